This is an optimization exercise on Yosys and OpenROAD, whose aim is small area and few clock cycles, not a production implementation. At most, simulation tests tie the RTL to the original design; equivalence was not proved. Runs are listed by start time; runs that overlapped did not see each other's results, and the first one shown may already differ from the original design. The series may have gaps, and a smaller design here may also do less where the tests do not look. Function not checked in run 1: the RTL went through the layout flow alone.

`design/flow/config.mk`:
```
export PLATFORM = sky130hd
export DESIGN_NAME = bms_codec
export DESIGN_NICKNAME = bms_codec
export VERILOG_FILES = /design/flow/design.v
export SDC_FILE = /design/flow/constraint.sdc
export NUM_CORES = 4
export LEC_CHECK = 0
export CAP_MARGIN = 20
export CORE_MARGIN = 2
export CORE_UTILIZATION = 40
export PLACE_DENSITY = 0.6
export SLEW_MARGIN = 20
```
`design/flow/constraint.sdc`:
```
create_clock -name core_clock -period 6.5 [get_ports {clk}]
set_input_delay 1.3000 -clock core_clock [delete_from_list [all_inputs] [get_ports {clk}]]
set_output_delay 1.3000 -clock core_clock [all_outputs]
set_load 0.01 [all_outputs]
```
`design/flow/design.v`:
```
module bms_frame_byte (
    input  wire [5:0]  idx,
    input  wire        soi_sel,
    input  wire [7:0]  addr,
    input  wire [7:0]  cid2,
    input  wire        has_info,
    input  wire [15:0] info,
    input  wire        len_dbl,
    input  wire        chk_dbl,
    input  wire [15:0] csum,       
    output reg  [7:0]  byte_out,
    output wire [5:0]  total_len,
    output wire        in_body
);
    localparam [7:0]  PROTO_VER  = 8'h22;
    localparam [7:0]  CID1       = 8'h46;
    localparam [11:0] INFO_LENID = 12'h002;
    function [7:0] hexchar;
        input [3:0] n;
        hexchar = (n < 4'd10) ? (8'h30 + {4'd0, n}) : (8'h37 + {4'd0, n});
    endfunction
    function [3:0] lchkf;
        input [11:0] l;
        reg   [5:0]  s;
        begin
            s = {2'd0, l[11:8]} + {2'd0, l[7:4]} + {2'd0, l[3:0]};
            lchkf = (~s[3:0]) + 4'd1;
        end
    endfunction
    function [7:0] nib_char;
        input [15:0] v;
        input [1:0]  k;
        case (k)
            2'd0: nib_char = hexchar(v[15:12]);
            2'd1: nib_char = hexchar(v[11:8]);
            2'd2: nib_char = hexchar(v[7:4]);
            default: nib_char = hexchar(v[3:0]);
        endcase
    endfunction
    function [7:0] field_byte;
        input [15:0] v;
        input [2:0]  p;
        input        dbl;
        reg   [7:0]  ch;
        begin
            if (dbl) begin
                ch = nib_char(v, p[2:1]);
                field_byte = p[0] ? hexchar(ch[3:0]) : hexchar(ch[7:4]);
            end else begin
                field_byte = nib_char(v, p[1:0]);
            end
        end
    endfunction
    wire [15:0] length_val = {lchkf(INFO_LENID), INFO_LENID};
    wire [5:0] l_len = (has_info && len_dbl) ? 6'd8 : 6'd4;
    wire [5:0] n_len = has_info ? (len_dbl ? 6'd8 : 6'd4) : 6'd0;
    wire [5:0] c_len = chk_dbl ? 6'd8 : 6'd4;
    wire [5:0] info_start = 6'd9 + l_len;
    wire [5:0] chk_start  = info_start + n_len;
    wire [5:0] eoi_pos    = chk_start + c_len;
    assign total_len = eoi_pos + 6'd1;
    assign in_body   = (idx != 6'd0) && (idx < chk_start);
    wire [5:0] p_len  = idx - 6'd9;
    wire [5:0] p_info = idx - info_start;
    wire [5:0] p_chk  = idx - chk_start;
    always @(*) begin
        if (idx == 6'd0)
            byte_out = soi_sel ? 8'h7E : 8'h3E;
        else if (idx == 6'd1)
            byte_out = hexchar(PROTO_VER[7:4]);
        else if (idx == 6'd2)
            byte_out = hexchar(PROTO_VER[3:0]);
        else if (idx == 6'd3)
            byte_out = hexchar(addr[7:4]);
        else if (idx == 6'd4)
            byte_out = hexchar(addr[3:0]);
        else if (idx == 6'd5)
            byte_out = hexchar(CID1[7:4]);
        else if (idx == 6'd6)
            byte_out = hexchar(CID1[3:0]);
        else if (idx == 6'd7)
            byte_out = hexchar(cid2[7:4]);
        else if (idx == 6'd8)
            byte_out = hexchar(cid2[3:0]);
        else if (idx < info_start)
            byte_out = has_info ? field_byte(length_val, p_len[2:0], len_dbl) : 8'h30;
        else if (idx < chk_start)
            byte_out = field_byte(info, p_info[2:0], len_dbl);
        else if (idx < eoi_pos)
            byte_out = field_byte(csum, p_chk[2:0], chk_dbl);
        else
            byte_out = 8'h0D;
    end
endmodule
module bms_codec (
    input  wire        clk,
    input  wire        rst,
    input  wire        req_valid,
    output wire        req_ready,
    input  wire [31:0] req_word,
    input  wire        din_valid,
    output wire        din_ready,
    input  wire [7:0]  din_byte,
    output reg         rsp_valid,
    output reg  [3:0]  rsp_status,
    output reg  [31:0] rsp_value,
    output reg         rsd_valid,
    output reg  [7:0]  rsd_byte,
    output reg         tx_valid,
    output reg  [7:0]  tx_byte,
    output reg         rxf_valid,
    output reg  [7:0]  rxf_byte
);
    localparam integer RX_CAP = 64;
    localparam [7:0] PROTO_VER    = 8'h22;
    localparam [7:0] CID2_TIME    = 8'h4D;
    localparam [7:0] CID2_PVER    = 8'h4F;
    localparam [7:0] CID2_DADDR   = 8'h50;
    localparam [7:0] CID2_MANUF   = 8'h51;
    localparam [7:0] CID2_ANALOG0 = 8'h42;
    localparam [7:0] CID2_ANALOG1 = 8'h43;
    localparam [15:0] ANALOG_INFO = 16'h00FF;
    localparam [3:0] ST_OK        = 4'h0;
    localparam [3:0] ST_LEN_OVF   = 4'h1;
    localparam [3:0] ST_ZERO_CHK  = 4'h3;
    localparam [3:0] ST_MALFORMED = 4'h4;
    localparam [3:0] ST_BAD_VER   = 4'h5;
    localparam [3:0] ST_ILLEGAL   = 4'h6;
    localparam [3:0] ST_CAP_FAULT = 4'h7;
    localparam [2:0] S_IDLE  = 3'd0;
    localparam [2:0] S_DRAIN = 3'd1;
    localparam [2:0] S_PCHK  = 3'd2;
    localparam [2:0] S_PUSH  = 3'd3;
    localparam [2:0] S_VALID = 3'd4;
    localparam [2:0] S_RXF   = 3'd5;
    localparam [2:0] S_PEEK  = 3'd6;
    localparam [2:0] S_ENC   = 3'd7;
    reg  [7:0]  cfg_addr;
    reg         cfg_soi_sel;
    reg         cfg_len_dbl;
    reg         cfg_chk_dbl;
    reg         fault;
    reg  [7:0]  rxbuf [0:RX_CAP-1];
    reg  [6:0]  rx_len;
    reg  [2:0]  state;
    reg  [15:0] cnt;           
    reg  [15:0] sum;           
    reg  [6:0]  idx;           
    reg  [3:0]  pend_status;   
    reg         set_fault;     
    reg  [7:0]  enc_cid2;
    reg         enc_has_info;
    reg  [15:0] enc_info;
    assign req_ready = (state == S_IDLE);
    assign din_ready = (state == S_DRAIN) || (state == S_PCHK) || (state == S_PUSH);
    wire req_fire = req_valid && req_ready;
    wire din_fire = din_valid && din_ready;
    wire [3:0]  op   = req_word[31:28];
    wire [15:0] n16  = req_word[15:0];
    wire        has_data = (op == 4'h6) || (op == 4'h7);
    reg legal;
    always @(*) begin
        case (op)
            4'h1: legal = (req_word[27:11] == 17'd0);
            4'h2: legal = (req_word[27:0] == 28'd0);
            4'h3: legal = req_word[24] ? (req_word[27:25] == 3'd0)
                                       : (req_word[27:24] == 4'd0 && req_word[15:0] == 16'd0);
            4'h4: legal = (req_word[27:4] == 24'd0) && (req_word[3:0] <= 4'h5);
            4'h5: legal = (req_word[27:16] == 12'd0);
            4'h6: legal = (req_word[27:16] == 12'd0);
            4'h7: legal = (req_word[27:16] == 12'd0);
            4'h8: legal = (req_word[27:0] == 28'd0);
            default: legal = 1'b0;
        endcase
    end
    reg  [7:0]  cmd_cid2;
    reg         cmd_has_info;
    always @(*) begin
        cmd_has_info = 1'b0;
        case (req_word[2:0])
            3'd0: cmd_cid2 = CID2_TIME;
            3'd1: cmd_cid2 = CID2_PVER;
            3'd2: cmd_cid2 = CID2_DADDR;
            3'd3: cmd_cid2 = CID2_MANUF;
            3'd4: begin cmd_cid2 = CID2_ANALOG0; cmd_has_info = 1'b1; end
            default: begin cmd_cid2 = CID2_ANALOG1; cmd_has_info = 1'b1; end
        endcase
    end
    wire [5:0] lsum = {2'd0, n16[11:8]} + {2'd0, n16[7:4]} + {2'd0, n16[3:0]};
    wire [3:0] lchk = (~lsum[3:0]) + 4'd1;
    wire [7:0]  frame_byte;
    wire [5:0]  frame_len;
    wire        frame_in_body;
    wire [15:0] frame_csum = (~sum) + 16'd1;
    bms_frame_byte u_frame (
        .idx       (idx[5:0]),
        .soi_sel   (cfg_soi_sel),
        .addr      (cfg_addr),
        .cid2      (enc_cid2),
        .has_info  (enc_has_info),
        .info      (enc_info),
        .len_dbl   (cfg_len_dbl),
        .chk_dbl   (cfg_chk_dbl),
        .csum      (frame_csum),
        .byte_out  (frame_byte),
        .total_len (frame_len),
        .in_body   (frame_in_body)
    );
    wire [6:0] rx_last_idx = rx_len - 7'd1;
    reg  [3:0] val_status;
    always @(*) begin
        if (rx_len < 7'd3)
            val_status = ST_MALFORMED;
        else if (rxbuf[0] != 8'h3E && rxbuf[0] != 8'h7E)
            val_status = ST_MALFORMED;
        else if (rxbuf[1] != PROTO_VER)
            val_status = ST_BAD_VER;
        else if (rxbuf[rx_last_idx[5:0]] != 8'h0D)
            val_status = ST_MALFORMED;
        else
            val_status = ST_OK;
    end
    wire [16:0] push_len = {10'd0, rx_len} + {1'b0, n16};
    wire [15:0] sum_next = sum + {8'd0, din_byte};
    always @(posedge clk) begin
        if (rst) begin
            cfg_addr     <= 8'h01;
            cfg_soi_sel  <= 1'b0;
            cfg_len_dbl  <= 1'b0;
            cfg_chk_dbl  <= 1'b0;
            fault        <= 1'b0;
            rx_len       <= 7'd0;
            state        <= S_IDLE;
            cnt          <= 16'd0;
            sum          <= 16'd0;
            idx          <= 7'd0;
            pend_status  <= ST_OK;
            set_fault    <= 1'b0;
            enc_cid2     <= 8'd0;
            enc_has_info <= 1'b0;
            enc_info     <= 16'd0;
            rsp_valid    <= 1'b0;
            rsp_status   <= 4'd0;
            rsp_value    <= 32'd0;
            rsd_valid    <= 1'b0;
            rsd_byte     <= 8'd0;
            tx_valid     <= 1'b0;
            tx_byte      <= 8'd0;
            rxf_valid    <= 1'b0;
            rxf_byte     <= 8'd0;
        end else begin
            rsp_valid <= 1'b0;
            rsd_valid <= 1'b0;
            tx_valid  <= 1'b0;
            rxf_valid <= 1'b0;
            case (state)
            S_IDLE: begin
                if (req_fire) begin
                    rsp_status <= ST_OK;
                    rsp_value  <= 32'd0;
                    cnt        <= n16;
                    sum        <= 16'd0;
                    idx        <= 7'd0;
                    set_fault  <= 1'b0;
                    if (fault || !legal) begin
                        pend_status <= fault ? ST_CAP_FAULT : ST_ILLEGAL;
                        if (has_data && n16 != 16'd0) begin
                            state <= S_DRAIN;
                        end else begin
                            rsp_valid  <= 1'b1;
                            rsp_status <= fault ? ST_CAP_FAULT : ST_ILLEGAL;
                        end
                    end else begin
                        case (op)
                        4'h1: begin  
                            cfg_addr    <= req_word[7:0];
                            cfg_soi_sel <= req_word[8];
                            cfg_len_dbl <= req_word[9];
                            cfg_chk_dbl <= req_word[10];
                            rsp_valid   <= 1'b1;
                        end
                        4'h2: begin  
                            rsp_valid <= 1'b1;
                            rsp_value <= {21'd0, cfg_chk_dbl, cfg_len_dbl, cfg_soi_sel, cfg_addr};
                        end
                        4'h3: begin  
                            enc_cid2     <= req_word[23:16];
                            enc_has_info <= req_word[24];
                            enc_info     <= req_word[15:0];
                            state        <= S_ENC;
                        end
                        4'h4: begin  
                            enc_cid2     <= cmd_cid2;
                            enc_has_info <= cmd_has_info;
                            enc_info     <= ANALOG_INFO;
                            state        <= S_ENC;
                        end
                        4'h5: begin  
                            rsp_valid <= 1'b1;
                            if (n16 > 16'h0FFF)
                                rsp_status <= ST_LEN_OVF;
                            else
                                rsp_value <= {28'd0, lchk};
                        end
                        4'h6: begin  
                            if (n16 == 16'd0) begin
                                rsp_valid  <= 1'b1;
                                rsp_status <= ST_ZERO_CHK;
                            end else begin
                                state <= S_PCHK;
                            end
                        end
                        4'h7: begin  
                            if (push_len > RX_CAP) begin
                                set_fault   <= 1'b1;
                                pend_status <= ST_CAP_FAULT;
                                if (n16 != 16'd0) begin
                                    state <= S_DRAIN;
                                end else begin
                                    fault      <= 1'b1;
                                    rsp_valid  <= 1'b1;
                                    rsp_status <= ST_CAP_FAULT;
                                end
                            end else if (n16 == 16'd0) begin
                                state <= S_VALID;
                            end else begin
                                state <= S_PUSH;
                            end
                        end
                        default: begin  
                            if (rx_len == 7'd0)
                                rsp_valid <= 1'b1;
                            else
                                state <= S_PEEK;
                        end
                        endcase
                    end
                end
            end
            S_DRAIN: begin
                if (din_fire) begin
                    cnt <= cnt - 16'd1;
                    if (cnt == 16'd1) begin
                        if (set_fault)
                            fault <= 1'b1;
                        rsp_valid  <= 1'b1;
                        rsp_status <= pend_status;
                        state      <= S_IDLE;
                    end
                end
            end
            S_PCHK: begin
                if (din_fire) begin
                    cnt <= cnt - 16'd1;
                    sum <= sum_next;
                    if (cnt == 16'd1) begin
                        rsp_valid <= 1'b1;
                        if (sum_next == 16'd0)
                            rsp_status <= ST_ZERO_CHK;
                        else
                            rsp_value <= {16'd0, (~sum_next) + 16'd1};
                        state <= S_IDLE;
                    end
                end
            end
            S_PUSH: begin
                if (din_fire) begin
                    rxbuf[rx_len[5:0]] <= din_byte;
                    rx_len <= rx_len + 7'd1;
                    cnt    <= cnt - 16'd1;
                    if (cnt == 16'd1)
                        state <= S_VALID;
                end
            end
            S_VALID: begin
                if (rx_len == 7'd0) begin
                    rsp_valid <= 1'b1;   
                    state     <= S_IDLE;
                end else if (val_status != ST_OK) begin
                    rsp_valid  <= 1'b1;
                    rsp_status <= val_status;
                    state      <= S_IDLE;
                end else begin
                    idx   <= 7'd0;
                    state <= S_RXF;
                end
            end
            S_RXF: begin
                rxf_valid <= 1'b1;
                rxf_byte  <= rxbuf[idx[5:0]];
                idx       <= idx + 7'd1;
                if (idx == rx_last_idx) begin
                    rx_len    <= 7'd0;
                    rsp_valid <= 1'b1;
                    rsp_value <= 32'd1;
                    state     <= S_IDLE;
                end
            end
            S_PEEK: begin
                rsd_valid <= 1'b1;
                rsd_byte  <= rxbuf[idx[5:0]];
                idx       <= idx + 7'd1;
                if (idx == rx_last_idx) begin
                    rsp_valid <= 1'b1;
                    rsp_value <= {25'd0, rx_len};
                    state     <= S_IDLE;
                end
            end
            S_ENC: begin
                tx_valid <= 1'b1;
                tx_byte  <= frame_byte;
                idx      <= idx + 7'd1;
                if (frame_in_body)
                    sum <= sum + {8'd0, frame_byte};
                if (idx[5:0] == frame_len - 6'd1) begin
                    rsp_valid <= 1'b1;
                    rsp_value <= {26'd0, frame_len};
                    state     <= S_IDLE;
                end
            end
            default: state <= S_IDLE;
            endcase
        end
    end
endmodule
```
`design/flow/run.sh`:
```
#!/bin/bash
# synth_recipe.tcl (not shown) runs the flow's synth.tcl, then flattens the netlist and writes it again
# the make line also repeats each setting of config.mk as NAME=value (left out here)
make -C /OpenROAD-flow-scripts/flow DESIGN_CONFIG=/design/flow/config.mk WORK_HOME=/design/flow/orfs CLKGATE_MAP_FILE= SYNTH_SCRIPT=/design/flow/synth_recipe.tcl finish
```
==> results of run 1 <==
==> repair_timing <==
item                       in CTS  in global routing
gates resized for setup         0                  4
setup buffers                   0                  0
hold endpoints to repair        0                  0
setup endpoints to repair       0                  6
==> area by class of cell <==
cell class                 count  area share
antenna                        2   0.0001280
clock buffer                  93     0.04970
clock inverter                37     0.01011
inverter                      76    0.007296
multi-input combinational   1957      0.3920
sequential                   653      0.4657
tap                         1144     0.03661
timing repair buffer         170     0.03853
==> registers in the layout (all words and copies together), names as in the netlist, 2 cells and up, named ones only <==
name	cells
rsp_value	16
cnt	16
rxbuf	512
enc_cid2	8
rsp_status	3
sum	16
enc_info	16
state	3
rx_len	7
rxf_byte	8
idx	7
cfg_addr	8
rsd_byte	8
pend_status	2
tx_byte	7
==> worst reg2reg max path, stage by stage (launching register included) <==
cell,delay (ns)
dfxtp_1,0.42
inv_1,0.17
ha_1,0.34
nor4b_4,0.48
nand4_1,0.18
xnor2_1,0.40
ha_1,0.33
o2111ai_1,0.13
a21boi_0,0.37
o21ai_0,0.15
a2111oi_0,0.53
a21oi_1,0.21
o21ai_1,0.25
ha_1,0.31
a21o_1,0.20
a21o_1,0.20
a2111oi_0,0.43
buf_4,0.20
or3_1,0.14
nor4_1,0.07
a32o_1,0.27
a22oi_1,0.18
nor2_1,0.06
==> Yosys cell counts, drive strengths merged (29+ instances only) <==
master and count:
edfxtp 512, buf 63, nand4 39, nor2 268
mux4 176, xor2 33, xnor2 54, o21ai 106
or4 29, clkbuf 134, a211oi 50, inv 74
nor3 83, nand2 199, nand3 83, a21oi 153
ha 65, dfxtp 141, nor4 59
==> layer usage <==
| layer | global-route usage | up-vias | routed length [µm] |
|---|---|---|---|
| met5 | 0 | - | 27 |
| met4 | 0.09127 | 4 | 4170 |
| met3 | 0.04952 | 248 | 10660 |
| met2 | 0.3897 | 1384 | 51090 |
| met1 | 0.3390 | 13090 | 45790 |
| li1 | - | 11360 | - |
==> per-stage QoR <==
step | hold slack (ns) | worst slack, ns | instances | util
final | 0.4531 | 0.3687 | 4132 | 0.4585
after global routing | 0.4785 | 0.005008 | 4131 | 0.4584
after CTS | 0.4579 | 0.2308 | 4129 | 0.4577
after detailed placement | 0.4496 | 0.2676 | 3999 | 0.4302
after global placement | 0.4442 | 0.3152 | 3999 | 0.4302
after floorplan | 0.4319 | 0.5715 | 2883 | -
==> cells by family (layout without fill, tap and decap cells) <==
family | Yosys count | after routing | share of synthesized area
AO/OA/AOI/OAI | 587 | 587 | 0.1153
buffers and inverters | 273 | 376 | 0.03252
AND/OR/NAND/NOR | 987 | 987 | 0.1503
other | 1 | 20 | 0.0001087
adder cells (fa/ha/maj) | 73 | 73 | 0.02820
multiplexers | 203 | 203 | 0.1228
XOR/XNOR | 89 | 89 | 0.02342
flip-flops | 653 | 653 | 0.5273
==> path summary, 6_finish.rpt <==
kind	cells past startpoint	slack [ns]	start	end
max	22	0.37	sum[1]$_SDFFE_PP0P_	sum[15]$_SDFFE_PP0P_
min reg2reg	2	0.45	rsp_value[12]$_SDFFE_PP0P_	rsp_value[12]$_SDFFE_PP0P_
max reg2reg	22	0.37	sum[1]$_SDFFE_PP0P_	sum[15]$_SDFFE_PP0P_
min	2	0.45	rsp_value[12]$_SDFFE_PP0P_	rsp_value[12]$_SDFFE_PP0P_
==> results by group, run 1 <==
Final layout
  – Most frequent cells in the layout: 512 x edfxtp_1, 265 x nor2_1, 199 x nand2_1
  – Area grow syn2layout: 13.28%
  – Most common cell after layout, fill and taps aside: edfxtp_1
  – Final Instance Area: 0.03910 mm²
  – FILL cells: 7729
  – Reg area: between 0.015 and 0.02 mm²
  – Proportion of layout cells with a drive suffix above 1: 0.1413
  – Multi-input logic area: 0.01532 mm²
  – # nets final: 3049

Synthesis
  – Sequential area share after synthesis: 0.5273
  – Unique cell type count in the Yosys netlist: 95
  – Top cell type's share of synthesized area: 0.4455
  – Number of synthesized flops with an enable pin: 512
  – FF+latch count, synth: 653
  – Post-Syn Area: approximately 0.035 mm²
  – Leading area contributor after synthesis: edfxtp_1
  – Mapped Cells: 2866
  – Synth async-reset ratio: 0
  – Area contributors post-synth: edfxtp_1 45%, mux4_2 11%, dfxtp_1 8.2%, nor2_1 2.9%, ha_1 2.4%
  – Top_reg_cell synth: edfxtp_1
  – Ys Warns: 2
  – Mapped Avg Cell Area: 12.04 µm²

Die
  – Chip width: 297.7 µm
  – Die height: 297.7 µm
  – Die area: 0.08865 mm²
  – Num rows: 107
  – Core area: 0.08528 mm²
  – Starting Density: 0.4047
  – I/O Pins: 110

Worst hold path
  – Hold Crit Class: flop to flop

Timing
  – Relative slew slack: 0.2469
  – Max Slew Vio Count: 0
  – TNS Setup: 0 ns
  – Achievable clock frequency: 0.1631 GHz
  – Pin slew with the least headroom to its limit: 1.125 ns
  – Finish-stage setup viols: 0
  – RSZ-0062 raised after global routing: false
  – Minimum clock period after layout: 6.131 ns
  – Tcrit/Tclk final: 0.9433
  – Final Hold Vio Count: 0
  – Final Skew: 0.04957 ns

Setup path
  – CP Launch Type: flop
  – CP peak stage delay: 0.53 ns
  – Most used cell, CP: ha_1
  – CP Cell Sequence: inv_1 > ha_1 > nor4b_4 > nand4_1 > xnor2_1 > ha_1 > o2111ai_1 > a21boi_0 > o21ai_0 > a2111oi_0 > a21oi_1 > o21ai_1 > ha_1 > a21o_1 > a21o_1 > a2111oi_0 > buf_4 > or3_1 > nor4_1 > a32o_1 > a22oi_1 > nor2_1
  – CP Max Fanout: 9
  – Worst path bufs/invs: 2
  – Crit path kind: flop to flop
  – Critical path endpoint category: flop
  – CP top delay family: compound AO/OA/AOI/OAI gates
  – Slowest CP cell: a2111oi_0
  – Critical Path RT: between 6 and 7 ns
  – CP arrival: 6.62 ns

Run status
  – Outcome: no timing/DRC/antenna violations

Drt
  – Drt via density: 6.313
  – Total Routed Length: 111700 µm
  – Routed Antenna Nets: 0
  – Drt drc: 0
  – Pre-antenna DRT Iters: 6
  – 1st-iter DRT viols: between 3000 and 4000
  – Per-cell routed wire length: 27.04 µm
  – Vias: roughly 26000

Clocking
  – Clock latency (worst-skew pair): around 0.66 ns
  – Hold_buf cts: 0
  – Clock Path Buffers: 3
  – Total CTS buffers: 74
  – Clock transition at path regs: 0.06 ns
  – Root buffer cell: clkbuf_16
  – TritonCTS clock tree: done
  – Sinks on Clock Net: 653
  – # H-tree levels: 3

Placement
  – Gpl congestion: 0.9567
  – Post-DP HPWL: 79020 µm
  – Port bufs: 91
  – Placed inst area: 0.03669 mm²

GRT
  – Number of global-route vias before repair: 25410
  – Initial antenna violation count: 6
  – Total GRT Usage: 0.2474
  – Grt ovf: 0
  – Pin count of the biggest net entering global routing: 73
  – Global-route wire length before repair: 166100 µm

Job
  – Max Cap Viol: 0
Power of run 1 is not shown: the default activity estimate is doubtful for this run.
==> run 2: changes to the inputs <==
==> design/flow/design.v (replaced) <==
module bms_frame_byte (
    input  wire [2:0]  seg,        
    input  wire [2:0]  ch,         
    input  wire        half,       
    input  wire        soi_sel,
    input  wire [7:0]  addr,
    input  wire [7:0]  cid2,
    input  wire        has_info,
    input  wire [15:0] info,
    input  wire        len_dbl,
    input  wire        chk_dbl,
    input  wire [15:0] csum,
    output reg  [7:0]  byte_out,
    output wire        dbl
);
    function [7:0] hexchar;
        input [3:0] n;
        hexchar = (n < 4'd10) ? (8'h30 + {4'd0, n}) : (8'h37 + {4'd0, n});
    endfunction
    function [3:0] nib4;
        input [15:0] v;
        input [1:0]  k;
        case (k)
            2'd0: nib4 = v[15:12];
            2'd1: nib4 = v[11:8];
            2'd2: nib4 = v[7:4];
            default: nib4 = v[3:0];
        endcase
    endfunction
    localparam [15:0] LENGTH_VAL = 16'hE002;
    reg [3:0] nib;
    always @(*) begin
        case (seg)
            3'd1: case (ch)
                3'd0, 3'd1: nib = 4'h2;
                3'd2: nib = addr[7:4];
                3'd3: nib = addr[3:0];
                3'd4: nib = 4'h4;
                3'd5: nib = 4'h6;
                3'd6: nib = cid2[7:4];
                default: nib = cid2[3:0];
            endcase
            3'd2: nib = has_info ? nib4(LENGTH_VAL, ch[1:0]) : 4'h0;
            3'd3: nib = nib4(info, ch[1:0]);
            default: nib = nib4(csum, ch[1:0]);
        endcase
    end
    assign dbl = ((seg == 3'd2) && has_info && len_dbl) ||
                 ((seg == 3'd3) && len_dbl) ||
                 ((seg == 3'd4) && chk_dbl);
    wire [7:0] chr = hexchar(nib);
    always @(*) begin
        if (seg == 3'd0)
            byte_out = soi_sel ? 8'h7E : 8'h3E;
        else if (seg == 3'd5)
            byte_out = 8'h0D;
        else if (dbl)
            byte_out = half ? hexchar(chr[3:0]) : hexchar(chr[7:4]);
        else
            byte_out = chr;
    end
endmodule
module bms_codec (
    input  wire        clk,
    input  wire        rst,
    input  wire        req_valid,
    output wire        req_ready,
    input  wire [31:0] req_word,
    input  wire        din_valid,
    output wire        din_ready,
    input  wire [7:0]  din_byte,
    output wire        rsp_valid,
    output wire [3:0]  rsp_status,
    output wire [31:0] rsp_value,
    output wire        rsd_valid,
    output wire [7:0]  rsd_byte,
    output wire        tx_valid,
    output wire [7:0]  tx_byte,
    output wire        rxf_valid,
    output wire [7:0]  rxf_byte
);
    localparam [7:0] PROTO_VER    = 8'h22;
    localparam [7:0] CID2_TIME    = 8'h4D;
    localparam [7:0] CID2_PVER    = 8'h4F;
    localparam [7:0] CID2_DADDR   = 8'h50;
    localparam [7:0] CID2_MANUF   = 8'h51;
    localparam [7:0] CID2_ANALOG0 = 8'h42;
    localparam [7:0] CID2_ANALOG1 = 8'h43;
    localparam [15:0] ANALOG_INFO = 16'h00FF;
    localparam [2:0] ST_OK        = 3'h0;
    localparam [2:0] ST_LEN_OVF   = 3'h1;
    localparam [2:0] ST_ZERO_CHK  = 3'h3;
    localparam [2:0] ST_MALFORMED = 3'h4;
    localparam [2:0] ST_BAD_VER   = 3'h5;
    localparam [2:0] ST_ILLEGAL   = 3'h6;
    localparam [2:0] ST_CAP_FAULT = 3'h7;
    localparam [2:0] K_RSP  = 3'd0;    
    localparam [2:0] K_CFGR = 3'd1;    
    localparam [2:0] K_PCHK = 3'd2;    
    localparam [2:0] K_ENC  = 3'd3;    
    localparam [2:0] K_RXF  = 3'd4;    
    localparam [2:0] K_PEEK = 3'd5;    
    localparam [1:0] M_DRAIN = 2'd0;
    localparam [1:0] M_PCHK  = 2'd1;
    localparam [1:0] M_PUSH  = 2'd2;
    reg  [7:0]  cfg_addr;
    reg         cfg_soi_sel;
    reg         cfg_len_dbl;
    reg         cfg_chk_dbl;
    reg         fault;
    reg  [7:0]  rxbuf [0:63];
    reg  [6:0]  rx_len;
    reg         rx_b0ok;      
    reg         rx_b1ok;      
    reg         rx_last0d;    
    reg         q_v   [0:3];
    reg         q_rdy [0:3];
    reg  [2:0]  q_kind[0:3];
    reg  [2:0]  q_st  [0:3];
    reg  [6:0]  q_val [0:3];
    reg  [1:0]  q_rp, q_wp;
    reg         ie_busy;
    reg  [1:0]  ie_mode;
    reg  [15:0] ie_cnt;
    reg  [1:0]  ie_slot;
    reg  [15:0] psum;
    reg  [7:0]  enc_cid2;
    reg         enc_has_info;
    reg  [15:0] enc_info;
    reg  [5:0]  o_idx;
    reg  [2:0]  o_seg;
    reg  [2:0]  o_ch;
    reg         o_half;
    reg  [10:0] o_sum;
    wire [1:0] h = q_rp;
    wire       h_go   = q_v[h] && q_rdy[h];
    wire [2:0] h_kind = q_kind[h];
    wire [6:0] h_val  = q_val[h];
    reg pend_enc, pend_cfgrd, pend_pchk, pend_rxf;
    integer i;
    always @(*) begin
        pend_enc = 1'b0; pend_cfgrd = 1'b0; pend_pchk = 1'b0; pend_rxf = 1'b0;
        for (i = 0; i < 4; i = i + 1) begin
            if (q_v[i] && q_kind[i] == K_ENC)  pend_enc   = 1'b1;
            if (q_v[i] && (q_kind[i] == K_ENC || q_kind[i] == K_CFGR)) pend_cfgrd = 1'b1;
            if (q_v[i] && q_kind[i] == K_PCHK) pend_pchk  = 1'b1;
            if (q_v[i] && q_kind[i] == K_RXF && i != h) pend_rxf = 1'b1;
        end
    end
    wire wr_ok = !pend_rxf && !(q_v[h] && h_kind == K_RXF && rx_len[5:0] > o_idx);
    assign din_ready = ie_busy && (ie_mode != M_PUSH || wr_ok);
    wire din_fire = din_valid && din_ready;
    wire ie_last  = din_fire && (ie_cnt == 16'd1);
    wire wr       = din_fire && (ie_mode == M_PUSH);
    wire [6:0] len_w  = rx_len + 7'd1;
    wire       b0_w   = (rx_len == 7'd0) ? (din_byte == 8'h3E || din_byte == 8'h7E) : rx_b0ok;
    wire       b1_w   = (rx_len == 7'd1) ? (din_byte == PROTO_VER) : rx_b1ok;
    wire       last_w = (din_byte == 8'h0D);
    function [2:0] vstat;
        input [6:0] len;
        input b0, b1, last;
        if (len < 7'd3 || !b0)  vstat = ST_MALFORMED;
        else if (!b1)           vstat = ST_BAD_VER;
        else if (!last)         vstat = ST_MALFORMED;
        else                    vstat = ST_OK;
    endfunction
    wire [2:0] st_w    = vstat(len_w, b0_w, b1_w, last_w);
    wire       deliver_w = (st_w == ST_OK);
    wire [6:0] rx_len1  = !wr ? rx_len : (ie_last && deliver_w) ? 7'd0 : len_w;
    wire       b0_1     = wr ? b0_w   : rx_b0ok;
    wire       b1_1     = wr ? b1_w   : rx_b1ok;
    wire       last_1   = wr ? last_w : rx_last0d;
    wire [3:0]  op   = req_word[31:28];
    wire [15:0] n16  = req_word[15:0];
    wire        has_data = (op == 4'h6) || (op == 4'h7);
    wire        n_zero   = (n16 == 16'd0);
    reg legal;
    always @(*) begin
        case (op)
            4'h1: legal = (req_word[27:11] == 17'd0);
            4'h2: legal = (req_word[27:0] == 28'd0);
            4'h3: legal = req_word[24] ? (req_word[27:25] == 3'd0)
                                       : (req_word[27:24] == 4'd0 && req_word[15:0] == 16'd0);
            4'h4: legal = (req_word[27:4] == 24'd0) && (req_word[3:0] <= 4'h5);
            4'h5: legal = (req_word[27:16] == 12'd0);
            4'h6: legal = (req_word[27:16] == 12'd0);
            4'h7: legal = (req_word[27:16] == 12'd0);
            4'h8: legal = (req_word[27:0] == 28'd0);
            default: legal = 1'b0;
        endcase
    end
    reg  [7:0]  cmd_cid2;
    always @(*) begin
        case (req_word[2:0])
            3'd0: cmd_cid2 = CID2_TIME;
            3'd1: cmd_cid2 = CID2_PVER;
            3'd2: cmd_cid2 = CID2_DADDR;
            3'd3: cmd_cid2 = CID2_MANUF;
            3'd4: cmd_cid2 = CID2_ANALOG0;
            default: cmd_cid2 = CID2_ANALOG1;
        endcase
    end
    wire cmd_has_info = (req_word[2:0] == 3'd4) || (req_word[2:0] == 3'd5);
    wire [5:0] lsum = {2'd0, n16[11:8]} + {2'd0, n16[7:4]} + {2'd0, n16[3:0]};
    wire [3:0] lchk = (~lsum[3:0]) + 4'd1;
    wire       ovf    = (n16[15:7] != 9'd0) || ({1'b0, rx_len1} + {1'b0, n16[6:0]} > 8'd64);
    wire [2:0] st_0   = vstat(rx_len1, b0_1, b1_1, last_1);
    wire stall = ((op == 4'h1) && pend_cfgrd) ||
                 ((op == 4'h3 || op == 4'h4) && pend_enc) ||
                 ((op == 4'h6) && pend_pchk);
    wire ie_free = !ie_busy || ie_last;
    assign req_ready = ie_free && !q_v[q_wp] && !stall;
    wire req_fire = req_valid && req_ready;
    wire [7:0] enc_byte;
    wire       enc_dbl;
    wire [15:0] csum = {5'b11111, (~o_sum) + 11'd1};
    bms_frame_byte u_frame (
        .seg      (o_seg),
        .ch       (o_ch),
        .half     (o_half),
        .soi_sel  (cfg_soi_sel),
        .addr     (cfg_addr),
        .cid2     (enc_cid2),
        .has_info (enc_has_info),
        .info     (enc_info),
        .len_dbl  (cfg_len_dbl),
        .chk_dbl  (cfg_chk_dbl),
        .csum     (csum),
        .byte_out (enc_byte),
        .dbl      (enc_dbl)
    );
    wire [5:0] flen = 6'd18 + (enc_has_info ? (cfg_len_dbl ? 6'd12 : 6'd4) : 6'd0)
                            + (cfg_chk_dbl ? 6'd4 : 6'd0);
    wire is_enc  = (h_kind == K_ENC);
    wire is_rxf  = (h_kind == K_RXF);
    wire is_peek = (h_kind == K_PEEK);
    wire buf_last = ({1'b0, o_idx} + 7'd1 == h_val);
    wire buf_empty = (h_val == 7'd0);
    assign tx_valid  = h_go && is_enc;
    assign rxf_valid = h_go && is_rxf;
    assign rsd_valid = h_go && is_peek && !buf_empty;
    assign rsp_valid = h_go && (is_enc  ? (o_seg == 3'd5) :
                                is_rxf  ? buf_last :
                                is_peek ? (buf_empty || buf_last) : 1'b1);
    wire [7:0] buf_byte = rxbuf[o_idx];
    assign tx_byte  = enc_byte;
    assign rxf_byte = buf_byte;
    assign rsd_byte = buf_byte;
    reg [2:0]  r_st;
    reg [15:0] r_val;
    wire [15:0] pval = (~psum) + 16'd1;
    always @(*) begin
        r_st  = ST_OK;
        r_val = 16'd0;
        case (h_kind)
            K_RSP:  begin r_st = q_st[h]; r_val = {9'd0, h_val}; end
            K_CFGR: r_val = {5'd0, cfg_chk_dbl, cfg_len_dbl, cfg_soi_sel, cfg_addr};
            K_PCHK: begin r_st = (psum == 16'd0) ? ST_ZERO_CHK : ST_OK; r_val = pval; end
            K_ENC:  r_val = {10'd0, flen};
            K_RXF:  r_val = 16'd1;
            default: r_val = {9'd0, h_val};
        endcase
    end
    assign rsp_status = {1'b0, r_st};
    assign rsp_value  = {16'd0, r_val};
    wire [2:0] seg_lastch = (o_seg == 3'd1) ? 3'd7 : (o_seg == 3'd0 || o_seg == 3'd5) ? 3'd0 : 3'd3;
    always @(posedge clk) begin
        if (rst) begin
            cfg_addr    <= 8'h01;
            cfg_soi_sel <= 1'b0;
            cfg_len_dbl <= 1'b0;
            cfg_chk_dbl <= 1'b0;
            fault       <= 1'b0;
            rx_len      <= 7'd0;
            q_v[0] <= 1'b0; q_v[1] <= 1'b0; q_v[2] <= 1'b0; q_v[3] <= 1'b0;
            q_rp        <= 2'd0;
            q_wp        <= 2'd0;
            ie_busy     <= 1'b0;
            o_idx       <= 6'd0;
            o_seg       <= 3'd0;
            o_ch        <= 3'd0;
            o_half      <= 1'b0;
        end else begin
            if (din_fire) begin
                ie_cnt <= ie_cnt - 16'd1;
                if (ie_mode == M_PCHK)
                    psum <= psum + {8'd0, din_byte};
                if (wr) begin
                    rxbuf[rx_len[5:0]] <= din_byte;
                    rx_len    <= rx_len1;
                    rx_b0ok   <= b0_w;
                    rx_b1ok   <= b1_w;
                    rx_last0d <= last_w;
                end
                if (ie_cnt == 16'd1) begin
                    ie_busy        <= 1'b0;
                    q_rdy[ie_slot] <= 1'b1;
                    if (ie_mode == M_PUSH) begin
                        q_kind[ie_slot] <= deliver_w ? K_RXF : K_RSP;
                        q_st[ie_slot]   <= st_w;
                        q_val[ie_slot]  <= deliver_w ? len_w : 7'd0;
                    end
                end
            end
            if (req_fire) begin
                q_v[q_wp]   <= 1'b1;
                q_rdy[q_wp] <= 1'b1;
                q_kind[q_wp] <= K_RSP;
                q_st[q_wp]  <= ST_OK;
                q_val[q_wp] <= 7'd0;
                q_wp        <= q_wp + 2'd1;
                ie_slot     <= q_wp;
                ie_cnt      <= n16;
                ie_mode     <= M_DRAIN;
                if (fault || !legal) begin
                    q_st[q_wp] <= fault ? ST_CAP_FAULT : ST_ILLEGAL;
                    if (has_data && !n_zero) begin
                        q_rdy[q_wp] <= 1'b0;
                        ie_busy     <= 1'b1;
                    end
                end else begin
                    case (op)
                    4'h1: begin  
                        cfg_addr    <= req_word[7:0];
                        cfg_soi_sel <= req_word[8];
                        cfg_len_dbl <= req_word[9];
                        cfg_chk_dbl <= req_word[10];
                    end
                    4'h2: q_kind[q_wp] <= K_CFGR;
                    4'h3: begin  
                        q_kind[q_wp] <= K_ENC;
                        enc_cid2     <= req_word[23:16];
                        enc_has_info <= req_word[24];
                        enc_info     <= req_word[15:0];
                    end
                    4'h4: begin  
                        q_kind[q_wp] <= K_ENC;
                        enc_cid2     <= cmd_cid2;
                        enc_has_info <= cmd_has_info;
                        enc_info     <= ANALOG_INFO;
                    end
                    4'h5: begin  
                        if (n16[15:12] != 4'd0)
                            q_st[q_wp] <= ST_LEN_OVF;
                        else
                            q_val[q_wp] <= {3'd0, lchk};
                    end
                    4'h6: begin  
                        if (n_zero) begin
                            q_st[q_wp] <= ST_ZERO_CHK;
                        end else begin
                            q_kind[q_wp] <= K_PCHK;
                            q_rdy[q_wp]  <= 1'b0;
                            ie_busy      <= 1'b1;
                            ie_mode      <= M_PCHK;
                            psum         <= 16'd0;
                        end
                    end
                    4'h7: begin  
                        if (ovf) begin
                            fault      <= 1'b1;
                            q_st[q_wp] <= ST_CAP_FAULT;
                            if (!n_zero) begin
                                q_rdy[q_wp] <= 1'b0;
                                ie_busy     <= 1'b1;
                            end
                        end else if (!n_zero) begin
                            q_rdy[q_wp] <= 1'b0;
                            ie_busy     <= 1'b1;
                            ie_mode     <= M_PUSH;
                        end else if (rx_len1 != 7'd0) begin
                            if (st_0 == ST_OK) begin
                                q_kind[q_wp] <= K_RXF;
                                q_val[q_wp]  <= rx_len1;
                                rx_len       <= 7'd0;
                            end else begin
                                q_st[q_wp] <= st_0;
                            end
                        end
                    end
                    default: begin  
                        q_kind[q_wp] <= K_PEEK;
                        q_val[q_wp]  <= rx_len1;
                    end
                    endcase
                end
            end
            if (h_go) begin
                if (rsp_valid) begin
                    q_v[h] <= 1'b0;
                    q_rp   <= q_rp + 2'd1;
                    o_idx  <= 6'd0;
                end else if (!is_enc) begin
                    o_idx  <= o_idx + 6'd1;
                end
                if (is_enc) begin
                    if (o_seg == 3'd0)
                        o_sum <= 11'd0;
                    else if (o_seg != 3'd4 && o_seg != 3'd5)
                        o_sum <= o_sum + {3'd0, enc_byte};
                    if (enc_dbl && !o_half) begin
                        o_half <= 1'b1;
                    end else begin
                        o_half <= 1'b0;
                        if (o_ch == seg_lastch) begin
                            o_ch <= 3'd0;
                            case (o_seg)
                                3'd2:    o_seg <= enc_has_info ? 3'd3 : 3'd4;
                                3'd5:    o_seg <= 3'd0;
                                default: o_seg <= o_seg + 3'd1;
                            endcase
                        end else begin
                            o_ch <= o_ch + 3'd1;
                        end
                    end
                end
            end
        end
    end
endmodule
==> results by group, run 2 <==
Clocking
  – # H-tree levels: 3 (unchanged)
  – Clock transition at path regs: 0.06 ns (about the same)
  – Post_cts resized: 0 (unchanged)
  – TritonCTS clock tree: done (unchanged)
  – Hold_buf cts: 0 (unchanged)
  – Clock latency (worst-skew pair): 0.65 ns (was 0.66 ns)
  – Root buffer cell: clkbuf_16 (unchanged)
  – Clock Path Buffers: 3 (unchanged)
  – Sinks on Clock Net: 694 (was 653)
  – Setup Buffers After CTS: 0 (unchanged)
  – Total CTS buffers: 77 (was 74)

Placement
  – Post-DP HPWL: 55990 µm (was 79020 µm)
  – Gpl congestion: 0.8758 (was 0.9567)
  – Port bufs: 91 (unchanged)

GRT
  – Global-route wire length before repair: 125900 µm (was 166100 µm)
  – Initial antenna violation count: 2 (was 6)
  – Number of global-route vias before repair: 19650 (was 25410)
  – Pin count of the biggest net entering global routing: 67 (was 73)
  – Total GRT Usage: 0.2021 (was 0.2474)
  – Grt ovf: 0 (unchanged)

Synthesis
  – Synth async-reset ratio: 0 (unchanged)
  – Unique cell type count in the Yosys netlist: 83 (was 95)
  – FF+latch count, synth: 694 (was 653)
  – Mapped Cells: 2176 (was 2866)
  – Ys Warns: 2 (unchanged)
  – Number of synthesized flops with an enable pin: 639 (was 512)
  – Top cell type's share of synthesized area: 0.5967 (was 0.4455)
  – Sequential area share after synthesis: 0.6309 (was 0.5273)
  – Mapped Avg Cell Area: 14.78 µm² (was 12.04 µm²)
  – Top_reg_cell synth: edfxtp_1 (unchanged)
  – Top post-synthesis cells by count: 639 x edfxtp_1, 220 x nor2_1, 182 x mux4_2 (was 512 x edfxtp_1, 266 x nor2_1, 199 x nand2_1)
  – Top-count cell post-synth: edfxtp_1 (unchanged)
  – Leading area contributor after synthesis: edfxtp_1 (unchanged)
  – Area contributors post-synth: edfxtp_1 60%, mux4_2 13%, dfxtp_1 3.4%, nor2_1 2.6%, ha_1 2.3% (was edfxtp_1 45%, mux4_2 11%, dfxtp_1 8.2%, nor2_1 2.9%, ha_1 2.4%)
  – Post-Syn Area: 0.03216 mm² (was 0.03451 mm²)

Setup path
  – Crit path kind: flop to output port (was flop to flop)
  – Critical Path RT: 5.20 ns (was 6.99 ns)
  – CP Cell Sequence: inv_1 > ha_1 > a222oi_1 > o21ai_0 > a22o_1 > a31o_2 > a31oi_1 > ha_1 > a22o_1 > a211oi_1 > or3_1 > clkdlybuf4s50_1 (was inv_1 > ha_1 > nor4b_4 > nand4_1 > xnor2_1 > ha_1 > o2111ai_1 > a21boi_0 > o21ai_0 > a2111oi_0 > a21oi_1 > o21ai_1 > ha_1 > a21o_1 > a21o_1 > a2111oi_0 > buf_4 > or3_1 > nor4_1 > a32o_1 > a22oi_1 > nor2_1)
  – Levels on crit path: 12 (was 22)
  – Critical R2R Launch: rx_len[0]$_SDFF_PP0_ (was sum[1]$_SDFFE_PP0P_)
  – Worst R2R End: q_st[1][2]$_DFFE_PP_ (was sum[15]$_SDFFE_PP0P_)
  – CP Max Fanout: 11 (was 9)
  – Worst path bufs/invs: 2 (unchanged)
  – CP arrival: 4.70 ns (was 6.62 ns)
  – Crit path launch: o_ch[0]$_SDFFE_PP0P_ (was sum[1]$_SDFFE_PP0P_)
  – Slowest CP cell: clkdlybuf4s50_1 (was a2111oi_0)
  – R2R depth: 21 (was 22)
  – Critical path endpoint category: output port (was flop)
  – CP endpoint: tx_byte[1] (was sum[15]$_SDFFE_PP0P_)
  – R2r setup slk: 0.83 ns (was 0.37 ns)
  – CP top delay family: compound AO/OA/AOI/OAI gates (unchanged)
  – CP Launch Type: flop (unchanged)
  – CP peak stage delay: 0.56 ns (was 0.53 ns)

Timing
  – Minimum clock period after layout: 6.001 ns (was 6.131 ns)
  – Tcrit/Tclk final: 0.9232 (was 0.9433)
  – Relative slew slack: 0.3297 (was 0.2469)
  – RSZ-0062 raised after global routing: false (unchanged)
  – TNS Setup: 0 ns (unchanged)
  – Finish-stage setup viols: 0 (unchanged)
  – Final Skew: 0.03679 ns (was 0.04957 ns)
  – Pin slew with the least headroom to its limit: 0.9986 ns (was 1.125 ns)
  – Max Slew Vio Count: 0 (unchanged)
  – Final Hold Vio Count: 0 (unchanged)
  – Achievable clock frequency: 0.1666 GHz (was 0.1631 GHz)

Die
  – I/O Pins: 110 (unchanged)
  – Die height: 287.5 µm (was 297.7 µm)
  – Core area: 0.07926 mm² (was 0.08528 mm²)
  – Die area: 0.08268 mm² (was 0.08865 mm²)
  – Num rows: 103 (was 107)
  – Starting Density: 0.4058 (was 0.4047)
  – Chip width: 287.5 µm (was 297.7 µm)

Final layout
  – Most frequent cells in the layout: 639 x edfxtp_1, 219 x nor2_1, 182 x mux4_2 (was 512 x edfxtp_1, 265 x nor2_1, 199 x nand2_1)
  – Max reg flops: 512 (unchanged)
  – Area grow syn2layout: 14.89% (was 13.28%)
  – # nets final: 2407 (was 3049)
  – Proportion of layout cells with a drive suffix above 1: 0.1706 (was 0.1413)
  – Most common cell after layout, fill and taps aside: edfxtp_1 (unchanged)
  – FILL cells: 6835 (was 7729)
  – Multi-input logic area: 0.01105 mm² (was 0.01532 mm²)
  – Reg area: 0.02030 mm² (was 0.01821 mm²)

Drt
  – Total Routed Length: 83140 µm (was 111700 µm)
  – Vias: 19660 (was 26090)
  – Routed Antenna Nets: 0 (unchanged)
  – Drt drc: 0 (unchanged)
  – Per-cell routed wire length: 24.40 µm (was 27.04 µm)
  – Drt via density: 5.772 (was 6.313)
  – 1st-iter DRT viols: 1923 (was 3370)
  – Pre-antenna DRT Iters: 5 (was 6)

Run status
  – Outcome: no timing/DRC/antenna violations (unchanged)

Job
  – Max Cap Viol: 0 (unchanged)

Worst hold path
  – Hold Crit Class: flop to flop (unchanged)
==> run 2: changes by cell type after synthesis, sizes merged, moves of 25 or more <==
| cell | before | now |
|---|---|---|
| edfxtp | 512 | 639 |
| nor4 | 59 | 11 |
| a211oi | 50 | 13 |
| nand2 | 199 | 126 |
| clkbuf | 134 | 80 |
| nor2 | 268 | 220 |
| and4b | 26 | 1 |
| nand4 | 39 | 8 |
| a21oi | 153 | 77 |
| nor3 | 83 | 44 |
| dfxtp | 141 | 55 |
| nand3 | 83 | 43 |
==> run 2: area by class of cell <==
| cell class | instances | share of cell area |
|---|---|---|
| Antenna cell | 1 | 0.00006773 |
| Multi-Input combinational cell | 1290 | 0.2990 |
| Sequential cell | 694 | 0.5494 |
| Clock inverter | 39 | 0.01172 |
| Clock buffer | 99 | 0.05808 |
| Inverter | 73 | 0.007416 |
| Timing Repair Buffer | 161 | 0.03881 |
| Tap cell | 1050 | 0.03556 |
==> run 2: worst min path at each step <==
stage                            end  slack [ns]        startpoint  cells after the start
finish              q_rdy[1]$_DFF_P_        0.49  q_rdy[1]$_DFF_P_                      2
global route        q_rdy[0]$_DFF_P_        0.54  q_rdy[0]$_DFF_P_                      2
CTS                 q_rdy[1]$_DFF_P_        0.49  q_rdy[1]$_DFF_P_                      2
detailed placement  q_rdy[1]$_DFF_P_        0.48  q_rdy[1]$_DFF_P_                      2
global placement    q_rdy[3]$_DFF_P_        0.47  q_rdy[3]$_DFF_P_                      2
floorplan           q_rdy[2]$_DFF_P_        0.45  q_rdy[2]$_DFF_P_                      2
==> run 2: stage by stage <==
stage | setup WS, ns | utilization | std cells | area [µm²] | hold slack [ns]
after floorplan | 1.292 | - | 2193 | 32220 | 0.4476
after global placement | 0.2304 | 0.4335 | 3267 | 34360 | 0.4702
after detailed placement | 0.1389 | 0.4335 | 3267 | 34360 | 0.4765
after global routing | 0.2188 | 0.4661 | 3406 | 36940 | 0.5419
final | 0.4991 | 0.4662 | 3407 | 36950 | 0.4879
after CTS | 0.5249 | 0.4660 | 3405 | 36940 | 0.4944
==> run 2: worst min-delay path: cells and delay by family, from the launching register on <==
kind | cells | cell delay, ns
DFF | 1 | 0.32
AOI/OAI and AO/OA | 2 | 0.13
==> run 2: cell families after synthesis <==
| family | after synthesis | synth area share |
|---|---|---|
| and+or+nand+nor | 600 | 0.08991 |
| other | 1 | 0.0001166 |
| buffers and inverters | 209 | 0.02786 |
| muxes | 215 | 0.1382 |
| DFF | 694 | 0.6309 |
| AOI/OAI and AO/OA | 313 | 0.06431 |
| xor gates and xnor gates | 74 | 0.02015 |
| adders and majority gates | 70 | 0.02856 |
==> run 2: metal layers <==
layer	up-vias	GRT usage	part of all wire
li1	8697	-	-
met1	10100	0.2844	0.44
met2	741	0.3243	0.47
met3	126	0.03629	0.067
met4	2	0.05326	0.024
met5	-	0	0.00013
Testbench counts for the RTL of run 2, summed over its fixed seeds: cycles 21,643.
Power of run 2 is not shown: the default activity estimate is doubtful for this run.
==> run 3: changes to the inputs <==
--- a/design/flow/design.v
+++ b/design/flow/design.v
@@ -96,8 +96,8 @@
     localparam [2:0] ST_CAP_FAULT = 3'h7;
-    localparam [2:0] K_RSP  = 3'd0;    
-    localparam [2:0] K_CFGR = 3'd1;    
-    localparam [2:0] K_PCHK = 3'd2;    
-    localparam [2:0] K_ENC  = 3'd3;    
-    localparam [2:0] K_RXF  = 3'd4;    
-    localparam [2:0] K_PEEK = 3'd5;    
+    localparam [3:0] K_LCHK = 4'd8;     
+    localparam [3:0] K_CFGR = 4'd9;     
+    localparam [3:0] K_PCHK = 4'd10;    
+    localparam [3:0] K_ENC  = 4'd11;    
+    localparam [3:0] K_RXF  = 4'd12;    
+    localparam [3:0] K_PEEK = 4'd13;    
     localparam [1:0] M_DRAIN = 2'd0;
@@ -105,2 +105,4 @@
     localparam [1:0] M_PUSH  = 2'd2;
+    localparam integer LSW = 3;
+    localparam integer LSR = 2;
     reg  [7:0]  cfg_addr;
@@ -110,3 +112,4 @@
     reg         fault;
-    reg  [7:0]  rxbuf [0:63];
+    reg  [511:0] ring;
+    reg  [5:0]  rd;
     reg  [6:0]  rx_len;
@@ -115,8 +118,8 @@
     reg         rx_last0d;    
-    reg         q_v   [0:3];
-    reg         q_rdy [0:3];
-    reg  [2:0]  q_kind[0:3];
-    reg  [2:0]  q_st  [0:3];
-    reg  [6:0]  q_val [0:3];
+    reg  [3:0]  q_v;
+    reg  [3:0]  q_kind [0:3];
     reg  [1:0]  q_rp, q_wp;
+    reg  [3:0]  lchk_val;
+    reg  [6:0]  rxf_len;
+    reg  [6:0]  peek_len;
     reg         ie_busy;
@@ -125,3 +128,3 @@
     reg  [1:0]  ie_slot;
-    reg  [15:0] psum;
+    reg  [15:0] psum;         
     reg  [7:0]  enc_cid2;
@@ -133,23 +136,22 @@
     reg         o_half;
-    reg  [10:0] o_sum;
-    wire [1:0] h = q_rp;
-    wire       h_go   = q_v[h] && q_rdy[h];
-    wire [2:0] h_kind = q_kind[h];
-    wire [6:0] h_val  = q_val[h];
-    reg pend_enc, pend_cfgrd, pend_pchk, pend_rxf;
+    reg  [10:0] o_sum;        
+    wire [1:0] h      = q_rp;
+    wire [3:0] h_kind = q_kind[h];
+    wire       h_go   = q_v[h] && !(ie_busy && ie_slot == h);
+    reg pend_enc, pend_cfgrd, pend_pchk, pend_lchk, pend_peek, pend_rxf;
     integer i;
     always @(*) begin
-        pend_enc = 1'b0; pend_cfgrd = 1'b0; pend_pchk = 1'b0; pend_rxf = 1'b0;
+        pend_enc = 1'b0; pend_cfgrd = 1'b0; pend_pchk = 1'b0;
+        pend_lchk = 1'b0; pend_peek = 1'b0; pend_rxf = 1'b0;
         for (i = 0; i < 4; i = i + 1) begin
-            if (q_v[i] && q_kind[i] == K_ENC)  pend_enc   = 1'b1;
-            if (q_v[i] && (q_kind[i] == K_ENC || q_kind[i] == K_CFGR)) pend_cfgrd = 1'b1;
-            if (q_v[i] && q_kind[i] == K_PCHK) pend_pchk  = 1'b1;
-            if (q_v[i] && q_kind[i] == K_RXF && i != h) pend_rxf = 1'b1;
+            if (q_v[i] && q_kind[i] == K_ENC)  pend_enc  = 1'b1;
+            if (q_v[i] && q_kind[i] == K_CFGR) pend_cfgrd = 1'b1;
+            if (q_v[i] && q_kind[i] == K_PCHK) pend_pchk = 1'b1;
+            if (q_v[i] && q_kind[i] == K_LCHK) pend_lchk = 1'b1;
+            if (q_v[i] && q_kind[i] == K_PEEK) pend_peek = 1'b1;
+            if (q_v[i] && q_kind[i] == K_RXF)  pend_rxf  = 1'b1;
         end
+        pend_cfgrd = pend_cfgrd || pend_enc;
     end
-    wire wr_ok = !pend_rxf && !(q_v[h] && h_kind == K_RXF && rx_len[5:0] > o_idx);
-    assign din_ready = ie_busy && (ie_mode != M_PUSH || wr_ok);
-    wire din_fire = din_valid && din_ready;
-    wire ie_last  = din_fire && (ie_cnt == 16'd1);
-    wire wr       = din_fire && (ie_mode == M_PUSH);
+    wire h_rxf = q_v[h] && (h_kind == K_RXF);
     wire [6:0] len_w  = rx_len + 7'd1;
@@ -166,4 +168,15 @@
     endfunction
-    wire [2:0] st_w    = vstat(len_w, b0_w, b1_w, last_w);
+    wire [2:0] st_w      = vstat(len_w, b0_w, b1_w, last_w);
     wire       deliver_w = (st_w == ST_OK);
+    wire       cnt_one   = (ie_cnt == 16'd1);
+    wire wr_ok = !(pend_rxf && (!h_rxf || rx_len[5:0] > o_idx || (cnt_one && deliver_w)));
+    wire       rebase = (rx_len == 7'd0) && !pend_rxf;
+    wire [5:0] wdel   = rd + 6'd1 - rx_len[5:0];         
+    wire [5:0] wdel1  = wdel - 6'd1;
+    wire       w_al   = rebase || (wdel1[LSW-1:0] == 0);
+    wire [5:0] wport  = rebase ? 6'd1 : wdel;
+    assign din_ready = ie_busy && (ie_mode != M_PUSH || (wr_ok && w_al));
+    wire din_fire = din_valid && din_ready;
+    wire ie_last  = din_fire && cnt_one;
+    wire wr       = din_fire && (ie_mode == M_PUSH);
     wire [6:0] rx_len1  = !wr ? rx_len : (ie_last && deliver_w) ? 7'd0 : len_w;
@@ -172,2 +185,3 @@
     wire       last_1   = wr ? last_w : rx_last0d;
+    wire       rxf_1    = pend_rxf || (wr && ie_last && deliver_w);
     wire [3:0]  op   = req_word[31:28];
@@ -209,3 +223,6 @@
                  ((op == 4'h3 || op == 4'h4) && pend_enc) ||
-                 ((op == 4'h6) && pend_pchk);
+                 ((op == 4'h5) && pend_lchk) ||
+                 ((op == 4'h6) && pend_pchk) ||
+                 ((op == 4'h7) && n_zero && rxf_1) ||
+                 ((op == 4'h8) && pend_peek);
     wire ie_free = !ie_busy || ie_last;
@@ -215,3 +232,2 @@
     wire       enc_dbl;
-    wire [15:0] csum = {5'b11111, (~o_sum) + 11'd1};
     bms_frame_byte u_frame (
@@ -227,3 +243,3 @@
         .chk_dbl  (cfg_chk_dbl),
-        .csum     (csum),
+        .csum     ({5'b11111, o_sum}),
         .byte_out (enc_byte),
@@ -236,11 +252,14 @@
     wire is_peek = (h_kind == K_PEEK);
-    wire buf_last = ({1'b0, o_idx} + 7'd1 == h_val);
-    wire buf_empty = (h_val == 7'd0);
+    wire [6:0] b_len = is_peek ? peek_len : rxf_len;
+    wire buf_last  = ({1'b0, o_idx} + 7'd1 == b_len);
+    wire buf_empty = (peek_len == 7'd0);
+    wire [5:0] rdel = rd - o_idx;                         
+    wire       r_al = (rdel[LSR-1:0] == 0);
+    wire [7:0] buf_byte = ring[{rdel[5:LSR], {LSR{1'b0}}}*8 +: 8];
     assign tx_valid  = h_go && is_enc;
-    assign rxf_valid = h_go && is_rxf;
-    assign rsd_valid = h_go && is_peek && !buf_empty;
+    assign rxf_valid = h_go && is_rxf && r_al;
+    assign rsd_valid = h_go && is_peek && !buf_empty && r_al;
     assign rsp_valid = h_go && (is_enc  ? (o_seg == 3'd5) :
-                                is_rxf  ? buf_last :
-                                is_peek ? (buf_empty || buf_last) : 1'b1);
-    wire [7:0] buf_byte = rxbuf[o_idx];
+                                is_rxf  ? (r_al && buf_last) :
+                                is_peek ? (buf_empty || (r_al && buf_last)) : 1'b1);
     assign tx_byte  = enc_byte;
@@ -250,13 +269,13 @@
     reg [15:0] r_val;
-    wire [15:0] pval = (~psum) + 16'd1;
     always @(*) begin
-        r_st  = ST_OK;
+        r_st  = h_kind[3] ? ST_OK : h_kind[2:0];
         r_val = 16'd0;
         case (h_kind)
-            K_RSP:  begin r_st = q_st[h]; r_val = {9'd0, h_val}; end
+            K_LCHK: r_val = {12'd0, lchk_val};
             K_CFGR: r_val = {5'd0, cfg_chk_dbl, cfg_len_dbl, cfg_soi_sel, cfg_addr};
-            K_PCHK: begin r_st = (psum == 16'd0) ? ST_ZERO_CHK : ST_OK; r_val = pval; end
+            K_PCHK: begin r_st = (psum == 16'd0) ? ST_ZERO_CHK : ST_OK; r_val = psum; end
             K_ENC:  r_val = {10'd0, flen};
             K_RXF:  r_val = 16'd1;
-            default: r_val = {9'd0, h_val};
+            K_PEEK: r_val = {9'd0, peek_len};
+            default: ;
         endcase
@@ -266,2 +285,19 @@
     wire [2:0] seg_lastch = (o_seg == 3'd1) ? 3'd7 : (o_seg == 3'd0 || o_seg == 3'd5) ? 3'd0 : 3'd3;
+    integer j;
+    always @(posedge clk) begin
+        for (j = 0; j < 64; j = j + 1) begin
+            if (((j - 1) % (1 << LSW)) == 0 && wr && wport == j)
+                ring[8*j +: 8] <= din_byte;
+            else
+                ring[8*j +: 8] <= ring[8*((j + 63) % 64) +: 8];
+        end
+    end
+    always @(posedge clk) begin
+        if (rst)
+            rd <= 6'd0;
+        else if (wr && rebase)
+            rd <= 6'd1;
+        else
+            rd <= rd + 6'd1;
+    end
     always @(posedge clk) begin
@@ -274,3 +310,3 @@
             rx_len      <= 7'd0;
-            q_v[0] <= 1'b0; q_v[1] <= 1'b0; q_v[2] <= 1'b0; q_v[3] <= 1'b0;
+            q_v         <= 4'd0;
             q_rp        <= 2'd0;
@@ -286,5 +322,4 @@
                 if (ie_mode == M_PCHK)
-                    psum <= psum + {8'd0, din_byte};
+                    psum <= psum - {8'd0, din_byte};
                 if (wr) begin
-                    rxbuf[rx_len[5:0]] <= din_byte;
                     rx_len    <= rx_len1;
@@ -294,9 +329,8 @@
                 end
-                if (ie_cnt == 16'd1) begin
-                    ie_busy        <= 1'b0;
-                    q_rdy[ie_slot] <= 1'b1;
+                if (cnt_one) begin
+                    ie_busy <= 1'b0;
                     if (ie_mode == M_PUSH) begin
-                        q_kind[ie_slot] <= deliver_w ? K_RXF : K_RSP;
-                        q_st[ie_slot]   <= st_w;
-                        q_val[ie_slot]  <= deliver_w ? len_w : 7'd0;
+                        q_kind[ie_slot] <= deliver_w ? K_RXF : {1'b0, st_w};
+                        if (deliver_w)
+                            rxf_len <= len_w;
                     end
@@ -305,17 +339,12 @@
             if (req_fire) begin
-                q_v[q_wp]   <= 1'b1;
-                q_rdy[q_wp] <= 1'b1;
-                q_kind[q_wp] <= K_RSP;
-                q_st[q_wp]  <= ST_OK;
-                q_val[q_wp] <= 7'd0;
-                q_wp        <= q_wp + 2'd1;
-                ie_slot     <= q_wp;
-                ie_cnt      <= n16;
-                ie_mode     <= M_DRAIN;
+                q_v[q_wp]    <= 1'b1;
+                q_kind[q_wp] <= {1'b0, ST_OK};
+                q_wp         <= q_wp + 2'd1;
+                ie_slot      <= q_wp;
+                ie_cnt       <= n16;
+                ie_mode      <= M_DRAIN;
                 if (fault || !legal) begin
-                    q_st[q_wp] <= fault ? ST_CAP_FAULT : ST_ILLEGAL;
-                    if (has_data && !n_zero) begin
-                        q_rdy[q_wp] <= 1'b0;
-                        ie_busy     <= 1'b1;
-                    end
+                    q_kind[q_wp] <= {1'b0, fault ? ST_CAP_FAULT : ST_ILLEGAL};
+                    if (has_data && !n_zero)
+                        ie_busy <= 1'b1;
                 end else begin
@@ -342,6 +371,8 @@
                     4'h5: begin  
-                        if (n16[15:12] != 4'd0)
-                            q_st[q_wp] <= ST_LEN_OVF;
-                        else
-                            q_val[q_wp] <= {3'd0, lchk};
+                        if (n16[15:12] != 4'd0) begin
+                            q_kind[q_wp] <= {1'b0, ST_LEN_OVF};
+                        end else begin
+                            q_kind[q_wp] <= K_LCHK;
+                            lchk_val     <= lchk;
+                        end
                     end
@@ -349,6 +380,5 @@
                         if (n_zero) begin
-                            q_st[q_wp] <= ST_ZERO_CHK;
+                            q_kind[q_wp] <= {1'b0, ST_ZERO_CHK};
                         end else begin
                             q_kind[q_wp] <= K_PCHK;
-                            q_rdy[q_wp]  <= 1'b0;
                             ie_busy      <= 1'b1;
@@ -360,12 +390,9 @@
                         if (ovf) begin
-                            fault      <= 1'b1;
-                            q_st[q_wp] <= ST_CAP_FAULT;
-                            if (!n_zero) begin
-                                q_rdy[q_wp] <= 1'b0;
-                                ie_busy     <= 1'b1;
-                            end
+                            fault        <= 1'b1;
+                            q_kind[q_wp] <= {1'b0, ST_CAP_FAULT};
+                            if (!n_zero)
+                                ie_busy <= 1'b1;
                         end else if (!n_zero) begin
-                            q_rdy[q_wp] <= 1'b0;
-                            ie_busy     <= 1'b1;
-                            ie_mode     <= M_PUSH;
+                            ie_busy <= 1'b1;
+                            ie_mode <= M_PUSH;
                         end else if (rx_len1 != 7'd0) begin
@@ -373,6 +400,6 @@
                                 q_kind[q_wp] <= K_RXF;
-                                q_val[q_wp]  <= rx_len1;
+                                rxf_len      <= rx_len1;
                                 rx_len       <= 7'd0;
                             end else begin
-                                q_st[q_wp] <= st_0;
+                                q_kind[q_wp] <= {1'b0, st_0};
                             end
@@ -382,3 +409,3 @@
                         q_kind[q_wp] <= K_PEEK;
-                        q_val[q_wp]  <= rx_len1;
+                        peek_len     <= rx_len1;
                     end
@@ -392,3 +419,3 @@
                     o_idx  <= 6'd0;
-                end else if (!is_enc) begin
+                end else if (!is_enc && r_al) begin
                     o_idx  <= o_idx + 6'd1;
@@ -399,3 +426,3 @@
                     else if (o_seg != 3'd4 && o_seg != 3'd5)
-                        o_sum <= o_sum + {3'd0, enc_byte};
+                        o_sum <= o_sum - {3'd0, enc_byte};
                     if (enc_dbl && !o_half) begin
==> results by group, run 3 <==
Synthesis
  – Top cell type's share of synthesized area: 0.4807 (was 0.5967)
  – Top post-synthesis cells by count: 561 x dfxtp_1, 159 x nand2_1, 140 x nor2_1 (was 639 x edfxtp_1, 220 x nor2_1, 182 x mux4_2)
  – Sequential area share after synthesis: 0.6208 (was 0.6309)
  – Mapped Avg Cell Area: 11.91 µm² (was 14.78 µm²)
  – FF+latch count, synth: 670 (was 694)
  – Area contributors post-synth: dfxtp_1 48%, edfxtp_1 14%, mux4_2 4.4%, ha_1 3.8%, nand2_1 2.6% (was edfxtp_1 60%, mux4_2 13%, dfxtp_1 3.4%, nor2_1 2.6%, ha_1 2.3%)
  – Leading area contributor after synthesis: dfxtp_1 (was edfxtp_1)
  – Mapped Cells: 1961 (was 2176)
  – Top_reg_cell synth: dfxtp_1 (was edfxtp_1)
  – Unique cell type count in the Yosys netlist: 82 (was 83)
  – Post-Syn Area: 0.02336 mm² (was 0.03216 mm²)
  – Synth async-reset ratio: 0 (unchanged)
  – Number of synthesized flops with an enable pin: 109 (was 639)
  – Ys Warns: 2 (unchanged)
  – Top-count cell post-synth: dfxtp_1 (was edfxtp_1)

Final layout
  – FILL cells: 5143 (was 6835)
  – Most common cell after layout, fill and taps aside: dfxtp_1 (was edfxtp_1)
  – Proportion of layout cells with a drive suffix above 1: 0.1220 (was 0.1706)
  – Reg area: 0.01450 mm² (was 0.02030 mm²)
  – Max reg flops: 512 (unchanged)
  – Most frequent cells in the layout: 561 x dfxtp_1, 159 x nand2_1, 140 x nor2_1 (was 639 x edfxtp_1, 219 x nor2_1, 182 x mux4_2)
  – # nets final: 2233 (was 2407)
  – # diodes: 0 (was 1)
  – Final Instance Area: 0.02776 mm² (was 0.03695 mm²)
  – Multi-input logic area: 0.008270 mm² (was 0.01105 mm²)
  – Post-Route Utilization: 0.4811 (was 0.4662)
  – Area grow syn2layout: 18.81% (was 14.89%)

Drt
  – Drt drc: 0 (unchanged)
  – Per-cell routed wire length: 18.81 µm (was 24.40 µm)
  – Total Routed Length: 55110 µm (was 83140 µm)
  – Drt via density: 5.104 (was 5.772)
  – Routed Antenna Nets: 0 (unchanged)
  – Vias: 14950 (was 19660)
  – Pre-antenna DRT Iters: 6 (was 5)
  – 1st-iter DRT viols: 1194 (was 1923)

Timing
  – Max Slew Vio Count: 0 (unchanged)
  – RSZ-0062 raised after global routing: false (unchanged)
  – Minimum clock period after layout: 6.014 ns (was 6.001 ns)
  – Tcrit/Tclk final: 0.9252 (was 0.9232)
  – Achievable clock frequency: 0.1663 GHz (was 0.1666 GHz)
  – Pin slew with the least headroom to its limit: 1.098 ns (was 0.9986 ns)
  – TNS Setup: 0 ns (unchanged)
  – Finish-stage setup viols: 0 (unchanged)
  – Relative slew slack: 0.2653 (was 0.3297)
  – Final Skew: 0.01869 ns (was 0.03679 ns)
  – Final Hold Vio Count: 0 (unchanged)

Die
  – I/O Pins: 110 (unchanged)
  – Core area: 0.05770 mm² (was 0.07926 mm²)
  – Die height: 245.7 µm (was 287.5 µm)
  – Num rows: 88 (was 103)
  – Die area: 0.06036 mm² (was 0.08268 mm²)
  – Starting Density: 0.4049 (was 0.4058)
  – Chip width: 245.7 µm (was 287.5 µm)

Placement
  – Post-DP HPWL: 38510 µm (was 55990 µm)
  – Port bufs: 91 (unchanged)
  – Placed inst area: 0.02534 mm² (was 0.03436 mm²)
  – Gpl congestion: 0.8876 (was 0.8758)

Clocking
  – Clock transition at path regs: 0.06 ns (about the same)
  – Sinks on Clock Net: 670 (was 694)
  – Hold_buf cts: 0 (unchanged)
  – Root buffer cell: clkbuf_16 (unchanged)
  – Clock Path Buffers: 3 (unchanged)
  – Setup Buffers After CTS: 0 (unchanged)
  – Post_cts resized: 0 (unchanged)
  – Total CTS buffers: 68 (was 77)
  – TritonCTS clock tree: done (unchanged)
  – Clock latency (worst-skew pair): 0.61 ns (was 0.65 ns)
  – # H-tree levels: 3 (unchanged)

Setup path
  – Critical path endpoint category: flop (was output port)
  – CP arrival: 6.36 ns (was 4.70 ns)
  – Crit path kind: input port to flop (was flop to output port)
  – Most used cell, CP: buf_4
  – CP peak stage delay: 0.59 ns (was 0.56 ns)
  – CP Launch Type: input port (was flop)
  – CP Cell Sequence: clkdlybuf4s50_1 > nor4bb_1 > nand4_1 > mux2i_1 > buf_4 > and4b_1 > or3_1 > o21ai_0 > ha_1 > fa_1 > a211o_1 > a21o_1 > a221oi_1 > a32o_1 > a22oi_1 > buf_4 > a21oi_1 > a31o_2 > a21oi_1 > nor4b_2 > buf_4 > a22oi_1 (was inv_1 > ha_1 > a222oi_1 > o21ai_0 > a22o_1 > a31o_2 > a31oi_1 > ha_1 > a22o_1 > a211oi_1 > or3_1 > clkdlybuf4s50_1)
  – CP Max Fanout: 6 (was 11)
  – Worst R2R End: q_kind[3][0]$_DFFE_PP_ (was q_st[1][2]$_DFFE_PP_)
  – Critical R2R Launch: rd[1]$_SDFF_PP0_ (was rx_len[0]$_SDFF_PP0_)
  – Slowest CP cell: clkdlybuf4s50_1 (unchanged)
  – Critical Path RT: 6.85 ns (was 5.20 ns)
  – R2R depth: 24 (was 21)
  – R2r setup slk: 0.50 ns (was 0.83 ns)

GRT
  – Initial antenna violation count: 0 (was 2)
  – Pin count of the biggest net entering global routing: 39 (was 67)
  – Total GRT Usage: 0.1849 (was 0.2021)
  – Number of global-route vias before repair: 14980 (was 19650)
  – Grt ovf: 0 (unchanged)
  – Global-route wire length before repair: 85990 µm (was 125900 µm)

Worst hold path
  – Hold path endpoint: ring[52]$_DFF_P_ (was q_rdy[1]$_DFF_P_)
  – Hold Crit Class: flop to flop (unchanged)
  – HP Start: ring[44]$_DFF_P_ (was q_rdy[1]$_DFF_P_)
  – Hold Path Depth: 0 (was 2)

Run status
  – Outcome: no timing/DRC/antenna violations (unchanged)

Job
  – Max Cap Viol: 0 (unchanged)
-- run 3: cell count changes after synthesis, sizes merged, moves of 33 or more --
cell | before | now
clkbuf | 80 | 42
dfxtp | 55 | 561
edfxtp | 639 | 109
mux4 | 182 | 46
nand2 | 126 | 159
nor2 | 220 | 142
-- run 3: critical path: cells and delay by family --
| kind | cells | cell delay (ns) |
|---|---|---|
| adders and majority gates | 2 | 0.67 |
| and+or+nand+nor | 5 | 1.39 |
| buffers and inverters | 4 | 1.08 |
| muxes | 1 | 0.22 |
| AOI/OAI and AO/OA | 10 | 1.68 |
-- run 3: how the worst max path moves through the flow --
stage,start,end,cells after the start
after floorplan,req_word[7],enc_cid2[0]$_DFFE_PP_,8
after global placement,din_byte[0],q_kind[0][0]$_DFFE_PP_,22
after detailed placement,din_byte[0],q_kind[2][0]$_DFFE_PP_,22
after CTS,din_byte[0],q_kind[1][0]$_DFFE_PP_,22
after global routing,rd[0]$_SDFF_PP0_,q_kind[3][0]$_DFFE_PP_,24
final,din_byte[0],q_kind[3][0]$_DFFE_PP_,22
-- run 3: routing by layer --
layer | vias up | part of all wire | track usage
li1 | 7211 | - | -
met1 | 7230 | 0.46 | 0.2503
met2 | 413 | 0.46 | 0.2941
met3 | 96 | 0.058 | 0.04125
met4 | 0 | 0.025 | 0.05918
met5 | - | 0 | 0
-- run 3: layout make-up --
class,instances,area share
clock buffer,93,0.07199
timing repair buffer,142,0.04706
sequential,670,0.5225
tap,765,0.03448
clock inverter,32,0.01501
multi-input combinational,1146,0.2980
inverter,81,0.01095
-- run 3: kinds of logic after synthesis --
| group | synth area share |
|---|---|
| compound gates | 0.08831 |
| xor+xnor | 0.02587 |
| fa+ha+maj | 0.04574 |
| buf+inv | 0.03106 |
| flops | 0.6208 |
| mux | 0.06780 |
| other cells | 0.0001605 |
| simple gates | 0.1202 |
-- run 3: stage by stage --
| step | setup slack, ns | instances | hold WS [ns] |
|---|---|---|---|
| 2_1_floorplan | 0.7889 | 1978 | 0.3096 |
| 3_3_place_gp | 0.04336 | 2804 | 0.3097 |
| 3_5_place_dp | -0.06629 | 2804 | 0.3121 |
| 4_1_cts | 0.5827 | 2929 | 0.3191 |
| 5_1_grt | 0.06797 | 2929 | 0.3230 |
| 6_report | 0.4860 | 2929 | 0.3158 |
Testbench counts for the RTL of run 3, summed over its fixed seeds: cycles 22,536.
Power of run 3 is not shown: the default activity estimate is doubtful for this run.
==> run 4: changes to the inputs <==
--- a/design/flow/config.mk
+++ b/design/flow/config.mk
@@ -10,2 +10,3 @@
 export CORE_UTILIZATION = 40
+export CTS_BUF_LIST = sky130_fd_sc_hd__clkbuf_4 sky130_fd_sc_hd__clkbuf_8
 export PLACE_DENSITY = 0.6
==> results by group, run 4 <==
Placement
  – Port bufs: 91 (unchanged)
  – Post-DP HPWL: 38510 µm (unchanged)
  – Gpl congestion: 0.8876 (unchanged)
  – Placed insts: 2804 (unchanged)

Timing
  – Max Slew Vio Count: 0 (unchanged)
  – Pin slew with the least headroom to its limit: 1.085 ns (was 1.098 ns)
  – Minimum clock period after layout: 6.046 ns (was 6.014 ns)
  – RSZ-0062 raised after global routing: false (unchanged)
  – Final Hold Vio Count: 0 (unchanged)
  – Final Skew: 0.04724 ns (was 0.01869 ns)
  – Finish-stage setup viols: 0 (unchanged)
  – Final hold slack: 0.3017 ns (was 0.3158 ns)
  – Tcrit/Tclk final: 0.9302 (was 0.9252)
  – Achievable clock frequency: 0.1654 GHz (was 0.1663 GHz)
  – Relative slew slack: 0.2738 (was 0.2653)

Synthesis
  – Top cell type's share of synthesized area: 0.4807 (unchanged)
  – Top-count cell post-synth: dfxtp_1 (unchanged)
  – Compound-Gate Fraction of Synth Area: 0.08831 (unchanged)
  – Synth async-reset ratio: 0 (unchanged)
  – Unique cell type count in the Yosys netlist: 82 (unchanged)
  – Ys Warns: 2 (unchanged)
  – Post-Syn Area: 0.02336 mm² (unchanged)
  – FF+latch count, synth: 670 (unchanged)
  – Top post-synthesis cells by count: 561 x dfxtp_1, 159 x nand2_1, 140 x nor2_1 (unchanged)
  – Top_reg_cell synth: dfxtp_1 (unchanged)
  – Simple logic cell fraction of the synthesized area: 0.1202 (unchanged)
  – Area contributors post-synth: dfxtp_1 48%, edfxtp_1 14%, mux4_2 4.4%, ha_1 3.8%, nand2_1 2.6% (unchanged)
  – Post-synthesis xor/xnor area fraction: 0.02587 (unchanged)
  – Multiplexer area fraction after synthesis: 0.06780 (unchanged)
  – Number of synthesized flops with an enable pin: 109 (unchanged)
  – Sequential area share after synthesis: 0.6208 (unchanged)
  – Leading area contributor after synthesis: dfxtp_1 (unchanged)
  – Adder-Cell Fraction of Synth Area: 0.04574 (unchanged)
  – Largest family of logic cells by synthesized area: simple AND/OR/NAND/NOR gates (unchanged)
  – Mapped Avg Cell Area: 11.91 µm² (unchanged)
  – Mapped Cells: 1961 (unchanged)

Worst hold path
  – HP Start: ring[412]$_DFF_P_ (was ring[44]$_DFF_P_)
  – Hold Crit Class: flop to flop (unchanged)
  – Hold path endpoint: ring[420]$_DFF_P_ (was ring[52]$_DFF_P_)
  – Hold Path Depth: 0 (unchanged)

GRT
  – Total GRT Usage: 0.1871 (was 0.1849)
  – Initial antenna violation count: 1 (was 0)
  – Grt ovf: 0 (unchanged)
  – Number of global-route vias before repair: 15340 (was 14980)
  – Global-route wire length before repair: 87160 µm (was 85990 µm)
  – Pin count of the biggest net entering global routing: 39 (unchanged)

Setup path
  – Crit path kind: flop to flop (was input port to flop)
  – Slowest CP cell: nor3b_1 (was clkdlybuf4s50_1)
  – Critical R2R Launch: rd[0]$_SDFF_PP0_ (was rd[1]$_SDFF_PP0_)
  – CP Cell Sequence: ha_1 > inv_1 > fa_1 > xor2_1 > nand3b_1 > o31ai_1 > nand2_1 > nor3b_1 > o21ai_0 > nand2_1 > nand2_1 > ha_1 > a211oi_1 > o21ai_0 > a221o_1 > a21bo_2 > a22oi_1 > nor2_1 > buf_4 > a31oi_1 > a21oi_1 > nor4b_2 > buf_4 > a22oi_1 (was clkdlybuf4s50_1 > nor4bb_1 > nand4_1 > mux2i_1 > buf_4 > and4b_1 > or3_1 > o21ai_0 > ha_1 > fa_1 > a211o_1 > a21o_1 > a221oi_1 > a32o_1 > a22oi_1 > buf_4 > a21oi_1 > a31o_2 > a21oi_1 > nor4b_2 > buf_4 > a22oi_1)
  – Worst R2R End: q_kind[3][0]$_DFFE_PP_ (unchanged)
  – Critical Path RT: 6.93 ns (was 6.85 ns)
  – CP peak stage delay: 0.54 ns (was 0.59 ns)
  – Critical path endpoint category: flop (unchanged)
  – CP arrival: 6.48 ns (was 6.36 ns)
  – CP Max Fanout: 5 (was 6)
  – Most used cell, CP: nand2_1 (was buf_4)
  – R2r setup slk: 0.45 ns (was 0.50 ns)
  – CP top delay family: compound AO/OA/AOI/OAI gates (unchanged)
  – CP Launch Type: flop (was input port)
  – R2R depth: 24 (unchanged)
  – Worst path bufs/invs: 3 (was 4)

Clocking
  – Root buffer cell: clkbuf_8 (was clkbuf_16)
  – # H-tree levels: 3 (unchanged)
  – Total CTS buffers: 102 (was 68)
  – Clock latency (worst-skew pair): 0.73 ns (was 0.61 ns)
  – Post_cts resized: 0 (unchanged)
  – Clock transition at path regs: 0.06 ns (about the same)
  – Sinks on Clock Net: 670 (unchanged)
  – Setup Buffers After CTS: 0 (unchanged)
  – Clock Path Buffers: 3 (unchanged)
  – Hold_buf cts: 0 (unchanged)
  – TritonCTS clock tree: done (unchanged)

Drt
  – Drt drc: 0 (unchanged)
  – Drt via density: 5.058 (was 5.104)
  – Pre-antenna DRT Iters: 8 (was 6)
  – Per-cell routed wire length: 18.61 µm (was 18.81 µm)
  – Routed Antenna Nets: 0 (unchanged)
  – Vias: 15150 (was 14950)
  – 1st-iter DRT viols: 1204 (was 1194)
  – Total Routed Length: 55740 µm (was 55110 µm)

Die
  – I/O Pins: 110 (unchanged)
  – Core area: 0.05770 mm² (unchanged)
  – Die area: 0.06036 mm² (unchanged)
  – Die height: 245.7 µm (unchanged)
  – Chip width: 245.7 µm (unchanged)
  – Starting Density: 0.4049 (unchanged)
  – Num rows: 88 (unchanged)

Final layout
  – Reg area: 0.01450 mm² (unchanged)
  – Area grow syn2layout: 18.60% (was 18.81%)
  – Proportion of layout cells with a drive suffix above 1: 0.1511 (was 0.1220)
  – Finished Layout Cells: 2995 (was 2929)
  – Most common cell after layout, fill and taps aside: dfxtp_1 (unchanged)
  – Max reg flops: 512 (unchanged)
  – FILL cells: 5157 (was 5143)
  – # nets final: 2267 (was 2233)
  – Most frequent cells in the layout: 561 x dfxtp_1, 159 x nand2_1, 140 x nor2_1 (unchanged)
  – Multi-input logic area: 0.008270 mm² (unchanged)
  – # diodes: 0 (unchanged)

Run status
  – Outcome: no timing/DRC/antenna violations (unchanged)

Job
  – Max Cap Viol: 0 (unchanged)
run 4: cells by family (layout without fill, tap and decap cells):
kind of cell,Yosys count,in the layout
fa+ha+maj,80,80
compound gates,324,324
xor+xnor,69,69
flops,670,670
buf+inv,162,414
other cells,1,18
simple gates,557,557
mux,98,98
run 4: worst max path at each step:
stage,startpoint,endpoint,cells past startpoint
after floorplan,req_word[7],enc_cid2[0]$_DFFE_PP_,8
after global placement,din_byte[0],q_kind[0][0]$_DFFE_PP_,22
after detailed placement,din_byte[0],q_kind[2][0]$_DFFE_PP_,22
after CTS,o_ch[0]$_SDFFE_PP0P_,tx_byte[1],14
after global routing,rd[0]$_SDFF_PP0_,q_kind[3][0]$_DFFE_PP_,24
final,rd[0]$_SDFF_PP0_,q_kind[3][0]$_DFFE_PP_,24
run 4: final cells by class:
type | count | area share
clock buffer | 160 | 0.07315
tap | 765 | 0.03455
timing repair buffer | 142 | 0.04714
multi-input combinational | 1146 | 0.2985
inverter | 81 | 0.01097
clock inverter | 31 | 0.01224
sequential | 670 | 0.5235
run 4: stage by stage:
step	util	worst slack, ns	instance area (µm²)	setup TNS [ns]
after floorplan	-	0.7889	23430	0
after global placement	0.4392	0.04336	25340	0
after detailed placement	0.4392	-0.06629	25340	-0.2472
after CTS	0.4802	0.5696	27710	0
after global routing	0.4802	0.05841	27710	0
final	0.4802	0.4539	27710	0
run 4: routing by layer:
metal / up-vias / wire length (µm) / global-route usage
met5: - / 7 / 0
met2: 479 / 25370 / 0.2969
met4: 2 / 1523 / 0.06578
met1: 7261 / 25110 / 0.2483
met3: 110 / 3722 / 0.04671
li1: 7297 / - / -
Power of run 4 is not shown: the default activity estimate is doubtful for this run.
==> run 5: changes to the inputs <==
--- a/design/flow/config.mk
+++ b/design/flow/config.mk
@@ -7,2 +7,3 @@
 export LEC_CHECK = 0
+export ABC_AREA = 1
 export CAP_MARGIN = 20
@@ -10,3 +11,2 @@
 export CORE_UTILIZATION = 40
-export CTS_BUF_LIST = sky130_fd_sc_hd__clkbuf_4 sky130_fd_sc_hd__clkbuf_8
 export PLACE_DENSITY = 0.6
==> results by group, run 5 <==
Final layout
  – Max reg flops: 512 (unchanged)
  – FILL cells: 5545 (was 5157)
  – Most frequent cells in the layout: 561 x dfxtp_1, 435 x nand2_1, 279 x inv_1 (was 561 x dfxtp_1, 159 x nand2_1, 140 x nor2_1)
  – Most common cell after layout, fill and taps aside: dfxtp_1 (unchanged)
  – # nets final: 2698 (was 2267)
  – Area grow syn2layout: 16.55% (was 18.60%)
  – Proportion of layout cells with a drive suffix above 1: 0.08082 (was 0.1511)

Timing
  – Minimum clock period after layout: 5.882 ns (was 6.046 ns)
  – Max Slew Vio Count: 0 (unchanged)
  – Final Hold Vio Count: 0 (unchanged)
  – Achievable clock frequency: 0.1700 GHz (was 0.1654 GHz)
  – TNS Setup: 0 ns (unchanged)
  – Tcrit/Tclk final: 0.9050 (was 0.9302)
  – Pin slew with the least headroom to its limit: 1.011 ns (was 1.085 ns)
  – RSZ-0062 raised after global routing: false (unchanged)
  – Relative slew slack: 0.3262 (was 0.2738)
  – Finish-stage setup viols: 0 (unchanged)
  – Final Skew: 0.01898 ns (was 0.04724 ns)

Clocking
  – Clock transition at path regs: 0.06 ns (about the same)
  – Root buffer cell: clkbuf_16 (was clkbuf_8)
  – Hold_buf cts: 0 (unchanged)
  – Clock Path Buffers: 3 (unchanged)
  – Setup Buffers After CTS: 0 (unchanged)
  – # H-tree levels: 3 (unchanged)
  – TritonCTS clock tree: done (unchanged)
  – Post_cts resized: 0 (unchanged)
  – Clock latency (worst-skew pair): 0.60 ns (was 0.73 ns)
  – Total CTS buffers: 68 (was 102)
  – Sinks on Clock Net: 670 (unchanged)

Synthesis
  – Number of synthesized flops with an enable pin: 109 (unchanged)
  – Sequential area share after synthesis: 0.6094 (was 0.6208)
  – Top post-synthesis cells by count: 561 x dfxtp_1, 436 x nand2_1, 279 x inv_1 (was 561 x dfxtp_1, 159 x nand2_1, 140 x nor2_1)
  – Leading area contributor after synthesis: dfxtp_1 (unchanged)
  – Ys Warns: 2 (unchanged)
  – Unique cell type count in the Yosys netlist: 64 (was 82)
  – Top-count cell post-synth: dfxtp_1 (unchanged)
  – Top_reg_cell synth: dfxtp_1 (unchanged)
  – Mapped Cells: 2452 (was 1961)
  – Post-Syn Area: 0.02380 mm² (was 0.02336 mm²)
  – Top cell type's share of synthesized area: 0.4719 (was 0.4807)
  – FF+latch count, synth: 670 (unchanged)
  – Mapped Avg Cell Area: 9.706 µm² (was 11.91 µm²)
  – Area contributors post-synth: dfxtp_1 47%, edfxtp_1 14%, nand2_1 6.9%, inv_1 4.4%, o21ai_0 3.8% (was dfxtp_1 48%, edfxtp_1 14%, mux4_2 4.4%, ha_1 3.8%, nand2_1 2.6%)
  – Synth async-reset ratio: 0 (unchanged)

GRT
  – Total GRT Usage: 0.1930 (was 0.1871)
  – Initial antenna violation count: 0 (was 1)
  – Global-route wire length before repair: 90930 µm (was 87160 µm)
  – Grt ovf: 0 (unchanged)
  – Number of global-route vias before repair: 16100 (was 15340)
  – Pin count of the biggest net entering global routing: 97 (was 39)

Die
  – Starting Density: 0.4040 (was 0.4049)
  – I/O Pins: 110 (unchanged)
  – Num rows: 89 (was 88)
  – Core area: 0.05891 mm² (was 0.05770 mm²)
  – Chip width: 247.9 µm (was 245.7 µm)
  – Die height: 247.9 µm (was 245.7 µm)
  – Die area: 0.06147 mm² (was 0.06036 mm²)

Drt
  – Per-cell routed wire length: 17.43 µm (was 18.61 µm)
  – Total Routed Length: 59210 µm (was 55740 µm)
  – Pre-antenna DRT Iters: 5 (was 8)
  – Drt drc: 0 (unchanged)
  – Routed Antenna Nets: 0 (unchanged)
  – Vias: 16810 (was 15150)
  – 1st-iter DRT viols: 1095 (was 1204)
  – Drt via density: 4.949 (was 5.058)

Setup path
  – CP Launch Type: input port (was flop)
  – Critical Path RT: 5.20 ns (was 6.93 ns)
  – Critical path endpoint category: output port (was flop)
  – CP Max Fanout: 11 (was 5)
  – CP arrival: 4.58 ns (was 6.48 ns)
  – Crit path kind: input port to output port (was flop to flop)

Placement
  – Port bufs: 91 (unchanged)
  – Post-DP HPWL: 42860 µm (was 38510 µm)
  – Gpl congestion: 0.9180 (was 0.8876)

Run status
  – Outcome: no timing/DRC/antenna violations (unchanged)

Job
  – Max Cap Viol: 0 (unchanged)

Worst hold path
  – Hold Crit Class: flop to flop (unchanged)
## run 5: stage by stage
step	setup slack [ns]	hold WS, ns	cell area, µm²	std cells	utilization
after global routing	0.2310	0.3219	27740	3396	0.4709
after detailed placement	0.2334	0.3121	25520	3276	0.4332
final	0.6176	0.3126	27740	3397	0.4709
after CTS	0.4911	0.3154	27710	3395	0.4704
after global placement	0.2954	0.3100	25520	3276	0.4332
after floorplan	1.312	0.3096	23860	2469	-
## run 5: logic make-up after synthesis
logic type,count (synthesis),share of synthesized area
AND/OR/NAND/NOR,796,0.1435
flip-flops,670,0.6094
AO/OA/AOI/OAI,462,0.1121
buffers and inverters,381,0.06534
other,1,0.0001576
multiplexers,17,0.008043
XOR/XNOR,45,0.01656
adder cells (fa/ha/maj),80,0.04490
## run 5: path summary, 6_finish.rpt
check | startpoint | endpoint | slack [ns] | cells after the start
min | ring[183]$_DFF_P_ | ring[191]$_DFF_P_ | 0.31 | 0
min reg2reg | ring[183]$_DFF_P_ | ring[191]$_DFF_P_ | 0.31 | 0
max | din_byte[4] | req_ready | 0.62 | 19
max reg2reg | o_ch[0]$_SDFFE_PP0P_ | o_sum[10]$_SDFFCE_PP0P_ | 1.24 | 26
## run 5: area by class of cell
class / count / area (µm²) / area share
flip-flops and latches: 670 / 14500 / 0.5228
multi-input cells: 1418 / 7844 / 0.2828
clock buffers: 94 / 1902 / 0.06856
inverters: 303 / 1137 / 0.04100
repair buffers: 113 / 1096 / 0.03951
well taps: 773 / 967.2 / 0.03487
clock inverters: 25 / 287.8 / 0.01037
diodes: 1 / 2.502 / 0.00009021
## run 5: critical path, cell delays in order
cell             delay (ns)
clkdlybuf4s50_1        0.51
inv_2                  0.21
nand2_1                0.07
nor2_1                 0.10
nand2_1                0.13
nand2_1                0.09
nand2_1                0.09
nor2_1                 0.18
nand4_2                0.20
nand2_1                0.16
nand2_1                0.06
nand2_1                0.09
nand2_1                0.11
nand4_1                0.12
buf_4                  0.19
nand2_1                0.09
nand2_2                0.12
and2_1                 0.21
clkdlybuf4s50_1        0.56
## run 5: layer usage
metal / global-route usage / part of all wire / wire (µm)
met5: 0 / 0 / 0
met4: 0.07555 / 0.036 / 2118
met3: 0.03601 / 0.052 / 3094
met2: 0.3033 / 0.45 / 26440
met1: 0.2627 / 0.47 / 27550
Power of run 5 is not shown: the default activity estimate is doubtful for this run.
==> run 6: changes to the inputs <==
--- a/design/flow/config.mk
+++ b/design/flow/config.mk
@@ -7,3 +7,2 @@
 export LEC_CHECK = 0
-export ABC_AREA = 1
 export CAP_MARGIN = 20
@@ -11,2 +10,4 @@
 export CORE_UTILIZATION = 40
+export CTS_CLUSTER_DIAMETER = 80
+export CTS_CLUSTER_SIZE = 30
 export PLACE_DENSITY = 0.6
==> results by group, run 6 <==
Run status
  – Outcome: no timing/DRC/antenna violations (unchanged)

Clocking
  – Clock Path Buffers: 3 (unchanged)
  – Setup Buffers After CTS: 0 (unchanged)
  – TritonCTS clock tree: done (unchanged)
  – Hold_buf cts: 0 (unchanged)
  – Clock transition at path regs: 0.10 ns (was 0.06 ns)
  – Root buffer cell: clkbuf_16 (unchanged)
  – Total CTS buffers: 34 (was 68)
  – Clock latency (worst-skew pair): 0.59 ns (was 0.60 ns)
  – Sinks on Clock Net: 670 (unchanged)
  – # H-tree levels: 2 (was 3)

Placement
  – Port bufs: 91 (unchanged)
  – Post-DP HPWL: 38510 µm (was 42860 µm)
  – DP Worst Slack: -0.06629 ns (was 0.2334 ns)
  – Gpl congestion: 0.8876 (was 0.9180)

Setup path
  – Critical path endpoint category: flop (was output port)
  – R2R depth: 22 (was 26)
  – CP peak stage delay: 0.59 ns (was 0.56 ns)
  – Worst path bufs/invs: 4 (unchanged)
  – Crit path launch: din_byte[0] (was din_byte[4])
  – Critical R2R Launch: rd[0]$_SDFF_PP0_ (was o_ch[0]$_SDFFE_PP0P_)
  – Most used cell, CP: buf_4 (was nand2_1)
  – CP endpoint: q_kind[0][0]$_DFFE_PP_ (was req_ready)
  – CP Max Fanout: 6 (was 11)
  – CP Launch Type: input port (unchanged)
  – Critical Path RT: 6.80 ns (was 5.20 ns)
  – CP top delay family: compound AO/OA/AOI/OAI gates (was simple AND/OR/NAND/NOR gates)
  – R2r setup slk: 0.52 ns (was 1.24 ns)
  – Slowest CP cell: clkdlybuf4s50_1 (unchanged)
  – Crit path kind: input port to flop (was input port to output port)
  – CP Cell Sequence: clkdlybuf4s50_1 > nor4bb_1 > nand4_1 > mux2i_1 > buf_4 > and4b_1 > or3_1 > o21ai_0 > ha_1 > fa_1 > a211o_1 > a21o_1 > a221oi_1 > a32o_1 > a22oi_1 > buf_4 > a21oi_1 > a31o_2 > a21oi_1 > nor4b_2 > buf_4 > a22oi_1 (was clkdlybuf4s50_1 > inv_2 > nand2_1 > nor2_1 > nand2_1 > nand2_1 > nand2_1 > nor2_1 > nand4_2 > nand2_1 > nand2_1 > nand2_1 > nand2_1 > nand4_1 > buf_4 > nand2_1 > nand2_2 > and2_1 > clkdlybuf4s50_1)
  – Worst R2R End: q_kind[0][0]$_DFFE_PP_ (was o_sum[10]$_SDFFCE_PP0P_)
  – Levels on crit path: 22 (was 19)
  – CP arrival: 6.31 ns (was 4.58 ns)

Synthesis
  – Leading area contributor after synthesis: dfxtp_1 (unchanged)
  – Largest family of logic cells by synthesized area: simple AND/OR/NAND/NOR gates (unchanged)
  – Mapped Avg Cell Area: 11.91 µm² (was 9.706 µm²)
  – Simple logic cell fraction of the synthesized area: 0.1202 (was 0.1435)
  – Number of synthesized flops with an enable pin: 109 (unchanged)
  – Sequential area share after synthesis: 0.6208 (was 0.6094)
  – Unique cell type count in the Yosys netlist: 82 (was 64)
  – Post-synthesis xor/xnor area fraction: 0.02587 (was 0.01656)
  – Mapped Cells: 1961 (was 2452)
  – Top_reg_cell synth: dfxtp_1 (unchanged)
  – Synth async-reset ratio: 0 (unchanged)
  – Compound-Gate Fraction of Synth Area: 0.08831 (was 0.1121)
  – Top-count cell post-synth: dfxtp_1 (unchanged)
  – Ys Warns: 2 (unchanged)
  – Post-Syn Area: 0.02336 mm² (was 0.02380 mm²)
  – Top post-synthesis cells by count: 561 x dfxtp_1, 159 x nand2_1, 140 x nor2_1 (was 561 x dfxtp_1, 436 x nand2_1, 279 x inv_1)
  – Multiplexer area fraction after synthesis: 0.06780 (was 0.008043)
  – Top cell type's share of synthesized area: 0.4807 (was 0.4719)
  – FF+latch count, synth: 670 (unchanged)
  – Adder-Cell Fraction of Synth Area: 0.04574 (was 0.04490)
  – Area contributors post-synth: dfxtp_1 48%, edfxtp_1 14%, mux4_2 4.4%, ha_1 3.8%, nand2_1 2.6% (was dfxtp_1 47%, edfxtp_1 14%, nand2_1 6.9%, inv_1 4.4%, o21ai_0 3.8%)

Die
  – I/O Pins: 110 (unchanged)
  – Chip width: 245.7 µm (was 247.9 µm)
  – Core area: 0.05770 mm² (was 0.05891 mm²)
  – Starting Density: 0.4049 (was 0.4040)
  – Num rows: 88 (was 89)
  – Die height: 245.7 µm (was 247.9 µm)
  – Die area: 0.06036 mm² (was 0.06147 mm²)

Drt
  – Per-cell routed wire length: 18.84 µm (was 17.43 µm)
  – 1st-iter DRT viols: 1218 (was 1095)
  – Pre-antenna DRT Iters: 6 (was 5)
  – Vias: 14610 (was 16810)
  – Routed Antenna Nets: 0 (unchanged)
  – Total Routed Length: 53740 µm (was 59210 µm)
  – Drt drc: 0 (unchanged)
  – Drt via density: 5.124 (was 4.949)

Timing
  – Final Skew: 0.05455 ns (was 0.01898 ns)
  – Final Hold Vio Count: 0 (unchanged)
  – Tcrit/Tclk final: 0.9249 (was 0.9050)
  – Pin slew with the least headroom to its limit: 1.033 ns (was 1.011 ns)
  – Max Slew Vio Count: 0 (unchanged)
  – Finish-stage setup viols: 0 (unchanged)
  – Post-route setup slack: 0.4883 ns (was 0.6176 ns)
  – Minimum clock period after layout: 6.012 ns (was 5.882 ns)
  – Relative slew slack: 0.3063 (was 0.3262)
  – RSZ-0062 raised after global routing: false (unchanged)
  – Achievable clock frequency: 0.1663 GHz (was 0.1700 GHz)

Final layout
  – # diodes: 0 (was 1)
  – Max reg flops: 512 (unchanged)
  – Area grow syn2layout: 12.96% (was 16.55%)
  – Most common cell after layout, fill and taps aside: dfxtp_1 (unchanged)
  – Proportion of layout cells with a drive suffix above 1: 0.09439 (was 0.08082)
  – # nets final: 2199 (was 2698)
  – Most frequent cells in the layout: 561 x dfxtp_1, 159 x nand2_1, 140 x nor2_1 (was 561 x dfxtp_1, 435 x nand2_1, 279 x inv_1)

GRT
  – Global-route wire length before repair: 83650 µm (was 90930 µm)
  – Initial antenna violation count: 0 (unchanged)
  – Grt ovf: 0 (unchanged)
  – Total GRT Usage: 0.1790 (was 0.1930)
  – Number of global-route vias before repair: 14480 (was 16100)
  – Pin count of the biggest net entering global routing: 39 (was 97)

Worst hold path
  – Hold Crit Class: flop to flop (unchanged)

Job
  – Max Cap Viol: 0 (unchanged)
==> run 6: cell types whose count changed in the layout (fill, tap and decap cells not counted), moves of 46 or more <==
cell	previous run	this run
inv_1	279	81
mux4_2	0	46
o21ai_0	180	99
nand2_1	435	159
o211ai_1	60	4
a21oi_1	139	77
==> run 6: layout make-up <==
| class | instances | area, µm² |
|---|---|---|
| inverters | 81 | 304.0 |
| multi-input cells | 1146 | 8275 |
| clock buffers | 37 | 883.3 |
| clock inverters | 11 | 160.2 |
| fillers | 5280 | 31310 |
| repair buffers | 142 | 1306 |
| well taps | 765 | 957.2 |
| flip-flops and latches | 670 | 14500 |
==> run 6: worst min-delay path by stage <==
stage | startpoint | endpoint | slack (ns) | cells after the start
detailed placement | ring[52]$_DFF_P_ | ring[60]$_DFF_P_ | 0.31 | 0
floorplan | ring[504]$_DFF_P_ | ring[0]$_DFF_P_ | 0.31 | 0
global placement | ring[247]$_DFF_P_ | ring[255]$_DFF_P_ | 0.31 | 0
global route | ring[204]$_DFF_P_ | ring[212]$_DFF_P_ | 0.33 | 0
CTS | ring[204]$_DFF_P_ | ring[212]$_DFF_P_ | 0.32 | 0
finish | ring[204]$_DFF_P_ | ring[212]$_DFF_P_ | 0.32 | 0
==> run 6: layer usage <==
layer | vias to the layer above | track usage | routed length, µm
li1 | 7101 | - | -
met1 | 7025 | 0.2462 | 24530
met2 | 415 | 0.2847 | 24300
met3 | 72 | 0.03296 | 3458
met4 | 0 | 0.05882 | 1448
met5 | - | 0 | 0
==> run 6: cells by family after synthesis <==
| group | count (synthesis) |
|---|---|
| muxes | 98 |
| and+or+nand+nor | 557 |
| xor gates and xnor gates | 69 |
| buffers and inverters | 162 |
| DFF | 670 |
| other | 1 |
| AOI/OAI and AO/OA | 324 |
| adders and majority gates | 80 |
==> run 6: repair_timing <==
| action | in CTS | in global routing |
|---|---|---|
| endpoints found under the hold margin | 0 | 0 |
| endpoints found under the setup margin | 0 | 1 |
| resized for setup | 0 | 1 |
==> run 6: through the flow <==
stage / setup TNS, ns / instances / utilization / hold WS [ns] / cell area (µm²)
after floorplan: 0 / 1978 / - / 0.3096 / 23430
after global placement: 0 / 2804 / 0.4392 / 0.3097 / 25340
after detailed placement: -0.2472 / 2804 / 0.4392 / 0.3121 / 25340
after CTS: 0 / 2852 / 0.4573 / 0.3190 / 26390
after global routing: 0 / 2852 / 0.4574 / 0.3313 / 26390
final: 0 / 2852 / 0.4574 / 0.3211 / 26390
Power of run 6 is not shown: the default activity estimate is doubtful for this run.
==> run 7: changes to the inputs <==
--- a/design/flow/config.mk
+++ b/design/flow/config.mk
@@ -10,4 +10,4 @@
 export CORE_UTILIZATION = 40
-export CTS_CLUSTER_DIAMETER = 80
-export CTS_CLUSTER_SIZE = 30
+export CTS_CLUSTER_DIAMETER = 90
+export CTS_CLUSTER_SIZE = 36
 export PLACE_DENSITY = 0.6
==> results by group, run 7 <==
Drt
  – Total Routed Length: 53280 µm (was 53740 µm)
  – Drt via density: 5.113 (was 5.124)
  – Per-cell routed wire length: 18.71 µm (was 18.84 µm)
  – Vias: 14560 (was 14610)
  – Routed Antenna Nets: 0 (unchanged)
  – Pre-antenna DRT Iters: 8 (was 6)
  – 1st-iter DRT viols: 1322 (was 1218)
  – Drt drc: 0 (unchanged)

Timing
  – Post-route setup slack: 0.5357 ns (was 0.4883 ns)
  – RSZ-0062 raised after global routing: false (unchanged)
  – Pin slew with the least headroom to its limit: 1.047 ns (was 1.033 ns)
  – Final hold slack: 0.2999 ns (was 0.3211 ns)
  – TNS Setup: 0 ns (unchanged)
  – Final Hold Vio Count: 0 (unchanged)
  – Minimum clock period after layout: 5.964 ns (was 6.012 ns)
  – Max Slew Vio Count: 0 (unchanged)
  – Tcrit/Tclk final: 0.9176 (was 0.9249)
  – Relative slew slack: 0.2964 (was 0.3063)
  – Finish-stage setup viols: 0 (unchanged)
  – Final Skew: 0.04021 ns (was 0.05455 ns)
  – Achievable clock frequency: 0.1677 GHz (was 0.1663 GHz)

Setup path
  – CP top delay family: compound AO/OA/AOI/OAI gates (unchanged)
  – CP Max Fanout: 5 (was 6)
  – CP Launch Type: flop (was input port)
  – CP peak stage delay: 0.43 ns (was 0.59 ns)
  – Levels on crit path: 25 (was 22)
  – R2R depth: 25 (was 22)
  – Worst path bufs/invs: 5 (was 4)
  – R2r setup slk: 0.54 ns (was 0.52 ns)
  – Critical path endpoint category: flop (unchanged)
  – Crit path kind: flop to flop (was input port to flop)
  – Critical Path RT: 6.84 ns (was 6.80 ns)
  – Slowest CP cell: fa_1 (was clkdlybuf4s50_1)
  – CP arrival: 6.31 ns (about the same)

Synthesis
  – Top_reg_cell synth: dfxtp_1 (unchanged)
  – FF+latch count, synth: 670 (unchanged)
  – Mapped Cells: 1961 (unchanged)
  – Top post-synthesis cells by count: 561 x dfxtp_1, 159 x nand2_1, 140 x nor2_1 (unchanged)
  – Synth async-reset ratio: 0 (unchanged)
  – Ys Warns: 2 (unchanged)
  – Sequential area share after synthesis: 0.6208 (unchanged)
  – Top-count cell post-synth: dfxtp_1 (unchanged)
  – Leading area contributor after synthesis: dfxtp_1 (unchanged)
  – Post-Syn Area: 0.02336 mm² (unchanged)
  – Unique cell type count in the Yosys netlist: 82 (unchanged)
  – Mapped Avg Cell Area: 11.91 µm² (unchanged)
  – Top cell type's share of synthesized area: 0.4807 (unchanged)
  – Number of synthesized flops with an enable pin: 109 (unchanged)
  – Area contributors post-synth: dfxtp_1 48%, edfxtp_1 14%, mux4_2 4.4%, ha_1 3.8%, nand2_1 2.6% (unchanged)

Placement
  – Port bufs: 91 (unchanged)
  – DP Worst Slack: -0.06629 ns (unchanged)
  – Gpl congestion: 0.8876 (unchanged)
  – Post-DP HPWL: 38510 µm (unchanged)

Worst hold path
  – Hold Crit Class: flop to flop (unchanged)
  – Hold Path Depth: 0 (unchanged)

Clocking
  – Sinks on Clock Net: 670 (unchanged)
  – Clock latency (worst-skew pair): 0.63 ns (was 0.59 ns)
  – Total CTS buffers: 29 (was 34)
  – Clock Path Buffers: 3 (unchanged)
  – Root buffer cell: clkbuf_16 (unchanged)
  – # H-tree levels: 1 (was 2)
  – Clock transition at path regs: 0.12 ns (was 0.10 ns)
  – TritonCTS clock tree: done (unchanged)

Final layout
  – Area grow syn2layout: 12.52% (was 12.96%)
  – Proportion of layout cells with a drive suffix above 1: 0.09265 (was 0.09439)
  – Most common cell after layout, fill and taps aside: dfxtp_1 (unchanged)
  – # diodes: 0 (unchanged)
  – Post-Route Utilization: 0.4556 (was 0.4574)
  – FILL cells: 5288 (was 5280)
  – Max reg flops: 512 (unchanged)
  – # nets final: 2194 (was 2199)
  – Most frequent cells in the layout: 561 x dfxtp_1, 159 x nand2_1, 140 x nor2_1 (unchanged)

Die
  – Num rows: 88 (unchanged)
  – Die area: 0.06036 mm² (unchanged)
  – Die height: 245.7 µm (unchanged)
  – Starting Density: 0.4049 (unchanged)
  – I/O Pins: 110 (unchanged)
  – Core area: 0.05770 mm² (unchanged)
  – Chip width: 245.7 µm (unchanged)

Run status
  – Outcome: no timing/DRC/antenna violations (unchanged)

GRT
  – Grt ovf: 0 (unchanged)
  – Global-route wire length before repair: 83060 µm (was 83650 µm)
  – Initial antenna violation count: 0 (unchanged)
  – Number of global-route vias before repair: 14420 (was 14480)
  – Total GRT Usage: 0.1765 (was 0.1790)
  – Pin count of the biggest net entering global routing: 39 (unchanged)

Job
  – Max Cap Viol: 0 (unchanged)
[run 7: cell counts after synthesis]
Identical to the previous run, type by type.
[run 7: final timing paths]
kind                            end              start
max reg2reg  q_kind[3][0]$_DFFE_PP_   rd[0]$_SDFF_PP0_
min               ring[212]$_DFF_P_  ring[204]$_DFF_P_
max          q_kind[3][0]$_DFFE_PP_   rd[0]$_SDFF_PP0_
min reg2reg       ring[212]$_DFF_P_  ring[204]$_DFF_P_
[run 7: what timing repair did]
item	CTS	global route
setup buffers	0	0
hold endpoints to repair	0	0
endpoints found under the setup margin	0	1
resized for setup	0	1
hold buffers	0	0
[run 7: cell type report]
cell class / instances / area (µm²) / share of cell area
Clock buffer: 31 / 733.2 / 0.02789
Clock inverter: 13 / 206.4 / 0.007854
Inverter: 81 / 304.0 / 0.01157
Multi-Input combinational cell: 1146 / 8275 / 0.3148
Sequential cell: 670 / 14500 / 0.5518
Tap cell: 765 / 957.2 / 0.03641
Timing Repair Buffer: 142 / 1306 / 0.04969
[run 7: worst register-to-register path: stages (launching register included)]
cell	delay [ns]
dfxtp_1	0.37
ha_1	0.33
inv_1	0.08
fa_1	0.43
xor2_1	0.18
nand3b_1	0.23
o31ai_1	0.30
nand2_1	0.30
nor2_1	0.20
nand2_1	0.11
buf_4	0.15
a22oi_1	0.22
inv_1	0.13
ha_1	0.29
a211oi_1	0.36
o21ai_0	0.20
a221o_1	0.34
a21bo_2	0.21
a22oi_1	0.24
nor2_1	0.10
buf_4	0.15
a31oi_1	0.14
a21oi_1	0.11
nor4b_2	0.27
buf_4	0.16
a22oi_1	0.08
[run 7: logic make-up (layout without fill, tap and decap cells)]
family | after synthesis | in the layout | share of synthesized area
muxes | 98 | 98 | 0.06780
other | 1 | 18 | 0.0001605
DFF | 670 | 670 | 0.6208
adders and majority gates | 80 | 80 | 0.04574
xor gates and xnor gates | 69 | 69 | 0.02587
and+or+nand+nor | 557 | 557 | 0.1202
buffers and inverters | 162 | 267 | 0.03106
AOI/OAI and AO/OA | 324 | 324 | 0.08831
[run 7: metal layers]
metal,wire [µm],vias to the layer above,track usage
li1,-,7097,-
met1,24470,6967,0.2443
met2,24100,426,0.2854
met3,3249,73,0.02990
met4,1460,0,0.04795
met5,0,-,0
[run 7: through the flow]
stage / instances / area [µm²]
floorplan: 1978 / 23430
global placement: 2804 / 25340
detailed placement: 2804 / 25340
CTS: 2848 / 26280
global route: 2848 / 26290
finish: 2848 / 26290
Power of run 7 is not shown: the default activity estimate is doubtful for this run.
==> run 8: changes to the inputs <==
--- a/design/flow/config.mk
+++ b/design/flow/config.mk
@@ -9,6 +9,6 @@
 export CORE_MARGIN = 2
-export CORE_UTILIZATION = 40
-export CTS_CLUSTER_DIAMETER = 90
-export CTS_CLUSTER_SIZE = 36
-export PLACE_DENSITY = 0.6
+export CORE_UTILIZATION = 60
+export CTS_CLUSTER_DIAMETER = 80
+export CTS_CLUSTER_SIZE = 30
+export PLACE_DENSITY = 0.8
 export SLEW_MARGIN = 20
==> results by group, run 8 <==
Setup path
  – Worst R2R End: q_kind[2][0]$_DFFE_PP_ (was q_kind[3][0]$_DFFE_PP_)
  – R2R depth: 23 (was 25)
  – Crit path kind: input port to flop (was flop to flop)
  – R2r setup slk: 0.50 ns (was 0.54 ns)
  – CP arrival: 6.46 ns (was 6.31 ns)
  – CP Launch Type: input port (was flop)
  – CP Max Fanout: 8 (was 5)
  – Critical path endpoint category: flop (unchanged)
  – Critical Path RT: 6.86 ns (was 6.84 ns)
  – Critical R2R Launch: rd[0]$_SDFF_PP0_ (unchanged)

Final layout
  – # diodes: 0 (unchanged)
  – Finished Layout Cells: 2585 (was 2848)
  – Most common cell after layout, fill and taps aside: dfxtp_1 (unchanged)
  – Proportion of layout cells with a drive suffix above 1: 0.08563 (was 0.09265)
  – Post-Route Utilization: 0.6701 (was 0.4556)
  – Most frequent cells in the layout: 561 x dfxtp_1, 159 x nand2_1, 140 x nor2_1 (unchanged)
  – Max reg flops: 512 (unchanged)
  – FILL cells: 2850 (was 5288)
  – Multi-input logic area: 0.008272 mm² (was 0.008275 mm²)
  – Area grow syn2layout: 10.60% (was 12.52%)
  – Reg area: 0.01450 mm² (unchanged)
  – # nets final: 2182 (was 2194)
  – Final Instance Area: 0.02584 mm² (was 0.02629 mm²)

Clocking
  – Total CTS buffers: 29 (unchanged)
  – TritonCTS clock tree: done (unchanged)
  – Clock latency (worst-skew pair): 0.63 ns (about the same)
  – Sinks on Clock Net: 670 (unchanged)
  – Setup Buffers After CTS: 0 (unchanged)
  – Clock Path Buffers: 3 (unchanged)
  – # H-tree levels: 1 (unchanged)
  – Root buffer cell: clkbuf_16 (unchanged)
  – Clock transition at path regs: 0.11 ns (was 0.12 ns)

Timing
  – Relative slew slack: 0.3306 (was 0.2964)
  – Pin slew with the least headroom to its limit: 0.9964 ns (was 1.047 ns)
  – Achievable clock frequency: 0.1640 GHz (was 0.1677 GHz)
  – Final hold slack: 0.3277 ns (was 0.2999 ns)
  – Final Hold Vio Count: 0 (unchanged)
  – Final Skew: 0.02740 ns (was 0.04021 ns)
  – RSZ-0062 raised after global routing: false (unchanged)
  – Minimum clock period after layout: 6.097 ns (was 5.964 ns)
  – Max Slew Vio Count: 0 (unchanged)
  – Tcrit/Tclk final: 0.9380 (was 0.9176)
  – Finish-stage setup viols: 0 (unchanged)

Die
  – I/O Pins: 110 (unchanged)
  – Num rows: 72 (was 88)
  – Starting Density: 0.6059 (was 0.4049)
  – Die area: 0.04053 mm² (was 0.06036 mm²)
  – Chip width: 201.3 µm (was 245.7 µm)
  – Die height: 201.3 µm (was 245.7 µm)
  – Core area: 0.03856 mm² (was 0.05770 mm²)

Synthesis
  – Top cell type's share of synthesized area: 0.4807 (unchanged)
  – Number of synthesized flops with an enable pin: 109 (unchanged)
  – Unique cell type count in the Yosys netlist: 82 (unchanged)
  – Ys Warns: 2 (unchanged)
  – Synth async-reset ratio: 0 (unchanged)
  – FF+latch count, synth: 670 (unchanged)
  – Top post-synthesis cells by count: 561 x dfxtp_1, 159 x nand2_1, 140 x nor2_1 (unchanged)
  – Leading area contributor after synthesis: dfxtp_1 (unchanged)
  – Sequential area share after synthesis: 0.6208 (unchanged)
  – Top-count cell post-synth: dfxtp_1 (unchanged)
  – Mapped Cells: 1961 (unchanged)
  – Area contributors post-synth: dfxtp_1 48%, edfxtp_1 14%, mux4_2 4.4%, ha_1 3.8%, nand2_1 2.6% (unchanged)
  – Post-Syn Area: 0.02336 mm² (unchanged)
  – Mapped Avg Cell Area: 11.91 µm² (unchanged)
  – Top_reg_cell synth: dfxtp_1 (unchanged)

GRT
  – Grt ovf: 0 (unchanged)
  – Total GRT Usage: 0.2605 (was 0.1765)
  – Initial antenna violation count: 1 (was 0)
  – Number of global-route vias before repair: 14950 (was 14420)
  – Global-route wire length before repair: 83420 µm (was 83060 µm)
  – Pin count of the biggest net entering global routing: 44 (was 39)

Worst hold path
  – Hold Crit Class: flop to flop (unchanged)
  – Hold Path Depth: 0 (unchanged)
  – HP Start: ring[53]$_DFF_P_ (was ring[204]$_DFF_P_)
  – Hold path endpoint: ring[61]$_DFF_P_ (was ring[212]$_DFF_P_)

Placement
  – Post-DP HPWL: 36910 µm (was 38510 µm)
  – Port bufs: 91 (unchanged)
  – Gpl congestion: 0.9008 (was 0.8876)
  – Placed insts: 2544 (was 2804)
  – Placed inst area: 0.02491 mm² (was 0.02534 mm²)

Drt
  – Routed Antenna Nets: 0 (unchanged)
  – Drt drc: 0 (unchanged)
  – Per-cell routed wire length: 20.41 µm (was 18.71 µm)
  – Drt via density: 5.805 (was 5.113)
  – 1st-iter DRT viols: 1474 (was 1322)
  – Total Routed Length: 52760 µm (was 53280 µm)
  – Pre-antenna DRT Iters: 6 (was 8)
  – Vias: 15010 (was 14560)

Job
  – Max Cap Viol: 0 (unchanged)

Run status
  – Outcome: no timing/DRC/antenna violations (unchanged)
## run 8: cell count changes in the layout (fill, tap and decap cells not counted), sizes merged
cell / previous run / this run
clkinvlp: 1 / 0
buf: 51 / 39
clkinv: 3 / 2
inv: 90 / 88
## run 8: layout make-up
cell class,instances,share of cell area
Multi-Input combinational cell,1146,0.3201
Clock inverter,9,0.005617
Timing Repair Buffer,130,0.04687
Inverter,81,0.01177
Tap cell,518,0.02508
Clock buffer,31,0.02920
Sequential cell,670,0.5613
## run 8: timing repair
| action | 4_1_cts | 5_1_grt |
|---|---|---|
| endpoints found under the hold margin | 0 | 0 |
| gates resized for setup | 0 | 2 |
| hold buffers | 0 | 0 |
| endpoints found under the setup margin | 0 | 4 |
## run 8: logic make-up (layout without fill, tap and decap cells)
family	after synthesis	count (layout)	synth area share
adder cells (fa/ha/maj)	80	80	0.04574
multiplexers	98	98	0.06780
buffers and inverters	162	251	0.03106
XOR/XNOR	69	69	0.02587
flip-flops	670	670	0.6208
AND/OR/NAND/NOR	557	557	0.1202
other	1	18	0.0001605
AO/OA/AOI/OAI	324	324	0.08831
## run 8: routing by layer
metal  vias up  wire length [µm]  global-route usage
met1      7321             22290              0.3490
li1       7041                 -                   -
met3        98              3003             0.03045
met5         -                 0                   0
met2       546             25970              0.4523
met4         0              1485             0.06723
## run 8: per-stage QoR
step	setup TNS, ns	setup WS (ns)
final	0	0.4027
after global routing	0	0.1165
after CTS	0	0.3583
after detailed placement	-1.715	-0.2843
after global placement	-0.1514	-0.04099
after floorplan	0	0.7889
## run 8: worst max-delay path by stage
| stage | slack [ns] | endpoint | start |
|---|---|---|---|
| 6_report | 0.40 | q_kind[2][0]$_DFFE_PP_ | din_byte[7] |
| 4_1_cts | 0.36 | q_kind[2][0]$_DFFE_PP_ | din_byte[7] |
| 3_5_place_dp | -0.28 | q_kind[2][0]$_DFFE_PP_ | din_byte[5] |
| 3_3_place_gp | -0.04 | q_kind[0][0]$_DFFE_PP_ | din_byte[1] |
| 2_1_floorplan | 0.79 | enc_cid2[0]$_DFFE_PP_ | req_word[7] |
| 5_1_grt | 0.12 | q_kind[3][0]$_DFFE_PP_ | rd[0]$_SDFF_PP0_ |
## run 8: worst max-delay path, cell delays in order
cell             delay [ns]
clkdlybuf4s50_1        0.57
nor4bb_2               0.42
nand4_1                0.19
mux2i_1                0.38
and4b_1                0.33
buf_4                  0.17
o21ai_0                0.09
a22o_1                 0.28
ha_1                   0.32
o21ai_0                0.11
or2_2                  0.32
a221o_1                0.33
a21bo_2                0.22
a22oi_2                0.25
nor2_1                 0.10
buf_4                  0.15
a31oi_1                0.18
a21oi_1                0.12
nor4b_2                0.46
a22oi_1                0.16
Power of run 8 is not shown: the default activity estimate is doubtful for this run.
==> run 9: changes to the inputs <==
==> design/flow/flow/run.sh (new file) <==
#!/bin/bash
# Layout flow: the standard flow (standard.sh, all steps) with two
# changes to how the layout is made:
#  - ports are buffered with the smallest buffer (sky130_fd_sc_hd__buf_1)
#    instead of the delay buffer the resizer picks by default;
#  - clock tree synthesis inserts no dummy loads.
# Each tool's full output stays in the ORFS logs under orfs/logs/; the
# output of standard.sh itself goes to standard.log in this folder.
set -e
export BUFFER_PORTS_ARGS="-buffer_cell sky130_fd_sc_hd__buf_1"
export CTS_ARGS="-sink_clustering_enable -repair_clock_nets -sink_clustering_size 30 -sink_clustering_max_diameter 80 -dont_use_dummy_load"
bash standard.sh > standard.log 2>&1
==> design/flow/standard.sh (new file) <==
#!/bin/bash
# synth_recipe.tcl (not shown) runs the flow's synth.tcl, then flattens the netlist and writes it again
# the make line also repeats each setting of config.mk as NAME=value (left out here)
make -C /OpenROAD-flow-scripts/flow DESIGN_CONFIG=/design/flow/config.mk WORK_HOME=/design/flow/orfs CLKGATE_MAP_FILE= SYNTH_SCRIPT=/design/flow/synth_recipe.tcl "${@:-finish}"
--- a/design/flow/config.mk
+++ b/design/flow/config.mk
@@ -9,6 +9,6 @@
 export CORE_MARGIN = 2
-export CORE_UTILIZATION = 60
+export CORE_UTILIZATION = 40
 export CTS_CLUSTER_DIAMETER = 80
 export CTS_CLUSTER_SIZE = 30
-export PLACE_DENSITY = 0.8
+export PLACE_DENSITY = 0.6
 export SLEW_MARGIN = 20
removed: design/flow/run.sh
==> results by group, run 9 <==
Clocking
  – Clock Path Buffers: 3 (unchanged)
  – Clock transition at path regs: 0.10 ns (was 0.11 ns)
  – Sinks on Clock Net: 670 (unchanged)
  – Total CTS buffers: 35 (was 29)
  – Clock latency (worst-skew pair): 0.58 ns (was 0.63 ns)
  – TritonCTS clock tree: done (unchanged)
  – Root buffer cell: clkbuf_16 (unchanged)
  – # H-tree levels: 2 (was 1)

Synthesis
  – Number of synthesized flops with an enable pin: 109 (unchanged)
  – Top post-synthesis cells by count: 561 x dfxtp_1, 159 x nand2_1, 140 x nor2_1 (unchanged)
  – Mapped Cells: 1961 (unchanged)
  – Area contributors post-synth: dfxtp_1 48%, edfxtp_1 14%, mux4_2 4.4%, ha_1 3.8%, nand2_1 2.6% (unchanged)
  – Mapped Avg Cell Area: 11.91 µm² (unchanged)
  – Post-Syn Area: 0.02336 mm² (unchanged)
  – Top-count cell post-synth: dfxtp_1 (unchanged)
  – Top_reg_cell synth: dfxtp_1 (unchanged)
  – Ys Warns: 2 (unchanged)
  – Sequential area share after synthesis: 0.6208 (unchanged)
  – FF+latch count, synth: 670 (unchanged)
  – Synth async-reset ratio: 0 (unchanged)
  – Top cell type's share of synthesized area: 0.4807 (unchanged)
  – Leading area contributor after synthesis: dfxtp_1 (unchanged)
  – Unique cell type count in the Yosys netlist: 82 (unchanged)

Drt
  – Met2 Wirelength: 24520 µm (was 25970 µm)
  – Met3 WL: 3085 µm (was 3003 µm)
  – 1st-iter DRT viols: 1137 (was 1474)
  – Total Routed Length: 53430 µm (was 52760 µm)
  – Routed Antenna Nets: 0 (unchanged)
  – Top routing layer in use: met4 (unchanged)
  – Per-cell routed wire length: 18.97 µm (was 20.41 µm)
  – Vias: 14450 (was 15010)
  – Pre-antenna DRT Iters: 6 (unchanged)
  – Met1 Routed Length: 24330 µm (was 22290 µm)
  – Drt via density: 5.131 (was 5.805)
  – Drt drc: 0 (unchanged)

Placement
  – Post-DP HPWL: 37810 µm (was 36910 µm)
  – Placed insts: 2781 (was 2544)
  – DP Worst Slack: -0.07319 ns (was -0.2843 ns)
  – Gpl congestion: 0.8787 (was 0.9008)
  – Placed inst area: 0.02459 mm² (was 0.02491 mm²)
  – Port bufs: 91 (unchanged)

Setup path
  – CP Launch Type: flop (was input port)
  – Critical R2R Launch: rd[0]$_SDFF_PP0_ (unchanged)
  – CP endpoint: rxf_len[2]$_DFFE_PN_ (was q_kind[2][0]$_DFFE_PP_)
  – Critical path endpoint category: flop (unchanged)
  – CP Max Fanout: 11 (was 8)
  – Critical Path RT: 6.74 ns (was 6.86 ns)
  – Crit path launch: rd[0]$_SDFF_PP0_ (was din_byte[7])
  – Crit path kind: flop to flop (was input port to flop)
  – Worst R2R End: rxf_len[2]$_DFFE_PN_ (was q_kind[2][0]$_DFFE_PP_)
  – CP arrival: 6.32 ns (was 6.46 ns)
  – R2R depth: 20 (was 23)
  – R2r setup slk: 0.43 ns (was 0.50 ns)

Timing
  – Pin slew with the least headroom to its limit: 1.009 ns (was 0.9964 ns)
  – Final Skew: 0.1020 ns (was 0.02740 ns)
  – Tcrit/Tclk final: 0.9345 (was 0.9380)
  – RSZ-0062 raised after global routing: false (unchanged)
  – Final Hold Vio Count: 0 (unchanged)
  – Finish-stage setup viols: 0 (unchanged)
  – Relative slew slack: 0.3252 (was 0.3306)
  – Final hold slack: 0.2192 ns (was 0.3277 ns)
  – Achievable clock frequency: 0.1646 GHz (was 0.1640 GHz)
  – Minimum clock period after layout: 6.075 ns (was 6.097 ns)
  – Max Slew Vio Count: 0 (unchanged)
  – Post-route setup slack: 0.4254 ns (was 0.4027 ns)

Job
  – Max Cap Viol: 0 (unchanged)

GRT
  – Grt ovf: 0 (unchanged)
  – Initial antenna violation count: 0 (was 1)
  – Pin count of the biggest net entering global routing: 36 (was 44)
  – Total GRT Usage: 0.1780 (was 0.2605)
  – Global-route wire length before repair: 83390 µm (was 83420 µm)
  – Number of global-route vias before repair: 14460 (was 14950)

Final layout
  – Final Instance Area: 0.02548 mm² (was 0.02584 mm²)
  – Area grow syn2layout: 9.067% (was 10.60%)
  – Most frequent cells in the layout: 561 x dfxtp_1, 159 x nand2_1, 139 x nor2_1 (was 561 x dfxtp_1, 159 x nand2_1, 140 x nor2_1)
  – Finished Layout Cells: 2816 (was 2585)
  – Max reg flops: 512 (unchanged)
  – # nets final: 2177 (was 2182)
  – Proportion of layout cells with a drive suffix above 1: 0.08045 (was 0.08563)
  – Most common cell after layout, fill and taps aside: dfxtp_1 (unchanged)
  – # diodes: 0 (unchanged)

Die
  – Die area: 0.06036 mm² (was 0.04053 mm²)
  – Starting Density: 0.4049 (was 0.6059)
  – Die height: 245.7 µm (was 201.3 µm)
  – Chip width: 245.7 µm (was 201.3 µm)
  – I/O Pins: 110 (unchanged)
  – Num rows: 88 (was 72)
  – Core area: 0.05770 mm² (was 0.03856 mm²)

Worst hold path
  – Hold Crit Class: flop to flop (unchanged)

Run status
  – Outcome: no timing/DRC/antenna violations (unchanged)
==> run 9: critical path: stages (launching register included) <==
cell and delay [ns]:
dfxtp_1 0.35, ha_1 0.33, inv_1 0.07, fa_1 0.43, xor2_1 0.17, nand3b_1 0.25
o31ai_1 0.25, nand2_1 0.26, or3_1 0.46, o21ai_0 0.45, ha_1 0.28, fa_1 0.42
or3_1 0.40, a221oi_1 0.31, a32o_1 0.19, a22oi_2 0.12, nor2_1 0.23, nor4b_4 0.34
buf_4 0.24, o21ai_0 0.09, and3_1 0.19
==> run 9: how the worst min path moves through the flow <==
| stage | from | to | slack [ns] | depth (start not counted) |
|---|---|---|---|---|
| after floorplan | ring[504]$_DFF_P_ | ring[0]$_DFF_P_ | 0.31 | 0 |
| after global placement | ring[392]$_DFF_P_ | ring[400]$_DFF_P_ | 0.31 | 0 |
| after detailed placement | ring[504]$_DFF_P_ | ring[0]$_DFF_P_ | 0.31 | 0 |
| after CTS | ring[348]$_DFF_P_ | ring[356]$_DFF_P_ | 0.22 | 0 |
| after global routing | ring[348]$_DFF_P_ | ring[356]$_DFF_P_ | 0.21 | 0 |
| final | ring[348]$_DFF_P_ | ring[356]$_DFF_P_ | 0.22 | 0 |
==> run 9: through the flow <==
step                      TNS (ns)  utilization
after global routing             0       0.4416
after floorplan                  0            -
after global placement           0       0.4261
after CTS                        0       0.4413
after detailed placement   -0.2721       0.4261
final                            0       0.4416
==> run 9: area by class of cell <==
| type | instances | area (µm²) |
|---|---|---|
| sequential | 670 | 14500 |
| inverter | 81 | 304.0 |
| tap | 765 | 957.2 |
| timing repair buffer | 119 | 553.0 |
| multi-input combinational | 1146 | 8287 |
| clock buffer | 35 | 875.8 |
| fill | 5373 | 32210 |
==> run 9: metal layers <==
metal | global-route usage | vias up
li1 | - | 7008
met1 | 0.2425 | 6967
met2 | 0.2863 | 396
met3 | 0.03296 | 78
met4 | 0.05668 | 0
met5 | 0 | -
==> run 9: what timing repair did <==
action | 4_1_cts | 5_1_grt
setup endpoints to repair | 0 | 4
resized for setup | 0 | 3
setup buffers | 0 | 0
hold buffers | 0 | 0
==> run 9: cell families after synthesis <==
family / after synthesis / synth area share
XOR/XNOR: 69 / 0.02587
AND/OR/NAND/NOR: 557 / 0.1202
adder cells (fa/ha/maj): 80 / 0.04574
flip-flops: 670 / 0.6208
other: 1 / 0.0001605
buffers and inverters: 162 / 0.03106
AO/OA/AOI/OAI: 324 / 0.08831
multiplexers: 98 / 0.06780
Power of run 9 is not shown: the default activity estimate is doubtful for this run.
==> run 10: changes to the inputs <==
--- a/design/flow/design.v
+++ b/design/flow/design.v
@@ -127,7 +127,5 @@
     reg  [15:0] ie_cnt;
-    reg  [1:0]  ie_slot;
     reg  [15:0] psum;         
-    reg  [7:0]  enc_cid2;
-    reg         enc_has_info;
-    reg  [15:0] enc_info;
+    reg  [24:0] enc_req;
+    reg         enc_cmd;
     reg  [5:0]  o_idx;
@@ -137,20 +135,8 @@
     reg  [10:0] o_sum;        
-    wire [1:0] h      = q_rp;
+    wire [1:0] h       = q_rp;
+    wire [1:0] ie_slot = q_wp - 2'd1;    
     wire [3:0] h_kind = q_kind[h];
     wire       h_go   = q_v[h] && !(ie_busy && ie_slot == h);
-    reg pend_enc, pend_cfgrd, pend_pchk, pend_lchk, pend_peek, pend_rxf;
-    integer i;
-    always @(*) begin
-        pend_enc = 1'b0; pend_cfgrd = 1'b0; pend_pchk = 1'b0;
-        pend_lchk = 1'b0; pend_peek = 1'b0; pend_rxf = 1'b0;
-        for (i = 0; i < 4; i = i + 1) begin
-            if (q_v[i] && q_kind[i] == K_ENC)  pend_enc  = 1'b1;
-            if (q_v[i] && q_kind[i] == K_CFGR) pend_cfgrd = 1'b1;
-            if (q_v[i] && q_kind[i] == K_PCHK) pend_pchk = 1'b1;
-            if (q_v[i] && q_kind[i] == K_LCHK) pend_lchk = 1'b1;
-            if (q_v[i] && q_kind[i] == K_PEEK) pend_peek = 1'b1;
-            if (q_v[i] && q_kind[i] == K_RXF)  pend_rxf  = 1'b1;
-        end
-        pend_cfgrd = pend_cfgrd || pend_enc;
-    end
+    reg pend_enc, pend_cfgr, pend_pchk, pend_lchk, pend_peek, pend_rxf;
+    wire pend_cfgrd = pend_cfgr || pend_enc;
     wire h_rxf = q_v[h] && (h_kind == K_RXF);
@@ -207,3 +193,3 @@
     always @(*) begin
-        case (req_word[2:0])
+        case (enc_req[2:0])
             3'd0: cmd_cid2 = CID2_TIME;
@@ -216,3 +202,6 @@
     end
-    wire cmd_has_info = (req_word[2:0] == 3'd4) || (req_word[2:0] == 3'd5);
+    wire cmd_has_info = (enc_req[2:0] == 3'd4) || (enc_req[2:0] == 3'd5);
+    wire [7:0]  enc_cid2     = enc_cmd ? cmd_cid2 : enc_req[23:16];
+    wire        enc_has_info = enc_cmd ? cmd_has_info : enc_req[24];
+    wire [15:0] enc_info     = enc_cmd ? ANALOG_INFO : enc_req[15:0];
     wire [5:0] lsum = {2'd0, n16[11:8]} + {2'd0, n16[7:4]} + {2'd0, n16[3:0]};
@@ -226,3 +215,4 @@
                  ((op == 4'h7) && n_zero && rxf_1) ||
-                 ((op == 4'h8) && pend_peek);
+                 ((op == 4'h8) && pend_peek) ||
+                 ((op == 4'h2) && pend_cfgr);
     wire ie_free = !ie_busy || ie_last;
@@ -302,2 +292,29 @@
     end
+    wire acc_ok   = req_fire && !fault && legal;
+    wire pop      = h_go && rsp_valid;
+    wire new_rxf  = (ie_last && ie_mode == M_PUSH && deliver_w) ||
+                    (acc_ok && op == 4'h7 && n_zero && !ovf && rx_len1 != 7'd0 && st_0 == ST_OK);
+    always @(posedge clk) begin
+        if (rst) begin
+            pend_enc  <= 1'b0;
+            pend_cfgr <= 1'b0;
+            pend_pchk <= 1'b0;
+            pend_lchk <= 1'b0;
+            pend_peek <= 1'b0;
+            pend_rxf  <= 1'b0;
+        end else begin
+            if (acc_ok && (op == 4'h3 || op == 4'h4))        pend_enc  <= 1'b1;
+            else if (pop && h_kind == K_ENC)                 pend_enc  <= 1'b0;
+            if (acc_ok && op == 4'h2)                        pend_cfgr <= 1'b1;
+            else if (pop && h_kind == K_CFGR)                pend_cfgr <= 1'b0;
+            if (acc_ok && op == 4'h6 && !n_zero)             pend_pchk <= 1'b1;
+            else if (pop && h_kind == K_PCHK)                pend_pchk <= 1'b0;
+            if (acc_ok && op == 4'h5 && n16[15:12] == 4'd0)  pend_lchk <= 1'b1;
+            else if (pop && h_kind == K_LCHK)                pend_lchk <= 1'b0;
+            if (acc_ok && op == 4'h8)                        pend_peek <= 1'b1;
+            else if (pop && h_kind == K_PEEK)                pend_peek <= 1'b0;
+            if (new_rxf)                                     pend_rxf  <= 1'b1;
+            else if (pop && h_kind == K_RXF)                 pend_rxf  <= 1'b0;
+        end
+    end
     always @(posedge clk) begin
@@ -342,3 +359,2 @@
                 q_wp         <= q_wp + 2'd1;
-                ie_slot      <= q_wp;
                 ie_cnt       <= n16;
@@ -358,13 +374,6 @@
                     4'h2: q_kind[q_wp] <= K_CFGR;
-                    4'h3: begin  
-                        q_kind[q_wp] <= K_ENC;
-                        enc_cid2     <= req_word[23:16];
-                        enc_has_info <= req_word[24];
-                        enc_info     <= req_word[15:0];
-                    end
-                    4'h4: begin  
+                    4'h3, 4'h4: begin  
                         q_kind[q_wp] <= K_ENC;
-                        enc_cid2     <= cmd_cid2;
-                        enc_has_info <= cmd_has_info;
-                        enc_info     <= ANALOG_INFO;
+                        enc_req      <= req_word[24:0];
+                        enc_cmd      <= op[2];
                     end
--- a/design/flow/config.mk
+++ b/design/flow/config.mk
@@ -9,6 +9,6 @@
 export CORE_MARGIN = 2
-export CORE_UTILIZATION = 40
+export CORE_UTILIZATION = 60
 export CTS_CLUSTER_DIAMETER = 80
 export CTS_CLUSTER_SIZE = 30
-export PLACE_DENSITY = 0.6
+export PLACE_DENSITY = 0.8
 export SLEW_MARGIN = 20
==> results by group, run 10 <==
Setup path
  – Crit path kind: input port to flop (was flop to flop)
  – CP arrival: 6.50 ns (was 6.32 ns)
  – CP Max Fanout: 9 (was 11)
  – CP Launch Type: input port (was flop)
  – Critical Path RT: 6.83 ns (was 6.74 ns)
  – Critical path endpoint category: flop (unchanged)

Synthesis
  – Mapped Cells: 1958 (was 1961)
  – FF+latch count, synth: 675 (was 670)
  – Number of synthesized flops with an enable pin: 108 (was 109)
  – Post-Syn Area: 0.02389 mm² (was 0.02336 mm²)
  – Top cell type's share of synthesized area: 0.4752 (was 0.4807)
  – Synth async-reset ratio: 0 (unchanged)
  – Unique cell type count in the Yosys netlist: 91 (was 82)
  – Top post-synthesis cells by count: 567 x dfxtp_1, 131 x nor2_1, 108 x edfxtp_1 (was 561 x dfxtp_1, 159 x nand2_1, 140 x nor2_1)
  – Top-count cell post-synth: dfxtp_1 (unchanged)
  – Mapped Avg Cell Area: 12.20 µm² (was 11.91 µm²)
  – Sequential area share after synthesis: 0.6109 (was 0.6208)
  – Top_reg_cell synth: dfxtp_1 (unchanged)
  – Ys Warns: 2 (unchanged)
  – Area contributors post-synth: dfxtp_1 48%, edfxtp_1 14%, mux4_2 4.4%, ha_1 3.8%, mux2_2 3.1% (was dfxtp_1 48%, edfxtp_1 14%, mux4_2 4.4%, ha_1 3.8%, nand2_1 2.6%)
  – Leading area contributor after synthesis: dfxtp_1 (unchanged)

Drt
  – 1st-iter DRT viols: 1362 (was 1137)
  – Vias: 15300 (was 14450)
  – Routed Antenna Nets: 0 (unchanged)
  – Pre-antenna DRT Iters: 8 (was 6)
  – Drt drc: 0 (unchanged)
  – Drt via density: 5.865 (was 5.131)
  – Total Routed Length: 55130 µm (was 53430 µm)
  – Per-cell routed wire length: 21.13 µm (was 18.97 µm)

Final layout
  – Multi-input logic area: 0.008662 mm² (was 0.008287 mm²)
  – Reg area: 0.01459 mm² (was 0.01450 mm²)
  – Most common cell after layout, fill and taps aside: dfxtp_1 (unchanged)
  – Most frequent cells in the layout: 567 x dfxtp_1, 130 x nor2_1, 108 x edfxtp_1 (was 561 x dfxtp_1, 159 x nand2_1, 139 x nor2_1)
  – # nets final: 2210 (was 2177)
  – Max reg flops: 512 (unchanged)
  – Proportion of layout cells with a drive suffix above 1: 0.1311 (was 0.08045)
  – FILL cells: 2893 (was 5373)
  – Area grow syn2layout: 8.391% (was 9.067%)

Worst hold path
  – Hold Crit Class: flop to flop (unchanged)

GRT
  – Pin count of the biggest net entering global routing: 44 (was 36)
  – Total GRT Usage: 0.2635 (was 0.1780)
  – Number of global-route vias before repair: 15060 (was 14460)
  – Grt ovf: 0 (unchanged)
  – Global-route wire length before repair: 84320 µm (was 83390 µm)
  – Initial antenna violation count: 0 (unchanged)

Clocking
  – # H-tree levels: 1 (was 2)
  – TritonCTS clock tree: done (unchanged)
  – Clock latency (worst-skew pair): 0.63 ns (was 0.58 ns)
  – Root buffer cell: clkbuf_16 (unchanged)
  – Clock Path Buffers: 3 (unchanged)
  – Setup Buffers After CTS: 0 (unchanged)
  – Total CTS buffers: 30 (was 35)
  – Sinks on Clock Net: 675 (was 670)
  – Clock transition at path regs: 0.10 ns (about the same)

Timing
  – Achievable clock frequency: 0.1620 GHz (was 0.1646 GHz)
  – Tcrit/Tclk final: 0.9496 (was 0.9345)
  – Pin slew with the least headroom to its limit: 1.029 ns (was 1.009 ns)
  – Finish-stage setup viols: 0 (unchanged)
  – Final Skew: 0.08053 ns (was 0.1020 ns)
  – Post-route setup slack: 0.3277 ns (was 0.4254 ns)
  – Final Hold Vio Count: 0 (unchanged)
  – Minimum clock period after layout: 6.172 ns (was 6.075 ns)
  – Relative slew slack: 0.3052 (was 0.3252)
  – RSZ-0062 raised after global routing: false (unchanged)
  – Max Slew Vio Count: 0 (unchanged)

Placement
  – Gpl congestion: 0.9459 (was 0.8787)
  – DP Worst Slack: -0.3006 ns (was -0.07319 ns)
  – Port bufs: 91 (unchanged)
  – Post-DP HPWL: 39150 µm (was 37810 µm)

Die
  – Num rows: 73 (was 88)
  – Chip width: 203.5 µm (was 245.7 µm)
  – Starting Density: 0.6040 (was 0.4049)
  – I/O Pins: 110 (unchanged)
  – Die height: 203.5 µm (was 245.7 µm)
  – Core area: 0.03955 mm² (was 0.05770 mm²)
  – Die area: 0.04142 mm² (was 0.06036 mm²)

Job
  – Max Cap Viol: 0 (unchanged)

Run status
  – Outcome: no timing/DRC/antenna violations (unchanged)
-- run 10: kinds of logic (layout without fill, tap and decap cells) --
kind of cell | count (synthesis) | in the layout | synth area share
flops | 675 | 675 | 0.6109
simple gates | 500 | 500 | 0.1095
compound gates | 325 | 325 | 0.09061
buf+inv | 172 | 280 | 0.03221
mux | 139 | 139 | 0.08632
fa+ha+maj | 81 | 81 | 0.04525
xor+xnor | 65 | 65 | 0.02498
other cells | 1 | 19 | 0.0001570
-- run 10: critical path, stage by stage --
cell,delay (ns)
buf_1,0.12
buf_4,0.18
nor4b_2,0.35
buf_4,0.18
nand4_1,0.11
buf_4,0.18
a2111oi_2,0.38
o2111ai_1,0.20
nand3_1,0.15
or2_2,0.13
o21ai_0,0.19
ha_1,0.30
fa_1,0.41
a211o_1,0.32
a21oi_1,0.12
o221ai_1,0.17
or3_1,0.38
a31oi_1,0.25
nand2_1,0.17
a221o_1,0.41
a211oi_2,0.36
mux2i_1,0.12
-- run 10: worst paths after layout --
check                                        from  cells after the start                      to  slack (ns)
worst max-delay path                  din_byte[5]                     22  q_kind[3][0]$_DFFE_PP_        0.33
worst min-delay path            ring[138]$_DFF_P_                      0       ring[146]$_DFF_P_        0.26
worst max register to register   rd[0]$_SDFF_PP0_                     20  q_kind[3][0]$_DFFE_PP_        0.37
worst min register to register  ring[138]$_DFF_P_                      0       ring[146]$_DFF_P_        0.26
-- run 10: per-layer routing --
metal / track usage / part of all wire / vias to the layer above
met5: 0 / 0 / -
met4: 0.1004 / 0.042 / 0
met3: 0.04602 / 0.059 / 119
met2: 0.4428 / 0.48 / 547
met1: 0.3423 / 0.42 / 7499
li1: - / - / 7136
-- run 10: cell type report --
class                           count  share of cell area
Clock buffer                       30             0.02899
Sequential cell                   675              0.5636
Multi-Input combinational cell   1128              0.3345
Antenna cell                        1          0.00009665
Timing Repair Buffer              167             0.03532
Tap cell                          525             0.02537
Inverter                           83             0.01203
-- run 10: metrics by stage --
| stage | hold WS, ns | instances | util | cell area (µm²) | setup TNS [ns] |
|---|---|---|---|---|---|
| after floorplan | 0.3096 | 1975 | - | 23950 | 0 |
| after global placement | 0.3098 | 2578 | 0.6349 | 25110 | -2.256 |
| after detailed placement | 0.3121 | 2578 | 0.6349 | 25110 | -5.452 |
| after CTS | 0.2539 | 2608 | 0.6539 | 25860 | 0 |
| after global routing | 0.2564 | 2608 | 0.6546 | 25890 | 0 |
| final | 0.2639 | 2609 | 0.6547 | 25890 | 0 |
-- run 10: what timing repair did --
item / 4_1_cts / 5_1_grt
setup endpoints to repair: 0 / 25
gates resized for setup: 0 / 5
endpoints found under the hold margin: 0 / 0
hold buffers: 0 / 0
Testbench counts for the RTL of run 10, summed over its fixed seeds: cycles 22,536.
Power of run 10 is not shown: the default activity estimate is doubtful for this run.
==> run 11: changes to the inputs <==
==> design/flow/run.sh (new file) <==
#!/bin/bash
# synth_recipe.tcl (not shown) runs the flow's synth.tcl, then flattens the netlist and writes it again
# the make line also repeats each setting of config.mk as NAME=value (left out here)
make -C /OpenROAD-flow-scripts/flow DESIGN_CONFIG=/design/flow/config.mk WORK_HOME=/design/flow/orfs CLKGATE_MAP_FILE= SYNTH_SCRIPT=/design/flow/synth_recipe.tcl finish
removed: design/flow/flow/run.sh
removed: design/flow/standard.sh
==> results by group, run 11 <==
GRT
  – Number of global-route vias before repair: 15390 (was 15060)
  – Grt ovf: 0 (unchanged)
  – Total GRT Usage: 0.2684 (was 0.2635)
  – Global-route wire length before repair: 86150 µm (was 84320 µm)
  – Initial antenna violation count: 1 (was 0)
  – Pin count of the biggest net entering global routing: 44 (unchanged)

Clocking
  – Clock Path Buffers: 3 (unchanged)
  – Clock transition at path regs: 0.12 ns (was 0.10 ns)
  – Root buffer cell: clkbuf_16 (unchanged)
  – # H-tree levels: 1 (unchanged)
  – Clock latency (worst-skew pair): 0.65 ns (was 0.63 ns)
  – Total CTS buffers: 31 (was 30)
  – Setup Buffers After CTS: 0 (unchanged)
  – TritonCTS clock tree: done (unchanged)
  – Sinks on Clock Net: 675 (unchanged)
  – Hold_buf cts: 0 (unchanged)

Final layout
  – Proportion of layout cells with a drive suffix above 1: 0.1418 (was 0.1311)
  – Post-Route Utilization: 0.6791 (was 0.6547)
  – # nets final: 2227 (was 2210)
  – Max reg flops: 512 (unchanged)
  – Most common cell after layout, fill and taps aside: dfxtp_1 (unchanged)
  – Area grow syn2layout: 12.44% (was 8.391%)
  – Most frequent cells in the layout: 567 x dfxtp_1, 130 x nor2_1, 108 x edfxtp_1 (unchanged)

Synthesis
  – Post-Syn Area: 0.02389 mm² (unchanged)
  – Mapped Avg Cell Area: 12.20 µm² (unchanged)
  – Sequential area share after synthesis: 0.6109 (unchanged)
  – Simple logic cell fraction of the synthesized area: 0.1095 (unchanged)
  – Largest family of logic cells by synthesized area: simple AND/OR/NAND/NOR gates (unchanged)
  – Adder-Cell Fraction of Synth Area: 0.04525 (unchanged)
  – Top_reg_cell synth: dfxtp_1 (unchanged)
  – Post-synthesis xor/xnor area fraction: 0.02498 (unchanged)
  – Ys Warns: 2 (unchanged)
  – Unique cell type count in the Yosys netlist: 91 (unchanged)
  – Area contributors post-synth: dfxtp_1 48%, edfxtp_1 14%, mux4_2 4.4%, ha_1 3.8%, mux2_2 3.1% (unchanged)
  – FF+latch count, synth: 675 (unchanged)
  – Number of synthesized flops with an enable pin: 108 (unchanged)
  – Top cell type's share of synthesized area: 0.4752 (unchanged)
  – Top post-synthesis cells by count: 567 x dfxtp_1, 131 x nor2_1, 108 x edfxtp_1 (unchanged)
  – Synth async-reset ratio: 0 (unchanged)
  – Top-count cell post-synth: dfxtp_1 (unchanged)
  – Leading area contributor after synthesis: dfxtp_1 (unchanged)
  – Multiplexer area fraction after synthesis: 0.08632 (unchanged)
  – Mapped Cells: 1958 (unchanged)
  – Compound-Gate Fraction of Synth Area: 0.09061 (unchanged)

Timing
  – Tcrit/Tclk final: 0.9615 (was 0.9496)
  – Achievable clock frequency: 0.1600 GHz (was 0.1620 GHz)
  – Final Skew: 0.02956 ns (was 0.08053 ns)
  – Finish-stage setup viols: 0 (unchanged)
  – Final Hold Vio Count: 0 (unchanged)
  – Post-route setup slack: 0.2502 ns (was 0.3277 ns)
  – RSZ-0062 raised after global routing: false (unchanged)
  – Relative slew slack: 0.3218 (was 0.3052)
  – Minimum clock period after layout: 6.250 ns (was 6.172 ns)
  – Pin slew with the least headroom to its limit: 1.016 ns (was 1.029 ns)
  – Max Slew Vio Count: 0 (unchanged)

Placement
  – Post-DP HPWL: 39820 µm (was 39150 µm)
  – Port bufs: 91 (unchanged)
  – DP Worst Slack: -0.7627 ns (was -0.3006 ns)
  – Gpl congestion: 0.9623 (was 0.9459)

Setup path
  – R2r setup slk: 0.38 ns (was 0.37 ns)
  – CP Max Fanout: 8 (was 9)
  – Critical R2R Launch: rx_len[0]$_SDFF_PP0_ (was rd[0]$_SDFF_PP0_)
  – Critical path endpoint category: flop (unchanged)
  – Worst R2R End: q_kind[1][0]$_DFFE_PP_ (was q_kind[3][0]$_DFFE_PP_)
  – CP Launch Type: input port (unchanged)
  – Crit path kind: input port to flop (unchanged)
  – R2R depth: 21 (was 20)
  – CP arrival: 6.64 ns (was 6.50 ns)
  – Critical Path RT: 6.89 ns (was 6.83 ns)

Worst hold path
  – Hold path endpoint: ring[84]$_DFF_P_ (was ring[146]$_DFF_P_)
  – Hold Path Depth: 0 (unchanged)
  – Hold Crit Class: flop to flop (unchanged)
  – HP Start: ring[76]$_DFF_P_ (was ring[138]$_DFF_P_)

Drt
  – Per-cell routed wire length: 20.99 µm (was 21.13 µm)
  – Drt via density: 5.751 (was 5.865)
  – Routed Antenna Nets: 0 (unchanged)
  – Total Routed Length: 55470 µm (was 55130 µm)
  – Drt drc: 0 (unchanged)
  – 1st-iter DRT viols: 1193 (was 1362)
  – Pre-antenna DRT Iters: 8 (unchanged)
  – Vias: 15200 (was 15300)

Die
  – Starting Density: 0.6040 (unchanged)
  – Core area: 0.03955 mm² (unchanged)
  – Num rows: 73 (unchanged)
  – Die height: 203.5 µm (unchanged)
  – Die area: 0.04142 mm² (unchanged)
  – I/O Pins: 110 (unchanged)
  – Chip width: 203.5 µm (unchanged)

Job
  – Max Cap Viol: 0 (unchanged)

Run status
  – Outcome: no timing/DRC/antenna violations (unchanged)
==> run 11: layout make-up <==
type / count / area [µm²]
fill: 2836 / 12690
sequential: 675 / 14590
tap: 525 / 656.9
clock buffer: 35 / 790.8
timing repair buffer: 183 / 1604
inverter: 83 / 311.5
antenna: 1 / 2.502
multi-input combinational: 1128 / 8678
clock inverter: 12 / 221.5
==> run 11: logic make-up (layout without fill, tap and decap cells) <==
group	count (synthesis)	count (layout)
buffers and inverters	172	313
muxes	139	139
DFF	675	675
AOI/OAI and AO/OA	325	325
xor gates and xnor gates	65	65
adders and majority gates	81	81
and+or+nand+nor	500	500
other	1	19
==> run 11: worst max-delay path by stage <==
stage | from | end | slack, ns | depth (start not counted)
6_report | din_byte[1] | q_kind[1][0]$_DFFE_PP_ | 0.25 | 20
5_1_grt | din_byte[1] | q_kind[1][0]$_DFFE_PP_ | 0.02 | 20
3_5_place_dp | din_byte[0] | q_kind[0][0]$_DFFE_PP_ | -0.76 | 21
4_1_cts | din_byte[0] | q_kind[1][0]$_DFFE_PP_ | 0.07 | 21
3_3_place_gp | din_byte[0] | q_kind[0][0]$_DFFE_PP_ | -0.75 | 21
2_1_floorplan | din_byte[1] | q_kind[0][0]$_DFFE_PP_ | 0.20 | 20
==> run 11: what timing repair did <==
action	in CTS	in global routing
setup endpoints to repair	14	26
resized for setup	1	8
endpoints found under the hold margin	0	0
==> run 11: worst max-delay path, stage by stage <==
cell and delay [ns]:
clkdlybuf4s50_1 0.52, nor4bb_4 0.23, and4_1 0.25, mux2_2 0.29
o211a_1 0.16, a211o_2 0.42, buf_4 0.18, o31ai_1 0.52
ha_1 0.35, a211oi_1 0.21, buf_4 0.17, o21ai_0 0.09
o21a_1 0.14, or3b_2 0.44, a31oi_1 0.21, buf_4 0.15
nand2_1 0.13, a221o_1 0.44, a211oi_4 0.31, mux2i_1 0.13
==> run 11: metrics by stage <==
step,hold WS (ns),area (µm²),instances,TNS (ns)
after floorplan,0.3096,23950,1975,0
final,0.3210,26860,2642,0
after global routing,0.3254,26860,2642,0
after detailed placement,0.3121,25800,2594,-18.87
after CTS,0.3269,26820,2641,0
after global placement,0.3098,25800,2594,-19.18
==> run 11: per-layer routing <==
layer | GRT usage | share of wire | vias to the layer above
met5 | 0 | 0 | -
met4 | 0.08785 | 0.033 | 0
met3 | 0.03452 | 0.051 | 103
met2 | 0.4659 | 0.49 | 461
met1 | 0.3495 | 0.42 | 7427
li1 | - | - | 7204
Power of run 11 is not shown: the default activity estimate is doubtful for this run.
==> run 12: changes to the inputs <==
--- a/design/flow/design.v
+++ b/design/flow/design.v
@@ -167,7 +167,6 @@
     wire wr       = din_fire && (ie_mode == M_PUSH);
-    wire [6:0] rx_len1  = !wr ? rx_len : (ie_last && deliver_w) ? 7'd0 : len_w;
-    wire       b0_1     = wr ? b0_w   : rx_b0ok;
-    wire       b1_1     = wr ? b1_w   : rx_b1ok;
-    wire       last_1   = wr ? last_w : rx_last0d;
-    wire       rxf_1    = pend_rxf || (wr && ie_last && deliver_w);
+    wire       dlv      = wr && cnt_one && deliver_w;    
+    wire [6:0] rx_len1  = !wr ? rx_len : dlv ? 7'd0 : len_w;
+    wire       len1_nz  = !wr ? (rx_len != 7'd0) : !dlv;
+    wire       rxf_1    = pend_rxf || dlv;
     wire [3:0]  op   = req_word[31:28];
@@ -208,4 +207,10 @@
     wire [3:0] lchk = (~lsum[3:0]) + 4'd1;
-    wire       ovf    = (n16[15:7] != 9'd0) || ({1'b0, rx_len1} + {1'b0, n16[6:0]} > 8'd64);
-    wire [2:0] st_0   = vstat(rx_len1, b0_1, b1_1, last_1);
+    wire       n_big  = (n16[15:7] != 9'd0);
+    wire [7:0] len_n  = {1'b0, rx_len} + {1'b0, n16[6:0]};
+    wire       ovf_0  = n_big || (len_n > 8'd64);
+    wire       ovf_1  = n_big || (len_n > 8'd63);       
+    wire       ovf_2  = n_big || (n16[6:0] > 7'd64);
+    wire       ovf    = !wr ? ovf_0 : dlv ? ovf_2 : ovf_1;
+    wire [2:0] st_r   = vstat(rx_len, rx_b0ok, rx_b1ok, rx_last0d);
+    wire [2:0] st_0   = wr ? st_w : st_r;
     wire stall = ((op == 4'h1) && pend_cfgrd) ||
@@ -295,3 +300,3 @@
     wire new_rxf  = (ie_last && ie_mode == M_PUSH && deliver_w) ||
-                    (acc_ok && op == 4'h7 && n_zero && !ovf && rx_len1 != 7'd0 && st_0 == ST_OK);
+                    (acc_ok && op == 4'h7 && n_zero && !ovf && len1_nz && st_0 == ST_OK);
     always @(posedge clk) begin
@@ -406,6 +411,6 @@
                             ie_mode <= M_PUSH;
-                        end else if (rx_len1 != 7'd0) begin
+                        end else if (len1_nz) begin
                             if (st_0 == ST_OK) begin
                                 q_kind[q_wp] <= K_RXF;
-                                rxf_len      <= rx_len1;
+                                rxf_len      <= rx_len;
                                 rx_len       <= 7'd0;
==> design/flow/flow/run.sh (new file) <==
#!/bin/bash
# Layout flow: the standard flow (standard.sh, all steps) with two
# changes to how the layout is made:
#  - ports are buffered with the smallest buffer (sky130_fd_sc_hd__buf_1)
#    instead of the delay buffer the resizer picks by default;
#  - clock tree synthesis inserts no dummy loads.
# Each tool's full output stays in the ORFS logs under orfs/logs/; the
# output of standard.sh itself goes to standard.log in this folder.
set -e
export BUFFER_PORTS_ARGS="-buffer_cell sky130_fd_sc_hd__buf_1"
export CTS_ARGS="-sink_clustering_enable -repair_clock_nets -sink_clustering_size 30 -sink_clustering_max_diameter 80 -dont_use_dummy_load"
bash standard.sh > standard.log 2>&1
==> design/flow/standard.sh (new file) <==
#!/bin/bash
# synth_recipe.tcl (not shown) runs the flow's synth.tcl, then flattens the netlist and writes it again
# the make line also repeats each setting of config.mk as NAME=value (left out here)
make -C /OpenROAD-flow-scripts/flow DESIGN_CONFIG=/design/flow/config.mk WORK_HOME=/design/flow/orfs CLKGATE_MAP_FILE= SYNTH_SCRIPT=/design/flow/synth_recipe.tcl "${@:-finish}"
removed: design/flow/run.sh
==> results by group, run 12 <==
Clocking
  – Clock Path Buffers: 3 (unchanged)
  – Root buffer cell: clkbuf_16 (unchanged)
  – Hold_buf cts: 0 (unchanged)
  – Clock latency (worst-skew pair): 0.63 ns (was 0.65 ns)
  – Clock transition at path regs: 0.10 ns (was 0.12 ns)
  – # H-tree levels: 1 (unchanged)
  – TritonCTS clock tree: done (unchanged)
  – Setup Buffers After CTS: 0 (unchanged)
  – Total CTS buffers: 30 (was 31)
  – Post_cts resized: 0 (was 1)
  – Sinks on Clock Net: 675 (unchanged)

Final layout
  – Area grow syn2layout: 6.805% (was 12.44%)
  – Most common cell after layout, fill and taps aside: dfxtp_1 (unchanged)
  – Max reg flops: 512 (unchanged)
  – # nets final: 2110 (was 2227)
  – Proportion of layout cells with a drive suffix above 1: 0.1008 (was 0.1418)
  – Most frequent cells in the layout: 567 x dfxtp_1, 127 x nor2_1, 116 x nand2_1 (was 567 x dfxtp_1, 130 x nor2_1, 108 x edfxtp_1)
  – Post-Route Utilization: 0.6504 (was 0.6791)
  – Final Instance Area: 0.02514 mm² (was 0.02686 mm²)

Die
  – Core area: 0.03865 mm² (was 0.03955 mm²)
  – Die height: 202.1 µm (was 203.5 µm)
  – Chip width: 202.1 µm (was 203.5 µm)
  – I/O Pins: 110 (unchanged)
  – Num rows: 72 (was 73)
  – Starting Density: 0.6090 (was 0.6040)
  – Die area: 0.04083 mm² (was 0.04142 mm²)

Setup path
  – R2r setup slk: 1.24 ns (was 0.38 ns)
  – Critical Path RT: 5.20 ns (was 6.89 ns)
  – Worst R2R End: o_sum[10]$_SDFFCE_PP0P_ (was q_kind[1][0]$_DFFE_PP_)
  – Critical path endpoint category: output port (was flop)
  – Crit path kind: flop to output port (was input port to flop)
  – CP Max Fanout: 16 (was 8)
  – Critical R2R Launch: o_ch[0]$_SDFFE_PP0P_ (was rx_len[0]$_SDFF_PP0_)
  – CP endpoint: rsp_valid (was q_kind[1][0]$_DFFE_PP_)
  – R2R depth: 22 (was 21)
  – CP Launch Type: flop (was input port)
  – CP arrival: 4.58 ns (was 6.64 ns)

GRT
  – Initial antenna violation count: 1 (unchanged)
  – Number of global-route vias before repair: 14270 (was 15390)
  – Routing usage on met3: 0.02693 (was 0.03452)
  – Global-route wire length before repair: 79860 µm (was 86150 µm)
  – Grt ovf: 0 (unchanged)
  – GR Util met2: 0.3967 (was 0.4659)
  – M1 GR Usage: 0.3581 (was 0.3495)
  – GRT busiest layer: met2 (unchanged)
  – Total GRT Usage: 0.2488 (was 0.2684)
  – Pin count of the biggest net entering global routing: 33 (was 44)

Synthesis
  – Post-Syn Area: 0.02354 mm² (was 0.02389 mm²)
  – Top_reg_cell synth: dfxtp_1 (unchanged)
  – Mapped Cells: 1910 (was 1958)
  – Sequential area share after synthesis: 0.6201 (was 0.6109)
  – Top post-synthesis cells by count: 567 x dfxtp_1, 128 x nor2_1, 116 x nand2_1 (was 567 x dfxtp_1, 131 x nor2_1, 108 x edfxtp_1)
  – Top-count cell post-synth: dfxtp_1 (unchanged)
  – Unique cell type count in the Yosys netlist: 82 (was 91)
  – Top cell type's share of synthesized area: 0.4823 (was 0.4752)
  – FF+latch count, synth: 675 (unchanged)
  – Ys Warns: 2 (unchanged)
  – Mapped Avg Cell Area: 12.32 µm² (was 12.20 µm²)
  – Synth async-reset ratio: 0 (unchanged)
  – Leading area contributor after synthesis: dfxtp_1 (unchanged)
  – Number of synthesized flops with an enable pin: 108 (unchanged)
  – Area contributors post-synth: dfxtp_1 48%, edfxtp_1 14%, mux4_2 4.4%, ha_1 3.8%, mux2_2 3.3% (was dfxtp_1 48%, edfxtp_1 14%, mux4_2 4.4%, ha_1 3.8%, mux2_2 3.1%)

Drt
  – Drt drc: 0 (unchanged)
  – Total Routed Length: 50980 µm (was 55470 µm)
  – Pre-antenna DRT Iters: 6 (was 8)
  – 1st-iter DRT viols: 1168 (was 1193)
  – Routed Antenna Nets: 0 (unchanged)
  – Drt via density: 5.805 (was 5.751)
  – Vias: 14530 (was 15200)
  – Per-cell routed wire length: 20.37 µm (was 20.99 µm)

Timing
  – Finish-stage setup viols: 0 (unchanged)
  – Final Hold Vio Count: 0 (unchanged)
  – Pin slew with the least headroom to its limit: 0.8575 ns (was 1.016 ns)
  – Max Slew Vio Count: 0 (unchanged)
  – Minimum clock period after layout: 5.877 ns (was 6.250 ns)
  – Tcrit/Tclk final: 0.9041 (was 0.9615)
  – Achievable clock frequency: 0.1702 GHz (was 0.1600 GHz)
  – Relative slew slack: 0.4135 (was 0.3218)
  – Final Skew: 0.1163 ns (was 0.02956 ns)
  – TNS Setup: 0 ns (unchanged)
  – RSZ-0062 raised after global routing: false (unchanged)

Placement
  – Port bufs: 91 (unchanged)
  – Gpl congestion: 0.9669 (was 0.9623)
  – Post-DP HPWL: 36170 µm (was 39820 µm)
  – Placed inst area: 0.02436 mm² (was 0.02580 mm²)

Job
  – Max Cap Viol: 0 (unchanged)

Run status
  – Outcome: no timing/DRC/antenna violations (unchanged)

Worst hold path
  – HP Start: ring[438]$_DFF_P_ (was ring[76]$_DFF_P_)
  – Hold Crit Class: flop to flop (unchanged)
==> run 12: cell families (layout without fill, tap and decap cells) <==
kind of cell               count (synthesis)  in the layout  share of synthesized area
DFF                                      675            675                     0.6201
AOI/OAI and AO/OA                        297            297                    0.08500
muxes                                    142            142                    0.08878
adders and majority gates                 80             80                    0.04540
buffers and inverters                    155            212                    0.03004
xor gates and xnor gates                  72             72                    0.02679
and+or+nand+nor                          488            488                     0.1038
other                                      1             19                  0.0001593
==> run 12: worst min-delay path by stage <==
stage / to / slack (ns) / depth (start not counted)
after floorplan: ring[0]$_DFF_P_ / 0.31 / 0
after global routing: ring[446]$_DFF_P_ / 0.23 / 0
after global placement: ring[442]$_DFF_P_ / 0.31 / 0
final: ring[446]$_DFF_P_ / 0.22 / 0
after detailed placement: ring[293]$_DFF_P_ / 0.31 / 0
after CTS: ring[446]$_DFF_P_ / 0.22 / 0
==> run 12: per-stage QoR <==
step	worst slack, ns	hold slack [ns]	cells
after floorplan	1.491	0.3096	1927
after global placement	1.083	0.3098	2471
after detailed placement	0.9827	0.3121	2471
after CTS	0.7164	0.2209	2501
after global routing	0.4266	0.2279	2503
final	0.6234	0.2226	2503
==> run 12: final cells by class <==
class                           instances  area (µm²)
Sequential cell                       675       14590
Fill cell                            2790       13510
Multi-Input combinational cell       1097        8363
Clock buffer                           30       750.7
Tap cell                              518       648.1
Timing Repair Buffer                  111       513.0
Inverter                               71       266.5
Antenna cell                            1       2.502
==> run 12: layer usage <==
| metal | part of all wire | routed length, µm | vias to the layer above |
|---|---|---|---|
| li1 | - | - | 6854 |
| met1 | 0.45 | 22710 | 7048 |
| met2 | 0.47 | 23750 | 527 |
| met3 | 0.058 | 2932 | 101 |
| met4 | 0.031 | 1596 | 0 |
| met5 | 0 | 0 | - |
==> run 12: worst max-delay path, stage by stage (launching register included) <==
cell	delay, ns
dfxtp_1	0.47
mux4_2	0.74
and4b_1	0.75
mux2i_1	0.31
xnor2_1	0.10
nand4b_1	0.17
a2111oi_0	0.80
o21ai_1	0.15
buf_4	0.20
inv_1	0.19
buf_1	0.19
Testbench counts for the RTL of run 12, summed over its fixed seeds: cycles 22,536.
Power of run 12 is not shown: the default activity estimate is doubtful for this run.
==> run 13: changes to the inputs <==
--- a/design/flow/config.mk
+++ b/design/flow/config.mk
@@ -9,6 +9,6 @@
 export CORE_MARGIN = 2
-export CORE_UTILIZATION = 60
+export CORE_UTILIZATION = 70
 export CTS_CLUSTER_DIAMETER = 80
 export CTS_CLUSTER_SIZE = 30
-export PLACE_DENSITY = 0.8
+export PLACE_DENSITY = 0.9
 export SLEW_MARGIN = 20
==> results by group, run 13 <==
Timing
  – Final Skew: 0.05642 ns (was 0.1163 ns)
  – Pin slew with the least headroom to its limit: 0.9721 ns (was 0.8575 ns)
  – RSZ-0062 raised after global routing: false (unchanged)
  – Minimum clock period after layout: 5.957 ns (was 5.877 ns)
  – Finish-stage setup viols: 0 (unchanged)
  – Relative slew slack: 0.3485 (was 0.4135)
  – Final Hold Vio Count: 0 (unchanged)
  – Tcrit/Tclk final: 0.9164 (was 0.9041)
  – Achievable clock frequency: 0.1679 GHz (was 0.1702 GHz)
  – TNS Setup: 0 ns (unchanged)
  – Max Slew Vio Count: 0 (unchanged)

Final layout
  – # diodes: 0 (was 1)
  – Proportion of layout cells with a drive suffix above 1: 0.09853 (was 0.1008)
  – Finished Layout Cells: 2427 (was 2503)
  – Most frequent cells in the layout: 567 x dfxtp_1, 127 x nor2_1, 116 x nand2_1 (unchanged)
  – Most common cell after layout, fill and taps aside: dfxtp_1 (unchanged)
  – Final Instance Area: 0.02501 mm² (was 0.02514 mm²)
  – # nets final: 2105 (was 2110)
  – Area grow syn2layout: 6.257% (was 6.805%)
  – Max reg flops: 512 (unchanged)

Synthesis
  – FF+latch count, synth: 675 (unchanged)
  – Mapped Cells: 1910 (unchanged)
  – Area contributors post-synth: dfxtp_1 48%, edfxtp_1 14%, mux4_2 4.4%, ha_1 3.8%, mux2_2 3.3% (unchanged)
  – Synth async-reset ratio: 0 (unchanged)
  – Ys Warns: 2 (unchanged)
  – Sequential area share after synthesis: 0.6201 (unchanged)
  – Unique cell type count in the Yosys netlist: 82 (unchanged)
  – Number of synthesized flops with an enable pin: 108 (unchanged)
  – Top_reg_cell synth: dfxtp_1 (unchanged)
  – Post-Syn Area: 0.02354 mm² (unchanged)
  – Top post-synthesis cells by count: 567 x dfxtp_1, 128 x nor2_1, 116 x nand2_1 (unchanged)
  – Top cell type's share of synthesized area: 0.4823 (unchanged)
  – Top-count cell post-synth: dfxtp_1 (unchanged)
  – Leading area contributor after synthesis: dfxtp_1 (unchanged)
  – Mapped Avg Cell Area: 12.32 µm² (unchanged)

Setup path
  – CP Cell Sequence: mux4_2 > and4b_1 > mux2i_1 > xnor2_1 > nand4b_1 > a2111oi_0 > o21ai_1 > inv_1 > buf_1 (was mux4_2 > and4b_1 > mux2i_1 > xnor2_1 > nand4b_1 > a2111oi_0 > o21ai_1 > buf_4 > inv_1 > buf_1)
  – CP endpoint: rsp_valid (unchanged)
  – Worst path bufs/invs: 2 (was 3)
  – CP top delay family: compound AO/OA/AOI/OAI gates (was multiplexers)
  – CP Launch Type: flop (unchanged)
  – Slowest CP cell: mux4_2 (was a2111oi_0)
  – Crit path kind: flop to output port (unchanged)
  – R2r setup slk: 1.22 ns (was 1.24 ns)
  – Levels on crit path: 9 (was 10)
  – CP peak stage delay: 0.74 ns (was 0.80 ns)
  – R2R depth: 23 (was 22)
  – Critical R2R Launch: o_ch[0]$_SDFFE_PP0P_ (unchanged)
  – CP Max Fanout: 16 (unchanged)
  – Worst R2R End: o_sum[7]$_SDFFCE_PP0P_ (was o_sum[10]$_SDFFCE_PP0P_)
  – Critical Path RT: 5.20 ns (about the same)
  – Critical path endpoint category: output port (unchanged)
  – CP arrival: 4.66 ns (was 4.58 ns)

Drt
  – Pre-antenna DRT Iters: 6 (unchanged)
  – Drt drc: 0 (unchanged)
  – Routed Antenna Nets: 0 (unchanged)
  – Per-cell routed wire length: 21.28 µm (was 20.37 µm)
  – 1st-iter DRT viols: 1340 (was 1168)
  – Drt via density: 6.077 (was 5.805)
  – Total Routed Length: 51660 µm (was 50980 µm)
  – Vias: 14750 (was 14530)

Die
  – I/O Pins: 110 (unchanged)
  – Chip width: 187.4 µm (was 202.1 µm)
  – Num rows: 67 (was 72)
  – Die area: 0.03511 mm² (was 0.04083 mm²)
  – Die height: 187.4 µm (was 202.1 µm)
  – Starting Density: 0.7072 (was 0.6090)
  – Core area: 0.03328 mm² (was 0.03865 mm²)

Placement
  – Placed insts: 2397 (was 2471)
  – Post-DP HPWL: 35340 µm (was 36170 µm)
  – Gpl congestion: 0.9135 (was 0.9669)
  – Placed inst area: 0.02424 mm² (was 0.02436 mm²)
  – Port bufs: 91 (unchanged)

Clocking
  – Total CTS buffers: 29 (was 30)
  – Hold_buf cts: 0 (unchanged)
  – Clock Path Buffers: 3 (unchanged)
  – Root buffer cell: clkbuf_16 (unchanged)
  – Post_cts resized: 0 (unchanged)
  – TritonCTS clock tree: done (unchanged)
  – Clock latency (worst-skew pair): 0.59 ns (was 0.63 ns)
  – Clock transition at path regs: 0.11 ns (was 0.10 ns)
  – # H-tree levels: 1 (unchanged)
  – Sinks on Clock Net: 675 (unchanged)
  – Setup Buffers After CTS: 0 (unchanged)

GRT
  – Pin count of the biggest net entering global routing: 43 (was 33)
  – Initial antenna violation count: 1 (unchanged)
  – Global-route wire length before repair: 80630 µm (was 79860 µm)
  – Grt ovf: 0 (unchanged)
  – Number of global-route vias before repair: 14550 (was 14270)
  – Total GRT Usage: 0.2910 (was 0.2488)

Run status
  – Outcome: no timing/DRC/antenna violations (unchanged)

Worst hold path
  – Hold Crit Class: flop to flop (unchanged)

Job
  – Max Cap Viol: 0 (unchanged)
run 13: cell types whose count changed in the layout (fill, tap and decap cells not counted):
cell and change:
xnor2_4 +1, diode_2 -1, xnor2_2 -1, nor2_4 +1, buf_4 -4, clkbuf_16 -1
nor2_2 -1
run 13: metal layers:
layer  up-vias  GRT usage  part of all wire
li1       6850          -                 -
met1      7158     0.4063              0.42
met2       629     0.4864              0.48
met3       110    0.03565             0.069
met4         2    0.07784             0.028
met5         -          0           0.00025
run 13: cell families (layout without fill, tap and decap cells):
family          after synthesis  count (layout)  share of synthesized area
compound gates              297             297                    0.08500
mux                         142             142                    0.08878
other cells                   1              18                  0.0001593
fa+ha+maj                    80              80                    0.04540
simple gates                488             488                     0.1038
flops                       675             675                     0.6201
xor+xnor                     72              72                    0.02679
buf+inv                     155             207                    0.03004
run 13: how the worst min path moves through the flow:
stage | start | endpoint | slack (ns) | depth (start not counted)
3_5_place_dp | ring[188]$_DFF_P_ | ring[196]$_DFF_P_ | 0.31 | 0
5_1_grt | ring[479]$_DFF_P_ | ring[487]$_DFF_P_ | 0.30 | 0
2_1_floorplan | ring[504]$_DFF_P_ | ring[0]$_DFF_P_ | 0.31 | 0
4_1_cts | ring[479]$_DFF_P_ | ring[487]$_DFF_P_ | 0.30 | 0
3_3_place_gp | ring[497]$_DFF_P_ | ring[505]$_DFF_P_ | 0.31 | 0
6_report | ring[479]$_DFF_P_ | ring[487]$_DFF_P_ | 0.30 | 0
run 13: cell type report:
cell class,count,area (µm²)
Clock buffer,29,725.7
Fill cell,2101,8272
Inverter,71,266.5
Multi-Input combinational cell,1097,8379
Sequential cell,675,14590
Tap cell,448,560.5
Timing Repair Buffer,107,483.0
run 13: stage by stage:
step                      hold slack [ns]  setup WS, ns  utilization
after CTS                          0.2984        0.6372       0.7501
after global placement             0.3097         1.080       0.7283
after floorplan                    0.3096         1.491            -
final                              0.3002        0.5431       0.7515
after global routing               0.3017        0.2579       0.7515
after detailed placement           0.3121        0.8803       0.7283
Power of run 13 is not shown: the default activity estimate is doubtful for this run.
==> run 14: changes to the inputs <==
--- a/design/flow/design.v
+++ b/design/flow/design.v
@@ -118,5 +118,4 @@
     reg         rx_last0d;    
-    reg  [3:0]  q_v;
     reg  [3:0]  q_kind [0:3];
-    reg  [1:0]  q_rp, q_wp;
+    reg  [2:0]  q_rp, q_wp;   
     reg  [3:0]  lchk_val;
@@ -127,17 +126,18 @@
     reg  [15:0] ie_cnt;
-    reg  [15:0] psum;         
+    reg  [15:0] acc;
     reg  [24:0] enc_req;
     reg         enc_cmd;
-    reg  [5:0]  o_idx;
+    reg  [5:0]  o_idx;        
     reg  [2:0]  o_seg;
-    reg  [2:0]  o_ch;
-    reg         o_half;
-    reg  [10:0] o_sum;        
-    wire [1:0] h       = q_rp;
-    wire [1:0] ie_slot = q_wp - 2'd1;    
+    wire [2:0]  o_ch   = o_idx[2:0];
+    wire        o_half = o_idx[3];
+    wire [1:0] h       = q_rp[1:0];
+    wire [1:0] ie_slot = q_wp[1:0] - 2'd1;    
+    wire       q_any   = (q_rp != q_wp);
+    wire       q_full  = (q_rp == {~q_wp[2], q_wp[1:0]});
     wire [3:0] h_kind = q_kind[h];
-    wire       h_go   = q_v[h] && !(ie_busy && ie_slot == h);
+    wire       h_go   = q_any && !(ie_busy && ie_slot == h);
     reg pend_enc, pend_cfgr, pend_pchk, pend_lchk, pend_peek, pend_rxf;
     wire pend_cfgrd = pend_cfgr || pend_enc;
-    wire h_rxf = q_v[h] && (h_kind == K_RXF);
+    wire h_rxf = q_any && (h_kind == K_RXF);
     wire [6:0] len_w  = rx_len + 7'd1;
@@ -218,3 +218,3 @@
                  ((op == 4'h5) && pend_lchk) ||
-                 ((op == 4'h6) && pend_pchk) ||
+                 ((op == 4'h6) && (pend_pchk || pend_enc)) ||
                  ((op == 4'h7) && n_zero && rxf_1) ||
@@ -223,3 +223,3 @@
     wire ie_free = !ie_busy || ie_last;
-    assign req_ready = ie_free && !q_v[q_wp] && !stall;
+    assign req_ready = ie_free && !q_full && !stall;
     wire req_fire = req_valid && req_ready;
@@ -238,3 +238,3 @@
         .chk_dbl  (cfg_chk_dbl),
-        .csum     ({5'b11111, o_sum}),
+        .csum     ({5'b11111, acc[10:0]}),
         .byte_out (enc_byte),
@@ -270,3 +270,3 @@
             K_CFGR: r_val = {5'd0, cfg_chk_dbl, cfg_len_dbl, cfg_soi_sel, cfg_addr};
-            K_PCHK: begin r_st = (psum == 16'd0) ? ST_ZERO_CHK : ST_OK; r_val = psum; end
+            K_PCHK: begin r_st = (acc == 16'd0) ? ST_ZERO_CHK : ST_OK; r_val = acc; end
             K_ENC:  r_val = {10'd0, flen};
@@ -297,2 +297,12 @@
     end
+    wire acc_pchk = din_fire && (ie_mode == M_PCHK);
+    wire acc_enc  = h_go && is_enc && (o_seg != 3'd0) && (o_seg != 3'd4) && (o_seg != 3'd5);
+    wire [7:0] acc_in = acc_pchk ? din_byte : enc_byte;
+    always @(posedge clk) begin
+        if ((h_go && is_enc && o_seg == 3'd0) ||
+            (req_fire && !fault && legal && op == 4'h6))
+            acc <= 16'd0;
+        else if (acc_pchk || acc_enc)
+            acc <= acc - {8'd0, acc_in};
+    end
     wire acc_ok   = req_fire && !fault && legal;
@@ -332,5 +342,4 @@
             rx_len      <= 7'd0;
-            q_v         <= 4'd0;
-            q_rp        <= 2'd0;
-            q_wp        <= 2'd0;
+            q_rp        <= 3'd0;
+            q_wp        <= 3'd0;
             ie_busy     <= 1'b0;
@@ -338,4 +347,2 @@
             o_seg       <= 3'd0;
-            o_ch        <= 3'd0;
-            o_half      <= 1'b0;
         end else begin
@@ -343,4 +350,2 @@
                 ie_cnt <= ie_cnt - 16'd1;
-                if (ie_mode == M_PCHK)
-                    psum <= psum - {8'd0, din_byte};
                 if (wr) begin
@@ -361,5 +366,4 @@
             if (req_fire) begin
-                q_v[q_wp]    <= 1'b1;
-                q_kind[q_wp] <= {1'b0, ST_OK};
-                q_wp         <= q_wp + 2'd1;
+                q_kind[q_wp[1:0]] <= {1'b0, ST_OK};
+                q_wp         <= q_wp + 3'd1;
                 ie_cnt       <= n16;
@@ -367,3 +371,3 @@
                 if (fault || !legal) begin
-                    q_kind[q_wp] <= {1'b0, fault ? ST_CAP_FAULT : ST_ILLEGAL};
+                    q_kind[q_wp[1:0]] <= {1'b0, fault ? ST_CAP_FAULT : ST_ILLEGAL};
                     if (has_data && !n_zero)
@@ -378,5 +382,5 @@
                     end
-                    4'h2: q_kind[q_wp] <= K_CFGR;
+                    4'h2: q_kind[q_wp[1:0]] <= K_CFGR;
                     4'h3, 4'h4: begin  
-                        q_kind[q_wp] <= K_ENC;
+                        q_kind[q_wp[1:0]] <= K_ENC;
                         enc_req      <= req_word[24:0];
@@ -386,5 +390,5 @@
                         if (n16[15:12] != 4'd0) begin
-                            q_kind[q_wp] <= {1'b0, ST_LEN_OVF};
+                            q_kind[q_wp[1:0]] <= {1'b0, ST_LEN_OVF};
                         end else begin
-                            q_kind[q_wp] <= K_LCHK;
+                            q_kind[q_wp[1:0]] <= K_LCHK;
                             lchk_val     <= lchk;
@@ -394,8 +398,7 @@
                         if (n_zero) begin
-                            q_kind[q_wp] <= {1'b0, ST_ZERO_CHK};
+                            q_kind[q_wp[1:0]] <= {1'b0, ST_ZERO_CHK};
                         end else begin
-                            q_kind[q_wp] <= K_PCHK;
+                            q_kind[q_wp[1:0]] <= K_PCHK;
                             ie_busy      <= 1'b1;
                             ie_mode      <= M_PCHK;
-                            psum         <= 16'd0;
                         end
@@ -405,3 +408,3 @@
                             fault        <= 1'b1;
-                            q_kind[q_wp] <= {1'b0, ST_CAP_FAULT};
+                            q_kind[q_wp[1:0]] <= {1'b0, ST_CAP_FAULT};
                             if (!n_zero)
@@ -413,3 +416,3 @@
                             if (st_0 == ST_OK) begin
-                                q_kind[q_wp] <= K_RXF;
+                                q_kind[q_wp[1:0]] <= K_RXF;
                                 rxf_len      <= rx_len;
@@ -417,3 +420,3 @@
                             end else begin
-                                q_kind[q_wp] <= {1'b0, st_0};
+                                q_kind[q_wp[1:0]] <= {1'b0, st_0};
                             end
@@ -422,3 +425,3 @@
                     default: begin  
-                        q_kind[q_wp] <= K_PEEK;
+                        q_kind[q_wp[1:0]] <= K_PEEK;
                         peek_len     <= rx_len1;
@@ -430,4 +433,3 @@
                 if (rsp_valid) begin
-                    q_v[h] <= 1'b0;
-                    q_rp   <= q_rp + 2'd1;
+                    q_rp   <= q_rp + 3'd1;
                     o_idx  <= 6'd0;
@@ -437,12 +439,7 @@
                 if (is_enc) begin
-                    if (o_seg == 3'd0)
-                        o_sum <= 11'd0;
-                    else if (o_seg != 3'd4 && o_seg != 3'd5)
-                        o_sum <= o_sum - {3'd0, enc_byte};
                     if (enc_dbl && !o_half) begin
-                        o_half <= 1'b1;
+                        o_idx <= {2'd0, 1'b1, o_ch};
                     end else begin
-                        o_half <= 1'b0;
                         if (o_ch == seg_lastch) begin
-                            o_ch <= 3'd0;
+                            o_idx <= 6'd0;
                             case (o_seg)
@@ -453,3 +450,3 @@
                         end else begin
-                            o_ch <= o_ch + 3'd1;
+                            o_idx <= {3'd0, o_ch + 3'd1};
                         end
--- a/design/flow/flow/run.sh
+++ b/design/flow/flow/run.sh
@@ -10,3 +10,3 @@
 export BUFFER_PORTS_ARGS="-buffer_cell sky130_fd_sc_hd__buf_1"
-export CTS_ARGS="-sink_clustering_enable -repair_clock_nets -sink_clustering_size 30 -sink_clustering_max_diameter 80 -dont_use_dummy_load"
+export CTS_ARGS="-sink_clustering_enable -repair_clock_nets -sink_clustering_size 30 -sink_clustering_max_diameter 80 -dont_use_dummy_load -buf_list {sky130_fd_sc_hd__clkbuf_8 sky130_fd_sc_hd__clkbuf_16}"
 bash standard.sh > standard.log 2>&1
--- a/design/flow/config.mk
+++ b/design/flow/config.mk
@@ -9,6 +9,7 @@
 export CORE_MARGIN = 2
-export CORE_UTILIZATION = 70
+export CORE_UTILIZATION = 60
+export CTS_BUF_LIST = sky130_fd_sc_hd__clkbuf_8 sky130_fd_sc_hd__clkbuf_16
 export CTS_CLUSTER_DIAMETER = 80
 export CTS_CLUSTER_SIZE = 30
-export PLACE_DENSITY = 0.9
+export PLACE_DENSITY = 0.8
 export SLEW_MARGIN = 20
==> results by group, run 14 <==
Setup path
  – R2R depth: 21 (was 23)
  – R2r setup slk: 0.44 ns (was 1.22 ns)
  – Critical R2R Launch: o_idx[0]$_SDFFE_PP0P_ (was o_ch[0]$_SDFFE_PP0P_)
  – CP Max Fanout: 14 (was 16)
  – Critical Path RT: 6.99 ns (was 5.20 ns)
  – Crit path launch: o_idx[0]$_SDFFE_PP0P_
  – Critical path endpoint category: flop (was output port)
  – Worst R2R End: acc[13]$_SDFFE_PP0P_ (was o_sum[7]$_SDFFCE_PP0P_)
  – CP arrival: 6.55 ns (was 4.66 ns)
  – CP Launch Type: flop (unchanged)
  – Crit path kind: flop to flop (was flop to output port)
  – CP endpoint: acc[13]$_SDFFE_PP0P_ (was rsp_valid)

Placement
  – Post-DP HPWL: 37290 µm (was 35340 µm)
  – Port bufs: 91 (unchanged)
  – Placed inst area: 0.02375 mm² (was 0.02424 mm²)
  – Gpl congestion: 0.9128 (was 0.9135)

Timing
  – Achievable clock frequency: 0.1651 GHz (was 0.1679 GHz)
  – Max Slew Vio Count: 0 (unchanged)
  – Pin slew with the least headroom to its limit: 1.097 ns (was 0.9721 ns)
  – Tcrit/Tclk final: 0.9320 (was 0.9164)
  – Relative slew slack: 0.2647 (was 0.3485)
  – Final hold slack: 0.2923 ns (was 0.3002 ns)
  – TNS Setup: 0 ns (unchanged)
  – Finish-stage setup viols: 0 (unchanged)
  – Final Hold Vio Count: 0 (unchanged)
  – Final Skew: 0.05599 ns (was 0.05642 ns)
  – RSZ-0062 raised after global routing: false (unchanged)
  – Minimum clock period after layout: 6.058 ns (was 5.957 ns)

Clocking
  – Clock transition at path regs: 0.10 ns (was 0.11 ns)
  – Hold_buf cts: 0 (unchanged)
  – Sinks on Clock Net: 658 (was 675)
  – Clock latency (worst-skew pair): 0.61 ns (was 0.59 ns)
  – Total CTS buffers: 28 (was 29)
  – Post_cts resized: 0 (unchanged)
  – Root buffer cell: clkbuf_16 (unchanged)
  – # H-tree levels: 1 (unchanged)
  – Setup Buffers After CTS: 0 (unchanged)
  – TritonCTS clock tree: done (unchanged)
  – Clock Path Buffers: 3 (unchanged)

Synthesis
  – Area contributors post-synth: dfxtp_1 50%, edfxtp_1 11%, mux4_2 4.3%, mux2_2 3.5%, ha_1 3.3% (was dfxtp_1 48%, edfxtp_1 14%, mux4_2 4.4%, ha_1 3.8%, mux2_2 3.3%)
  – Multiplexer area fraction after synthesis: 0.08929 (was 0.08878)
  – Top post-synthesis cells by count: 577 x dfxtp_1, 106 x nor2_1, 89 x nand2_1 (was 567 x dfxtp_1, 128 x nor2_1, 116 x nand2_1)
  – Compound-Gate Fraction of Synth Area: 0.1019 (was 0.08500)
  – Top cell type's share of synthesized area: 0.5042 (was 0.4823)
  – FF+latch count, synth: 658 (was 675)
  – Mapped Cells: 1863 (was 1910)
  – Post-synthesis xor/xnor area fraction: 0.02103 (was 0.02679)
  – Largest family of logic cells by synthesized area: simple AND/OR/NAND/NOR gates (unchanged)
  – Simple logic cell fraction of the synthesized area: 0.1056 (was 0.1038)
  – Sequential area share after synthesis: 0.6103 (was 0.6201)
  – Top-count cell post-synth: dfxtp_1 (unchanged)
  – Top_reg_cell synth: dfxtp_1 (unchanged)
  – Unique cell type count in the Yosys netlist: 96 (was 82)
  – Adder-Cell Fraction of Synth Area: 0.04030 (was 0.04540)
  – Post-Syn Area: 0.02291 mm² (was 0.02354 mm²)
  – Number of synthesized flops with an enable pin: 81 (was 108)
  – Ys Warns: 2 (unchanged)
  – Mapped Avg Cell Area: 12.30 µm² (was 12.32 µm²)
  – Synth async-reset ratio: 0 (unchanged)
  – Leading area contributor after synthesis: dfxtp_1 (unchanged)

Drt
  – Vias: 14630 (was 14750)
  – Per-cell routed wire length: 21.57 µm (was 21.28 µm)
  – Routed Antenna Nets: 0 (unchanged)
  – 1st-iter DRT viols: 1192 (was 1340)
  – Total Routed Length: 52750 µm (was 51660 µm)
  – Drt via density: 5.983 (was 6.077)
  – Pre-antenna DRT Iters: 6 (unchanged)
  – Drt drc: 0 (unchanged)

GRT
  – Grt ovf: 0 (unchanged)
  – Initial antenna violation count: 0 (was 1)
  – Total GRT Usage: 0.2670 (was 0.2910)
  – Global-route wire length before repair: 81170 µm (was 80630 µm)
  – Number of global-route vias before repair: 14250 (was 14550)
  – Pin count of the biggest net entering global routing: 41 (was 43)

Final layout
  – Most common cell after layout, fill and taps aside: dfxtp_1 (unchanged)
  – Multi-input logic area: 0.008323 mm² (was 0.008379 mm²)
  – # nets final: 2048 (was 2105)
  – Reg area: 0.01398 mm² (was 0.01459 mm²)
  – Most frequent cells in the layout: 577 x dfxtp_1, 106 x nor2_1, 90 x buf_1 (was 567 x dfxtp_1, 127 x nor2_1, 116 x nand2_1)
  – FILL cells: 2788 (was 2101)
  – Area grow syn2layout: 6.717% (was 6.257%)
  – Proportion of layout cells with a drive suffix above 1: 0.1061 (was 0.09853)
  – Final Instance Area: 0.02445 mm² (was 0.02501 mm²)
  – Max reg flops: 512 (unchanged)

Die
  – Die height: 199.4 µm (was 187.4 µm)
  – Starting Density: 0.6083 (was 0.7072)
  – Core area: 0.03767 mm² (was 0.03328 mm²)
  – Chip width: 199.4 µm (was 187.4 µm)
  – Die area: 0.03976 mm² (was 0.03511 mm²)
  – Num rows: 71 (was 67)
  – I/O Pins: 110 (unchanged)

Worst hold path
  – Hold Crit Class: flop to flop (unchanged)
  – Hold Path Depth: 0 (unchanged)

Run status
  – Outcome: no timing/DRC/antenna violations (unchanged)

Job
  – Max Cap Viol: 0 (unchanged)
-- run 14: cell count changes after synthesis, sizes merged, moves of 12 or more --
cell | previous run | this run
a31oi | 13 | 25
nand2 | 116 | 89
nor2 | 128 | 107
o31a | 2 | 16
o21ai | 75 | 50
edfxtp | 108 | 81
clkbuf | 40 | 56
xnor2 | 44 | 31
-- run 14: layer usage --
layer,wire (µm),up-vias,global-route usage
li1,-,6776,-
met1,23400,7179,0.3883
met2,23960,587,0.4246
met3,4324,87,0.04017
met4,1066,0,0.06145
met5,0,-,0
-- run 14: critical path: stages (launching register included) --
cell and delay [ns]:
dfxtp_1 0.52, inv_1 0.20, ha_1 0.40, or3_1 0.39
nor2_1 0.21, a221oi_1 0.10, o311ai_0 0.50, inv_1 0.09
ha_1 0.31, nor2_1 0.05, a31oi_1 0.25, o2111ai_1 0.18
a32oi_1 0.42, ha_1 0.30, nor2b_1 0.12, o21ai_0 0.20
a21boi_0 0.15, o21ai_0 0.22, a21boi_0 0.17, o31a_1 0.38
or4b_2 0.65, a21oi_1 0.15
-- run 14: final cells by class --
cell class / instances / share of cell area
flip-flops and latches: 658 / 0.5719
clock buffers: 28 / 0.02866
multi-input cells: 1060 / 0.3404
repair buffers: 117 / 0.02201
inverters: 70 / 0.01075
diodes: 1 / 0.0001023
well taps: 511 / 0.02615
-- run 14: worst min path at each step --
stage | slack [ns] | endpoint | startpoint
2_1_floorplan | 0.31 | ring[0]$_DFF_P_ | ring[504]$_DFF_P_
3_5_place_dp | 0.31 | ring[103]$_DFF_P_ | ring[95]$_DFF_P_
4_1_cts | 0.29 | ring[387]$_DFF_P_ | ring[379]$_DFF_P_
6_report | 0.29 | ring[387]$_DFF_P_ | ring[379]$_DFF_P_
5_1_grt | 0.28 | ring[507]$_DFF_P_ | ring[499]$_DFF_P_
3_3_place_gp | 0.31 | ring[379]$_DFF_P_ | ring[371]$_DFF_P_
-- run 14: cells by family (layout without fill, tap and decap cells) --
kind of cell / after synthesis / count (layout)
compound gates: 326 / 326
xor+xnor: 55 / 55
fa+ha+maj: 69 / 69
buf+inv: 162 / 215
flops: 658 / 658
mux: 140 / 140
other cells: 1 / 19
simple gates: 452 / 452
-- run 14: through the flow --
stage,worst slack [ns],util,std cells
2_1_floorplan,0.2774,-,1880
3_3_place_gp,0.9133,0.6304,2416
3_5_place_dp,0.6545,0.6304,2416
4_1_cts,0.5808,0.6491,2444
5_1_grt,0.07955,0.6491,2444
6_report,0.4418,0.6491,2445
Testbench counts for the RTL of run 14, summed over its fixed seeds: cycles 22,607.
Power of run 14 is not shown: the default activity estimate is doubtful for this run.
==> run 15: changes to the inputs <==
--- a/design/flow/flow/run.sh
+++ b/design/flow/flow/run.sh
@@ -10,3 +10,3 @@
 export BUFFER_PORTS_ARGS="-buffer_cell sky130_fd_sc_hd__buf_1"
-export CTS_ARGS="-sink_clustering_enable -repair_clock_nets -sink_clustering_size 30 -sink_clustering_max_diameter 80 -dont_use_dummy_load -buf_list {sky130_fd_sc_hd__clkbuf_8 sky130_fd_sc_hd__clkbuf_16}"
+export CTS_ARGS="-sink_clustering_enable -repair_clock_nets -sink_clustering_size 30 -sink_clustering_max_diameter 80 -dont_use_dummy_load"
 bash standard.sh > standard.log 2>&1
--- a/design/flow/config.mk
+++ b/design/flow/config.mk
@@ -10,3 +10,2 @@
 export CORE_UTILIZATION = 60
-export CTS_BUF_LIST = sky130_fd_sc_hd__clkbuf_8 sky130_fd_sc_hd__clkbuf_16
 export CTS_CLUSTER_DIAMETER = 80
==> results by group, run 15 <==
Setup path
  – CP arrival: 6.55 ns (about the same)
  – Levels on crit path: 21 (unchanged)
  – CP top delay family: compound AO/OA/AOI/OAI gates (unchanged)
  – Worst path bufs/invs: 2 (unchanged)
  – R2r setup slk: 0.44 ns (about the same)
  – Critical path endpoint category: flop (unchanged)
  – CP Cell Sequence: inv_1 > ha_1 > or3_1 > nor2_1 > a221oi_1 > o311ai_0 > inv_1 > ha_1 > nor2_1 > a31oi_1 > o2111ai_1 > a32oi_1 > ha_1 > nor2b_1 > o21ai_0 > a21boi_0 > o21ai_0 > a21boi_0 > o31a_1 > or4b_2 > a21oi_1 (unchanged)
  – Critical Path RT: 6.99 ns (about the same)
  – CP peak stage delay: 0.65 ns (about the same)
  – Crit path kind: flop to flop (unchanged)
  – Slowest CP cell: or4b_2 (unchanged)
  – Worst R2R End: acc[13]$_SDFFE_PP0P_ (unchanged)
  – Most used cell, CP: ha_1 (unchanged)
  – CP Max Fanout: 14 (unchanged)
  – CP Launch Type: flop (unchanged)
  – Critical R2R Launch: o_idx[0]$_SDFFE_PP0P_ (unchanged)
  – R2R depth: 21 (unchanged)

Timing
  – Post-route setup slack: 0.4418 ns (unchanged)
  – Minimum clock period after layout: 6.058 ns (unchanged)
  – Finish-stage setup viols: 0 (unchanged)
  – Relative slew slack: 0.2647 (unchanged)
  – RSZ-0062 raised after global routing: false (unchanged)
  – Pin slew with the least headroom to its limit: 1.097 ns (unchanged)
  – Final Hold Vio Count: 0 (unchanged)
  – Max Slew Vio Count: 0 (unchanged)
  – Achievable clock frequency: 0.1651 GHz (unchanged)
  – Tcrit/Tclk final: 0.9320 (unchanged)
  – Final Skew: 0.05599 ns (unchanged)
  – TNS Setup: 0 ns (unchanged)

Final layout
  – Most common cell after layout, fill and taps aside: dfxtp_1 (unchanged)
  – Final Instance Area: 0.02445 mm² (unchanged)
  – Proportion of layout cells with a drive suffix above 1: 0.1061 (unchanged)
  – Area grow syn2layout: 6.717% (unchanged)
  – Most frequent cells in the layout: 577 x dfxtp_1, 106 x nor2_1, 90 x buf_1 (unchanged)
  – # nets final: 2048 (unchanged)
  – Max reg flops: 512 (unchanged)

GRT
  – Global-route wire length before repair: 81170 µm (unchanged)
  – Pin count of the biggest net entering global routing: 41 (unchanged)
  – Number of global-route vias before repair: 14250 (unchanged)
  – Total GRT Usage: 0.2670 (unchanged)
  – Initial antenna violation count: 0 (unchanged)
  – Grt ovf: 0 (unchanged)

Placement
  – Post-DP HPWL: 37290 µm (unchanged)
  – Gpl congestion: 0.9128 (unchanged)
  – DP Worst Slack: 0.6545 ns (unchanged)
  – Port bufs: 91 (unchanged)
  – Placed inst area: 0.02375 mm² (unchanged)

Die
  – Die height: 199.4 µm (unchanged)
  – Die area: 0.03976 mm² (unchanged)
  – Starting Density: 0.6083 (unchanged)
  – Chip width: 199.4 µm (unchanged)
  – Num rows: 71 (unchanged)
  – I/O Pins: 110 (unchanged)
  – Core area: 0.03767 mm² (unchanged)

Clocking
  – Setup Buffers After CTS: 0 (unchanged)
  – Sinks on Clock Net: 658 (unchanged)
  – Clock latency (worst-skew pair): 0.61 ns (about the same)
  – Root buffer cell: clkbuf_16 (unchanged)
  – Total CTS buffers: 28 (unchanged)
  – TritonCTS clock tree: done (unchanged)
  – # H-tree levels: 1 (unchanged)
  – Hold_buf cts: 0 (unchanged)
  – Clock transition at path regs: 0.10 ns (about the same)
  – Post_cts resized: 0 (unchanged)
  – Clock Path Buffers: 3 (unchanged)

Synthesis
  – Multiplexer area fraction after synthesis: 0.08929 (unchanged)
  – Simple logic cell fraction of the synthesized area: 0.1056 (unchanged)
  – Number of synthesized flops with an enable pin: 81 (unchanged)
  – Sequential area share after synthesis: 0.6103 (unchanged)
  – Top cell type's share of synthesized area: 0.5042 (unchanged)
  – Ys Warns: 2 (unchanged)
  – Largest family of logic cells by synthesized area: simple AND/OR/NAND/NOR gates (unchanged)
  – Top_reg_cell synth: dfxtp_1 (unchanged)
  – Unique cell type count in the Yosys netlist: 96 (unchanged)
  – Mapped Avg Cell Area: 12.30 µm² (unchanged)
  – Top post-synthesis cells by count: 577 x dfxtp_1, 106 x nor2_1, 89 x nand2_1 (unchanged)
  – Post-synthesis xor/xnor area fraction: 0.02103 (unchanged)
  – Area contributors post-synth: dfxtp_1 50%, edfxtp_1 11%, mux4_2 4.3%, mux2_2 3.5%, ha_1 3.3% (unchanged)
  – Synth async-reset ratio: 0 (unchanged)
  – Compound-Gate Fraction of Synth Area: 0.1019 (unchanged)
  – FF+latch count, synth: 658 (unchanged)
  – Leading area contributor after synthesis: dfxtp_1 (unchanged)
  – Mapped Cells: 1863 (unchanged)
  – Post-Syn Area: 0.02291 mm² (unchanged)
  – Top-count cell post-synth: dfxtp_1 (unchanged)
  – Adder-Cell Fraction of Synth Area: 0.04030 (unchanged)

Drt
  – Drt drc: 0 (unchanged)
  – Drt via density: 5.983 (unchanged)
  – Routed Antenna Nets: 0 (unchanged)
  – Vias: 14630 (unchanged)
  – Pre-antenna DRT Iters: 6 (unchanged)
  – Per-cell routed wire length: 21.57 µm (unchanged)
  – Total Routed Length: 52750 µm (unchanged)
  – 1st-iter DRT viols: 1192 (unchanged)

Job
  – Max Cap Viol: 0 (unchanged)

Worst hold path
  – Hold Crit Class: flop to flop (unchanged)
  – Hold Path Depth: 0 (unchanged)
  – HP Start: ring[379]$_DFF_P_ (unchanged)
  – Hold path endpoint: ring[387]$_DFF_P_ (unchanged)

Run status
  – Outcome: no timing/DRC/antenna violations (unchanged)
## run 15: kinds of logic after synthesis
group / Yosys count
AOI/OAI and AO/OA: 326
xor gates and xnor gates: 55
adders and majority gates: 69
buffers and inverters: 162
DFF: 658
muxes: 140
other: 1
and+or+nand+nor: 452
## run 15: area by class of cell
class | instances | area [µm²]
Clock buffer | 28 | 700.7
Tap cell | 511 | 639.4
Timing Repair Buffer | 117 | 538.0
Sequential cell | 658 | 13980
Multi-Input combinational cell | 1060 | 8323
Fill cell | 2788 | 13220
Inverter | 70 | 262.8
Antenna cell | 1 | 2.502
## run 15: per-stage QoR
step	cells	utilization	hold slack [ns]
after detailed placement	2416	0.6304	0.3121
after CTS	2444	0.6491	0.2861
final	2445	0.6491	0.2923
after global placement	2416	0.6304	0.3097
after global routing	2444	0.6491	0.2830
after floorplan	1880	-	0.3096
## run 15: worst max-delay path by stage
stage	startpoint	endpoint	slack [ns]
after floorplan	req_word[12]	enc_cmd$_DFFE_PP_	0.28
after global placement	o_idx[0]$_SDFFE_PP0P_	acc[13]$_SDFFE_PP0P_	0.91
after detailed placement	o_idx[0]$_SDFFE_PP0P_	acc[13]$_SDFFE_PP0P_	0.65
after CTS	o_idx[0]$_SDFFE_PP0P_	acc[13]$_SDFFE_PP0P_	0.58
after global routing	o_idx[0]$_SDFFE_PP0P_	acc[13]$_SDFFE_PP0P_	0.08
final	o_idx[0]$_SDFFE_PP0P_	acc[13]$_SDFFE_PP0P_	0.44
## run 15: worst register-to-register path, cell delays in order (launching register included)
cell and delay (ns):
dfxtp_1 0.52, inv_1 0.20, ha_1 0.40, or3_1 0.39, nor2_1 0.21, a221oi_1 0.10, o311ai_0 0.50, inv_1 0.09
ha_1 0.31, nor2_1 0.05, a31oi_1 0.26, o2111ai_1 0.18, a32oi_1 0.42, ha_1 0.30, nor2b_1 0.12, o21ai_0 0.20
a21boi_0 0.15, o21ai_0 0.22, a21boi_0 0.17, o31a_1 0.38, or4b_2 0.66, a21oi_1 0.15
## run 15: metal layers
metal | part of all wire | global-route usage | vias up | routed length, µm
li1 | - | - | 6776 | -
met1 | 0.44 | 0.3883 | 7179 | 23400
met2 | 0.45 | 0.4246 | 587 | 23960
met3 | 0.082 | 0.04017 | 87 | 4324
met4 | 0.020 | 0.06145 | 0 | 1066
met5 | 0 | 0 | - | 0
Power of run 15 is not shown: the default activity estimate is doubtful for this run.
==> run 16: changes to the inputs <==
--- a/design/flow/config.mk
+++ b/design/flow/config.mk
@@ -12,2 +12,4 @@
 export CTS_CLUSTER_SIZE = 30
+export GPL_ROUTABILITY_DRIVEN = 0
+export GPL_TIMING_DRIVEN = 0
 export PLACE_DENSITY = 0.8
==> results by group, run 16 <==
Run status
  – Outcome: no timing/DRC/antenna violations (unchanged)

GRT
  – Pin count of the biggest net entering global routing: 31 (was 41)
  – Grt ovf: 0 (unchanged)
  – Initial antenna violation count: 0 (unchanged)
  – Global-route wire length before repair: 83340 µm (was 81170 µm)
  – Total GRT Usage: 0.2747 (was 0.2670)
  – Number of global-route vias before repair: 14700 (was 14250)

Die
  – Core area: 0.03767 mm² (unchanged)
  – Die area: 0.03976 mm² (unchanged)
  – I/O Pins: 110 (unchanged)
  – Num rows: 71 (unchanged)
  – Chip width: 199.4 µm (unchanged)
  – Die height: 199.4 µm (unchanged)
  – Starting Density: 0.6083 (unchanged)

Setup path
  – Most used cell, CP: ha_1 (unchanged)
  – CP Max Fanout: 9 (was 14)
  – Crit path launch: o_idx[0]$_SDFFE_PP0P_ (unchanged)
  – CP Cell Sequence: inv_1 > ha_1 > or3_1 > or2_2 > o221ai_1 > a32o_1 > clkbuf_1 > ha_1 > nor2_1 > a31oi_1 > o2111ai_1 > a32oi_2 > ha_1 > nor2b_1 > o21ai_0 > a21boi_0 > o21ai_0 > a21boi_0 > o31a_1 > or4b_2 > a21oi_1 (was inv_1 > ha_1 > or3_1 > nor2_1 > a221oi_1 > o311ai_0 > inv_1 > ha_1 > nor2_1 > a31oi_1 > o2111ai_1 > a32oi_1 > ha_1 > nor2b_1 > o21ai_0 > a21boi_0 > o21ai_0 > a21boi_0 > o31a_1 > or4b_2 > a21oi_1)
  – Critical R2R Launch: o_idx[0]$_SDFFE_PP0P_ (unchanged)
  – CP Launch Type: flop (unchanged)
  – CP peak stage delay: 0.66 ns (was 0.65 ns)
  – Critical Path RT: 7.00 ns (was 6.99 ns)
  – Crit path kind: flop to flop (unchanged)
  – Critical path endpoint category: flop (unchanged)
  – Slowest CP cell: or4b_2 (unchanged)
  – R2r setup slk: 0.49 ns (was 0.44 ns)
  – CP arrival: 6.50 ns (was 6.55 ns)

Placement
  – Post-DP HPWL: 38720 µm (was 37290 µm)
  – DP Worst Slack: 0.3087 ns (was 0.6545 ns)
  – Port bufs: 89 (was 91)

Drt
  – Per-cell routed wire length: 21.73 µm (was 21.57 µm)
  – Total Routed Length: 54700 µm (was 52750 µm)
  – Routed Antenna Nets: 0 (unchanged)
  – Pre-antenna DRT Iters: 6 (unchanged)
  – Drt via density: 6.046 (was 5.983)
  – 1st-iter DRT viols: 1479 (was 1192)
  – Drt drc: 0 (unchanged)
  – Vias: 15220 (was 14630)

Timing
  – Pin slew with the least headroom to its limit: 1.184 ns (was 1.097 ns)
  – Max Slew Vio Count: 0 (unchanged)
  – Final Hold Vio Count: 0 (unchanged)
  – Minimum clock period after layout: 6.007 ns (was 6.058 ns)
  – Final hold slack: 0.2667 ns (was 0.2923 ns)
  – Relative slew slack: 0.2006 (was 0.2647)
  – Final Skew: 0.07328 ns (was 0.05599 ns)
  – Achievable clock frequency: 0.1665 GHz (was 0.1651 GHz)
  – RSZ-0062 raised after global routing: false (unchanged)
  – Finish-stage setup viols: 0 (unchanged)
  – Tcrit/Tclk final: 0.9242 (was 0.9320)
  – Post-route setup slack: 0.4928 ns (was 0.4418 ns)

Synthesis
  – FF+latch count, synth: 658 (unchanged)
  – Top post-synthesis cells by count: 577 x dfxtp_1, 106 x nor2_1, 89 x nand2_1 (unchanged)
  – Top_reg_cell synth: dfxtp_1 (unchanged)
  – Ys Warns: 2 (unchanged)
  – Unique cell type count in the Yosys netlist: 96 (unchanged)
  – Synth async-reset ratio: 0 (unchanged)
  – Area contributors post-synth: dfxtp_1 50%, edfxtp_1 11%, mux4_2 4.3%, mux2_2 3.5%, ha_1 3.3% (unchanged)
  – Number of synthesized flops with an enable pin: 81 (unchanged)
  – Leading area contributor after synthesis: dfxtp_1 (unchanged)
  – Post-Syn Area: 0.02291 mm² (unchanged)
  – Mapped Avg Cell Area: 12.30 µm² (unchanged)
  – Mapped Cells: 1863 (unchanged)
  – Sequential area share after synthesis: 0.6103 (unchanged)
  – Top cell type's share of synthesized area: 0.5042 (unchanged)
  – Top-count cell post-synth: dfxtp_1 (unchanged)

Clocking
  – Clock transition at path regs: 0.11 ns (was 0.10 ns)
  – # H-tree levels: 1 (unchanged)
  – Clock Path Buffers: 3 (unchanged)
  – Post_cts resized: 0 (unchanged)
  – TritonCTS clock tree: done (unchanged)
  – Setup Buffers After CTS: 0 (unchanged)
  – Hold_buf cts: 0 (unchanged)
  – Clock latency (worst-skew pair): 0.61 ns (about the same)
  – Total CTS buffers: 28 (unchanged)
  – Root buffer cell: clkbuf_16 (unchanged)
  – Sinks on Clock Net: 658 (unchanged)

Worst hold path
  – HP Start: ring[208]$_DFF_P_ (was ring[379]$_DFF_P_)
  – Hold Crit Class: flop to flop (unchanged)

Final layout
  – # nets final: 2121 (was 2048)
  – Most frequent cells in the layout: 577 x dfxtp_1, 106 x nor2_1, 93 x buf_1 (was 577 x dfxtp_1, 106 x nor2_1, 90 x buf_1)
  – # diodes: 0 (was 1)
  – Most common cell after layout, fill and taps aside: dfxtp_1 (unchanged)
  – Area grow syn2layout: 8.268% (was 6.717%)
  – Max reg flops: 512 (unchanged)
  – Post-Route Utilization: 0.6586 (was 0.6491)
  – Proportion of layout cells with a drive suffix above 1: 0.1132 (was 0.1061)
  – FILL cells: 2751 (was 2788)

Job
  – Max Cap Viol: 0 (unchanged)
-- run 16: cell counts after synthesis --
No cell type changed its count.
-- run 16: area by class of cell --
cell class	instances	area, µm²	area share
clock buffer	28	700.7	0.02825
inverter	70	262.8	0.01059
timing repair buffer	98	412.9	0.01665
buffer	92	464.2	0.01871
tap	511	639.4	0.02578
sequential	658	13980	0.5637
multi-input combinational	1060	8342	0.3363
-- run 16: cells by family after synthesis --
family,count (synthesis),share of synthesized area
other,1,0.0001637
and+or+nand+nor,452,0.1056
adders and majority gates,69,0.04030
AOI/OAI and AO/OA,326,0.1019
buffers and inverters,162,0.03140
DFF,658,0.6103
muxes,140,0.08929
xor gates and xnor gates,55,0.02103
-- run 16: critical path: cells and delay by family (launching register included) --
| kind | cells | cell delay (ns) |
|---|---|---|
| AO/OA/AOI/OAI | 11 | 2.54 |
| AND/OR/NAND/NOR | 5 | 1.52 |
| adder cells (fa/ha/maj) | 3 | 0.83 |
| flip-flops | 1 | 0.56 |
| buffers and inverters | 2 | 0.50 |
-- run 16: final timing paths --
path	end	depth (start not counted)
worst min-delay path	ring[216]$_DFF_P_	0
worst max-delay path	acc[13]$_SDFFE_PP0P_	21
worst min register to register	ring[216]$_DFF_P_	0
worst max register to register	acc[13]$_SDFFE_PP0P_	21
-- run 16: layer usage --
metal  share of wire  up-vias  track usage
met5               0        -            0
met3           0.080      157      0.03190
met2            0.46      711       0.4404
met4           0.030        0      0.08587
li1                -     6943            -
met1            0.43     7406       0.3937
-- run 16: metrics by stage --
step	std cells	setup TNS [ns]	cell area [µm²]
after global routing	2517	0	24810
after floorplan	1880	0	22970
final	2517	0	24810
after detailed placement	2489	0	24090
after CTS	2517	0	24790
after global placement	2480	-35.68	23950
Power of run 16 is not shown: the default activity estimate is doubtful for this run.

-- what the ideal ports hide --
No port has a modelled driver above. Below, the same layouts with a new extraction and two added sets of constraints.
Step 1, drivers: a clkbuf_16 drives clk and a buf_2 each remaining input, both assumed.
Step 2, shift: input delay + t, output delay - t, t = (earliest + latest rising clock arrival at the registers) / 2. This alone moves slack from input paths to output paths.
Three values: ideal, step 1, step 2; two values: the first two.
| run | t (ns) | setup slack, ns | worst slew at a driven data input, ns |
|---|---|---|---|
| run 1 | 0.703 | 0.369 / 0.369 / 0.369 | 0.09 |
| run 2 | 0.691 | 0.499 / 0.436 / 0.058 | 0.13 |
| run 3 | 0.659 | 0.486 / 0.503 / -0.136 | 0.06 |
| run 4 | 0.763 | 0.454 / 0.454 / -0.119 | 0.06 |
| run 5 | 0.657 | 0.618 / 0.577 / 0.137 | 0.06 |
| run 6 | 0.623 | 0.488 / 0.520 / -0.098 | 0.06 |
| run 7 | 0.671 | 0.536 / 0.536 / -0.079 | 0.06 |
| run 8 | 0.670 | 0.403 / 0.435 / -0.235 | 0.07 |
| run 9 | 0.594 | 0.425 / 0.425 / -0.053 | 0.08 |
| run 10 | 0.641 | 0.328 / 0.341 / -0.301 | 0.07 |
| run 11 | 0.683 | 0.250 / 0.239 / -0.444 | 0.08 |
| run 12 | 0.621 | 0.623 / 0.570 / 0.874 | 0.08 |
| run 13 | 0.620 | 0.543 / 0.487 / 0.696 | 0.07 |
| run 14 | 0.635 | 0.442 / 0.442 / 0.442 | 0.05 |
| run 15 | 0.635 | 0.442 / 0.442 / 0.442 | 0.05 |
| run 16 | 0.637 | 0.493 / 0.493 / 0.493 | 0.05 |
With both steps, setup timing fails in 8 of these runs, where it was met with ideal ports. The setup slack of run 11, which loses most, moves by -0.011 ns with the drivers and by -0.694 ns with both steps.
